What follows belongs to an exercise in optimizing a design on an open flow for small area; a production flow would make more cautious choices.
At most, simulation tests tie the RTL to the original design; equivalence was not proved.
Order is by start time. A run may have started before the one above it ended, and the first run may already hold edits.
Not every run is shown, and edits may drop behaviour that the tests do not exercise.
Only the layout flow was run in runs 1 to 5; the RTL was not checked for function there.
No activity file was given, so power comes from the tool's default toggle rates. The clock port is modelled as an ideal driver; clocking choices that lean on that would not hold on a real chip.

==> flow/run.sh <==
#!/bin/bash
# synth_recipe.tcl (not shown) runs the flow's synth.tcl, then flattens the netlist and writes it again
# the make line also repeats each setting of config.mk as NAME=value (left out here)
make -C /OpenROAD-flow-scripts/flow DESIGN_CONFIG=/design/flow/config.mk WORK_HOME=/design/flow/orfs CLKGATE_MAP_FILE= SYNTH_SCRIPT=/design/flow/synth_recipe.tcl finish
==> flow/config.mk <==
export PLATFORM = sky130hd
export DESIGN_NAME = upa_fd
export DESIGN_NICKNAME = upa_fd
export VERILOG_FILES = /design/flow/design.v
export SDC_FILE = /design/flow/constraint.sdc
export NUM_CORES = 4
export LEC_CHECK = 0
export CAP_MARGIN = 20
export CORE_MARGIN = 2
export CORE_UTILIZATION = 40
export PLACE_DENSITY = 0.6
export SLEW_MARGIN = 20
==> flow/constraint.sdc <==
create_clock -name core_clock -period 10.0 [get_ports {clk}]
set_input_delay 2.0000 -clock core_clock [delete_from_list [all_inputs] [get_ports {clk}]]
set_output_delay 2.0000 -clock core_clock [all_outputs]
set_load 0.01 [all_outputs]
==> flow/design.v <==
module upa_fd (
    input  wire        clk,
    input  wire        rst,             
    input  wire        rx_valid,
    input  wire [7:0]  rx_data,
    output reg         tx_valid,
    output reg  [7:0]  tx_data,
    output reg         busy,
    input  wire [15:0] enc,
    output reg         enc_reset,
    input  wire        btn_refresh,
    input  wire [7:0]  btn_in,
    input  wire        disp_stall,
    output reg         lcd_write_valid,
    output reg  [7:0]  lcd_write_char,
    output reg         lcd_cursor_valid,
    output reg  [2:0]  lcd_cursor_row,
    output reg  [4:0]  lcd_cursor_col,
    output reg         lcd_clear_valid,
    output reg         led_valid,
    output reg  [7:0]  led_mask,
    output reg         beep_valid,
    output reg  [7:0]  beep_duration,
    output reg  [15:0] beep_freq
);
    localparam integer N_SLOTS        = 32;
    localparam integer IDX_BITS       = 5;
    localparam integer MAX_PAYLOAD    = 8;
    localparam integer BUSY_THRESHOLD = 22;
    localparam integer PAYLOAD_W      = 8 * MAX_PAYLOAD;
    localparam integer FRAME_W        = 3 + 5 + PAYLOAD_W;    
    localparam [7:0]  INIT_BYTE = 8'hFE;
    localparam [7:0]  POLL_BYTE = 8'hFF;
    localparam [7:0]  BEEP_DEFAULT_DURATION = 8'd100;
    localparam [15:0] BEEP_DEFAULT_FREQ     = 16'd2000;
    localparam [2:0] OP_READ       = 3'd0;
    localparam [2:0] OP_GET_STATUS = 3'd1;
    localparam [2:0] OP_SET_CURSOR = 3'd2;
    localparam [2:0] OP_LCD_WRITE  = 3'd3;
    localparam [2:0] OP_LCD_CLEAR  = 3'd4;
    localparam [2:0] OP_SET_LEDS   = 3'd5;
    localparam [2:0] OP_BEEP       = 3'd6;
    localparam [2:0] OP_OTHER      = 3'd7;
    reg  [5:0]           pos;
    reg  [4:0]           toread;
    reg  [2:0]           cur_op;
    reg  [4:0]           cur_len;
    reg  [PAYLOAD_W-1:0] cur_payload;
    reg  [FRAME_W-1:0]   slot [0:N_SLOTS-1];
    reg  [IDX_BITS-1:0]  head;
    reg  [IDX_BITS-1:0]  tail;
    reg  [7:0]           btn;
    reg                  dvalid;
    reg  [FRAME_W-1:0]   dreg;
    reg  [2:0]           widx;       
    wire [IDX_BITS-1:0] size     = head - tail;
    wire                is_empty = (head == tail);
    wire                is_full  = ((head + 1'b1) == tail);
    wire [2:0] b_op  = rx_data[7:5];
    wire [4:0] b_len = rx_data[4:0];
    wire       awaiting = (pos == 6'd0);
    wire cmd_frame  = rx_valid && awaiting && (b_op >= OP_SET_CURSOR) && (b_op <= OP_BEEP);
    wire cmd_status = rx_valid && awaiting && (b_op == OP_GET_STATUS);
    wire cmd_init   = rx_valid && awaiting && (rx_data == INIT_BYTE);
    wire cmd_poll   = rx_valid && awaiting && (rx_data == POLL_BYTE);
    wire data_byte  = rx_valid && !awaiting;
    wire [5:0] data_off = pos - 6'd1;
    reg  [PAYLOAD_W-1:0] next_payload;
    integer k;
    always @* begin
        next_payload = cur_payload;
        for (k = 0; k < MAX_PAYLOAD; k = k + 1)
            if (data_byte && data_off == k)
                next_payload[8*k +: 8] = rx_data;
    end
    reg               complete;
    reg [FRAME_W-1:0] done_frame;
    always @* begin
        complete   = 1'b0;
        done_frame = {cur_op, cur_len, next_payload};
        if (cmd_frame && b_len == 5'd0) begin
            complete   = 1'b1;
            done_frame = {b_op, 5'd0, next_payload};
        end else if (cmd_init) begin
            complete   = 1'b1;
            done_frame = {OP_OTHER, 5'd0, next_payload};
        end else if (data_byte && toread == 5'd1) begin
            complete   = 1'b1;
        end
    end
    wire push = complete && !is_full;
    wire [IDX_BITS:0] size_after_push = {1'b0, size} + 1'b1;
    wire [2:0]           d_op      = dreg[FRAME_W-1 -: 3];
    wire [4:0]           d_len     = dreg[FRAME_W-4 -: 5];
    wire [PAYLOAD_W-1:0] d_payload = dreg[PAYLOAD_W-1:0];
    wire [7:0]           d_p0      = d_payload[7:0];
    wire [7:0]           d_p1      = d_payload[15:8];
    wire [7:0]           d_p2      = d_payload[23:16];
    wire do_pop    = !disp_stall && !dvalid && !is_empty;
    wire do_exec   = !disp_stall && dvalid;
    wire init_exec = do_exec && (d_op == OP_OTHER);
    wire write_ok  = (d_len != 5'd0) && (d_len <= MAX_PAYLOAD);
    wire last_char = ({2'b00, widx} == d_len - 5'd1);
    always @(posedge clk) begin
        if (rst || init_exec) begin
            pos    <= 6'd0;
            toread <= 5'd0;
            head   <= {IDX_BITS{1'b0}};
            busy   <= 1'b0;
        end else if (rx_valid) begin
            if (awaiting) begin
                toread <= b_len;
                if (cmd_frame && b_len != 5'd0)
                    pos <= 6'd1;
                if (cmd_poll && is_empty)
                    busy <= 1'b0;
            end else begin
                pos    <= (toread == 5'd1) ? 6'd0 : pos + 6'd1;
                toread <= toread - 5'd1;
            end
            if (push) begin
                head <= head + 1'b1;
                if (size_after_push >= BUSY_THRESHOLD)
                    busy <= 1'b1;
            end
        end
    end
    always @(posedge clk) begin
        if (cmd_frame) begin
            cur_op  <= b_op;
            cur_len <= b_len;
        end else if (cmd_init) begin
            cur_op  <= OP_OTHER;
            cur_len <= 5'd0;
        end
        cur_payload <= next_payload;
    end
    always @(posedge clk) begin
        if (push)
            slot[head] <= done_frame;
    end
    always @(posedge clk) begin
        if (rst) begin
            tx_valid  <= 1'b0;
            enc_reset <= 1'b1;
        end else begin
            tx_valid  <= 1'b0;
            enc_reset <= init_exec;
            if (cmd_status) begin
                case (b_len)
                    5'd0: begin
                        tx_valid <= 1'b1;
                        tx_data  <= btn;
                    end
                    5'd1: begin
                        tx_valid  <= 1'b1;
                        tx_data   <= enc[7:0];
                        enc_reset <= 1'b1;
                    end
                    5'd2: begin
                        tx_valid <= 1'b1;
                        tx_data  <= {3'b000, size};
                    end
                    default: ;
                endcase
            end
        end
    end
    always @(posedge clk) begin
        if (rst || init_exec)
            btn <= 8'd0;
        else if (btn_refresh)
            btn <= btn_in;
    end
    always @(posedge clk) begin
        if (rst || init_exec) begin
            tail   <= {IDX_BITS{1'b0}};
            dvalid <= 1'b0;
        end else if (do_pop) begin
            tail   <= tail + 1'b1;
            dvalid <= 1'b1;
        end else if (do_exec) begin
            if (!(d_op == OP_LCD_WRITE && write_ok && !last_char))
                dvalid <= 1'b0;
        end
    end
    always @(posedge clk) begin
        if (do_pop) begin
            dreg <= slot[tail];
            widx <= 3'd0;
        end else if (do_exec) begin
            widx <= widx + 3'd1;
        end
    end
    always @(posedge clk) begin
        if (rst) begin
            lcd_write_valid  <= 1'b0;
            lcd_cursor_valid <= 1'b0;
            lcd_clear_valid  <= 1'b0;
            led_valid        <= 1'b0;
            beep_valid       <= 1'b0;
        end else begin
            lcd_write_valid  <= 1'b0;
            lcd_cursor_valid <= 1'b0;
            lcd_clear_valid  <= 1'b0;
            led_valid        <= 1'b0;
            beep_valid       <= 1'b0;
            if (do_exec) begin
                case (d_op)
                    OP_SET_CURSOR:
                        if (d_len == 5'd1) begin
                            lcd_cursor_valid <= 1'b1;
                            lcd_cursor_row   <= d_p0[7:5];
                            lcd_cursor_col   <= d_p0[4:0];
                        end
                    OP_LCD_WRITE:
                        if (write_ok) begin
                            lcd_write_valid <= 1'b1;
                            lcd_write_char  <= d_payload[8*widx +: 8];
                        end
                    OP_LCD_CLEAR:
                        lcd_clear_valid <= 1'b1;
                    OP_SET_LEDS:
                        if (d_len == 5'd1) begin
                            led_valid <= 1'b1;
                            led_mask  <= d_p0;
                        end
                    OP_BEEP: begin
                        beep_valid <= 1'b1;
                        if (d_len == 5'd3) begin
                            beep_duration <= d_p0;
                            beep_freq     <= {d_p1, d_p2};
                        end else begin
                            beep_duration <= BEEP_DEFAULT_DURATION;
                            beep_freq     <= BEEP_DEFAULT_FREQ;
                        end
                    end
                    default: ;
                endcase
            end
        end
    end
endmodule
==> results of run 1 <==
[logic make-up (layout without fill, tap and decap cells)]
kind of cell,Yosys count,after routing,share of synthesized area (%)
AOI/OAI and AO/OA,72,72,0.502
xor gates and xnor gates,24,24,0.231
adders and majority gates,25,25,0.331
buffers and inverters,224,703,0.956
DFF,2545,2545,77.8
muxes,892,892,18.9
other,0,5,0
and+or+nand+nor,217,217,1.28
[per-layer routing]
metal	global-route usage, %	share of wire [%]	vias up
li1	-	-	17800
met1	26.3	41	24100
met2	31.8	50	1481
met3	2.85	6.1	357
met4	5.25	2.4	2
met5	0	0.0034	-
[sequential cells by signal, summed over array words and instances, names as in the netlist, 6 cells and up]
register	cells
led_mask	8
beep_freq	16
pos	6
slot	2304
dreg	72
tx_data	8
beep_duration	8
lcd_write_char	8
btn	8
cur_payload	64
[power by group through the flow]
stage / combinational, uW / clock, uW / sequential (uW)
after CTS: 753 / 9940 / 11800
after global routing: 794 / 10400 / 11800
after detailed placement: 753 / 0 / 12000
after floorplan: 463 / 0 / 12000
final: 743 / 9760 / 11800
after global placement: 733 / 0 / 12000
[cell usage after synthesis, drive strengths merged, types with 7 or more instances]
library cell	instances	share of area [%]
nor2b	12	0.077
a21oi	15	0.077
nand2b	13	0.084
xor2	11	0.099
and3	46	0.30
mux4	736	17
and2	15	0.097
nor2	47	0.18
ha	24	0.31
o21ai	18	0.093
mux2	144	1.7
inv	20	0.077
nor3	14	0.083
clkbuf	130	0.50
buf	74	0.37
nand4	7	0.045
mux2i	12	0.12
edfxtp	2440	76
dfxtp	105	2.2
xnor2	12	0.11
nand2	24	0.093
[path summary, 6_finish.rpt]
path	end	slack [ns]	cells after the start
setup reg to reg	dreg[25]$_DFFE_PP_	4.98	6
hold reg to reg	busy$_SDFFE_PP0P_	0.50	2
hold / removal	busy$_SDFFE_PP0P_	0.50	2
setup / recovery	slot[28][17]$_DFFE_PP_	3.97	7
[worst max-delay path: stages]
cell	delay, ns
clkdlybuf4s50_1	0.92
and3_1	0.42
and4bb_2	0.37
and2_1	0.24
o22a_1	0.89
and3_4	1.04
buf_4	0.61
[area by class of cell]
class / count / area [um2]
Fill cell: 19500 / 130000
Sequential cell: 2545 / 75400
Multi-Input combinational cell: 1230 / 20800
Clock buffer: 363 / 7530
Tap cell: 3185 / 3990
Timing Repair Buffer: 205 / 1910
Clock inverter: 115 / 1040
Inverter: 20 / 87.6
Antenna cell: 5 / 12.5
[stage by stage]
step	hold WS, ns	cells
5_1_grt	0.520	7665
6_report	0.497	7668
3_3_place_gp	0.482	7181
2_1_floorplan	0.454	3999
3_5_place_dp	0.486	7184
4_1_cts	0.494	7662
==> reports/metrics.yaml, run 1 <==
outcome:
  status: "no timing/DRC/antenna violations"
clocking:
  cts_htree_levels: 5
  cts_hold_buf: 0
  insertion_delay_ns: 0.91
  cts-root-buf: "clkbuf_16"
  numCtsBuffers: 277
  post-cts-setup-buffers: 0
  cts_resized: 0
  clk_pin_slew_ns: 0.05
  clock-sinks: 2545
  cts_tree: "done"
  clk_path_buf_depth: 4
power_and_ir_drop:
  clkPwrFrac_pct: 43.8
  power_switching_uw: 4500
  peakVddDrop_mv: 0.195
  total_power_uw: 22300
  pwr_density_cell_nw_per_um2: 201
  switching_share_pct: 20.2
  internal_power_uw: 17800
  sequentialPowerShare_pct: 52.9
  static-leakage-power_uw: 0.0320
  pwr-share-comb_pct: 3.3
timing:
  finalSetupTns_ns: 0
  hold_violations: 0
  slew_violations: 0
  setup_viol: 0
  slew_headroom_pct: 23.4
  worst_slack_ns: 3.97
  worst_pin_slew_ns: 1.13
  fin_skew_ns: 0.0635
  period_share_pct: 60.3
  post-route-min-period_ns: 6.03
  fmaxAchievable_mhz: 166
  rsz0062_at_grt: "no"
floorplan:
  dieHeight_um: 496
  core-area_um2: 241000
  die_area_um2: 246000
  start_util_pct: 40.2
  die_x_um: 496
  io_pins: 101
  rows: 180
finish:
  final_cell_mix: "edfxtp_1, mux4_2, clkbuf_16, buf_4"
  drive_gt1_share_pct: 30.5
  fin_util_pct: 46.0
  area_growth_pct: 14.3
  nets: 4341
  design_area_um2: 111000
  mostFrequentLayoutCell: "edfxtp_1"
global_route:
  grt_pass1_vias: 44600
  antenna_found_initial: 20
  grt_max_degree: 132
  grt_use_total_pct: 19.1
  grt_pass1_wl_um: 334000
  overflow: 0
placed_design:
  io_buffers: 92
  post-place-ws_ns: 3.01
  hpwl_um: 124000
  placed_area_um2: 102000
  gp_congestion: 0.752
routing:
  drt_iter0_markers: 4626
  avgViaCountPerCell: 5.70
  routed-via-count: 43700
  wl_per_cell_um: 30.7
  ant_nets: 0
  wl_um: 236000
  drt_pass1_iterations: 5
  drc: 0
critical_path:
  cp-end-kind: "flip-flop"
  crit_type: "primary input to flip-flop"
  start_kind: "primary input"
  critPathLaunch: "rx_data[6]"
  required_ns: 10.53
  crit_arrival_ns: 6.56
  reg2reg_from: "tail[1]$_SDFFE_PP0P_"
  path_max_fanout: 45
logic_synthesis:
  syn_nets: 4061
  ys_seq_elements: 2545
  synth.distinct_cells: 66
  avgSynthCellArea_um2: 24.2
  synthArstFlopShare_pct: 0
  ys.flop_type: "edfxtp_1"
  ys_seq_area_share_pct: 77.8
  yosysWarnings: 1
  synth_edf_count: 2440
  synth_area_um2: 96900
  netlist_instances: 3999
hold_path:
  hold_start: "busy$_SDFFE_PP0P_"
  hp-class: "flip-flop to flip-flop"
job:
  drv_cap: 0
==> run 2, diff against run 1 <==
==> flow/design.v (replaced) <==
module upa_fd (
    input  wire        clk,
    input  wire        rst,             
    input  wire        rx_valid,
    input  wire [7:0]  rx_data,
    output reg         tx_valid,
    output reg  [7:0]  tx_data,
    output reg         busy,
    input  wire [15:0] enc,
    output reg         enc_reset,
    input  wire        btn_refresh,
    input  wire [7:0]  btn_in,
    input  wire        disp_stall,
    output reg         lcd_write_valid,
    output wire [7:0]  lcd_write_char,
    output reg         lcd_cursor_valid,
    output wire [2:0]  lcd_cursor_row,
    output wire [4:0]  lcd_cursor_col,
    output reg         lcd_clear_valid,
    output reg         led_valid,
    output wire [7:0]  led_mask,
    output reg         beep_valid,
    output wire [7:0]  beep_duration,
    output wire [15:0] beep_freq
);
    localparam [7:0]  INIT_BYTE  = 8'hFE;
    localparam [7:0]  POLL_BYTE  = 8'hFF;
    localparam [7:0]  WRITE8     = 8'h68;       
    localparam [7:0]  BEEP_DEFAULT_DURATION = 8'd100;
    localparam [15:0] BEEP_DEFAULT_FREQ     = 16'd2000;
    reg  [4:0]  toread;      
    reg         cur_f;       
    reg  [4:0]  head;
    reg  [4:0]  tail;
    reg  [7:0]  btn;
    reg         dvalid;
    reg  [64:0] dreg;        
    reg  [2:0]  cidx;        
    reg  [64:0] slot [0:31];
    wire [4:0] size     = head - tail;
    wire       is_empty = (head == tail);
    wire       is_full  = ((head + 5'd1) == tail);
    wire [2:0] b_op  = rx_data[7:5];
    wire [4:0] b_len = rx_data[4:0];
    wire       awaiting   = (toread == 5'd0);
    wire       cmd        = rx_valid && awaiting;
    wire       cmd_frame  = cmd && (b_op >= 3'd2) && (b_op <= 3'd6);
    wire       cmd_status = cmd && (b_op == 3'd1);
    wire       cmd_init   = cmd && (rx_data == INIT_BYTE);
    wire       cmd_poll   = cmd && (rx_data == POLL_BYTE);
    wire       data_byte  = rx_valid && !awaiting;
    wire       last_byte  = data_byte && (toread == 5'd1);
    wire complete = (cmd_frame && b_len == 5'd0) || cmd_init || last_byte;
    wire push = complete && !is_full;
    wire we_hi    = cmd_frame || cmd_init || (last_byte && cur_f);
    wire we_lo    = data_byte && !(last_byte && cur_f);
    wire f_in     = cmd ? (rx_data == WRITE8) : cur_f;
    genvar s;
    generate
        for (s = 0; s < 32; s = s + 1) begin : g_slot
            wire sel = (head == s);
            always @(posedge clk) begin
                if (sel && we_hi)
                    slot[s][64:56] <= {f_in, rx_data};
            end
            always @(posedge clk) begin
                if (sel && we_lo)
                    slot[s][55:0] <= {slot[s][47:0], rx_data};
            end
        end
    endgenerate
    wire [31:0] tsel_n = ~(32'd1 << tail);
    wire [64:0] rd;
    genvar c;
    generate
        for (c = 0; c < 65; c = c + 1) begin : g_rd
            wire [31:0] col;
            for (s = 0; s < 32; s = s + 1) begin : g_b
                assign col[s] = slot[s][c];
            end
            upa_fd_rcol u_col (.d(col), .ns(tsel_n), .q(rd[c]));
        end
    endgenerate
    wire       d_f   = dreg[64];
    wire [2:0] d_op  = dreg[63:61];
    wire [4:0] d_len = dreg[60:56];
    wire do_pop    = !disp_stall && !dvalid && !is_empty;
    wire do_exec   = !disp_stall && dvalid;
    wire init_exec = do_exec && !d_f && (d_op == 3'd7);
    wire write_ok  = d_f || (d_op == 3'd3 && d_len[4:3] == 2'b00 && d_len[2:0] != 3'd0);
    wire last_char = (cidx == {2'b00, !d_f});
    wire more_chars = write_ok && !last_char;
    always @(posedge clk) begin
        if (rst || init_exec) begin
            toread <= 5'd0;
            head   <= 5'd0;
            busy   <= 1'b0;
        end else if (rx_valid) begin
            if (awaiting) begin
                if (cmd_frame)
                    toread <= b_len;
                if (cmd_poll && is_empty)
                    busy <= 1'b0;
            end else begin
                toread <= toread - 5'd1;
            end
            if (push) begin
                head <= head + 5'd1;
                if (size >= 5'd21)
                    busy <= 1'b1;
            end
        end
    end
    always @(posedge clk) begin
        if (cmd)
            cur_f <= (rx_data == WRITE8);
    end
    always @(posedge clk) begin
        if (rst) begin
            tx_valid  <= 1'b0;
            enc_reset <= 1'b1;
        end else begin
            tx_valid  <= cmd_status && (b_len[4:2] == 3'd0) && (b_len[1:0] != 2'b11);
            enc_reset <= init_exec || (cmd_status && b_len == 5'd1);
        end
    end
    always @(posedge clk)
        tx_data <= b_len[0] ? enc[7:0] : (b_len[1] ? {3'b000, size} : btn);
    always @(posedge clk) begin
        if (rst || init_exec)
            btn <= 8'd0;
        else if (btn_refresh)
            btn <= btn_in;
    end
    always @(posedge clk) begin
        if (rst || init_exec) begin
            tail   <= 5'd0;
            dvalid <= 1'b0;
        end else if (do_pop) begin
            tail   <= tail + 5'd1;
            dvalid <= 1'b1;
        end else if (do_exec) begin
            if (!more_chars)
                dvalid <= 1'b0;
        end
    end
    always @(posedge clk) begin
        if (do_pop) begin
            dreg <= rd;
            cidx <= rd[64] ? 3'd7 : rd[58:56];
        end else if (do_exec) begin
            cidx <= cidx - 3'd1;
        end
    end
    always @(posedge clk) begin
        if (rst) begin
            lcd_write_valid  <= 1'b0;
            lcd_cursor_valid <= 1'b0;
            lcd_clear_valid  <= 1'b0;
            led_valid        <= 1'b0;
            beep_valid       <= 1'b0;
        end else begin
            lcd_write_valid  <= do_exec && write_ok;
            lcd_cursor_valid <= do_exec && !d_f && d_op == 3'd2 && d_len == 5'd1;
            lcd_clear_valid  <= do_exec && !d_f && d_op == 3'd4;
            led_valid        <= do_exec && !d_f && d_op == 3'd5 && d_len == 5'd1;
            beep_valid       <= do_exec && !d_f && d_op == 3'd6;
        end
    end
    wire beep_def = (d_len != 5'd3);
    assign lcd_write_char = dreg[8*cidx +: 8];
    assign lcd_cursor_row = dreg[7:5];
    assign lcd_cursor_col = dreg[4:0];
    assign led_mask       = dreg[7:0];
    assign beep_duration  = beep_def ? BEEP_DEFAULT_DURATION : dreg[23:16];
    assign beep_freq      = beep_def ? BEEP_DEFAULT_FREQ : dreg[15:0];
endmodule
module upa_fd_rcol (
    input  wire [31:0] d,
    input  wire [31:0] ns,
    output wire        q
);
    wire [15:0] y;
    genvar i;
    generate
        for (i = 0; i < 16; i = i + 1) begin : g_p
            upa_fd_oai22 u_p (.a1(d[2*i]), .a2(ns[2*i]), .b1(d[2*i+1]), .b2(ns[2*i+1]), .y(y[i]));
        end
    endgenerate
    assign q = ~|y;
endmodule
module upa_fd_oai22 (
    input  wire a1,
    input  wire a2,
    input  wire b1,
    input  wire b2,
    output wire y
);
    assign y = ~((a1 | a2) & (b1 | b2));
endmodule
--- a/flow/config.mk
+++ b/flow/config.mk
@@ -8,5 +8,7 @@
 export CAP_MARGIN = 20
 export CORE_MARGIN = 2
-export CORE_UTILIZATION = 40
-export PLACE_DENSITY = 0.6
+export CORE_UTILIZATION = 55
+export CTS_BUF_LIST = sky130_fd_sc_hd__clkbuf_8
+export PLACE_DENSITY = 0.65
 export SLEW_MARGIN = 20
+export SYNTH_HIERARCHICAL = 1
==> run 2 against run 1 <==
Via count decreased by 5.4%. Cell area fell by 21%. Hold slack got worse by 0.11 ns. Clock skew is 0.016 ns higher. Critical path type is now flip-flop to output port. Highest routed layer is now met4. Area after synthesis decreased by 21%.
==> reports/metrics.yaml, run 2 <==
timing:
  fin_skew_ns: 0.0800  # was 0.0635 ns
  period_share_pct: 61.3  # was 60.3%
  hold_violations: 0  # unchanged
  finalSetupTns_ns: 0  # unchanged
  worst_pin_slew_ns: 1.27  # was 1.13 ns
  whs_ns: 0.386  # was 0.497 ns
  rsz0062_at_grt: "no"  # unchanged
  slew_violations: 0  # unchanged
  post-route-min-period_ns: 6.13  # was 6.03 ns
  fmaxAchievable_mhz: 163  # was 166 MHz
  slew_headroom_pct: 14.7  # was 23.4%
  setup_viol: 0  # unchanged
finish:
  nets: 4545  # was 4,341
  largest_reg_flops: 2080  # was 2,304
  final_cells: 6600  # was 7,668
  mostFrequentLayoutCell: "edfxtp_1"  # unchanged
  top_regs: "slot x2080, dreg x65"  # was slot x2304, dreg x72, cur_payload x64
  fillCellCount: 9707  # was 19.5k
  drive_gt1_share_pct: 12.5  # was 30.5%
  largest-register: "slot"  # unchanged
  final_cell_mix: "edfxtp_1, o22ai_1, clkbuf_8, nor4_1, inv_1"  # was edfxtp_1, mux4_2, clkbuf_16, buf_4
  design_area_um2: 87100  # was 111,000 um2
  area_growth_pct: 13.2  # was 14.3%
critical_path:
  crit_arrival_ns: 4.13  # was 6.56 ns
  reg2reg_slack_ns: 5.91  # was 4.98 ns
  start_kind: "flip-flop"  # was primary input
  crit_type: "flip-flop to output port"  # was primary input to flip-flop
  r2r.worst_path.cells: 10  # was 6
  required_ns: 8.00  # was 10.53 ns
  cp-end-kind: "output port"  # was flip-flop
  path_max_fanout: 6  # was 45
logic_synthesis:
  yosysMostFrequentCell: "edfxtp_1"  # unchanged
  synth_area_um2: 76900  # was 96,900 um2
  synthTopCellsByArea: "edfxtp_1, o22ai_1, nor4_1"  # was edfxtp_1, mux4_2, dfxtp_1
  synth_largest_area_cell: "edfxtp_1"  # unchanged
  ys.flop_type: "edfxtp_1"  # unchanged
  yosysWarnings: 8  # was 1
  yosys.area.top_type_share_pct: 83.9  # was 75.6%
  ys_seq_elements: 2189  # was 2,545
  syn_nets: 4057  # was 4,061
  ys_seq_area_share_pct: 84.9  # was 77.8%
  avgSynthCellArea_um2: 19.2  # was 24.2 um2
  synth_edf_count: 2148  # was 2,440
  netlist_instances: 3999  # unchanged
  yosys-top-cells-count: "edfxtp_1, o22ai_1, nor4_1"  # was edfxtp_1, mux4_2, clkbuf_1
  synthArstFlopShare_pct: 0  # unchanged
  synth.distinct_cells: 56  # was 66
global_route:
  grt_pass1_wl_um: 261000  # was 334,000 um
  grt_use_total_pct: 25.0  # was 19.1%
  grt_pass1_vias: 42000  # was 44.6k
  overflow: 0  # unchanged
  use_met1_pct: 33.2  # was 26.3%
  use_met3_pct: 4.66  # was 2.85%
  top_usage_layer: "met2"  # unchanged
  gr-usage-met2_pct: 40.7  # was 31.8%
  grt_max_degree: 79  # was 132
  antenna_found_initial: 4  # was 20
placed_design:
  dp.cells: 6007  # was 7,184
  io_buffers: 92  # unchanged
  hpwl_um: 108000  # was 124,000 um
  placed_area_um2: 81000  # was 102,000 um2
  gp_congestion: 0.911  # was 0.752
clocking:
  insertion_delay_ns: 1.02  # was 0.91 ns
  cts_tree: "done"  # unchanged
  clock-sinks: 2189  # was 2,545
  cts-root-buf: "clkbuf_8"  # was clkbuf_16
  post-cts-setup-buffers: 0  # unchanged
  cts_resized: 0  # unchanged
  clk_pin_slew_ns: 0.06  # was 0.05 ns
  cts_hold_buf: 0  # unchanged
  numCtsBuffers: 353  # was 277
  clk_path_buf_depth: 4  # unchanged
  cts_htree_levels: 5  # unchanged
routing:
  ant_nets: 0  # unchanged
  drt_pass1_iterations: 5  # unchanged
  routed-via-count: 41300  # was 43.7k
  drt_iter0_markers: 3807  # was 4,626
  drc: 0  # unchanged
  wl_um: 178000  # was 236,000 um
  wl_per_cell_um: 26.9  # was 30.7 um
  avgViaCountPerCell: 6.26  # was 5.70
floorplan:
  rows: 137  # was 180
  die_area_um2: 143000  # was 246,000 um2
  core-area_um2: 139000  # was 241,000 um2
  start_util_pct: 55.3  # was 40.2%
  io_pins: 101  # unchanged
  die_x_um: 378  # was 496 um
  dieHeight_um: 378  # was 496 um
hold_path:
  hp-class: "flip-flop to flip-flop"  # unchanged
  min_path_cells: 0  # was 2
power_and_ir_drop:
  static-leakage-power_uw: 0.0274  # was 0.0320 uW
  pwr_density_cell_nw_per_um2: 218  # was 201 nW/um2
  peakVddDrop_mv: 0.138  # was 0.195 mV
outcome:
  status: "no timing/DRC/antenna violations"  # unchanged
job:
  drv_cap: 0  # unchanged
run 2: through the flow:
stage | power (uW) | worst slack (ns) | util [%]
6_report | 19000 | 3.87 | 62.6
2_1_floorplan | 11500 | 3.96 | -
4_1_cts | 19100 | 3.85 | 62.5
5_1_grt | 19600 | 3.76 | 62.5
3_5_place_dp | 12400 | 4.46 | 58.2
3_3_place_gp | 12400 | 4.54 | 58.2
run 2: Yosys stat by module (local to each module, per instance):
module	times used	flip-flops and latches
upa_fd	1	2189
upa_fd_rcol	65	0
upa_fd_oai22	1040	0
run 2: per-layer routing:
layer | up-vias | part of all wire, % | wire length (um)
li1 | 18500 | - | -
met2 | 1476 | 49 | 87000
met4 | 0 | 4.1 | 7230
met3 | 296 | 6.1 | 10800
met1 | 21100 | 41 | 72700
met5 | - | 0 | 0
run 2: logic make-up (layout without fill, tap and decap cells):
| family | after synthesis | in the layout | share of synthesized area, % |
|---|---|---|---|
| simple gates | 580 | 580 | 4.48 |
| mux | 36 | 36 | 0.743 |
| fa+ha+maj | 21 | 21 | 0.351 |
| xor+xnor | 14 | 14 | 0.159 |
| buf+inv | 58 | 778 | 0.386 |
| flops | 2189 | 2189 | 84.9 |
| compound gates | 1101 | 1101 | 8.95 |
| other cells | 0 | 5 | 0 |
run 2: final cells by class:
class                      instances  area, um2  area share [%]
clock inverter                   225       1070            1.23
antenna                            5       12.5          0.0144
multi-input combinational       1752      11800            13.5
inverter                          18       68.8          0.0790
clock buffer                     362       4980            5.72
sequential                      2189      65300            75.0
tap                             1876       2350            2.70
timing repair buffer             173       1490            1.71
run 2: worst max-delay path, cell delays in order (launching register included):
cell and delay, ns:
edfxtp_1 0.60, nor4b_2 0.85, and2_0 0.53, buf_4 0.32, nand2b_1 0.25, clkdlybuf4s50_1 0.56
run 2: final timing paths:
| kind | endpoint | start |
|---|---|---|
| setup / recovery | beep_freq[9] | dreg[59]$_DFFE_PP_ |
| hold / removal | slot[23][14]$_DFFE_PP_ | slot[23][6]$_DFFE_PP_ |
| setup reg to reg | cidx[2]$_DFFE_PP_ | tail[1]$_SDFFE_PP0P_ |
| hold reg to reg | slot[23][14]$_DFFE_PP_ | slot[23][6]$_DFFE_PP_ |
run 2: power breakdown:
part	internal (uW)	switching (uW)
combinational	673	1120
sequential	10300	183
clock	3500	3230
==> run 3, diff against run 2 <==
--- a/flow/config.mk
+++ b/flow/config.mk
@@ -9,5 +9,6 @@
 export CORE_MARGIN = 2
 export CORE_UTILIZATION = 55
-export CTS_BUF_LIST = sky130_fd_sc_hd__clkbuf_8
+export CTS_BUF_LIST = sky130_fd_sc_hd__clkbuf_4
+export CTS_CLUSTER_SIZE = 20
 export PLACE_DENSITY = 0.65
 export SLEW_MARGIN = 20
==> run 3 against run 2 <==
Still clean on timing, DRC and antenna. Combinational power barely moved. Clock skew fell by 0.0036 ns. Total power rose by 1.5%. Sequential share of layout area fell by 0.36 points. Die area did not move. Flip-flop and latch count did not move. Final cell count rose by 4.6%. Utilization rose by 0.30 points. Synthesized cell count did not move. Via count rose by 3.3%. Largest cell class unchanged. Highest routed layer is now met5.
==> reports/metrics.yaml, run 3 <==
critical_path:
  crit_arrival_ns: 4.46  # was 4.13 ns
  required_ns: 8.00  # about the same
  max_stage_delay_ns: 0.89  # was 0.85 ns
  start_kind: "flip-flop"  # unchanged
  crit_type: "flip-flop to output port"  # unchanged
  critical_path_buf_inv_count: 2  # unchanged
  cp-end-kind: "output port"  # unchanged
  cp_cell_sequence: "nor4b_2, and2_0, buf_4, nand2b_1, clkdlybuf4s50_1"  # unchanged
  crit_family: "simple AND/OR/NAND/NOR gates"  # unchanged
  path_max_fanout: 6  # unchanged
  cp_slowest_cell: "nor4b_2"  # unchanged
floorplan:
  dieHeight_um: 378  # unchanged
  rows: 137  # unchanged
  core-area_um2: 139000  # unchanged
  io_pins: 101  # unchanged
  die_x_um: 378  # unchanged
  die_area_um2: 143000  # unchanged
  start_util_pct: 55.3  # unchanged
logic_synthesis:
  synthTopCellsByArea: "edfxtp_1, o22ai_1, nor4_1"  # unchanged
  synthArstFlopShare_pct: 0  # unchanged
  synth_edf_count: 2148  # unchanged
  ys_seq_area_share_pct: 84.9  # unchanged
  ys_seq_elements: 2189  # unchanged
  yosys.area.top_type_share_pct: 83.9  # unchanged
  netlist_instances: 3999  # unchanged
  yosysMostFrequentCell: "edfxtp_1"  # unchanged
  synth_area_um2: 76900  # unchanged
  ys.flop_type: "edfxtp_1"  # unchanged
  syn_nets: 4057  # unchanged
  yosys-top-cells-count: "edfxtp_1, o22ai_1, nor4_1"  # unchanged
  yosysWarnings: 8  # unchanged
  synth.distinct_cells: 56  # unchanged
  synth_largest_area_cell: "edfxtp_1"  # unchanged
  avgSynthCellArea_um2: 19.2  # unchanged
clocking:
  clk_pin_slew_ns: 0.07  # was 0.06 ns
  cts_tree: "done"  # unchanged
  clock-sinks: 2189  # unchanged
  clk_path_buf_depth: 4  # unchanged
  insertion_delay_ns: 1.30  # was 1.02 ns
  cts_resized: 0  # unchanged
  post-cts-setup-buffers: 0  # unchanged
  cts_hold_buf: 0  # unchanged
  cts_htree_levels: 6  # was 5
  cts-root-buf: "clkbuf_4"  # was clkbuf_8
  numCtsBuffers: 558  # was 353
timing:
  slew_violations: 0  # unchanged
  slew_headroom_pct: 13.5  # was 14.7%
  worst_pin_slew_ns: 1.29  # was 1.27 ns
  setup_viol: 0  # unchanged
  finalSetupTns_ns: 0  # unchanged
  hold_violations: 0  # unchanged
  fin_skew_ns: 0.0763  # was 0.0800 ns
  post-route-min-period_ns: 6.46  # was 6.13 ns
  rsz0062_at_grt: "no"  # unchanged
  fmaxAchievable_mhz: 155  # was 163 MHz
  period_share_pct: 64.6  # was 61.3%
finish:
  top_regs: "slot x2080, dreg x65"  # unchanged
  largest_reg_flops: 2080  # unchanged
  final_cells: 6906  # was 6,600
  design_area_um2: 87500  # was 87,100 um2
  fillCellCount: 9908  # was 9,707
  mostFrequentLayoutCell: "edfxtp_1"  # unchanged
  largest-register: "slot"  # unchanged
  nets: 4750  # was 4,545
  area_growth_pct: 13.7  # was 13.2%
  drive_gt1_share_pct: 20.1  # was 12.5%
  final_cell_mix: "edfxtp_1, o22ai_1, clkbuf_4, nor4_1, clkdlybuf4s50_1"  # was edfxtp_1, o22ai_1, clkbuf_8, nor4_1, inv_1
placed_design:
  io_buffers: 92  # unchanged
  gp_congestion: 0.911  # unchanged
  dp.cells: 6007  # unchanged
  hpwl_um: 108000  # unchanged
  placed_area_um2: 81000  # unchanged
global_route:
  grt_pass1_wl_um: 265000  # was 261,000 um
  grt_use_total_pct: 25.2  # was 25.0%
  antenna_found_initial: 6  # was 4
  grt_pass1_vias: 44100  # was 42.0k
  overflow: 0  # unchanged
  grt_max_degree: 79  # unchanged
routing:
  routed-via-count: 42700  # was 41.3k
  wl_um: 179000  # was 178,000 um
  avgViaCountPerCell: 6.18  # was 6.26
  wl_per_cell_um: 25.9  # was 26.9 um
  drt_iter0_markers: 3779  # was 3,807
  ant_nets: 0  # unchanged
  drc: 0  # unchanged
  drt_pass1_iterations: 5  # unchanged
power_and_ir_drop:
  peakVddDrop_mv: 0.131  # was 0.138 mV
  clkPwrFrac_pct: 36.5  # was 35.5%
  internal_power_uw: 14700  # was 14,400 uW
  pwr_density_cell_nw_per_um2: 220  # was 218 nW/um2
  switching_share_pct: 23.8  # was 23.9%
  pwr-share-comb_pct: 9.3  # was 9.4%
  sequentialPowerShare_pct: 54.3  # was 55.1%
  power_switching_uw: 4570  # was 4530 uW
  static-leakage-power_uw: 0.0277  # was 0.0274 uW
job:
  drv_cap: 0  # unchanged
hold_path:
  hp-class: "flip-flop to flip-flop"  # unchanged
outcome:
  status: "no timing/DRC/antenna violations"  # unchanged
run 3: cell counts after synthesis:
No cell type changed its count.
run 3: cells by family (layout without fill, tap and decap cells):
group,count (synthesis),in the layout,share of synthesized area (%)
xor+xnor,14,14,0.159
buf+inv,58,1082,0.386
other cells,0,7,0
mux,36,36,0.743
fa+ha+maj,21,21,0.351
simple gates,580,580,4.48
flops,2189,2189,84.9
compound gates,1101,1101,8.95
run 3: power by group through the flow:
stage                     sequential, uW  clock [uW]  combinational, uW
after floorplan                    10500           0                956
after global routing               10500        7660               1880
after detailed placement           10600           0               1780
after global placement             10600           0               1730
after CTS                          10400        7170               1790
final                              10500        7020               1780
run 3: per-stage QoR:
stage          utilization, %  hold WS [ns]  worst slack [ns]  power, uW
6_report                 62.9         0.383              3.54      19300
5_1_grt                  62.8         0.395              3.47      20000
4_1_cts                  62.8         0.395              3.59      19400
2_1_floorplan               -         0.427              3.96      11500
3_5_place_dp             58.2         0.433              4.46      12400
3_3_place_gp             58.2         0.428              4.54      12400
run 3: metal layers:
| layer | global-route usage, % | up-vias | routed length (um) |
|---|---|---|---|
| li1 | - | 19200 | - |
| met1 | 32.4 | 21600 | 72200 |
| met2 | 41.1 | 1576 | 88500 |
| met3 | 5.27 | 305 | 10800 |
| met4 | 12.4 | 2 | 7500 |
| met5 | 0 | - | 20 |
run 3: cell type report:
| cell class | count | area, um2 | share of cell area, % |
|---|---|---|---|
| antenna | 7 | 17.5 | 0.0200 |
| clock buffer | 780 | 5860 | 6.69 |
| clock inverter | 111 | 611 | 0.698 |
| inverter | 18 | 68.8 | 0.0787 |
| multi-input combinational | 1752 | 11800 | 13.5 |
| sequential | 2189 | 65300 | 74.7 |
| tap | 1876 | 2350 | 2.68 |
| timing repair buffer | 173 | 1490 | 1.70 |
run 3: worst paths after layout:
check | start | cells past startpoint | slack [ns] | end
max | dreg[59]$_DFFE_PP_ | 5 | 3.54 | beep_freq[9]
min | slot[14][16]$_DFFE_PP_ | 0 | 0.38 | slot[14][24]$_DFFE_PP_
max reg2reg | tail[1]$_SDFFE_PP0P_ | 10 | 5.81 | cidx[2]$_DFFE_PP_
min reg2reg | slot[14][16]$_DFFE_PP_ | 0 | 0.38 | slot[14][24]$_DFFE_PP_
run 3: modules after synthesis, one instance, submodules excluded:
module / times used / cells / cell area (um2) / flip-flops and latches
upa_fd_oai22: 1040 / 1 / 6.26 / 0
upa_fd: 1 / 2634 / 68200 / 2189
upa_fd_rcol: 65 / 5 / 33.8 / 0
==> run 4, diff against run 3 <==
--- a/flow/config.mk
+++ b/flow/config.mk
@@ -8,8 +8,9 @@
 export CAP_MARGIN = 20
 export CORE_MARGIN = 2
-export CORE_UTILIZATION = 55
-export CTS_BUF_LIST = sky130_fd_sc_hd__clkbuf_4
-export CTS_CLUSTER_SIZE = 20
-export PLACE_DENSITY = 0.65
+export CORE_UTILIZATION = 68
+export CTS_BUF_LIST = sky130_fd_sc_hd__clkbuf_16
+export CTS_CLUSTER_DIAMETER = 100
+export CTS_CLUSTER_SIZE = 25
+export PLACE_DENSITY = 0.75
 export SLEW_MARGIN = 20
 export SYNTH_HIERARCHICAL = 1
==> run 4 against run 3 <==
Non-clock buffer count grew 4. Count of clock-buffer cells in the layout shrank 677. Sequential share of layout area grew 3.8 points. Via count shrank 3.7%. Sequential power is essentially flat. Cell area shrank 4.8%. Register-to-register slack is essentially flat. Hold slack gained 0.053 ns. Critical path type unchanged. Largest cell class unchanged. Highest routed layer is now met4.
==> reports/metrics.yaml, run 4 <==
outcome:
  status: "no timing/DRC/antenna violations"  # unchanged
finish:
  top_regs: "slot x2080, dreg x65"  # unchanged
  fillCellCount: 6372  # was 9,908
  mostFrequentLayoutCell: "edfxtp_1"  # unchanged
  fin_util_pct: 74.1  # was 62.9%
  design_area_um2: 83300  # was 87,500 um2
  nets: 4293  # was 4,750
  final_cell_mix: "edfxtp_1, o22ai_1, nor4_1, clkbuf_16, clkdlybuf4s50_1"  # was edfxtp_1, o22ai_1, clkbuf_4, nor4_1, clkdlybuf4s50_1
  largest_reg_flops: 2080  # unchanged
  drive_gt1_share_pct: 7.19  # was 20.1%
  area_growth_pct: 8.27  # was 13.7%
  largest-register: "slot"  # unchanged
logic_synthesis:
  synth_area_um2: 76900  # unchanged
  synthArstFlopShare_pct: 0  # unchanged
  yosys.area.top_type_share_pct: 83.9  # unchanged
  synth_edf_count: 2148  # unchanged
  yosys-top-cells-count: "edfxtp_1, o22ai_1, nor4_1"  # unchanged
  synth_compound_area_share_pct: 8.95  # unchanged
  synth_comb_area_leader: "compound AO/OA/AOI/OAI gates"  # unchanged
  synth_largest_area_cell: "edfxtp_1"  # unchanged
  yosysWarnings: 8  # unchanged
  ys_seq_area_share_pct: 84.9  # unchanged
  synthTopCellsByArea: "edfxtp_1, o22ai_1, nor4_1"  # unchanged
  synth.distinct_cells: 56  # unchanged
  ys.flop_type: "edfxtp_1"  # unchanged
  synth_xor_area_share_pct: 0.159  # unchanged
  synthMuxAreaShare_pct: 0.743  # unchanged
  syn_nets: 4057  # unchanged
  synthAdderAreaFrac_pct: 0.351  # unchanged
  yosysMostFrequentCell: "edfxtp_1"  # unchanged
  avgSynthCellArea_um2: 19.2  # unchanged
  netlist_instances: 3999  # unchanged
  synth-simple-area-share_pct: 4.48  # unchanged
  ys_seq_elements: 2189  # unchanged
routing:
  wl_um: 176000  # was 179,000 um
  wl_per_cell_um: 30.4  # was 25.9 um
  drc: 0  # unchanged
  ant_nets: 0  # unchanged
  drt_iter0_markers: 5434  # was 3,779
  avgViaCountPerCell: 7.12  # was 6.18
  routed-via-count: 41100  # was 42.7k
  drt_pass1_iterations: 5  # unchanged
global_route:
  grt_use_total_pct: 30.4  # was 25.2%
  grt_pass1_wl_um: 256000  # was 265,000 um
  antenna_found_initial: 2  # was 6
  overflow: 0  # unchanged
  grt_pass1_vias: 39400  # was 44.1k
  grt_max_degree: 69  # was 79
placed_design:
  gp_congestion: 0.940  # was 0.911
  placed_area_um2: 80500  # was 81,000 um2
  hpwl_um: 102000  # was 108,000 um
  io_buffers: 92  # unchanged
timing:
  setup_viol: 0  # unchanged
  rsz0062_at_grt: "no"  # unchanged
  post-route-min-period_ns: 5.25  # was 6.46 ns
  hold_violations: 0  # unchanged
  slew_violations: 0  # unchanged
  fin_skew_ns: 0.0302  # was 0.0763 ns
  slew_headroom_pct: 13.9  # was 13.5%
  finalSetupTns_ns: 0  # unchanged
  fmaxAchievable_mhz: 190  # was 155 MHz
  worst_pin_slew_ns: 1.28  # was 1.29 ns
  period_share_pct: 52.5  # was 64.6%
floorplan:
  io_pins: 101  # unchanged
  die_x_um: 340  # was 378 um
  start_util_pct: 68.5  # was 55.3%
  dieHeight_um: 340  # was 378 um
  core-area_um2: 112000  # was 139,000 um2
  die_area_um2: 116000  # was 143,000 um2
  rows: 123  # was 137
clocking:
  clk_path_buf_depth: 3  # was 4
  numCtsBuffers: 97  # was 558
  cts-root-buf: "clkbuf_16"  # was clkbuf_4
  cts_tree: "done"  # unchanged
  clock-sinks: 2189  # unchanged
  cts_hold_buf: 0  # unchanged
  cts_htree_levels: 3  # was 6
  post-cts-setup-buffers: 0  # unchanged
  clk_pin_slew_ns: 0.10  # was 0.07 ns
  cts_resized: 0  # unchanged
  insertion_delay_ns: 0.72  # was 1.30 ns
critical_path:
  path_max_fanout: 6  # unchanged
  cp-end-kind: "output port"  # unchanged
  start_kind: "flip-flop"  # unchanged
  crit_type: "flip-flop to output port"  # unchanged
  required_ns: 8.00  # about the same
  crit_arrival_ns: 3.25  # was 4.46 ns
hold_path:
  hp-class: "flip-flop to flip-flop"  # unchanged
power_and_ir_drop:
  pwr_density_cell_nw_per_um2: 199  # was 220 nW/um2
  total_power_uw: 16600  # was 19,300 uW
  static-leakage-power_uw: 0.0253  # was 0.0277 uW
  peakVddDrop_mv: 0.207  # was 0.131 mV
job:
  drv_cap: 0  # unchanged
-- run 4: per-module statistics from Yosys, one instance, submodules excluded --
module        cells  flip-flops and latches  copies in the design
upa_fd         2634                    2189                     1
upa_fd_oai22      1                       0                  1040
upa_fd_rcol       5                       0                    65
-- run 4: stage by stage --
step	std cells	hold WS [ns]	setup WS [ns]
3_3_place_gp	5632	0.427	4.66
5_1_grt	5769	0.450	4.60
6_report	5773	0.436	4.75
3_5_place_dp	5634	0.433	4.49
4_1_cts	5767	0.441	4.80
2_1_floorplan	3999	0.427	3.96
-- run 4: area by class of cell --
type	instances	area [um2]	share of cell area, %
antenna	4	10.0	0.0120
clock buffer	103	2580	3.09
clock inverter	30	130	0.156
inverter	18	67.6	0.0811
multi-input combinational	1752	11800	14.1
sequential	2189	65300	78.4
tap	1500	1880	2.25
timing repair buffer	177	1530	1.84
-- run 4: worst max-delay path, stage by stage, from the launching register on --
cell and delay [ns]:
edfxtp_1 0.65, nor4b_2 0.42, and2_0 0.57, buf_4 0.33, nand2b_1 0.08, clkdlybuf4s50_1 0.48
-- run 4: kinds of logic after synthesis --
kind of cell    after synthesis
mux                          36
flops                      2189
xor+xnor                     14
fa+ha+maj                    21
compound gates             1101
simple gates                580
buf+inv                      58
-- run 4: power breakdown --
part,internal (uW),switching (uW)
clock,1850,2530
sequential,10300,166
combinational,664,1150
-- run 4: path summary, 6_finish.rpt --
check | startpoint | end | slack (ns) | cells after the start
setup / recovery | dreg[60]$_DFFE_PP_ | beep_duration[5] | 4.75 | 5
hold reg to reg | slot[6][11]$_DFFE_PP_ | slot[6][19]$_DFFE_PP_ | 0.44 | 0
setup reg to reg | tail[1]$_SDFFE_PP0P_ | cidx[2]$_DFFE_PP_ | 5.81 | 10
hold / removal | slot[6][11]$_DFFE_PP_ | slot[6][19]$_DFFE_PP_ | 0.44 | 0
-- run 4: metal layers --
layer / GRT usage (%) / wire [um] / vias up
met2: 46.5 / 81800 / 2551
li1: - / - / 17800
met5: 0 / 0 / -
met1: 43.9 / 66700 / 20500
met3: 4.71 / 17300 / 313
met4: 15.1 / 9890 / 0
==> run 5, diff against run 4 <==
--- a/flow/config.mk
+++ b/flow/config.mk
@@ -8,9 +8,9 @@
 export CAP_MARGIN = 20
 export CORE_MARGIN = 2
-export CORE_UTILIZATION = 68
+export CORE_UTILIZATION = 55
 export CTS_BUF_LIST = sky130_fd_sc_hd__clkbuf_16
 export CTS_CLUSTER_DIAMETER = 100
 export CTS_CLUSTER_SIZE = 25
-export PLACE_DENSITY = 0.75
+export PLACE_DENSITY = 0.65
 export SLEW_MARGIN = 20
 export SYNTH_HIERARCHICAL = 1
==> run 5 against run 4 <==
Maximum frequency down 11%. Global-route usage down 6.1 points. Register-to-register slack better by 0.05 ns. Non-clock buffer count down 4. Clock skew up 0.019 ns. Critical path depth unchanged. Via count down 3.2%. Count of clock-buffer cells in the layout down 5. First-iteration DRC count down 27%. Largest cell class unchanged. Largest power group unchanged. Highest routed layer unchanged.
==> reports/metrics.yaml, run 5 <==
floorplan:
  rows: 137  # was 123
  die_area_um2: 143000  # was 116,000 um2
  core-area_um2: 139000  # was 112,000 um2
  start_util_pct: 55.3  # was 68.5%
  die_x_um: 378  # was 340 um
  dieHeight_um: 378  # was 340 um
  io_pins: 101  # unchanged
timing:
  worst_slack_ns: 4.09  # was 4.75 ns
  finalSetupTns_ns: 0  # unchanged
  worst_pin_slew_ns: 1.28  # about the same
  period_share_pct: 59.1  # was 52.5%
  slew_violations: 0  # unchanged
  whs_ns: 0.436  # about the same
  hold_violations: 0  # unchanged
  post-route-min-period_ns: 5.91  # was 5.25 ns
  rsz0062_at_grt: "no"  # unchanged
  fin_skew_ns: 0.0490  # was 0.0302 ns
  fmaxAchievable_mhz: 169  # was 190 MHz
  slew_headroom_pct: 13.7  # was 13.9%
  setup_viol: 0  # unchanged
routing:
  drc: 0  # unchanged
  avgViaCountPerCell: 6.49  # was 7.12
  drt_iter0_markers: 3987  # was 5,434
  routed-via-count: 39800  # was 41.1k
  ant_nets: 0  # unchanged
  wl_per_cell_um: 28.3  # was 30.4 um
  drt_pass1_iterations: 5  # unchanged
  wl_um: 174000  # was 176,000 um
logic_synthesis:
  yosys.area.top_type_share_pct: 83.9  # unchanged
  ys_seq_elements: 2189  # unchanged
  synth_area_um2: 76900  # unchanged
  syn_nets: 4057  # unchanged
  synthTopCellsByArea: "edfxtp_1, o22ai_1, nor4_1"  # unchanged
  yosys-top-cells-count: "edfxtp_1, o22ai_1, nor4_1"  # unchanged
  ys.flop_type: "edfxtp_1"  # unchanged
  avgSynthCellArea_um2: 19.2  # unchanged
  ys_seq_area_share_pct: 84.9  # unchanged
  synthArstFlopShare_pct: 0  # unchanged
  synth_edf_count: 2148  # unchanged
  yosysMostFrequentCell: "edfxtp_1"  # unchanged
  synth.distinct_cells: 56  # unchanged
  netlist_instances: 3999  # unchanged
  synth_largest_area_cell: "edfxtp_1"  # unchanged
  yosysWarnings: 8  # unchanged
finish:
  largest_reg_flops: 2080  # unchanged
  largest-register: "slot"  # unchanged
  nets: 4289  # was 4,293
  drive_gt1_share_pct: 7.07  # was 7.19%
  area_growth_pct: 8.71  # was 8.27%
  design_area_um2: 83600  # was 83,300 um2
  final_cell_mix: "edfxtp_1, o22ai_1, nor4_1, clkbuf_16, clkdlybuf4s50_1"  # unchanged
  top_regs: "slot x2080, dreg x65"  # unchanged
  mostFrequentLayoutCell: "edfxtp_1"  # unchanged
placed_design:
  hpwl_um: 108000  # was 102,000 um
  io_buffers: 92  # unchanged
  placed_area_um2: 81000  # was 80,500 um2
  gp_congestion: 0.911  # was 0.940
  post-place-ws_ns: 4.46  # was 4.49 ns
clocking:
  cts_resized: 0  # unchanged
  insertion_delay_ns: 0.76  # was 0.72 ns
  clk_pin_slew_ns: 0.10  # about the same
  cts_htree_levels: 3  # unchanged
  cts_tree: "done"  # unchanged
  cts_hold_buf: 0  # unchanged
  clock-sinks: 2189  # unchanged
  clk_path_buf_depth: 3  # unchanged
  post-cts-setup-buffers: 0  # unchanged
  numCtsBuffers: 97  # unchanged
  cts-root-buf: "clkbuf_16"  # unchanged
global_route:
  antenna_found_initial: 4  # was 2
  grt_pass1_vias: 39500  # was 39.4k
  overflow: 0  # unchanged
  grt_use_total_pct: 24.3  # was 30.4%
  grt_max_degree: 79  # was 69
  grt_pass1_wl_um: 255000  # was 256,000 um
outcome:
  status: "no timing/DRC/antenna violations"  # unchanged
critical_path:
  cp_slowest_cell: "nor4b_2"  # was edfxtp_1
  cp-end-kind: "output port"  # unchanged
  start_kind: "flip-flop"  # unchanged
  critical_path_buf_inv_count: 2  # unchanged
  crit_arrival_ns: 3.91  # was 3.25 ns
  crit_family: "simple AND/OR/NAND/NOR gates"  # unchanged
  r2r.worst_path.cells: 10  # unchanged
  max_stage_delay_ns: 0.85  # was 0.65 ns
  cp.depth: 5  # unchanged
  cp_cell_sequence: "nor4b_2, and2_0, buf_4, nand2b_1, clkdlybuf4s50_1"  # unchanged
  required_ns: 8.00  # about the same
  path_max_fanout: 6  # unchanged
  crit_type: "flip-flop to output port"  # unchanged
power_and_ir_drop:
  pwr_density_cell_nw_per_um2: 199  # about the same
  static-leakage-power_uw: 0.0251  # was 0.0253 uW
  peakVddDrop_mv: 0.145  # was 0.207 mV
  total_power_uw: 16600  # about the same
job:
  drv_cap: 0  # unchanged
hold_path:
  hp-class: "flip-flop to flip-flop"  # unchanged
  min_path_cells: 0  # unchanged
run 5: cell count changes in the layout (fill, tap and decap cells not counted), sizes merged:
cell | before | now
inv | 47 | 38
clkbuf | 103 | 98
buf | 93 | 89
clkinv | 1 | 5
diode | 4 | 2
clkinvlp | 0 | 1
run 5: per-layer routing:
metal  vias up  part of all wire (%)  global-route usage [%]
li1      17800                     -                       -
met1     20500                    41                    33.4
met2      1300                    49                    40.2
met3       236                   5.4                    2.72
met4         0                   4.2                    9.91
met5         -                     0                       0
run 5: final cells by class:
class / instances / area [um2]
clock buffers: 98 / 2450
clock inverters: 26 / 159
fillers: 9956 / 55600
well taps: 1876 / 2350
multi-input cells: 1752 / 11800
diodes: 2 / 5.00
repair buffers: 173 / 1490
flip-flops and latches: 2189 / 65300
inverters: 18 / 68.8
run 5: logic make-up (layout without fill, tap and decap cells):
logic type | after synthesis | count (layout) | synth area share (%)
simple gates | 580 | 580 | 4.48
buf+inv | 58 | 315 | 0.386
compound gates | 1101 | 1101 | 8.95
xor+xnor | 14 | 14 | 0.159
mux | 36 | 36 | 0.743
other cells | 0 | 2 | 0
flops | 2189 | 2189 | 84.9
fa+ha+maj | 21 | 21 | 0.351
run 5: stage by stage:
stage | util (%) | instances
after floorplan | - | 3999
after global placement | 58.2 | 6007
after detailed placement | 58.2 | 6007
after CTS | 60.1 | 6131
after global routing | 60.1 | 6132
final | 60.1 | 6134
run 5: where the power goes:
group,internal [uW],total (uW),switching (uW)
Combinational,673,1780,1110
Clock,1780,4390,2610
Sequential,10300,10400,180
Total,12700,16600,3900
run 5: worst paths after layout:
check	to	slack (ns)	from
max	beep_freq[9]	4.09	dreg[56]$_DFFE_PP_
min	slot[15][45]$_DFFE_PP_	0.44	slot[15][37]$_DFFE_PP_
max reg2reg	cidx[1]$_DFFE_PP_	5.86	tail[1]$_SDFFE_PP0P_
min reg2reg	slot[15][45]$_DFFE_PP_	0.44	slot[15][37]$_DFFE_PP_
run 5: modules after synthesis, one instance, submodules excluded:
module | times used | flops+latches
upa_fd_rcol | 65 | 0
upa_fd_oai22 | 1040 | 0
upa_fd | 1 | 2189
==> run 6, diff against run 5 <==
--- a/flow/design.v
+++ b/flow/design.v
@@ -56,4 +56,5 @@
     wire we_lo    = data_byte && !(last_byte && cur_f);
     wire f_in     = cmd ? (rx_data == WRITE8) : cur_f;
+    wire [7:0] rx_n = ~rx_data;
     genvar s;
     generate
@@ -62,9 +63,9 @@
             always @(posedge clk) begin
                 if (sel && we_hi)
-                    slot[s][64:56] <= {f_in, rx_data};
+                    slot[s][64:56] <= {!f_in, rx_n};
             end
             always @(posedge clk) begin
                 if (sel && we_lo)
-                    slot[s][55:0] <= {slot[s][47:0], rx_data};
+                    slot[s][55:0] <= {slot[s][47:0], rx_n};
             end
         end
@@ -188,5 +189,5 @@
         end
     endgenerate
-    assign q = ~|y;
+    assign q = |y;
 endmodule
 module upa_fd_oai22 (
==> run 6 against run 5 <==
Still clean. Via count barely moved. Flip-flop and latch count stayed put. Clock skew is 0.0064 ns lower. Area after synthesis decreased by 0.21%. Combinational power hardly changed. Cell area barely moved. Clock power is essentially flat. First-iteration DRC count grew 8.2%. Utilization is essentially flat. Die area decreased by 0.21%. Final cell count is 0.23% higher. Register-to-register slack got worse by 0.32 ns. Critical path type unchanged.
==> reports/metrics.yaml, run 6 <==
finish:
  final_cells: 6148  # was 6,134
  top_regs: "slot x2080, dreg x65"  # unchanged
  regArea_um2: 65300  # about the same
  drive_gt1_share_pct: 7.09  # was 7.07%
  area_growth_pct: 8.88  # was 8.71%
  fillCellCount: 9946  # was 9,956
  nets: 4301  # was 4,289
  final_cell_mix: "edfxtp_1, o22ai_1, nor4_1, clkbuf_16, buf_4"  # was edfxtp_1, o22ai_1, nor4_1, clkbuf_16, clkdlybuf4s50_1
  mostFrequentLayoutCell: "edfxtp_1"  # unchanged
  multi_input_area_um2: 11500  # was 11,800 um2
  largest-register: "slot"  # unchanged
  largest_reg_flops: 2080  # unchanged
power_and_ir_drop:
  pwr_density_cell_nw_per_um2: 198  # was 199 nW/um2
  sequentialPowerShare_pct: 62.8  # about the same
  clkPwrFrac_pct: 26.6  # was 26.4%
  pwr-share-comb_pct: 10.6  # was 10.7%
  peakVddDrop_mv: 0.125  # was 0.145 mV
  internal_power_uw: 12600  # was 12,700 uW
  power_switching_uw: 3910  # was 3900 uW
  switching_share_pct: 23.6  # was 23.5%
  static-leakage-power_uw: 0.0254  # was 0.0251 uW
routing:
  ant_nets: 0  # unchanged
  drc: 0  # unchanged
  wl_per_cell_um: 28.3  # about the same
  drt_pass1_iterations: 5  # unchanged
  drt_iter0_markers: 4315  # was 3,987
  avgViaCountPerCell: 6.48  # was 6.49
  wl_um: 174000  # about the same
  routed-via-count: 39800  # about the same
clocking:
  cts_resized: 0  # unchanged
  post-cts-setup-buffers: 0  # unchanged
  cts_tree: "done"  # unchanged
  cts_hold_buf: 0  # unchanged
  cts-root-buf: "clkbuf_16"  # unchanged
  cts_htree_levels: 3  # unchanged
  clock-sinks: 2189  # unchanged
  insertion_delay_ns: 0.75  # was 0.76 ns
  numCtsBuffers: 97  # unchanged
  clk_path_buf_depth: 3  # unchanged
  clk_pin_slew_ns: 0.10  # about the same
logic_synthesis:
  yosysMostFrequentCell: "edfxtp_1"  # unchanged
  ys.flop_type: "edfxtp_1"  # unchanged
  yosys.area.top_type_share_pct: 84.0  # was 83.9%
  netlist_instances: 4001  # was 3,999
  ys_seq_area_share_pct: 85.1  # was 84.9%
  avgSynthCellArea_um2: 19.2  # about the same
  synth_edf_count: 2148  # unchanged
  ys_seq_elements: 2189  # unchanged
  yosysWarnings: 8  # unchanged
  yosys-top-cells-count: "edfxtp_1, o22ai_1, nor4_1"  # unchanged
  synth_area_um2: 76800  # was 76,900 um2
  synthTopCellsByArea: "edfxtp_1, o22ai_1, nor4_1"  # unchanged
  synthArstFlopShare_pct: 0  # unchanged
  synth_largest_area_cell: "edfxtp_1"  # unchanged
  syn_nets: 4059  # was 4,057
  synth.distinct_cells: 56  # unchanged
floorplan:
  die_area_um2: 143000  # about the same
  core-area_um2: 139000  # about the same
  dieHeight_um: 378  # about the same
  rows: 137  # unchanged
  io_pins: 101  # unchanged
  start_util_pct: 55.2  # was 55.3%
  die_x_um: 378  # about the same
timing:
  slew_headroom_pct: 16.8  # was 13.7%
  slew_violations: 0  # unchanged
  hold_violations: 0  # unchanged
  fin_skew_ns: 0.0426  # was 0.0490 ns
  whs_ns: 0.440  # was 0.436 ns
  fmaxAchievable_mhz: 190  # was 169 MHz
  finalSetupTns_ns: 0  # unchanged
  rsz0062_at_grt: "no"  # unchanged
  worst_pin_slew_ns: 1.24  # was 1.28 ns
  setup_viol: 0  # unchanged
  post-route-min-period_ns: 5.26  # was 5.91 ns
  period_share_pct: 52.6  # was 59.1%
hold_path:
  min_path_cells: 0  # unchanged
  min_to: "slot[5][8]$_DFFE_PP_"  # was slot[15][45]$_DFFE_PP_
  hold_start: "slot[5][0]$_DFFE_PP_"  # was slot[15][37]$_DFFE_PP_
  hp-class: "flip-flop to flip-flop"  # unchanged
critical_path:
  required_ns: 8.00  # about the same
  path_max_fanout: 18  # was 6
  crit_type: "flip-flop to output port"  # unchanged
  r2r.worst_path.cells: 9  # was 10
  reg2reg_slack_ns: 5.54  # was 5.86 ns
  reg2reg_from: "tail[3]$_SDFFE_PP0P_"  # was tail[1]$_SDFFE_PP0P_
  cp-end-kind: "output port"  # unchanged
  start_kind: "flip-flop"  # unchanged
  r2r_end: "cidx[2]$_DFFE_PP_"  # was cidx[1]$_DFFE_PP_
  crit_arrival_ns: 3.26  # was 3.91 ns
placed_design:
  dp.cells: 6020  # was 6,007
  gp_congestion: 0.915  # was 0.911
  hpwl_um: 104000  # was 108,000 um
  io_buffers: 92  # unchanged
global_route:
  antenna_found_initial: 6  # was 4
  overflow: 0  # unchanged
  grt_pass1_vias: 38000  # was 39.5k
  grt_pass1_wl_um: 254000  # was 255,000 um
  grt_use_total_pct: 24.4  # was 24.3%
  grt_max_degree: 69  # was 79
outcome:
  status: "no timing/DRC/antenna violations"  # unchanged
job:
  drv_cap: 0  # unchanged
run 6: layout make-up:
class	count	area share [%]
sequential	2189	78.2
clock buffer	99	2.96
multi-input combinational	1742	13.8
timing repair buffer	187	1.96
antenna	1	0.00299
inverter	26	0.118
tap	1876	2.81
clock inverter	28	0.181
run 6: worst max-delay path: stages (launching register included):
cell	delay, ns
edfxtp_1	1.12
mux4_2	0.60
mux2_2	0.28
clkdlybuf4s50_1	0.49
run 6: power groups by stage:
stage / combinational (uW) / sequential (uW) / clock, uW
2_1_floorplan: 858 / 10500 / 0
3_3_place_gp: 1740 / 10600 / 0
3_5_place_dp: 1780 / 10600 / 0
4_1_cts: 1780 / 10400 / 4470
5_1_grt: 1840 / 10400 / 4780
6_report: 1760 / 10400 / 4410
run 6: logic make-up (layout without fill, tap and decap cells):
group	after synthesis	in the layout	share of synthesized area, %
xor gates and xnor gates	15	15	0.171
adders and majority gates	21	21	0.352
muxes	37	37	0.756
other	0	1	0
buffers and inverters	70	340	0.502
AOI/OAI and AO/OA	1095	1095	8.93
DFF	2189	2189	85.1
and+or+nand+nor	574	574	4.18
run 6: worst max path at each step:
| stage | to | startpoint | cells past startpoint |
|---|---|---|---|
| 2_1_floorplan | slot[0][0]$_DFFE_PP_ | rx_valid | 6 |
| 3_3_place_gp | slot[7][58]$_DFFE_PP_ | rx_data[0] | 6 |
| 3_5_place_dp | slot[18][63]$_DFFE_PP_ | rx_data[0] | 6 |
| 4_1_cts | lcd_write_char[0] | cidx[1]$_DFFE_PP_ | 3 |
| 5_1_grt | lcd_write_char[0] | cidx[1]$_DFFE_PP_ | 3 |
| 6_report | lcd_write_char[0] | cidx[1]$_DFFE_PP_ | 3 |
run 6: per-stage QoR:
stage / instance area, um2 / util, % / total power, uW / worst slack [ns]
after floorplan: 76800 / - / 11400 / 4.19
after global placement: 80900 / 58.2 / 12300 / 4.40
after detailed placement: 80900 / 58.2 / 12400 / 4.34
after CTS: 83600 / 60.1 / 16600 / 4.75
after global routing: 83600 / 60.1 / 17000 / 4.70
final: 83600 / 60.1 / 16600 / 4.74
run 6: modules after synthesis (local to each module, per instance):
module        flip-flops and latches  cells
upa_fd                          2189   2636
upa_fd_rcol                        0      5
upa_fd_oai22                       0      1
run 6: per-layer routing:
layer | share of wire (%) | up-vias | wire length [um] | track usage, %
li1 | - | 17800 | - | -
met1 | 42 | 20200 | 72600 | 35.6
met2 | 47 | 1658 | 81300 | 37.9
met3 | 7.6 | 215 | 13200 | 3.40
met4 | 4.1 | 0 | 7150 | 9.61
met5 | 0 | - | 0 | 0
==> run 7, diff against run 6 <==
==> flow/flow/run.sh (new file) <==
#!/bin/bash
# Standard layout, with the port buffers made as the smallest buffer cell
# instead of the one buffer_ports picks by itself, and with the resizer's
# power recovery (downsizing of gates off the critical paths) after global
# routing.
set -euo pipefail
export BUFFER_PORTS_ARGS="-buffer_cell sky130_fd_sc_hd__buf_1"
export RECOVER_POWER=100
bash standard.sh > orfs_flow.log 2>&1
==> flow/standard.sh (new file) <==
#!/bin/bash
# synth_recipe.tcl (not shown) runs the flow's synth.tcl, then flattens the netlist and writes it again
# the make line also repeats each setting of config.mk as NAME=value (left out here)
make -C /OpenROAD-flow-scripts/flow DESIGN_CONFIG=/design/flow/config.mk WORK_HOME=/design/flow/orfs CLKGATE_MAP_FILE= SYNTH_SCRIPT=/design/flow/synth_recipe.tcl "${@:-finish}"
--- a/flow/config.mk
+++ b/flow/config.mk
@@ -11,5 +11,5 @@
 export CTS_BUF_LIST = sky130_fd_sc_hd__clkbuf_16
 export CTS_CLUSTER_DIAMETER = 100
-export CTS_CLUSTER_SIZE = 25
+export CTS_CLUSTER_SIZE = 30
 export PLACE_DENSITY = 0.65
 export SLEW_MARGIN = 20
removed: flow/run.sh
==> run 7 against run 6 <==
The layout now fails its checks (max-capacitance violations, max-slew violations). Die area unchanged. Maximum frequency shrank 26%. Total power down 2.5%. Cell area is 1.4% lower. First-iteration DRC count increased by 6.1%. Clock skew shrank 0.0041 ns. Synthesized cell count did not move. Sequential share of layout area up 1.1 points. Flip-flop and latch count stayed put. Via count is 0.99% lower. Largest cell class unchanged.
==> reports/metrics.yaml, run 7 <==
critical_path:
  cp_cell_sequence: "clkbuf_1, nor2b_1, nand2_2, clkbuf_1, o22ai_1, nor4_1, nand4_1"  # was mux4_2, mux2_2, clkdlybuf4s50_1
  max_stage_delay_ns: 2.39  # was 1.12 ns
  path_max_fanout: 56  # was 18
  required_ns: 10.34  # was 8.00 ns
  start_kind: "flip-flop"  # unchanged
  crit_arrival_ns: 7.44  # was 3.26 ns
  crit_top_cell: "clkbuf_1"
  crit_type: "flip-flop to flip-flop"  # was flip-flop to output port
  cp_slowest_cell: "clkbuf_1"  # was edfxtp_1
  cp-end-kind: "flip-flop"  # was output port
power_and_ir_drop:
  pwr_density_cell_nw_per_um2: 196  # was 198 nW/um2
  power_switching_uw: 3810  # was 3910 uW
  static-leakage-power_uw: 0.0247  # was 0.0254 uW
  switching_share_pct: 23.6  # about the same
  pwr-share-comb_pct: 10.0  # was 10.6%
  internal_power_uw: 12300  # was 12,600 uW
  peakVddDrop_mv: 0.141  # was 0.125 mV
  clkPwrFrac_pct: 25.5  # was 26.6%
  total_power_uw: 16200  # was 16,600 uW
  sequentialPowerShare_pct: 64.6  # was 62.8%
finish:
  area_growth_pct: 7.36  # was 8.88%
  largest_reg_flops: 2080  # unchanged
  nets: 4278  # was 4,301
  mostFrequentLayoutCell: "edfxtp_1"  # unchanged
  drive_gt1_share_pct: 5.11  # was 7.09%
  top_regs: "slot x2080, dreg x65"  # unchanged
  regArea_um2: 65300  # unchanged
  multi_input_area_um2: 11500  # about the same
  final_cells: 6121  # was 6,148
  largest-register: "slot"  # unchanged
  fillCellCount: 10000  # was 9,946
  design_area_um2: 82400  # was 83,600 um2
  final_cell_mix: "edfxtp_1, o22ai_1, nor4_1, buf_1, clkbuf_16"  # was edfxtp_1, o22ai_1, nor4_1, clkbuf_16, buf_4
routing:
  routed-via-count: 39400  # was 39.8k
  top_layer: "met4"  # unchanged
  met2WireLength_um: 79500  # was 81,300 um
  route.layer.met1.wl_um: 74900  # was 72,600 um
  wl_per_cell_um: 28.3  # about the same
  met3_wirelength_um: 12700  # was 13,200 um
  drt_pass1_iterations: 6  # was 5
  drt_iter0_markers: 4578  # was 4,315
  ant_nets: 0  # unchanged
  wl_um: 173000  # was 174,000 um
  avgViaCountPerCell: 6.44  # was 6.48
  drc: 0  # unchanged
outcome:
  status: "failed layout checks"  # was no timing/DRC/antenna violations
  so_faults: "max-capacitance violations, max-slew violations"
logic_synthesis:
  synth_area_um2: 76800  # unchanged
  yosys.area.top_type_share_pct: 84.0  # unchanged
  synthAdderAreaFrac_pct: 0.352  # unchanged
  synth_edf_count: 2148  # unchanged
  synthTopCellsByArea: "edfxtp_1, o22ai_1, nor4_1"  # unchanged
  netlist_instances: 4001  # unchanged
  syn_nets: 4059  # unchanged
  yosys-top-cells-count: "edfxtp_1, o22ai_1, nor4_1"  # unchanged
  synth_xor_area_share_pct: 0.171  # unchanged
  ys_seq_elements: 2189  # unchanged
  synthArstFlopShare_pct: 0  # unchanged
  yosysWarnings: 8  # unchanged
  synth-simple-area-share_pct: 4.18  # unchanged
  synth_compound_area_share_pct: 8.93  # unchanged
  synth_largest_area_cell: "edfxtp_1"  # unchanged
  ys.flop_type: "edfxtp_1"  # unchanged
  synthMuxAreaShare_pct: 0.756  # unchanged
  yosysMostFrequentCell: "edfxtp_1"  # unchanged
  synth_comb_area_leader: "compound AO/OA/AOI/OAI gates"  # unchanged
  avgSynthCellArea_um2: 19.2  # unchanged
  ys_seq_area_share_pct: 85.1  # unchanged
  synth.distinct_cells: 56  # unchanged
placed_design:
  gp_congestion: 0.954  # was 0.915
  io_buffers: 92  # unchanged
  hpwl_um: 103000  # was 104,000 um
  dp.cells: 6010  # was 6,020
  placed_area_um2: 80300  # was 80,900 um2
clocking:
  clk_path_buf_depth: 3  # unchanged
  cts_resized: 0  # unchanged
  insertion_delay_ns: 0.73  # was 0.75 ns
  post-cts-setup-buffers: 0  # unchanged
  clk_pin_slew_ns: 0.12  # was 0.10 ns
  cts_hold_buf: 0  # unchanged
  numCtsBuffers: 83  # was 97
  cts_tree: "done"  # unchanged
  cts_htree_levels: 3  # unchanged
  clock-sinks: 2189  # unchanged
  cts-root-buf: "clkbuf_16"  # unchanged
timing:
  post-route-min-period_ns: 7.10  # was 5.26 ns
  rsz0062_at_grt: "no"  # unchanged
  slew_headroom_pct: -218  # was 16.8%
  hold_violations: 0  # unchanged
  worst_pin_slew_ns: 4.77  # was 1.24 ns
  slew_violations: 2576  # was 0
  finalSetupTns_ns: 0  # unchanged
  period_share_pct: 71.0  # was 52.6%
  fin_skew_ns: 0.0386  # was 0.0426 ns
  whs_ns: 0.444  # was 0.440 ns
  fmaxAchievable_mhz: 141  # was 190 MHz
  setup_viol: 0  # unchanged
floorplan:
  core-area_um2: 139000  # unchanged
  die_x_um: 378  # unchanged
  rows: 137  # unchanged
  start_util_pct: 55.2  # unchanged
  dieHeight_um: 378  # unchanged
  io_pins: 101  # unchanged
  die_area_um2: 143000  # unchanged
global_route:
  antenna_found_initial: 1  # was 6
  grt_pass1_vias: 37200  # was 38.0k
  overflow: 0  # unchanged
  grt_use_total_pct: 24.2  # was 24.4%
  grt_max_degree: 69  # unchanged
  grt_pass1_wl_um: 251000  # was 254,000 um
hold_path:
  hp-class: "flip-flop to flip-flop"  # unchanged
job:
  drv_cap: 46  # was 0
-- run 7: cell counts after synthesis --
No cell type changed its count.
-- run 7: final cells by class --
| cell class | count | share of cell area, % |
|---|---|---|
| sequential | 2189 | 79.3 |
| multi-input combinational | 1742 | 14.0 |
| tap | 1876 | 2.85 |
| clock buffer | 87 | 2.64 |
| timing repair buffer | 178 | 0.995 |
| clock inverter | 22 | 0.132 |
| inverter | 26 | 0.121 |
| antenna | 1 | 0.00304 |
-- run 7: worst paths after layout --
path | from | cells after the start | end | slack, ns
max | tail[3]$_SDFFE_PP0P_ | 7 | dreg[5]$_DFFE_PP_ | 2.90
min | slot[21][8]$_DFFE_PP_ | 0 | slot[21][16]$_DFFE_PP_ | 0.44
max reg2reg | tail[3]$_SDFFE_PP0P_ | 7 | dreg[5]$_DFFE_PP_ | 2.90
min reg2reg | slot[21][8]$_DFFE_PP_ | 0 | slot[21][16]$_DFFE_PP_ | 0.44
-- run 7: critical path: cells and delay by family (launching register included) --
kind / cells / cell delay, ns
AND/OR/NAND/NOR: 4 / 2.19
flip-flops: 1 / 0.75
buffers and inverters: 2 / 3.40
AO/OA/AOI/OAI: 1 / 0.31
-- run 7: per-layer routing --
layer  track usage (%)  vias up
met4              8.85        0
met5                 0        -
met1              36.4    19800
met3              3.11      206
li1                  -    17700
met2              37.0     1735
-- run 7: stage by stage --
stage | util [%] | setup slack, ns
detailed placement | 57.8 | 4.76
CTS | 59.4 | 5.11
floorplan | - | 4.19
finish | 59.3 | 2.90
global placement | 57.7 | 4.84
global route | 59.3 | 2.56
-- run 7: power groups by stage --
stage               Combinational (uW)  Sequential (uW)  Clock [uW]
floorplan                          858            10500           0
global placement                  1610            10600           0
detailed placement                1650            10600           0
CTS                               1650            10400        4170
global route                      1700            10400        4470
finish                            1610            10400        4110
-- run 7: logic make-up after synthesis --
kind of cell             after synthesis
flip-flops                          2189
AO/OA/AOI/OAI                       1095
AND/OR/NAND/NOR                      574
buffers and inverters                 70
multiplexers                          37
adder cells (fa/ha/maj)               21
XOR/XNOR                              15
-- run 7: per-module statistics from Yosys (local to each module, per instance) --
| module | copies in the design | area, um2 |
|---|---|---|
| upa_fd | 1 | 68200 |
| upa_fd_rcol | 65 | 31.3 |
| upa_fd_oai22 | 1040 | 6.26 |
==> run 8, diff against run 7 <==
==> flow/flow/run.sh (replaced) <==
#!/bin/bash
# Standard layout, with the port buffers made as the smallest buffer cell
# instead of the one buffer_ports picks by itself.
set -euo pipefail
export BUFFER_PORTS_ARGS="-buffer_cell sky130_fd_sc_hd__buf_1"
bash standard.sh > orfs_flow.log 2>&1
==> run 8 against run 7 <==
Now clean on timing, DRC and antenna. Flip-flop and latch count did not move. Sequential power hardly changed. Cell area increased by 0.28%. First-iteration DRC count is 2.8% higher. Wire length shrank 0.20%. Count of clock-buffer cells in the layout unchanged. Clock power hardly changed. Utilization up 0.17 points. Critical endpoint is now lcd_write_char[0].
==> reports/metrics.yaml, run 8 <==
outcome:
  status: "no timing/DRC/antenna violations"  # was failed layout checks
global_route:
  grt_use_total_pct: 24.2  # unchanged
  grt_max_degree: 69  # unchanged
  grt_pass1_wl_um: 251000  # unchanged
  overflow: 0  # unchanged
  antenna_found_initial: 1  # unchanged
  grt_pass1_vias: 37200  # unchanged
critical_path:
  reg2reg_slack_ns: 5.67  # was 2.90 ns
  crit_type: "flip-flop to output port"  # was flip-flop to flip-flop
  r2r.worst_path.cells: 7  # unchanged
  reg2reg_from: "tail[3]$_SDFFE_PP0P_"  # unchanged
  path_max_fanout: 18  # was 56
  required_ns: 8.00  # was 10.34 ns
  cp-end-kind: "output port"  # was flip-flop
  r2r_end: "dreg[5]$_DFFE_PP_"  # unchanged
  start_kind: "flip-flop"  # unchanged
  crit_arrival_ns: 2.91  # was 7.44 ns
routing:
  wl_um: 173000  # about the same
  drc: 0  # unchanged
  drt_pass1_iterations: 5  # was 6
  drt_iter0_markers: 4707  # was 4,578
  routed-via-count: 39500  # was 39.4k
  avgViaCountPerCell: 6.45  # was 6.44
  wl_per_cell_um: 28.3  # about the same
  ant_nets: 0  # unchanged
timing:
  post-route-min-period_ns: 4.91  # was 7.10 ns
  slew_violations: 0  # was 2,576
  worst_pin_slew_ns: 1.20  # was 4.77 ns
  fmaxAchievable_mhz: 204  # was 141 MHz
  setup_viol: 0  # unchanged
  slew_headroom_pct: 18.9  # was -218%
  fin_skew_ns: 0.0371  # was 0.0386 ns
  finalSetupTns_ns: 0  # unchanged
  hold_violations: 0  # unchanged
  period_share_pct: 49.1  # was 71.0%
  rsz0062_at_grt: "no"  # unchanged
power_and_ir_drop:
  peakVddDrop_mv: 0.140  # was 0.141 mV
  pwr_density_cell_nw_per_um2: 195  # was 196 nW/um2
  switching_share_pct: 23.6  # about the same
  internal_power_uw: 12300  # about the same
  pwr-share-comb_pct: 10.1  # was 10.0%
  sequentialPowerShare_pct: 64.5  # was 64.6%
  static-leakage-power_uw: 0.0249  # was 0.0247 uW
  power_switching_uw: 3820  # was 3810 uW
  clkPwrFrac_pct: 25.5  # about the same
  total_power_uw: 16100  # was 16,200 uW
finish:
  largest_reg_flops: 2080  # unchanged
  drive_gt1_share_pct: 6.79  # was 5.11%
  fillCellCount: 9948  # was 10.0k
  mostFrequentLayoutCell: "edfxtp_1"  # unchanged
  largest-register: "slot"  # unchanged
  final_cell_mix: "edfxtp_1, o22ai_1, nor4_1, buf_1, clkbuf_16"  # unchanged
  nets: 4278  # unchanged
  top_regs: "slot x2080, dreg x65"  # unchanged
  fin_util_pct: 59.4  # was 59.3%
  area_growth_pct: 7.66  # was 7.36%
clocking:
  cts-root-buf: "clkbuf_16"  # unchanged
  cts_hold_buf: 0  # unchanged
  post-cts-setup-buffers: 0  # unchanged
  clk_path_buf_depth: 3  # unchanged
  cts_htree_levels: 3  # unchanged
  numCtsBuffers: 83  # unchanged
  cts_resized: 0  # unchanged
  clk_pin_slew_ns: 0.12  # about the same
  clock-sinks: 2189  # unchanged
  cts_tree: "done"  # unchanged
  insertion_delay_ns: 0.72  # was 0.73 ns
floorplan:
  die_x_um: 378  # unchanged
  dieHeight_um: 378  # unchanged
  core-area_um2: 139000  # unchanged
  start_util_pct: 55.2  # unchanged
  io_pins: 101  # unchanged
  die_area_um2: 143000  # unchanged
  rows: 137  # unchanged
placed_design:
  io_buffers: 92  # unchanged
  hpwl_um: 103000  # unchanged
  gp_congestion: 0.954  # unchanged
logic_synthesis:
  synthTopCellsByArea: "edfxtp_1, o22ai_1, nor4_1"  # unchanged
  synth_edf_count: 2148  # unchanged
  yosys-top-cells-count: "edfxtp_1, o22ai_1, nor4_1"  # unchanged
  yosysWarnings: 8  # unchanged
  yosys.area.top_type_share_pct: 84.0  # unchanged
  synth_area_um2: 76800  # unchanged
  synth.distinct_cells: 56  # unchanged
  synthArstFlopShare_pct: 0  # unchanged
  ys_seq_area_share_pct: 85.1  # unchanged
  syn_nets: 4059  # unchanged
  ys_seq_elements: 2189  # unchanged
  avgSynthCellArea_um2: 19.2  # unchanged
  synth_largest_area_cell: "edfxtp_1"  # unchanged
  netlist_instances: 4001  # unchanged
  ys.flop_type: "edfxtp_1"  # unchanged
  yosysMostFrequentCell: "edfxtp_1"  # unchanged
hold_path:
  hold_start: "slot[2][4]$_DFFE_PP_"  # was slot[21][8]$_DFFE_PP_
  min_to: "slot[2][12]$_DFFE_PP_"  # was slot[21][16]$_DFFE_PP_
  min_path_cells: 0  # unchanged
  hp-class: "flip-flop to flip-flop"  # unchanged
job:
  drv_cap: 0  # was 46
-- run 8: cell counts after synthesis --
Identical to the previous run, type by type.
-- run 8: per-layer routing --
metal  vias up  share of wire (%)  track usage, %
met5         -                  0               0
met4         0                3.7            8.85
met3       203                7.5            3.11
met2      1722                 46            37.0
met1     19800                 43            36.4
li1      17700                  -               -
-- run 8: final cells by class --
type	instances	area (um2)	area share, %
Antenna cell	1	2.50	0.00303
Tap cell	1876	2350	2.84
Timing Repair Buffer	178	993	1.20
Clock inverter	22	109	0.132
Inverter	26	100	0.121
Sequential cell	2189	65300	79.0
Clock buffer	87	2180	2.63
Multi-Input combinational cell	1742	11600	14.0
-- run 8: worst max-delay path: stages (launching register included) --
cell and delay [ns]:
edfxtp_1 1.14, mux4_2 0.61, mux2_2 0.28, buf_1 0.13
-- run 8: cell families (layout without fill, tap and decap cells) --
| logic type | Yosys count | count (layout) | share of synthesized area [%] |
|---|---|---|---|
| AOI/OAI and AO/OA | 1095 | 1095 | 8.93 |
| DFF | 2189 | 2189 | 85.1 |
| xor gates and xnor gates | 15 | 15 | 0.171 |
| adders and majority gates | 21 | 21 | 0.352 |
| muxes | 37 | 37 | 0.756 |
| and+or+nand+nor | 574 | 574 | 4.18 |
| other | 0 | 1 | 0 |
| buffers and inverters | 70 | 313 | 0.502 |
-- run 8: how the worst max path moves through the flow --
stage,from,endpoint,slack (ns),depth (start not counted)
after global placement,rx_data[1],slot[19][64]$_DFFE_PP_,4.84,7
after detailed placement,rx_data[1],slot[18][61]$_DFFE_PP_,4.76,7
final,cidx[1]$_DFFE_PP_,lcd_write_char[0],5.09,3
after floorplan,rx_valid,slot[0][0]$_DFFE_PP_,4.19,6
after CTS,cidx[1]$_DFFE_PP_,lcd_write_char[0],5.11,3
after global routing,cidx[1]$_DFFE_PP_,lcd_write_char[0],5.03,3
-- run 8: power groups by stage --
stage          clock network (uW)  registers [uW]  logic (uW)
2_1_floorplan                   0           10500         858
3_3_place_gp                    0           10600        1610
3_5_place_dp                    0           10600        1650
4_1_cts                      4170           10400        1650
5_1_grt                      4470           10400        1710
6_report                     4110           10400        1620
-- run 8: through the flow --
| step | cell area, um2 | hold WS (ns) | cells | worst slack (ns) |
|---|---|---|---|---|
| 5_1_grt | 82600 | 0.455 | 6120 | 5.03 |
| 3_5_place_dp | 80300 | 0.433 | 6010 | 4.76 |
| 2_1_floorplan | 76800 | 0.427 | 4001 | 4.19 |
| 4_1_cts | 82600 | 0.444 | 6119 | 5.11 |
| 3_3_place_gp | 80200 | 0.427 | 6006 | 4.84 |
| 6_report | 82600 | 0.449 | 6121 | 5.09 |
-- run 8: Yosys stat by module (local to each module, per instance) --
| module | flip-flops and latches | area, um2 |
|---|---|---|
| upa_fd_rcol | 0 | 31.3 |
| upa_fd_oai22 | 0 | 6.26 |
| upa_fd | 2189 | 68200 |
==> run 9, diff against run 8 <==
--- a/flow/config.mk
+++ b/flow/config.mk
@@ -11,5 +11,5 @@
 export CTS_BUF_LIST = sky130_fd_sc_hd__clkbuf_16
 export CTS_CLUSTER_DIAMETER = 100
-export CTS_CLUSTER_SIZE = 30
+export CTS_CLUSTER_SIZE = 25
 export PLACE_DENSITY = 0.65
 export SLEW_MARGIN = 20
==> run 9 against run 8 <==
Clock power increased by 5.6%. Largest power group unchanged. Largest cell class unchanged. Combinational power is essentially flat. Die area did not move.
==> reports/metrics.yaml, run 9 <==
timing:
  setup_viol: 0  # unchanged
  finalSetupTns_ns: 0  # unchanged
  hold_violations: 0  # unchanged
  whs_ns: 0.443  # was 0.449 ns
  slew_headroom_pct: 19.5  # was 18.9%
  rsz0062_at_grt: "no"  # unchanged
  worst_pin_slew_ns: 1.20  # about the same
  slew_violations: 0  # unchanged
  worst_slack_ns: 5.13  # was 5.09 ns
  post-route-min-period_ns: 4.87  # was 4.91 ns
  fmaxAchievable_mhz: 205  # was 204 MHz
  period_share_pct: 48.7  # was 49.1%
  fin_skew_ns: 0.0252  # was 0.0371 ns
power_and_ir_drop:
  switching_share_pct: 23.5  # was 23.6%
  peakVddDrop_mv: 0.196  # was 0.140 mV
  sequentialPowerShare_pct: 63.6  # was 64.5%
  power_switching_uw: 3850  # was 3820 uW
  clkPwrFrac_pct: 26.5  # was 25.5%
  internal_power_uw: 12500  # was 12,300 uW
  pwr-share-comb_pct: 9.9  # was 10.1%
  static-leakage-power_uw: 0.0250  # was 0.0249 uW
  pwr_density_cell_nw_per_um2: 197  # was 195 nW/um2
critical_path:
  crit_type: "flip-flop to output port"  # unchanged
  cp_cell_sequence: "mux4_2, mux2_2, buf_1"  # unchanged
  required_ns: 8.00  # about the same
  crit_arrival_ns: 2.87  # was 2.91 ns
  path_max_fanout: 18  # unchanged
  crit_family: "flip-flops"  # unchanged
  cp-end-kind: "output port"  # unchanged
  start_kind: "flip-flop"  # unchanged
  critical_path_buf_inv_count: 1  # unchanged
  cp_slowest_cell: "edfxtp_1"  # unchanged
  max_stage_delay_ns: 1.10  # was 1.14 ns
finish:
  final_cells: 6129  # was 6,121
  final_cell_mix: "edfxtp_1, o22ai_1, nor4_1, clkbuf_16, buf_1"  # was edfxtp_1, o22ai_1, nor4_1, buf_1, clkbuf_16
  num_antenna_cells: 0  # was 1
  multi_input_area_um2: 11600  # about the same
  largest-register: "slot"  # unchanged
  regArea_um2: 65300  # unchanged
  fillCellCount: 9946  # was 9,948
  largest_reg_flops: 2080  # unchanged
  design_area_um2: 82900  # was 82,600 um2
  nets: 4293  # was 4,278
  mostFrequentLayoutCell: "edfxtp_1"  # unchanged
  top_regs: "slot x2080, dreg x65"  # unchanged
  drive_gt1_share_pct: 7.10  # was 6.79%
  area_growth_pct: 8.05  # was 7.66%
logic_synthesis:
  synthTopCellsByArea: "edfxtp_1, o22ai_1, nor4_1"  # unchanged
  yosys-top-cells-count: "edfxtp_1, o22ai_1, nor4_1"  # unchanged
  synth_edf_count: 2148  # unchanged
  synth.distinct_cells: 56  # unchanged
  yosysWarnings: 8  # unchanged
  yosysMostFrequentCell: "edfxtp_1"  # unchanged
  avgSynthCellArea_um2: 19.2  # unchanged
  ys_seq_elements: 2189  # unchanged
  yosys.area.top_type_share_pct: 84.0  # unchanged
  netlist_instances: 4001  # unchanged
  syn_nets: 4059  # unchanged
  synthArstFlopShare_pct: 0  # unchanged
  ys.flop_type: "edfxtp_1"  # unchanged
  synth_area_um2: 76800  # unchanged
  ys_seq_area_share_pct: 85.1  # unchanged
  synth_largest_area_cell: "edfxtp_1"  # unchanged
routing:
  drc: 0  # unchanged
  wl_um: 174000  # was 173,000 um
  drt_pass1_iterations: 6  # was 5
  drt_iter0_markers: 4919  # was 4,707
  wl_per_cell_um: 28.3  # about the same
  avgViaCountPerCell: 6.47  # was 6.45
  ant_nets: 0  # unchanged
  routed-via-count: 39600  # was 39.5k
clocking:
  post-cts-setup-buffers: 0  # unchanged
  insertion_delay_ns: 0.73  # was 0.72 ns
  cts-root-buf: "clkbuf_16"  # unchanged
  clk_pin_slew_ns: 0.11  # was 0.12 ns
  cts_hold_buf: 0  # unchanged
  clk_path_buf_depth: 3  # unchanged
  numCtsBuffers: 97  # was 83
  cts_tree: "done"  # unchanged
  cts_htree_levels: 3  # unchanged
  cts_resized: 0  # unchanged
  clock-sinks: 2189  # unchanged
floorplan:
  rows: 137  # unchanged
  start_util_pct: 55.2  # unchanged
  dieHeight_um: 378  # unchanged
  io_pins: 101  # unchanged
  die_area_um2: 143000  # unchanged
  core-area_um2: 139000  # unchanged
  die_x_um: 378  # unchanged
job:
  drv_cap: 0  # unchanged
placed_design:
  dp.cells: 6010  # unchanged
  post-place-ws_ns: 4.76  # unchanged
  io_buffers: 92  # unchanged
  gp_congestion: 0.954  # unchanged
  placed_area_um2: 80300  # unchanged
  hpwl_um: 103000  # unchanged
global_route:
  antenna_found_initial: 3  # was 1
  grt_use_total_pct: 24.4  # was 24.2%
  grt_pass1_vias: 37400  # was 37.2k
  grt_pass1_wl_um: 252000  # was 251,000 um
  overflow: 0  # unchanged
  grt_max_degree: 69  # unchanged
outcome:
  status: "no timing/DRC/antenna violations"  # unchanged
hold_path:
  hp-class: "flip-flop to flip-flop"  # unchanged
run 9: cell counts after synthesis:
Identical to the previous run, type by type.
run 9: modules after synthesis, one instance, submodules excluded:
| module | cell area (um2) | flops+latches |
|---|---|---|
| upa_fd | 68200 | 2189 |
| upa_fd_oai22 | 6.26 | 0 |
| upa_fd_rcol | 31.3 | 0 |
run 9: power by group through the flow:
stage	registers (uW)	clock network [uW]	logic, uW
after floorplan	10500	0	858
after detailed placement	10600	0	1650
after CTS	10400	4410	1650
final	10400	4340	1620
after global placement	10600	0	1610
after global routing	10400	4710	1720
run 9: worst paths after layout:
path / cells past startpoint / to / from / slack (ns)
setup reg to reg: 9 / cidx[2]$_DFFE_PP_ / tail[3]$_SDFFE_PP0P_ / 5.57
hold / removal: 0 / slot[0][22]$_DFFE_PP_ / slot[0][14]$_DFFE_PP_ / 0.44
hold reg to reg: 0 / slot[0][22]$_DFFE_PP_ / slot[0][14]$_DFFE_PP_ / 0.44
setup / recovery: 3 / lcd_write_char[0] / cidx[1]$_DFFE_PP_ / 5.13
run 9: through the flow:
step,utilization [%],power (uW)
5_1_grt,59.7,16800
4_1_cts,59.6,16500
6_report,59.7,16400
2_1_floorplan,-,11400
3_3_place_gp,57.7,12200
3_5_place_dp,57.8,12200
run 9: logic make-up (layout without fill, tap and decap cells):
family	Yosys count	in the layout	share of synthesized area, %
adder cells (fa/ha/maj)	21	21	0.352
AO/OA/AOI/OAI	1095	1095	8.93
buffers and inverters	70	322	0.502
XOR/XNOR	15	15	0.171
multiplexers	37	37	0.756
AND/OR/NAND/NOR	574	574	4.18
flip-flops	2189	2189	85.1
run 9: area by class of cell:
class | instances | share of cell area (%)
multi-input combinational | 1742 | 14.0
clock buffer | 99 | 2.99
clock inverter | 18 | 0.119
sequential | 2189 | 78.8
tap | 1876 | 2.83
inverter | 26 | 0.121
timing repair buffer | 179 | 1.20
run 9: routing by layer:
layer	up-vias	GRT usage [%]	part of all wire, %
met5	-	0	0
met4	0	8.17	3.5
met2	1747	37.2	46
li1	17800	-	-
met1	19900	36.8	43
met3	212	3.27	7.6
==> run 10, diff against run 9 <==
--- a/flow/config.mk
+++ b/flow/config.mk
@@ -8,9 +8,9 @@
 export CAP_MARGIN = 20
 export CORE_MARGIN = 2
-export CORE_UTILIZATION = 55
+export CORE_UTILIZATION = 45
 export CTS_BUF_LIST = sky130_fd_sc_hd__clkbuf_16
 export CTS_CLUSTER_DIAMETER = 100
-export CTS_CLUSTER_SIZE = 25
-export PLACE_DENSITY = 0.65
+export CTS_CLUSTER_SIZE = 30
+export PLACE_DENSITY = 0.55
 export SLEW_MARGIN = 20
 export SYNTH_HIERARCHICAL = 1
==> run 10 against run 9 <==
Setup slack worse by 0.14 ns. Wire length up 4.4%. Register-to-register slack worse by 0.02 ns. Flip-flop and latch count unchanged. Clock skew up 0.016 ns. Critical endpoint is now beep_duration[2].
==> reports/metrics.yaml, run 10 <==
timing:
  post-route-min-period_ns: 5.01  # was 4.87 ns
  fin_skew_ns: 0.0416  # was 0.0252 ns
  worst_slack_ns: 4.99  # was 5.13 ns
  whs_ns: 0.442  # was 0.443 ns
  hold_violations: 0  # unchanged
  slew_headroom_pct: 18.6  # was 19.5%
  worst_pin_slew_ns: 1.21  # was 1.20 ns
  period_share_pct: 50.1  # was 48.7%
  finalSetupTns_ns: 0  # unchanged
  rsz0062_at_grt: "no"  # unchanged
  setup_viol: 0  # unchanged
  fmaxAchievable_mhz: 199  # was 205 MHz
  slew_violations: 0  # unchanged
floorplan:
  rows: 151  # was 137
  die_area_um2: 174000  # was 143,000 um2
  dieHeight_um: 417  # was 378 um
  core-area_um2: 169000  # was 139,000 um2
  die_x_um: 417  # was 378 um
  io_pins: 101  # unchanged
  start_util_pct: 45.3  # was 55.2%
logic_synthesis:
  synth.distinct_cells: 56  # unchanged
  yosys-top-cells-count: "edfxtp_1, o22ai_1, nor4_1"  # unchanged
  synthMuxAreaShare_pct: 0.756  # unchanged
  synth_edf_count: 2148  # unchanged
  ys_seq_elements: 2189  # unchanged
  synthTopCellsByArea: "edfxtp_1, o22ai_1, nor4_1"  # unchanged
  synth_comb_area_leader: "compound AO/OA/AOI/OAI gates"  # unchanged
  netlist_instances: 4001  # unchanged
  synth_compound_area_share_pct: 8.93  # unchanged
  synthArstFlopShare_pct: 0  # unchanged
  yosys.area.top_type_share_pct: 84.0  # unchanged
  synth_area_um2: 76800  # unchanged
  yosysMostFrequentCell: "edfxtp_1"  # unchanged
  synthAdderAreaFrac_pct: 0.352  # unchanged
  ys.flop_type: "edfxtp_1"  # unchanged
  yosysWarnings: 8  # unchanged
  synth-simple-area-share_pct: 4.18  # unchanged
  synth_largest_area_cell: "edfxtp_1"  # unchanged
  syn_nets: 4059  # unchanged
  synth_xor_area_share_pct: 0.171  # unchanged
  ys_seq_area_share_pct: 85.1  # unchanged
  avgSynthCellArea_um2: 19.2  # unchanged
outcome:
  status: "no timing/DRC/antenna violations"  # unchanged
placed_design:
  gp_congestion: 0.827  # was 0.954
  post-place-ws_ns: 4.75  # was 4.76 ns
  hpwl_um: 114000  # was 103,000 um
  dp.cells: 6347  # was 6,010
  io_buffers: 92  # unchanged
critical_path:
  cp_cell_sequence: "nor4b_2, buf_4, and2_0, buf_4, nand2b_1, buf_1"  # was mux4_2, mux2_2, buf_1
  max_stage_delay_ns: 0.57  # was 1.10 ns
  reg2reg_from: "tail[3]$_SDFFE_PP0P_"  # unchanged
  start_kind: "flip-flop"  # unchanged
  path_max_fanout: 10  # was 18
  crit_top_cell: "buf_4"
  cp_slowest_cell: "edfxtp_1"  # unchanged
  critical_path_buf_inv_count: 3  # was 1
  crit_arrival_ns: 3.01  # was 2.87 ns
  crit_family: "simple AND/OR/NAND/NOR gates"  # was flip-flops
  crit_type: "flip-flop to output port"  # unchanged
  required_ns: 8.00  # about the same
  critPathLaunch: "dreg[60]$_DFFE_PP_"  # was cidx[1]$_DFFE_PP_
  cp-end-kind: "output port"  # unchanged
clocking:
  cts_htree_levels: 3  # unchanged
  insertion_delay_ns: 0.74  # was 0.73 ns
  cts_tree: "done"  # unchanged
  numCtsBuffers: 84  # was 97
  post-cts-setup-buffers: 0  # unchanged
  clk_pin_slew_ns: 0.12  # was 0.11 ns
  cts_resized: 0  # unchanged
  clk_path_buf_depth: 3  # unchanged
  clock-sinks: 2189  # unchanged
  cts_hold_buf: 0  # unchanged
  cts-root-buf: "clkbuf_16"  # unchanged
finish:
  drive_gt1_share_pct: 7.01  # was 7.10%
  top_regs: "slot x2080, dreg x65"  # unchanged
  largest-register: "slot"  # unchanged
  mostFrequentLayoutCell: "edfxtp_1"  # unchanged
  final_cells: 6452  # was 6,129
  num_antenna_cells: 0  # unchanged
  regArea_um2: 65300  # about the same
  multi_input_area_um2: 11700  # was 11,600 um2
  area_growth_pct: 8.36  # was 8.05%
  largest_reg_flops: 2080  # unchanged
  fillCellCount: 13800  # was 9,946
  final_cell_mix: "edfxtp_1, o22ai_1, nor4_1, buf_1, clkbuf_16"  # was edfxtp_1, o22ai_1, nor4_1, clkbuf_16, buf_1
  nets: 4273  # was 4,293
routing:
  drt_pass1_iterations: 5  # was 6
  ant_nets: 0  # unchanged
  avgViaCountPerCell: 6.10  # was 6.47
  drc: 0  # unchanged
  wl_um: 181000  # was 174,000 um
  wl_per_cell_um: 28.1  # was 28.3 um
  drt_iter0_markers: 3835  # was 4,919
  routed-via-count: 39400  # was 39.6k
power_and_ir_drop:
  static-leakage-power_uw: 0.0250  # about the same
  pwr_density_cell_nw_per_um2: 194  # was 197 nW/um2
  peakVddDrop_mv: 0.127  # was 0.196 mV
hold_path:
  hp-class: "flip-flop to flip-flop"  # unchanged
  hold_start: "slot[29][6]$_DFFE_PP_"  # was slot[0][14]$_DFFE_PP_
global_route:
  grt_pass1_wl_um: 263000  # was 252,000 um
  grt_max_degree: 69  # unchanged
  grt_pass1_vias: 38600  # was 37.4k
  grt_use_total_pct: 20.7  # was 24.4%
  antenna_found_initial: 6  # was 3
  overflow: 0  # unchanged
job:
  drv_cap: 0  # unchanged
-- run 10: cell count changes in the layout (fill, tap and decap cells not counted), sizes merged --
cell,change
buf,-6
inv,-1
clkbuf,-12
-- run 10: path summary, 6_finish.rpt --
kind,slack (ns),cells past startpoint,to
max reg2reg,5.55,8,cidx[0]$_DFFE_PP_
min,0.44,0,slot[29][14]$_DFFE_PP_
max,4.99,6,beep_duration[2]
min reg2reg,0.44,0,slot[29][14]$_DFFE_PP_
-- run 10: metal layers --
layer	wire (um)	up-vias	track usage [%]
met1	78000	20200	28.6
met2	85500	1160	33.2
met5	0	-	0
met4	8780	0	8.87
met3	9020	244	2.73
li1	-	17800	-
-- run 10: logic make-up after synthesis --
kind of cell | after synthesis
and+or+nand+nor | 574
muxes | 37
AOI/OAI and AO/OA | 1095
xor gates and xnor gates | 15
buffers and inverters | 70
DFF | 2189
adders and majority gates | 21
-- run 10: through the flow --
stage / cell area, um2 / util (%) / power (uW)
after global placement: 80800 / 47.7 / 12100
after floorplan: 76800 / - / 11400
after CTS: 83200 / 49.1 / 16200
after global routing: 83200 / 49.1 / 16600
after detailed placement: 80800 / 47.7 / 12100
final: 83200 / 49.1 / 16100
-- run 10: area by class of cell --
class | instances | area share (%)
multi-input cells | 1742 | 14.0
clock inverters | 17 | 0.185
flip-flops and latches | 2189 | 78.5
well taps | 2218 | 3.34
repair buffers | 172 | 1.14
inverters | 26 | 0.122
clock buffers | 88 | 2.65
-- run 10: report_power, final --
part           internal, uW  switching [uW]  total [uW]  leakage, uW
combinational           467            1010        1480      0.00402
sequential            10200             143       10400       0.0197
clock                  1620            2620        4240      0.00119
-- run 10: per-module statistics from Yosys, one instance, submodules excluded --
module | area [um2] | times used | flip-flops and latches
upa_fd | 68200 | 1 | 2189
upa_fd_rcol | 31.3 | 65 | 0
upa_fd_oai22 | 6.26 | 1040 | 0
==> run 11, diff against run 10 <==
--- a/flow/config.mk
+++ b/flow/config.mk
@@ -8,9 +8,9 @@
 export CAP_MARGIN = 20
 export CORE_MARGIN = 2
-export CORE_UTILIZATION = 45
+export CORE_UTILIZATION = 65
 export CTS_BUF_LIST = sky130_fd_sc_hd__clkbuf_16
 export CTS_CLUSTER_DIAMETER = 100
 export CTS_CLUSTER_SIZE = 30
-export PLACE_DENSITY = 0.55
+export PLACE_DENSITY = 0.75
 export SLEW_MARGIN = 20
 export SYNTH_HIERARCHICAL = 1
==> run 11 against run 10 <==
Still clean on timing, DRC and antenna. Total power fell by 0.51%. Wire length down 5.4%. Cell area is 1.4% lower. Via count is 2.7% higher. Hold slack got worse by 0.0031 ns. Sequential power about the same. Count of clock-buffer cells in the layout fell by 1. Global-route usage grew 7.5 points. Final cell count is 11% lower. Critical endpoint is now lcd_write_char[0]. Highest routed layer unchanged.
==> reports/metrics.yaml, run 11 <==
clocking:
  post-cts-setup-buffers: 0  # unchanged
  clk_pin_slew_ns: 0.11  # was 0.12 ns
  cts-root-buf: "clkbuf_16"  # unchanged
  cts_htree_levels: 3  # unchanged
  cts_resized: 0  # unchanged
  cts_tree: "done"  # unchanged
  clk_path_buf_depth: 3  # unchanged
  numCtsBuffers: 82  # was 84
  cts_hold_buf: 0  # unchanged
  insertion_delay_ns: 0.71  # was 0.74 ns
  clock-sinks: 2189  # unchanged
timing:
  worst_slack_ns: 5.15  # was 4.99 ns
  period_share_pct: 48.5  # was 50.1%
  slew_violations: 0  # unchanged
  post-route-min-period_ns: 4.85  # was 5.01 ns
  setup_viol: 0  # unchanged
  fmaxAchievable_mhz: 206  # was 199 MHz
  fin_skew_ns: 0.0403  # was 0.0416 ns
  slew_headroom_pct: 16.7  # was 18.6%
  rsz0062_at_grt: "no"  # unchanged
  worst_pin_slew_ns: 1.24  # was 1.21 ns
  finalSetupTns_ns: 0  # unchanged
  hold_violations: 0  # unchanged
routing:
  ant_nets: 0  # unchanged
  drc: 0  # unchanged
  routed-via-count: 40400  # was 39.4k
  route.layer.met1.wl_um: 65600  # was 78,000 um
  drt_iter0_markers: 5288  # was 3,835
  avgViaCountPerCell: 7.02  # was 6.10
  drt_pass1_iterations: 6  # was 5
  met3_wirelength_um: 17200  # was 9020 um
  met2WireLength_um: 79700  # was 85,500 um
  top_layer: "met4"  # unchanged
  wl_um: 171000  # was 181,000 um
  wl_per_cell_um: 29.7  # was 28.1 um
floorplan:
  rows: 126  # was 151
  io_pins: 101  # unchanged
  start_util_pct: 65.3  # was 45.3%
  die_area_um2: 121000  # was 174,000 um2
  die_x_um: 348  # was 417 um
  core-area_um2: 118000  # was 169,000 um2
  dieHeight_um: 348  # was 417 um
logic_synthesis:
  ys.flop_type: "edfxtp_1"  # unchanged
  synth_largest_area_cell: "edfxtp_1"  # unchanged
  synthTopCellsByArea: "edfxtp_1, o22ai_1, nor4_1"  # unchanged
  yosysMostFrequentCell: "edfxtp_1"  # unchanged
  ys_seq_area_share_pct: 85.1  # unchanged
  yosysWarnings: 8  # unchanged
  netlist_instances: 4001  # unchanged
  syn_nets: 4059  # unchanged
  yosys-top-cells-count: "edfxtp_1, o22ai_1, nor4_1"  # unchanged
  synthArstFlopShare_pct: 0  # unchanged
  synth_area_um2: 76800  # unchanged
  synth_edf_count: 2148  # unchanged
  ys_seq_elements: 2189  # unchanged
  synth.distinct_cells: 56  # unchanged
  yosys.area.top_type_share_pct: 84.0  # unchanged
  avgSynthCellArea_um2: 19.2  # unchanged
global_route:
  grt_max_degree: 69  # unchanged
  grt_use_total_pct: 28.2  # was 20.7%
  antenna_found_initial: 6  # unchanged
  grt_pass1_vias: 38300  # was 38.6k
  overflow: 0  # unchanged
  grt_pass1_wl_um: 249000  # was 263,000 um
power_and_ir_drop:
  pwr-share-comb_pct: 9.8  # was 9.2%
  switching_share_pct: 23.4  # was 23.5%
  pwr_density_cell_nw_per_um2: 195  # was 194 nW/um2
  clkPwrFrac_pct: 25.3  # was 26.3%
  peakVddDrop_mv: 0.150  # was 0.127 mV
  static-leakage-power_uw: 0.0248  # was 0.0250 uW
  internal_power_uw: 12300  # about the same
  power_switching_uw: 3740  # was 3780 uW
  sequentialPowerShare_pct: 64.9  # was 64.5%
finish:
  num_antenna_cells: 0  # unchanged
  nets: 4262  # was 4,273
  drive_gt1_share_pct: 6.11  # was 7.01%
  final_cells: 5761  # was 6,452
  largest-register: "slot"  # unchanged
  area_growth_pct: 6.82  # was 8.36%
  final_cell_mix: "edfxtp_1, o22ai_1, nor4_1, buf_1, clkbuf_16"  # unchanged
  top_regs: "slot x2080, dreg x65"  # unchanged
  largest_reg_flops: 2080  # unchanged
  fillCellCount: 6998  # was 13.8k
  fin_util_pct: 69.7  # was 49.1%
  mostFrequentLayoutCell: "edfxtp_1"  # unchanged
  design_area_um2: 82000  # was 83,200 um2
critical_path:
  crit_arrival_ns: 2.85  # was 3.01 ns
  crit_type: "flip-flop to output port"  # unchanged
  cp-end-kind: "output port"  # unchanged
  start_kind: "flip-flop"  # unchanged
  cp_slowest_cell: "edfxtp_1"  # unchanged
  cp_cell_sequence: "mux4_2, mux2_2, buf_1"  # was nor4b_2, buf_4, and2_0, buf_4, nand2b_1, buf_1
  max_stage_delay_ns: 1.10  # was 0.57 ns
  required_ns: 8.00  # about the same
  path_max_fanout: 18  # was 10
outcome:
  status: "no timing/DRC/antenna violations"  # unchanged
placed_design:
  gp_congestion: 0.950  # was 0.827
  placed_area_um2: 79700  # was 80,800 um2
  io_buffers: 92  # unchanged
  dp.cells: 5656  # was 6,347
  hpwl_um: 99600  # was 114,000 um
  post-place-ws_ns: 4.80  # was 4.75 ns
hold_path:
  hp-class: "flip-flop to flip-flop"  # unchanged
job:
  drv_cap: 0  # unchanged
-- run 11: changes by cell type in the layout (fill, tap and decap cells not counted), moves of 2 or more --
| cell | previous run | this run |
|---|---|---|
| nand2_2 | 7 | 13 |
| clkinv_1 | 0 | 3 |
| nor4_1 | 245 | 263 |
| inv_1 | 26 | 34 |
| buf_4 | 80 | 71 |
| nand2_4 | 6 | 0 |
| inv_16 | 2 | 0 |
| clkinv_2 | 2 | 0 |
| nor4_2 | 19 | 1 |
-- run 11: worst max-delay path: cells and delay by family, from the launching register on --
family | cells | cell delay, ns
flip-flops | 1 | 1.10
multiplexers | 2 | 0.87
buffers and inverters | 1 | 0.13
-- run 11: per-module statistics from Yosys (local to each module, per instance) --
module / times used / cells inside / area [um2]
upa_fd: 1 / 2636 / 68200
upa_fd_oai22: 1040 / 1 / 6.26
upa_fd_rcol: 65 / 5 / 31.3
-- run 11: per-layer routing --
| layer | vias to the layer above | track usage, % |
|---|---|---|
| li1 | 17700 | - |
| met4 | 0 | 13.5 |
| met5 | - | 0 |
| met3 | 275 | 4.29 |
| met1 | 20000 | 40.8 |
| met2 | 2477 | 43.2 |
-- run 11: logic make-up after synthesis --
family | count (synthesis) | synth area share, %
adders and majority gates | 21 | 0.352
and+or+nand+nor | 574 | 4.18
DFF | 2189 | 85.1
buffers and inverters | 70 | 0.502
xor gates and xnor gates | 15 | 0.171
muxes | 37 | 0.756
AOI/OAI and AO/OA | 1095 | 8.93
-- run 11: metrics by stage --
stage / total power (uW) / hold slack [ns]
finish: 16000 / 0.439
global route: 16400 / 0.443
CTS: 16000 / 0.435
detailed placement: 12200 / 0.434
global placement: 12100 / 0.428
floorplan: 11400 / 0.427
-- run 11: cell type report --
cell class	count	area, um2	area share [%]
Clock inverter	18	72.6	0.0885
Timing Repair Buffer	163	878	1.07
Clock buffer	87	2180	2.66
Sequential cell	2189	65300	79.7
Inverter	26	97.6	0.119
Multi-Input combinational cell	1742	11500	14.1
Tap cell	1536	1920	2.34
-- run 11: power by group through the flow --
stage / registers, uW / clock network [uW] / logic [uW]
final: 10400 / 4050 / 1570
after global placement: 10600 / 0 / 1530
after global routing: 10400 / 4360 / 1630
after detailed placement: 10600 / 0 / 1570
after CTS: 10400 / 4070 / 1580
after floorplan: 10500 / 0 / 858
-- run 11: path summary, 6_finish.rpt --
kind	startpoint	endpoint	slack [ns]	cells past startpoint
min reg2reg	slot[0][5]$_DFFE_PP_	slot[0][13]$_DFFE_PP_	0.44	0
max reg2reg	tail[1]$_SDFFE_PP0P_	cidx[2]$_DFFE_PP_	5.71	10
max	cidx[1]$_DFFE_PP_	lcd_write_char[0]	5.15	3
min	slot[0][5]$_DFFE_PP_	slot[0][13]$_DFFE_PP_	0.44	0
==> run 12, diff against run 11 <==
--- a/flow/config.mk
+++ b/flow/config.mk
@@ -8,9 +8,9 @@
 export CAP_MARGIN = 20
 export CORE_MARGIN = 2
-export CORE_UTILIZATION = 65
+export CORE_UTILIZATION = 70
 export CTS_BUF_LIST = sky130_fd_sc_hd__clkbuf_16
 export CTS_CLUSTER_DIAMETER = 100
 export CTS_CLUSTER_SIZE = 30
-export PLACE_DENSITY = 0.75
+export PLACE_DENSITY = 0.8
 export SLEW_MARGIN = 20
 export SYNTH_HIERARCHICAL = 1
==> run 12 against run 11 <==
Die area is 7.1% lower. Area after synthesis did not move. Non-clock buffer count shrank 1. Global-route usage is 1.9 points higher. Via count is 1.1% higher. Flip-flop and latch count unchanged. Count of clock-buffer cells in the layout decreased by 2. Setup slack got worse by 0.038 ns. Clock power about the same.
==> reports/metrics.yaml, run 12 <==
logic_synthesis:
  synthMuxAreaShare_pct: 0.756  # unchanged
  avgSynthCellArea_um2: 19.2  # unchanged
  synth-simple-area-share_pct: 4.18  # unchanged
  yosysWarnings: 8  # unchanged
  ys.flop_type: "edfxtp_1"  # unchanged
  synthAdderAreaFrac_pct: 0.352  # unchanged
  yosys.area.top_type_share_pct: 84.0  # unchanged
  ys_seq_elements: 2189  # unchanged
  netlist_instances: 4001  # unchanged
  synth_edf_count: 2148  # unchanged
  synth_largest_area_cell: "edfxtp_1"  # unchanged
  synth.distinct_cells: 56  # unchanged
  synth_xor_area_share_pct: 0.171  # unchanged
  synth_area_um2: 76800  # unchanged
  ys_seq_area_share_pct: 85.1  # unchanged
  syn_nets: 4059  # unchanged
  synth_compound_area_share_pct: 8.93  # unchanged
  synthTopCellsByArea: "edfxtp_1, o22ai_1, nor4_1"  # unchanged
  synthArstFlopShare_pct: 0  # unchanged
  yosysMostFrequentCell: "edfxtp_1"  # unchanged
  synth_comb_area_leader: "compound AO/OA/AOI/OAI gates"  # unchanged
  yosys-top-cells-count: "edfxtp_1, o22ai_1, nor4_1"  # unchanged
finish:
  top_regs: "slot x2080, dreg x65"  # unchanged
  multi_input_area_um2: 11500  # about the same
  design_area_um2: 81800  # was 82,000 um2
  regArea_um2: 65300  # unchanged
  final_cell_mix: "edfxtp_1, o22ai_1, nor4_1, buf_1, clkbuf_16"  # unchanged
  fillCellCount: 5818  # was 6,998
  num_antenna_cells: 0  # unchanged
  area_growth_pct: 6.59  # was 6.82%
  nets: 4262  # unchanged
  drive_gt1_share_pct: 6.16  # was 6.11%
  fin_util_pct: 75.2  # was 69.7%
  largest_reg_flops: 2080  # unchanged
  largest-register: "slot"  # unchanged
  mostFrequentLayoutCell: "edfxtp_1"  # unchanged
  final_cells: 5638  # was 5,761
critical_path:
  required_ns: 8.00  # about the same
  critPathLaunch: "dreg[58]$_DFFE_PP_"  # was cidx[1]$_DFFE_PP_
  path_max_fanout: 9  # was 18
  r2r.worst_path.cells: 10  # unchanged
  reg2reg_slack_ns: 5.64  # was 5.71 ns
  crit_arrival_ns: 2.89  # was 2.85 ns
  crit_type: "flip-flop to output port"  # unchanged
  cp-end-kind: "output port"  # unchanged
  start_kind: "flip-flop"  # unchanged
  reg2reg_from: "tail[1]$_SDFFE_PP0P_"  # unchanged
  r2r_end: "cidx[1]$_DFFE_PP_"  # was cidx[2]$_DFFE_PP_
  max_stage_delay_ns: 0.83  # was 1.10 ns
  cp_cell_sequence: "nor4b_2, and2_1, nand2b_1, buf_1"  # was mux4_2, mux2_2, buf_1
  cp_slowest_cell: "and2_1"  # was edfxtp_1
  critPathCapture: "beep_duration[6]"  # was lcd_write_char[0]
clocking:
  clock-sinks: 2189  # unchanged
  numCtsBuffers: 83  # was 82
  cts_hold_buf: 0  # unchanged
  clk_pin_slew_ns: 0.11  # about the same
  cts-root-buf: "clkbuf_16"  # unchanged
  cts_resized: 0  # unchanged
  cts_tree: "done"  # unchanged
  clk_path_buf_depth: 3  # unchanged
  post-cts-setup-buffers: 0  # unchanged
  insertion_delay_ns: 0.70  # was 0.71 ns
  cts_htree_levels: 3  # unchanged
floorplan:
  core-area_um2: 109000  # was 118,000 um2
  io_pins: 101  # unchanged
  die_area_um2: 112000  # was 121,000 um2
  rows: 121  # was 126
  die_x_um: 335  # was 348 um
  dieHeight_um: 335  # was 348 um
  start_util_pct: 70.5  # was 65.3%
power_and_ir_drop:
  total_power_uw: 16000  # about the same
  static-leakage-power_uw: 0.0248  # about the same
  sequentialPowerShare_pct: 65.0  # was 64.9%
  internal_power_uw: 12300  # about the same
  clkPwrFrac_pct: 25.2  # was 25.3%
  switching_share_pct: 23.4  # about the same
  power_switching_uw: 3740  # about the same
  pwr_density_cell_nw_per_um2: 195  # about the same
  peakVddDrop_mv: 0.173  # was 0.150 mV
  pwr-share-comb_pct: 9.8  # about the same
timing:
  rsz0062_at_grt: "no"  # unchanged
  worst_pin_slew_ns: 1.20  # was 1.24 ns
  fin_skew_ns: 0.0372  # was 0.0403 ns
  slew_violations: 0  # unchanged
  setup_viol: 0  # unchanged
  hold_violations: 0  # unchanged
  slew_headroom_pct: 19.1  # was 16.7%
  fmaxAchievable_mhz: 204  # was 206 MHz
  finalSetupTns_ns: 0  # unchanged
  period_share_pct: 48.9  # was 48.5%
  post-route-min-period_ns: 4.89  # was 4.85 ns
routing:
  drt_iter0_markers: 4931  # was 5,288
  routed-via-count: 40900  # was 40.4k
  drt_pass1_iterations: 6  # unchanged
  drc: 0  # unchanged
  ant_nets: 0  # unchanged
  avgViaCountPerCell: 7.25  # was 7.02
  wl_um: 169000  # was 171,000 um
  wl_per_cell_um: 30.1  # was 29.7 um
placed_design:
  placed_area_um2: 79600  # was 79,700 um2
  hpwl_um: 104000  # was 99,600 um
  io_buffers: 92  # unchanged
  gp_congestion: 0.927  # was 0.950
  dp.cells: 5533  # was 5,656
global_route:
  grt_max_degree: 69  # unchanged
  grt_pass1_vias: 39600  # was 38.3k
  grt_pass1_wl_um: 247000  # was 249,000 um
  antenna_found_initial: 3  # was 6
  grt_use_total_pct: 30.1  # was 28.2%
  overflow: 0  # unchanged
job:
  drv_cap: 0  # unchanged
hold_path:
  min_path_cells: 0  # unchanged
  hp-class: "flip-flop to flip-flop"  # unchanged
outcome:
  status: "no timing/DRC/antenna violations"  # unchanged
## run 12: cell types whose count changed in the layout (fill, tap and decap cells not counted), moves of 2 or more
cell,previous run,this run
and2_2,0,2
and2_4,2,0
clkbuf_16,87,85
inv_1,34,32
inv_6,1,3
## run 12: how the worst min path moves through the flow
stage / startpoint / end / slack [ns]
after floorplan: slot[11][2]$_DFFE_PP_ / slot[11][10]$_DFFE_PP_ / 0.43
after global placement: slot[31][40]$_DFFE_PP_ / slot[31][48]$_DFFE_PP_ / 0.43
after detailed placement: slot[1][42]$_DFFE_PP_ / slot[1][50]$_DFFE_PP_ / 0.43
after CTS: slot[22][13]$_DFFE_PP_ / slot[22][21]$_DFFE_PP_ / 0.44
after global routing: slot[29][44]$_DFFE_PP_ / slot[29][52]$_DFFE_PP_ / 0.45
final: slot[26][12]$_DFFE_PP_ / slot[26][20]$_DFFE_PP_ / 0.44
## run 12: metal layers
| layer | up-vias | share of wire, % | GRT usage (%) |
|---|---|---|---|
| li1 | 17700 | - | - |
| met1 | 20700 | 38 | 41.0 |
| met2 | 2152 | 49 | 48.7 |
| met3 | 288 | 8.2 | 3.94 |
| met4 | 0 | 5.6 | 15.6 |
| met5 | - | 0 | 0 |
## run 12: critical path, delay by kind of cell (launching register included)
kind	cells	cell delay, ns
buf+inv	1	0.18
flops	1	0.66
simple gates	3	1.36
## run 12: layout make-up
type | instances | share of cell area, %
Clock buffer | 85 | 2.60
Clock inverter | 20 | 0.135
Inverter | 26 | 0.121
Multi-Input combinational cell | 1742 | 14.1
Sequential cell | 2189 | 79.8
Tap cell | 1414 | 2.16
Timing Repair Buffer | 162 | 1.06
## run 12: modules after synthesis (local to each module, per instance)
module        area, um2  flip-flops and latches
upa_fd_rcol        31.3                       0
upa_fd_oai22       6.26                       0
upa_fd            68200                    2189
## run 12: logic make-up (layout without fill, tap and decap cells)
family / after synthesis / after routing
xor gates and xnor gates: 15 / 15
buffers and inverters: 70 / 293
muxes: 37 / 37
AOI/OAI and AO/OA: 1095 / 1095
DFF: 2189 / 2189
adders and majority gates: 21 / 21
and+or+nand+nor: 574 / 574
## run 12: power by group through the flow
stage	Clock (uW)	Combinational [uW]	Sequential [uW]
5_1_grt	4310	1630	10400
4_1_cts	4050	1560	10400
2_1_floorplan	0	858	10500
3_5_place_dp	0	1560	10600
6_report	4030	1570	10400
3_3_place_gp	0	1500	10600
## run 12: through the flow
step                setup WS (ns)  hold WS, ns
CTS                          5.03        0.437
detailed placement           4.84        0.433
global route                 5.11        0.452
floorplan                    4.19        0.427
finish                       5.11        0.440
global placement             4.90        0.427
==> run 13, diff against run 12 <==
--- a/flow/config.mk
+++ b/flow/config.mk
@@ -8,9 +8,9 @@
 export CAP_MARGIN = 20
 export CORE_MARGIN = 2
-export CORE_UTILIZATION = 70
+export CORE_UTILIZATION = 75
 export CTS_BUF_LIST = sky130_fd_sc_hd__clkbuf_16
 export CTS_CLUSTER_DIAMETER = 100
-export CTS_CLUSTER_SIZE = 30
-export PLACE_DENSITY = 0.8
+export CTS_CLUSTER_SIZE = 32
+export PLACE_DENSITY = 0.85
 export SLEW_MARGIN = 20
 export SYNTH_HIERARCHICAL = 1
==> run 13 against run 12 <==
Still clean on timing, DRC and antenna. Total power up 0.17%. Non-clock buffer count is 11 higher. Area after synthesis is the same. Synthesized cell count unchanged.
==> reports/metrics.yaml, run 13 <==
timing:
  hold_violations: 0  # unchanged
  rsz0062_at_grt: "no"  # unchanged
  worst_pin_slew_ns: 1.34  # was 1.20 ns
  setup_viol: 0  # unchanged
  fin_skew_ns: 0.0449  # was 0.0372 ns
  fmaxAchievable_mhz: 202  # was 204 MHz
  slew_violations: 0  # unchanged
  post-route-min-period_ns: 4.95  # was 4.89 ns
  finalSetupTns_ns: 0  # unchanged
  slew_headroom_pct: 9.74  # was 19.1%
  worst_slack_ns: 5.05  # was 5.11 ns
  period_share_pct: 49.5  # was 48.9%
routing:
  ant_nets: 0  # unchanged
  drt_iter0_markers: 6743  # was 4,931
  drc: 0  # unchanged
  drt_pass1_iterations: 9  # was 6
  routed-via-count: 42900  # was 40.9k
  avgViaCountPerCell: 7.66  # was 7.25
  wl_um: 186000  # was 169,000 um
  wl_per_cell_um: 33.2  # was 30.1 um
critical_path:
  crit_arrival_ns: 2.95  # was 2.89 ns
  crit_type: "flip-flop to output port"  # unchanged
  path_max_fanout: 18  # was 9
  cp_cell_sequence: "mux4_2, mux2_2, buf_1"  # was nor4b_2, and2_1, nand2b_1, buf_1
  max_stage_delay_ns: 1.14  # was 0.83 ns
  required_ns: 8.00  # about the same
  critical_path_buf_inv_count: 1  # unchanged
  crit_family: "flip-flops"  # was simple AND/OR/NAND/NOR gates
  cp-end-kind: "output port"  # unchanged
  start_kind: "flip-flop"  # unchanged
  cp_slowest_cell: "edfxtp_1"  # was and2_1
  reg2reg_slack_ns: 5.56  # was 5.64 ns
outcome:
  status: "no timing/DRC/antenna violations"  # unchanged
power_and_ir_drop:
  static-leakage-power_uw: 0.0248  # about the same
  pwr_density_cell_nw_per_um2: 196  # was 195 nW/um2
  peakVddDrop_mv: 0.179  # was 0.173 mV
floorplan:
  dieHeight_um: 324  # was 335 um
  die_area_um2: 105000  # was 112,000 um2
  core-area_um2: 102000  # was 109,000 um2
  die_x_um: 324  # was 335 um
  io_pins: 101  # unchanged
  start_util_pct: 75.5  # was 70.5%
  rows: 117  # was 121
global_route:
  grt_pass1_vias: 41400  # was 39.6k
  grt_max_degree: 72  # was 69
  antenna_found_initial: 2  # was 3
  grt_pass1_wl_um: 268000  # was 247,000 um
  grt_use_total_pct: 35.8  # was 30.1%
  overflow: 0  # unchanged
hold_path:
  hp-class: "flip-flop to flip-flop"  # unchanged
clocking:
  clk_path_buf_depth: 3  # unchanged
  cts_htree_levels: 3  # unchanged
  clock-sinks: 2189  # unchanged
  cts_tree: "done"  # unchanged
  numCtsBuffers: 78  # was 83
  cts-root-buf: "clkbuf_16"  # unchanged
  insertion_delay_ns: 0.71  # was 0.70 ns
  clk_pin_slew_ns: 0.11  # about the same
  cts_hold_buf: 0  # unchanged
  post-cts-setup-buffers: 0  # unchanged
  cts_resized: 0  # unchanged
placed_design:
  gp_congestion: 0.957  # was 0.927
  io_buffers: 92  # unchanged
  dp.cells: 5498  # was 5,533
  placed_area_um2: 79500  # was 79,600 um2
  hpwl_um: 105000  # was 104,000 um
  post-place-ws_ns: 4.98  # was 4.84 ns
logic_synthesis:
  ys_seq_area_share_pct: 85.1  # unchanged
  avgSynthCellArea_um2: 19.2  # unchanged
  yosysMostFrequentCell: "edfxtp_1"  # unchanged
  synthArstFlopShare_pct: 0  # unchanged
  yosys-top-cells-count: "edfxtp_1, o22ai_1, nor4_1"  # unchanged
  synth_area_um2: 76800  # unchanged
  yosysWarnings: 8  # unchanged
  synth_largest_area_cell: "edfxtp_1"  # unchanged
  synth.distinct_cells: 56  # unchanged
  synthTopCellsByArea: "edfxtp_1, o22ai_1, nor4_1"  # unchanged
  yosys.area.top_type_share_pct: 84.0  # unchanged
  ys.flop_type: "edfxtp_1"  # unchanged
  synth_edf_count: 2148  # unchanged
  syn_nets: 4059  # unchanged
  ys_seq_elements: 2189  # unchanged
  netlist_instances: 4001  # unchanged
finish:
  fin_util_pct: 80.4  # was 75.2%
  final_cell_mix: "edfxtp_1, o22ai_1, nor4_1, buf_1, buf_4"  # was edfxtp_1, o22ai_1, nor4_1, buf_1, clkbuf_16
  drive_gt1_share_pct: 6.41  # was 6.16%
  nets: 4268  # was 4,262
  top_regs: "slot x2080, dreg x65"  # unchanged
  final_cells: 5601  # was 5,638
  area_growth_pct: 6.39  # was 6.59%
  mostFrequentLayoutCell: "edfxtp_1"  # unchanged
  largest_reg_flops: 2080  # unchanged
  largest-register: "slot"  # unchanged
  design_area_um2: 81700  # was 81,800 um2
job:
  drv_cap: 0  # unchanged
## run 13: cell count changes in the layout (fill, tap and decap cells not counted), sizes merged
cell,previous run,this run
clkbuf,85,80
clkinv,4,3
inv,42,41
diode,0,5
buf,162,173
## run 13: cell type report
| class | count | area (um2) |
|---|---|---|
| diodes | 5 | 12.5 |
| clock buffers | 80 | 2000 |
| clock inverters | 18 | 110 |
| fillers | 4621 | 19900 |
| inverters | 26 | 97.6 |
| multi-input cells | 1742 | 11500 |
| flip-flops and latches | 2189 | 65300 |
| well taps | 1368 | 1710 |
| repair buffers | 173 | 953 |
## run 13: report_power, final
| part | switching [uW] | total (uW) | internal (uW) |
|---|---|---|---|
| sequential | 175 | 10400 | 10200 |
| clock | 2460 | 3930 | 1470 |
| combinational | 1210 | 1680 | 466 |
## run 13: worst paths after layout
| check | endpoint | startpoint | cells after the start |
|---|---|---|---|
| max | lcd_write_char[0] | cidx[1]$_DFFE_PP_ | 3 |
| min | slot[25][12]$_DFFE_PP_ | slot[25][4]$_DFFE_PP_ | 0 |
| max reg2reg | cidx[2]$_DFFE_PP_ | tail[1]$_SDFFE_PP0P_ | 10 |
| min reg2reg | slot[25][12]$_DFFE_PP_ | slot[25][4]$_DFFE_PP_ | 0 |
## run 13: Yosys stat by module (local to each module, per instance)
module	copies in the design	cells inside	cell area [um2]	flip-flops and latches
upa_fd	1	2636	68200	2189
upa_fd_rcol	65	5	31.3	0
upa_fd_oai22	1040	1	6.26	0
## run 13: stage by stage
stage	hold WS [ns]	power, uW
after floorplan	0.427	11400
after global placement	0.428	12100
after detailed placement	0.433	12200
after CTS	0.438	15900
after global routing	0.453	16300
final	0.440	16000
## run 13: kinds of logic (layout without fill, tap and decap cells)
kind of cell / count (synthesis) / after routing / synth area share [%]
compound gates: 1095 / 1095 / 8.93
flops: 2189 / 2189 / 85.1
buf+inv: 70 / 297 / 0.502
fa+ha+maj: 21 / 21 / 0.352
xor+xnor: 15 / 15 / 0.171
other cells: 0 / 5 / 0
simple gates: 574 / 574 / 4.18
mux: 37 / 37 / 0.756
## run 13: per-layer routing
layer | global-route usage [%] | routed length, um
met5 | 0 | 0
met4 | 24.7 | 15600
met3 | 5.88 | 23000
met2 | 54.8 | 86500
met1 | 48.3 | 61000
==> run 14, diff against run 13 <==
--- a/flow/config.mk
+++ b/flow/config.mk
@@ -11,5 +11,5 @@
 export CTS_BUF_LIST = sky130_fd_sc_hd__clkbuf_16
 export CTS_CLUSTER_DIAMETER = 100
-export CTS_CLUSTER_SIZE = 32
+export CTS_CLUSTER_SIZE = 30
 export PLACE_DENSITY = 0.85
 export SLEW_MARGIN = 20
==> run 14 against run 13 <==
Still clean. Final cell count is essentially flat. Sequential power is essentially flat. Non-clock buffer count is 1 higher. Flip-flop and latch count did not move. Utilization up 0.096 points. Combinational power barely moved. Synthesized cell count did not move. Maximum frequency grew 3.6%. Global-route usage is 0.70 points higher. Wire length increased by 2.0%. Critical path type unchanged. Critical endpoint is now beep_duration[6]. Largest cell class unchanged.
==> reports/metrics.yaml, run 14 <==
floorplan:
  start_util_pct: 75.5  # unchanged
  dieHeight_um: 324  # unchanged
  io_pins: 101  # unchanged
  core-area_um2: 102000  # unchanged
  die_area_um2: 105000  # unchanged
  rows: 117  # unchanged
  die_x_um: 324  # unchanged
logic_synthesis:
  netlist_instances: 4001  # unchanged
  ys_seq_elements: 2189  # unchanged
  yosys-top-cells-count: "edfxtp_1, o22ai_1, nor4_1"  # unchanged
  ys_seq_area_share_pct: 85.1  # unchanged
  synthTopCellsByArea: "edfxtp_1, o22ai_1, nor4_1"  # unchanged
  syn_nets: 4059  # unchanged
  yosysWarnings: 8  # unchanged
  synth.distinct_cells: 56  # unchanged
  ys.flop_type: "edfxtp_1"  # unchanged
  synth_area_um2: 76800  # unchanged
  yosys.area.top_type_share_pct: 84.0  # unchanged
  yosysMostFrequentCell: "edfxtp_1"  # unchanged
  avgSynthCellArea_um2: 19.2  # unchanged
  synth_largest_area_cell: "edfxtp_1"  # unchanged
  synth_edf_count: 2148  # unchanged
  synthArstFlopShare_pct: 0  # unchanged
power_and_ir_drop:
  switching_share_pct: 24.0  # about the same
  pwr-share-comb_pct: 10.5  # about the same
  power_switching_uw: 3880  # was 3840 uW
  sequentialPowerShare_pct: 64.5  # was 65.0%
  internal_power_uw: 12300  # was 12,200 uW
  peakVddDrop_mv: 0.212  # was 0.179 mV
  clkPwrFrac_pct: 25.0  # was 24.5%
  static-leakage-power_uw: 0.0248  # about the same
  pwr_density_cell_nw_per_um2: 197  # was 196 nW/um2
finish:
  multi_input_area_um2: 11400  # was 11,500 um2
  largest_reg_flops: 2080  # unchanged
  design_area_um2: 81800  # was 81,700 um2
  regArea_um2: 65300  # unchanged
  mostFrequentLayoutCell: "edfxtp_1"  # unchanged
  largest-register: "slot"  # unchanged
  top_regs: "slot x2080, dreg x65"  # unchanged
  drive_gt1_share_pct: 6.43  # was 6.41%
  fillCellCount: 4614  # was 4,621
  area_growth_pct: 6.52  # was 6.39%
  final_cell_mix: "edfxtp_1, o22ai_1, nor4_1, buf_1, clkbuf_16"  # was edfxtp_1, o22ai_1, nor4_1, buf_1, buf_4
  nets: 4273  # was 4,268
  fin_util_pct: 80.5  # was 80.4%
critical_path:
  cp_cell_sequence: "nor4b_2, and2_1, nand2b_1, buf_1"  # was mux4_2, mux2_2, buf_1
  crit_type: "flip-flop to output port"  # unchanged
  required_ns: 8.00  # about the same
  critical_path_buf_inv_count: 1  # unchanged
  crit_family: "simple AND/OR/NAND/NOR gates"  # was flip-flops
  cp_slowest_cell: "and2_1"  # was edfxtp_1
  max_stage_delay_ns: 0.81  # was 1.14 ns
  crit_arrival_ns: 2.78  # was 2.95 ns
  cp-end-kind: "output port"  # unchanged
  start_kind: "flip-flop"  # unchanged
  path_max_fanout: 9  # was 18
timing:
  slew_violations: 0  # unchanged
  worst_slack_ns: 5.22  # was 5.05 ns
  fin_skew_ns: 0.0203  # was 0.0449 ns
  hold_violations: 0  # unchanged
  whs_ns: 0.439  # was 0.440 ns
  slew_headroom_pct: 7.41  # was 9.74%
  setup_viol: 0  # unchanged
  fmaxAchievable_mhz: 209  # was 202 MHz
  finalSetupTns_ns: 0  # unchanged
  period_share_pct: 47.8  # was 49.5%
  rsz0062_at_grt: "no"  # unchanged
  worst_pin_slew_ns: 1.38  # was 1.34 ns
  post-route-min-period_ns: 4.78  # was 4.95 ns
routing:
  top_layer: "met5"  # was met4
  ant_nets: 0  # unchanged
  avgViaCountPerCell: 7.72  # was 7.66
  drt_pass1_iterations: 6  # was 9
  met2WireLength_um: 88100  # was 86,500 um
  drc: 0  # unchanged
  wl_um: 190000  # was 186,000 um
  drt_iter0_markers: 6897  # was 6,743
  met3_wirelength_um: 22900  # was 23,000 um
  wl_per_cell_um: 33.9  # was 33.2 um
  route.layer.met1.wl_um: 61900  # was 61,000 um
  routed-via-count: 43300  # was 42.9k
global_route:
  grt_pass1_vias: 41900  # was 41.4k
  antenna_found_initial: 6  # was 2
  grt_max_degree: 72  # unchanged
  overflow: 0  # unchanged
  grt_pass1_wl_um: 273000  # was 268,000 um
  grt_use_total_pct: 36.5  # was 35.8%
clocking:
  cts_tree: "done"  # unchanged
  clk_pin_slew_ns: 0.11  # about the same
  cts_hold_buf: 0  # unchanged
  cts_htree_levels: 3  # unchanged
  clk_path_buf_depth: 3  # unchanged
  clock-sinks: 2189  # unchanged
  cts_resized: 0  # unchanged
  post-cts-setup-buffers: 0  # unchanged
  insertion_delay_ns: 0.71  # about the same
  cts-root-buf: "clkbuf_16"  # unchanged
  numCtsBuffers: 82  # was 78
placed_design:
  gp_congestion: 0.957  # unchanged
  placed_area_um2: 79500  # unchanged
  io_buffers: 92  # unchanged
  hpwl_um: 105000  # unchanged
  post-place-ws_ns: 4.98  # unchanged
outcome:
  status: "no timing/DRC/antenna violations"  # unchanged
hold_path:
  hp-class: "flip-flop to flip-flop"  # unchanged
job:
  drv_cap: 0  # unchanged
==> run 14: cell counts after synthesis <==
No cell type changed its count.
==> run 14: power groups by stage <==
stage	combinational (uW)	clock [uW]	sequential [uW]
2_1_floorplan	858	0	10500
3_3_place_gp	1510	0	10600
3_5_place_dp	1580	0	10600
4_1_cts	1610	4020	10400
5_1_grt	1710	4300	10400
6_report	1690	4030	10400
==> run 14: worst paths after layout <==
path	start	endpoint	slack, ns	cells after the start
worst min register to register	slot[21][13]$_DFFE_PP_	slot[21][21]$_DFFE_PP_	0.44	0
worst min-delay path	slot[21][13]$_DFFE_PP_	slot[21][21]$_DFFE_PP_	0.44	0
worst max register to register	tail[1]$_SDFFE_PP0P_	dreg[8]$_DFFE_PP_	5.60	8
worst max-delay path	dreg[58]$_DFFE_PP_	beep_duration[6]	5.22	4
==> run 14: final cells by class <==
cell class / count / share of cell area [%]
sequential: 2189 / 79.9
multi-input combinational: 1742 / 14.0
clock buffer: 85 / 2.60
tap: 1368 / 2.09
timing repair buffer: 174 / 1.18
inverter: 26 / 0.119
clock inverter: 17 / 0.0903
antenna: 5 / 0.0153
==> run 14: kinds of logic (layout without fill, tap and decap cells) <==
kind of cell	after synthesis	count (layout)	synth area share (%)
adders and majority gates	21	21	0.352
muxes	37	37	0.756
buffers and inverters	70	302	0.502
and+or+nand+nor	574	574	4.18
xor gates and xnor gates	15	15	0.171
AOI/OAI and AO/OA	1095	1095	8.93
DFF	2189	2189	85.1
other	0	5	0
==> run 14: stage by stage <==
step / power (uW) / cells
floorplan: 11400 / 4001
global placement: 12100 / 5498
detailed placement: 12200 / 5498
CTS: 16000 / 5600
global route: 16400 / 5601
finish: 16100 / 5606
==> run 14: metal layers <==
metal,GRT usage [%],up-vias
met5,0.509,-
met3,5.90,625
met2,55.6,3960
li1,-,17600
met4,27.1,8
met1,48.7,21100
==> run 14: modules after synthesis (local to each module, per instance) <==
| module | copies in the design | cells inside | area [um2] | flops+latches |
|---|---|---|---|---|
| upa_fd | 1 | 2636 | 68200 | 2189 |
| upa_fd_rcol | 65 | 5 | 31.3 | 0 |
| upa_fd_oai22 | 1040 | 1 | 6.26 | 0 |
==> run 14: worst register-to-register path, stage by stage (launching register included) <==
cell and delay (ns):
dfxtp_1 0.52, inv_1 0.14, ha_1 0.34, nor2b_1 0.35, nand2_2 0.13, buf_4 0.68, o22ai_1 0.36, nor4_1 1.02
nand4_1 0.49
==> run 15, diff against run 14 <==
==> flow/flow/run.sh (replaced) <==
#!/bin/bash
# Standard layout, with the port buffers made as the smallest buffer cell
# instead of the one buffer_ports picks by itself, and clock tree synthesis
# without dummy loads.
set -euo pipefail
export BUFFER_PORTS_ARGS="-buffer_cell sky130_fd_sc_hd__buf_1"
export CTS_ARGS="-sink_clustering_enable -repair_clock_nets -sink_clustering_size 30 -sink_clustering_max_diameter 100 -buf_list sky130_fd_sc_hd__clkbuf_16 -dont_use_dummy_load"
bash standard.sh > orfs_flow.log 2>&1
--- a/flow/config.mk
+++ b/flow/config.mk
@@ -8,9 +8,9 @@
 export CAP_MARGIN = 20
 export CORE_MARGIN = 2
-export CORE_UTILIZATION = 75
+export CORE_UTILIZATION = 70
 export CTS_BUF_LIST = sky130_fd_sc_hd__clkbuf_16
 export CTS_CLUSTER_DIAMETER = 100
 export CTS_CLUSTER_SIZE = 30
-export PLACE_DENSITY = 0.85
+export PLACE_DENSITY = 0.8
 export SLEW_MARGIN = 20
 export SYNTH_HIERARCHICAL = 1
==> run 15 against run 14 <==
Sequential power about the same. Still clean on timing, DRC and antenna. Highest routed layer is now met4. Cell area down 0.12%. Count of clock-buffer cells in the layout down 2. First-iteration DRC count down 28%. Non-clock buffer count down 12. Largest cell class unchanged. Synthesized cell count unchanged.
==> reports/metrics.yaml, run 15 <==
logic_synthesis:
  synthTopCellsByArea: "edfxtp_1, o22ai_1, nor4_1"  # unchanged
  yosys-top-cells-count: "edfxtp_1, o22ai_1, nor4_1"  # unchanged
  synth_edf_count: 2148  # unchanged
  avgSynthCellArea_um2: 19.2  # unchanged
  synth_area_um2: 76800  # unchanged
  netlist_instances: 4001  # unchanged
  synthArstFlopShare_pct: 0  # unchanged
  ys_seq_area_share_pct: 85.1  # unchanged
  synth_largest_area_cell: "edfxtp_1"  # unchanged
  yosys.area.top_type_share_pct: 84.0  # unchanged
  yosysWarnings: 8  # unchanged
  ys.flop_type: "edfxtp_1"  # unchanged
  syn_nets: 4059  # unchanged
  yosysMostFrequentCell: "edfxtp_1"  # unchanged
  ys_seq_elements: 2189  # unchanged
  synth.distinct_cells: 56  # unchanged
timing:
  slew_violations: 0  # unchanged
  post-route-min-period_ns: 4.88  # was 4.78 ns
  rsz0062_at_grt: "no"  # unchanged
  fin_skew_ns: 0.0539  # was 0.0203 ns
  setup_viol: 0  # unchanged
  period_share_pct: 48.8  # was 47.8%
  finalSetupTns_ns: 0  # unchanged
  slew_headroom_pct: 18.6  # was 7.41%
  whs_ns: 0.425  # was 0.439 ns
  hold_violations: 0  # unchanged
  worst_pin_slew_ns: 1.21  # was 1.38 ns
  fmaxAchievable_mhz: 205  # was 209 MHz
finish:
  largest_reg_flops: 2080  # unchanged
  area_growth_pct: 6.39  # was 6.52%
  fillCellCount: 5832  # was 4,614
  nets: 4262  # was 4,273
  mostFrequentLayoutCell: "edfxtp_1"  # unchanged
  top_regs: "slot x2080, dreg x65"  # unchanged
  final_cell_mix: "edfxtp_1, o22ai_1, nor4_1, buf_1, clkbuf_16"  # unchanged
  drive_gt1_share_pct: 6.02  # was 6.43%
  fin_util_pct: 75.0  # was 80.5%
  largest-register: "slot"  # unchanged
critical_path:
  max_stage_delay_ns: 0.82  # was 0.81 ns
  cp_slowest_cell: "and2_1"  # unchanged
  start_kind: "flip-flop"  # unchanged
  cp-end-kind: "output port"  # unchanged
  cp_cell_sequence: "nor4b_2, and2_1, nand2b_1, buf_1"  # unchanged
  crit_type: "flip-flop to output port"  # unchanged
  reg2reg_slack_ns: 5.48  # was 5.60 ns
  crit_arrival_ns: 2.88  # was 2.78 ns
  path_max_fanout: 9  # unchanged
  required_ns: 8.00  # about the same
power_and_ir_drop:
  power_switching_uw: 3690  # was 3880 uW
  clkPwrFrac_pct: 24.7  # was 25.0%
  static-leakage-power_uw: 0.0246  # was 0.0248 uW
  total_power_uw: 15900  # was 16,100 uW
  pwr_density_cell_nw_per_um2: 195  # was 197 nW/um2
  pwr-share-comb_pct: 9.9  # was 10.5%
  sequentialPowerShare_pct: 65.4  # was 64.5%
  internal_power_uw: 12200  # was 12,300 uW
  switching_share_pct: 23.2  # was 24.0%
  peakVddDrop_mv: 0.155  # was 0.212 mV
clocking:
  cts_htree_levels: 3  # unchanged
  clk_path_buf_depth: 3  # unchanged
  clock-sinks: 2189  # unchanged
  insertion_delay_ns: 0.69  # was 0.71 ns
  post-cts-setup-buffers: 0  # unchanged
  numCtsBuffers: 83  # was 82
  cts-root-buf: "clkbuf_16"  # unchanged
  cts_tree: "done"  # unchanged
  cts_resized: 0  # unchanged
  clk_pin_slew_ns: 0.11  # about the same
  cts_hold_buf: 0  # unchanged
placed_design:
  hpwl_um: 104000  # was 105,000 um
  io_buffers: 92  # unchanged
  gp_congestion: 0.927  # was 0.957
floorplan:
  io_pins: 101  # unchanged
  die_x_um: 335  # was 324 um
  die_area_um2: 112000  # was 105,000 um2
  start_util_pct: 70.5  # was 75.5%
  dieHeight_um: 335  # was 324 um
  core-area_um2: 109000  # was 102,000 um2
  rows: 121  # was 117
routing:
  avgViaCountPerCell: 7.24  # was 7.72
  wl_um: 169000  # was 190,000 um
  routed-via-count: 40700  # was 43.3k
  wl_per_cell_um: 30.1  # was 33.9 um
  drc: 0  # unchanged
  drt_pass1_iterations: 6  # unchanged
  drt_iter0_markers: 4995  # was 6,897
  ant_nets: 0  # unchanged
global_route:
  grt_pass1_wl_um: 246000  # was 273,000 um
  grt_use_total_pct: 30.0  # was 36.5%
  overflow: 0  # unchanged
  antenna_found_initial: 3  # was 6
  grt_pass1_vias: 39500  # was 41.9k
  grt_max_degree: 69  # was 72
job:
  drv_cap: 0  # unchanged
hold_path:
  hp-class: "flip-flop to flip-flop"  # unchanged
outcome:
  status: "no timing/DRC/antenna violations"  # unchanged
[run 15: cell types whose count changed in the layout (fill, tap and decap cells not counted), moves of 2 or more]
cell | before | now
diode_2 | 5 | 1
nand3_2 | 13 | 1
nand3_4 | 3 | 15
nor4_2 | 4 | 1
buf_4 | 81 | 70
nor4_1 | 260 | 263
clkbuf_16 | 85 | 83
inv_6 | 2 | 0
inv_1 | 32 | 17
[run 15: cell families after synthesis]
group	share of synthesized area, %
DFF	85.1
AOI/OAI and AO/OA	8.93
and+or+nand+nor	4.18
buffers and inverters	0.502
muxes	0.756
adders and majority gates	0.352
xor gates and xnor gates	0.171
[run 15: final cells by class]
class | instances | area, um2 | area share (%)
inverter | 26 | 98.8 | 0.121
antenna | 1 | 2.50 | 0.00306
timing repair buffer | 162 | 871 | 1.07
clock buffer | 83 | 2080 | 2.54
tap | 1414 | 1770 | 2.17
sequential | 2189 | 65300 | 80.0
multi-input combinational | 1742 | 11500 | 14.1
[run 15: layer usage]
metal | vias to the layer above | part of all wire (%) | track usage [%]
li1 | 17600 | - | -
met1 | 20700 | 38 | 40.9
met2 | 2081 | 48 | 48.5
met3 | 298 | 8.3 | 4.06
met4 | 0 | 5.7 | 15.8
met5 | - | 0 | 0
[run 15: critical path: cells and delay by family, from the launching register on]
family                 cells  cell delay, ns
and+or+nand+nor            3            1.36
DFF                        1            0.65
buffers and inverters      1            0.18
[run 15: path summary, 6_finish.rpt]
path,from,to,cells after the start
setup / recovery,dreg[58]$_DFFE_PP_,beep_duration[6],4
hold reg to reg,slot[22][13]$_DFFE_PP_,slot[22][21]$_DFFE_PP_,0
hold / removal,slot[22][13]$_DFFE_PP_,slot[22][21]$_DFFE_PP_,0
setup reg to reg,tail[1]$_SDFFE_PP0P_,cidx[1]$_DFFE_PP_,10
[run 15: power by group through the flow]
stage               sequential, uW  clock [uW]  combinational, uW
CTS                          10400        3950               1560
global route                 10400        4210               1630
floorplan                    10500           0                858
global placement             10600           0               1500
finish                       10400        3920               1570
detailed placement           10600           0               1560
[run 15: through the flow]
stage          cell area, um2  worst slack [ns]  instances
2_1_floorplan           76800              4.19       4001
3_3_place_gp            79600              4.90       5533
3_5_place_dp            79600              4.84       5533
4_1_cts                 81700              5.04       5616
5_1_grt                 81700              5.12       5616
6_report                81700              5.12       5617
[run 15: per-module statistics from Yosys (local to each module, per instance)]
module	cells inside	copies in the design	cell area [um2]	flip-flops and latches
upa_fd	2636	1	68200	2189
upa_fd_rcol	5	65	31.3	0
upa_fd_oai22	1	1040	6.26	0
==> run 16, diff against run 15 <==
==> flow/flow/run.sh (replaced) <==
#!/bin/bash
# Standard layout, with the port buffers made as the smallest buffer cell
# instead of the one buffer_ports picks by itself, and clock tree synthesis
# without dummy loads.
set -euo pipefail
export BUFFER_PORTS_ARGS="-buffer_cell sky130_fd_sc_hd__buf_1"
export CTS_ARGS="-sink_clustering_enable -repair_clock_nets -sink_clustering_size 33 -sink_clustering_max_diameter 100 -buf_list sky130_fd_sc_hd__clkbuf_16 -dont_use_dummy_load"
bash standard.sh > orfs_flow.log 2>&1
==> run 16 against run 15 <==
Hold slack improved by 0.0056 ns. Synthesized cell count did not move. Combinational power hardly changed. Critical path depth shrank 1. Count of clock-buffer cells in the layout fell by 7. Clock power fell by 4%.
==> reports/metrics.yaml, run 16 <==
routing:
  avgViaCountPerCell: 7.28  # was 7.24
  wl_um: 169000  # about the same
  routed-via-count: 40800  # was 40.7k
  wl_per_cell_um: 30.2  # was 30.1 um
  drt_pass1_iterations: 5  # was 6
  ant_nets: 0  # unchanged
  drt_iter0_markers: 5069  # was 4,995
  drc: 0  # unchanged
outcome:
  status: "no timing/DRC/antenna violations"  # unchanged
global_route:
  antenna_found_initial: 3  # unchanged
  grt_pass1_vias: 39600  # was 39.5k
  grt_pass1_wl_um: 246000  # about the same
  grt_max_degree: 69  # unchanged
  overflow: 0  # unchanged
  grt_use_total_pct: 30.0  # about the same
floorplan:
  io_pins: 101  # unchanged
  start_util_pct: 70.5  # unchanged
  rows: 121  # unchanged
  core-area_um2: 109000  # unchanged
  die_area_um2: 112000  # unchanged
  die_x_um: 335  # unchanged
  dieHeight_um: 335  # unchanged
finish:
  nets: 4255  # was 4,262
  top_regs: "slot x2080, dreg x65"  # unchanged
  mostFrequentLayoutCell: "edfxtp_1"  # unchanged
  area_growth_pct: 6.16  # was 6.39%
  num_antenna_cells: 0  # was 1
  largest_reg_flops: 2080  # unchanged
  final_cell_mix: "edfxtp_1, o22ai_1, nor4_1, buf_1, clkbuf_16"  # unchanged
  largest-register: "slot"  # unchanged
  drive_gt1_share_pct: 5.86  # was 6.02%
logic_synthesis:
  yosys-top-cells-count: "edfxtp_1, o22ai_1, nor4_1"  # unchanged
  synth_area_um2: 76800  # unchanged
  avgSynthCellArea_um2: 19.2  # unchanged
  ys.flop_type: "edfxtp_1"  # unchanged
  synth_largest_area_cell: "edfxtp_1"  # unchanged
  synthTopCellsByArea: "edfxtp_1, o22ai_1, nor4_1"  # unchanged
  syn_nets: 4059  # unchanged
  ys_seq_area_share_pct: 85.1  # unchanged
  ys_seq_elements: 2189  # unchanged
  yosysWarnings: 8  # unchanged
  synth.distinct_cells: 56  # unchanged
  synthArstFlopShare_pct: 0  # unchanged
  netlist_instances: 4001  # unchanged
  yosysMostFrequentCell: "edfxtp_1"  # unchanged
  yosys.area.top_type_share_pct: 84.0  # unchanged
  synth_edf_count: 2148  # unchanged
critical_path:
  start_kind: "flip-flop"  # unchanged
  cp.depth: 3  # was 4
  critical_path_buf_inv_count: 1  # unchanged
  required_ns: 8.00  # about the same
  max_stage_delay_ns: 1.11  # was 0.82 ns
  cp_slowest_cell: "edfxtp_1"  # was and2_1
  r2r.worst_path.cells: 10  # unchanged
  crit_family: "flip-flops"  # was simple AND/OR/NAND/NOR gates
  reg2reg_from: "tail[1]$_SDFFE_PP0P_"  # unchanged
  reg2reg_slack_ns: 5.52  # was 5.48 ns
  path_max_fanout: 18  # was 9
  crit_arrival_ns: 2.87  # was 2.88 ns
  r2r_end: "cidx[1]$_DFFE_PP_"  # unchanged
  cp-end-kind: "output port"  # unchanged
  cp_cell_sequence: "mux4_2, mux2_2, buf_1"  # was nor4b_2, and2_1, nand2b_1, buf_1
  crit_type: "flip-flop to output port"  # unchanged
clocking:
  post-cts-setup-buffers: 0  # unchanged
  cts-root-buf: "clkbuf_16"  # unchanged
  clock-sinks: 2189  # unchanged
  cts_tree: "done"  # unchanged
  cts_resized: 0  # unchanged
  insertion_delay_ns: 0.71  # was 0.69 ns
  cts_htree_levels: 3  # unchanged
  cts_hold_buf: 0  # unchanged
  clk_pin_slew_ns: 0.12  # was 0.11 ns
  clk_path_buf_depth: 3  # unchanged
  numCtsBuffers: 76  # was 83
job:
  drv_cap: 0  # unchanged
placed_design:
  io_buffers: 92  # unchanged
  hpwl_um: 104000  # unchanged
  gp_congestion: 0.927  # unchanged
hold_path:
  min_path_cells: 0  # unchanged
  hp-class: "flip-flop to flip-flop"  # unchanged
  min_to: "slot[13][20]$_DFFE_PP_"  # was slot[22][21]$_DFFE_PP_
  hold_start: "slot[13][12]$_DFFE_PP_"  # was slot[22][13]$_DFFE_PP_
timing:
  whs_ns: 0.430  # was 0.425 ns
  rsz0062_at_grt: "no"  # unchanged
  setup_viol: 0  # unchanged
  worst_pin_slew_ns: 1.22  # was 1.21 ns
  hold_violations: 0  # unchanged
  fmaxAchievable_mhz: 205  # about the same
  slew_headroom_pct: 18.1  # was 18.6%
  period_share_pct: 48.7  # was 48.8%
  fin_skew_ns: 0.0711  # was 0.0539 ns
  slew_violations: 0  # unchanged
  finalSetupTns_ns: 0  # unchanged
  post-route-min-period_ns: 4.87  # was 4.88 ns
power_and_ir_drop:
  static-leakage-power_uw: 0.0246  # about the same
  peakVddDrop_mv: 0.144  # was 0.155 mV
  pwr_density_cell_nw_per_um2: 193  # was 195 nW/um2
run 16: cell counts after synthesis:
Identical to the previous run, type by type.
run 16: kinds of logic (layout without fill, tap and decap cells):
logic type	after synthesis	in the layout	synth area share [%]
AOI/OAI and AO/OA	1095	1095	8.93
xor gates and xnor gates	15	15	0.171
adders and majority gates	21	21	0.352
buffers and inverters	70	264	0.502
DFF	2189	2189	85.1
muxes	37	37	0.756
and+or+nand+nor	574	574	4.18
run 16: Yosys stat by module, one instance, submodules excluded:
module        cells inside  times used  area, um2  flip-flops and latches
upa_fd_rcol              5          65       31.3                       0
upa_fd_oai22             1        1040       6.26                       0
upa_fd                2636           1      68200                    2189
run 16: area by class of cell:
cell class | count | area, um2
tap | 1414 | 1770
clock buffer | 76 | 1900
fill | 5856 | 27400
sequential | 2189 | 65300
timing repair buffer | 162 | 871
multi-input combinational | 1742 | 11500
inverter | 26 | 98.8
run 16: where the power goes:
| group | internal, uW | switching [uW] |
|---|---|---|
| clock | 1380 | 2390 |
| sequential | 10200 | 160 |
| combinational | 463 | 1110 |
run 16: worst register-to-register path, stage by stage, from the launching register on:
cell and delay [ns]:
dfxtp_1 0.53, inv_1 0.16, ha_1 0.37, nor2b_1 0.37, nand2_2 0.15, buf_4 0.63
o22ai_1 0.23, nor4_1 1.05, nand4_1 0.43, nor3_1 0.29, a21oi_1 0.06
run 16: routing by layer:
layer  share of wire (%)  vias to the layer above  wire length, um  global-route usage (%)
met5                   0                        -                0                       0
met4                 6.4                        0            10900                    17.6
met3                 8.1                      323            13700                    3.75
met2                  48                     2173            81700                    48.2
met1                  37                    20700            63100                    40.6
li1                    -                    17600                -                       -
run 16: worst max path at each step:
stage	start	end	slack [ns]
floorplan	rx_valid	slot[0][0]$_DFFE_PP_	4.19
global placement	rx_data[1]	slot[6][57]$_DFFE_PP_	4.90
detailed placement	rx_data[1]	slot[7][57]$_DFFE_PP_	4.84
CTS	dreg[58]$_DFFE_PP_	beep_duration[6]	5.06
global route	cidx[1]$_DFFE_PP_	lcd_write_char[0]	5.13
finish	cidx[1]$_DFFE_PP_	lcd_write_char[0]	5.13
run 16: per-stage QoR:
stage	std cells	power [uW]	cell area (um2)	util, %	setup WS, ns
6_report	5609	15700	81500	74.9	5.13
5_1_grt	5609	16100	81500	74.9	5.13
4_1_cts	5609	15700	81500	74.9	5.06
3_5_place_dp	5533	12100	79600	73.1	4.84
3_3_place_gp	5533	12100	79600	73.1	4.90
2_1_floorplan	4001	11400	76800	-	4.19
==> run 17, diff against run 16 <==
--- a/flow/config.mk
+++ b/flow/config.mk
@@ -11,5 +11,5 @@
 export CTS_BUF_LIST = sky130_fd_sc_hd__clkbuf_16
 export CTS_CLUSTER_DIAMETER = 100
-export CTS_CLUSTER_SIZE = 30
+export CTS_CLUSTER_SIZE = 33
 export PLACE_DENSITY = 0.8
 export SLEW_MARGIN = 20
==> run 17 against run 16 <==
Utilization is the same. Die area unchanged. Clock power barely moved. Flip-flop and latch count unchanged. Combinational power about the same. Synthesized cell count did not move. Highest routed layer unchanged. Global-route usage unchanged.
==> reports/metrics.yaml, run 17 <==
outcome:
  status: "no timing/DRC/antenna violations"  # unchanged
clocking:
  cts_tree: "done"  # unchanged
  numCtsBuffers: 76  # unchanged
  cts-root-buf: "clkbuf_16"  # unchanged
  clk_pin_slew_ns: 0.12  # about the same
  cts_htree_levels: 3  # unchanged
  cts_hold_buf: 0  # unchanged
  cts_resized: 0  # unchanged
  clock-sinks: 2189  # unchanged
  insertion_delay_ns: 0.71  # about the same
  post-cts-setup-buffers: 0  # unchanged
  clk_path_buf_depth: 3  # unchanged
logic_synthesis:
  yosys.area.top_type_share_pct: 84.0  # unchanged
  synth_largest_area_cell: "edfxtp_1"  # unchanged
  synthArstFlopShare_pct: 0  # unchanged
  synth_area_um2: 76800  # unchanged
  yosys-top-cells-count: "edfxtp_1, o22ai_1, nor4_1"  # unchanged
  avgSynthCellArea_um2: 19.2  # unchanged
  yosysWarnings: 8  # unchanged
  synth.distinct_cells: 56  # unchanged
  ys_seq_elements: 2189  # unchanged
  ys.flop_type: "edfxtp_1"  # unchanged
  syn_nets: 4059  # unchanged
  synthTopCellsByArea: "edfxtp_1, o22ai_1, nor4_1"  # unchanged
  netlist_instances: 4001  # unchanged
  ys_seq_area_share_pct: 85.1  # unchanged
  yosysMostFrequentCell: "edfxtp_1"  # unchanged
  synth_edf_count: 2148  # unchanged
timing:
  post-route-min-period_ns: 4.87  # unchanged
  finalSetupTns_ns: 0  # unchanged
  worst_pin_slew_ns: 1.22  # unchanged
  slew_headroom_pct: 18.1  # unchanged
  period_share_pct: 48.7  # unchanged
  slew_violations: 0  # unchanged
  setup_viol: 0  # unchanged
  hold_violations: 0  # unchanged
  fmaxAchievable_mhz: 205  # unchanged
  fin_skew_ns: 0.0711  # unchanged
  rsz0062_at_grt: "no"  # unchanged
critical_path:
  path_max_fanout: 18  # unchanged
  required_ns: 8.00  # about the same
  crit_type: "flip-flop to output port"  # unchanged
  cp_slowest_cell: "edfxtp_1"  # unchanged
  start_kind: "flip-flop"  # unchanged
  crit_arrival_ns: 2.87  # about the same
  crit_family: "flip-flops"  # unchanged
  r2r.worst_path.cells: 10  # unchanged
  cp-end-kind: "output port"  # unchanged
  max_stage_delay_ns: 1.11  # about the same
  cp_cell_sequence: "mux4_2, mux2_2, buf_1"  # unchanged
  critical_path_buf_inv_count: 1  # unchanged
  cp.depth: 3  # unchanged
global_route:
  grt_pass1_wl_um: 246000  # unchanged
  gr-usage-met2_pct: 48.2  # unchanged
  grt_max_degree: 69  # unchanged
  top_usage_layer: "met2"  # unchanged
  grt_pass1_vias: 39600  # unchanged
  use_met3_pct: 3.75  # unchanged
  overflow: 0  # unchanged
  use_met1_pct: 40.6  # unchanged
  antenna_found_initial: 3  # unchanged
  grt_use_total_pct: 30.0  # unchanged
routing:
  drt_pass1_iterations: 5  # unchanged
  wl_um: 169000  # unchanged
  routed-via-count: 40800  # unchanged
  drt_iter0_markers: 5069  # unchanged
  ant_nets: 0  # unchanged
  drc: 0  # unchanged
  avgViaCountPerCell: 7.28  # unchanged
  wl_per_cell_um: 30.2  # unchanged
finish:
  mostFrequentLayoutCell: "edfxtp_1"  # unchanged
  final_cells: 5609  # unchanged
  area_growth_pct: 6.16  # unchanged
  num_antenna_cells: 0  # unchanged
  final_cell_mix: "edfxtp_1, o22ai_1, nor4_1, buf_1, clkbuf_16"  # unchanged
  largest-register: "slot"  # unchanged
  top_regs: "slot x2080, dreg x65"  # unchanged
  drive_gt1_share_pct: 5.86  # unchanged
  largest_reg_flops: 2080  # unchanged
  fin_util_pct: 74.9  # unchanged
  nets: 4255  # unchanged
floorplan:
  dieHeight_um: 335  # unchanged
  start_util_pct: 70.5  # unchanged
  die_area_um2: 112000  # unchanged
  core-area_um2: 109000  # unchanged
  rows: 121  # unchanged
  io_pins: 101  # unchanged
  die_x_um: 335  # unchanged
power_and_ir_drop:
  pwr_density_cell_nw_per_um2: 193  # unchanged
  peakVddDrop_mv: 0.144  # unchanged
  static-leakage-power_uw: 0.0246  # unchanged
  total_power_uw: 15700  # unchanged
placed_design:
  gp_congestion: 0.927  # unchanged
  io_buffers: 92  # unchanged
  hpwl_um: 104000  # unchanged
  dp.cells: 5533  # unchanged
hold_path:
  min_path_cells: 0  # unchanged
  hp-class: "flip-flop to flip-flop"  # unchanged
job:
  drv_cap: 0  # unchanged
[run 17: cell counts after synthesis]
No cell type changed its count.
[run 17: cells by family (layout without fill, tap and decap cells)]
logic type               after synthesis  in the layout  share of synthesized area, %
flip-flops                          2189           2189                          85.1
AO/OA/AOI/OAI                       1095           1095                          8.93
AND/OR/NAND/NOR                      574            574                          4.18
buffers and inverters                 70            264                         0.502
multiplexers                          37             37                         0.756
adder cells (fa/ha/maj)               21             21                         0.352
XOR/XNOR                              15             15                         0.171
[run 17: cell type report]
type / instances / area [um2]
fill: 5856 / 27400
multi-input combinational: 1742 / 11500
inverter: 26 / 98.8
sequential: 2189 / 65300
clock buffer: 76 / 1900
timing repair buffer: 162 / 871
tap: 1414 / 1770
[run 17: modules after synthesis (local to each module, per instance)]
module / flip-flops and latches / cells / times used
upa_fd_oai22: 0 / 1 / 1040
upa_fd_rcol: 0 / 5 / 65
upa_fd: 2189 / 2636 / 1
[run 17: path summary, 6_finish.rpt]
path	startpoint	endpoint	slack, ns
max	cidx[1]$_DFFE_PP_	lcd_write_char[0]	5.13
min reg2reg	slot[13][12]$_DFFE_PP_	slot[13][20]$_DFFE_PP_	0.43
max reg2reg	tail[1]$_SDFFE_PP0P_	cidx[1]$_DFFE_PP_	5.52
min	slot[13][12]$_DFFE_PP_	slot[13][20]$_DFFE_PP_	0.43
[run 17: where the power goes]
part | switching [uW] | internal (uW) | leakage, uW
logic | 1110 | 463 | 0.00388
registers | 160 | 10200 | 0.0197
clock network | 2390 | 1380 | 0.000937
total | 3660 | 12100 | 0.0246
[run 17: per-stage QoR]
stage,hold WS (ns),setup slack [ns],cell area (um2)
after floorplan,0.427,4.19,76800
after global placement,0.427,4.90,79600
after detailed placement,0.433,4.84,79600
after CTS,0.427,5.06,81500
after global routing,0.448,5.13,81500
final,0.430,5.13,81500
[run 17: per-layer routing]
metal | up-vias | wire length [um] | share of wire (%)
met5 | - | 0 | 0
met4 | 0 | 10900 | 6.4
met1 | 20700 | 63100 | 37
met3 | 323 | 13700 | 8.1
li1 | 17600 | - | -
met2 | 2173 | 81700 | 48
[run 17: worst register-to-register path: cells and delay by family (launching register included)]
family / cells / cell delay, ns
AOI/OAI and AO/OA: 2 / 0.29
and+or+nand+nor: 5 / 2.29
buffers and inverters: 2 / 0.79
adders and majority gates: 1 / 0.37
DFF: 1 / 0.53

afterwards: timing with drivers on the ports:
Ports are ideal in the flow. The routed layouts listed here were re-timed in OpenROAD.
Step 1 sets driving cells, clkbuf_16 on the clock port and buf_2 on the other inputs (assumed; they add their load-dependent delay and slew).
Step 2 times the ports against the registers' clock, not the clock port: input delays grow and output delays shrink by t, the midpoint of the rising clock arrivals with the driver on.
Slacks: ideal ports / drivers / drivers and shift; pairs: ideal ports / drivers.
run | shift t [ns] | setup WS [ns] | hold WS [ns] | worst register clock-pin slew, ns | worst data-port slew with drivers (ns)
run 1 | 0.972 | 3.971 / 3.987 / 3.015 | 0.497 / 0.497 / 0.497 | 0.06 / 0.06 | 0.32
run 2 | 1.053 | 3.868 / 3.790 / 4.463 | 0.386 / 0.386 / 0.386 | 0.07 / 0.07 | 0.04
run 3 | 1.327 | 3.536 / 3.461 / 4.452 | 0.383 / 0.383 / 0.383 | 0.07 / 0.07 | 0.04
run 4 | 0.784 | 4.749 / 4.671 / 4.483 | 0.436 / 0.436 / 0.436 | 0.10 / 0.10 | 0.04
run 5 | 0.809 | 4.089 / 4.011 / 4.478 | 0.436 / 0.436 / 0.436 | 0.11 / 0.11 | 0.04
run 6 | 0.812 | 4.741 / 4.656 / 4.361 | 0.440 / 0.440 / 0.440 | 0.11 / 0.11 | 0.05
run 7 | 0.786 | 2.902 / 2.902 / 2.370 | 0.444 / 0.444 / 0.444 | 0.12 / 0.12 | 0.04
run 8 | 0.780 | 5.087 / 5.010 / 4.763 | 0.449 / 0.449 / 0.449 | 0.12 / 0.12 | 0.04
run 9 | 0.797 | 5.128 / 5.051 / 4.766 | 0.443 / 0.443 / 0.443 | 0.11 / 0.11 | 0.04
run 10 | 0.797 | 4.986 / 4.908 / 4.730 | 0.442 / 0.442 / 0.442 | 0.12 / 0.12 | 0.05
run 11 | 0.774 | 5.146 / 5.065 / 4.726 | 0.439 / 0.439 / 0.439 | 0.12 / 0.12 | 0.04
run 12 | 0.764 | 5.108 / 5.031 / 4.744 | 0.440 / 0.440 / 0.440 | 0.12 / 0.12 | 0.05
run 13 | 0.768 | 5.047 / 4.969 / 4.855 | 0.440 / 0.440 / 0.440 | 0.12 / 0.12 | 0.04
run 14 | 0.768 | 5.217 / 5.144 / 4.865 | 0.439 / 0.439 / 0.439 | 0.11 / 0.11 | 0.04
run 15 | 0.751 | 5.118 / 5.039 / 4.720 | 0.425 / 0.425 / 0.425 | 0.11 / 0.11 | 0.05
run 16 | 0.749 | 5.133 / 5.054 / 4.722 | 0.430 / 0.430 / 0.430 | 0.12 / 0.12 | 0.05
run 17 | 0.749 | 5.133 / 5.054 / 4.722 | 0.430 / 0.430 / 0.430 | 0.12 / 0.12 | 0.05
For run 1, which loses most, drivers alone change the setup slack by +0.016 ns; drivers and shift together by -0.956 ns.
